Source: an optimization exercise on an open RTL-to-GDS flow (aim: small area, a short achievable clock period and few clock cycles). Production flows keep margins and buffers that such runs may drop.
Where RTL was checked, it was by simulation tests only, not by an equivalence proof against the original.
Order is by start time. A run may have started before the one above it ended, and the first run may already hold edits.
Not every run is shown, and edits may drop behaviour that the tests do not exercise.
The RTL of runs 3 and 4 was laid out without a check of its function.
Power and IR drop assume default switching activity.

==> flow/design.v <==
module pcx2sms_core (
    input  wire         clk,
    input  wire         rst,
    input  wire         host_we,
    input  wire [3:0]   host_addr,
    input  wire [31:0]  host_wdata,
    output reg  [31:0]  host_rdata,
    input  wire [1:0]   buf_sel,
    input  wire [6:0]   buf_idx,
    output reg  [7:0]   buf_rdata,
    output wire         sr_req,
    input  wire         sr_ack,
    input  wire         sr_err,
    input  wire [4:0]   sr_n,
    input  wire [127:0] sr_data
);
    localparam WIN_CAP   = 16;
    localparam MAX_WIDTH = 32;
    localparam ST_IDLE = 2'd0, ST_READY = 2'd1, ST_BUSY = 2'd2, ST_ERROR = 2'd3;
    localparam C_NOP = 4'd0, C_START = 4'd1, C_PACK = 4'd2, C_DECODE = 4'd3, C_FILL = 4'd4;
    localparam E_TRUNC = 4'd1, E_OVERRUN = 4'd2, E_DIM = 4'd3, E_IO = 4'd4,
               E_SEQ = 4'd5, E_ILLEGAL = 4'd6;
    localparam M_START    = 4'd0,   
               M_REFILL   = 4'd1,   
               M_RUN_B0   = 4'd2,   
               M_RUN_B1   = 4'd3,   
               M_RUN_DONE = 4'd4,   
               M_SL_LOOP  = 4'd5,   
               M_SL_CHECK = 4'd6,   
               M_SL_WRITE = 4'd7,   
               M_PACK     = 4'd8,   
               M_DONE     = 4'd9;   
    reg  [1:0]  state;
    reg  [3:0]  cur_cmd;
    reg  [3:0]  ms, ret_ms;
    reg         cmd_ignored;
    reg  [3:0]  err_code;
    reg  [31:0] err_offset;
    reg  [31:0] width_reg;
    reg  [31:0] w_latched;
    reg  [31:0] in_offset;
    reg  [31:0] refill_count;
    reg  [4:0]  in_cursor;
    reg  [4:0]  in_filled;
    reg         eos;
    reg  [7:0]  run_value;
    reg  [5:0]  run_length;
    reg  [5:0]  sl_cursor;
    reg  [7:0]  code_b0;
    reg  [31:0] code_start;
    reg  [5:0]  remaining;
    reg  [2:0]  pk_row;
    reg  [1:0]  pk_col;
    reg  [7:0]  win  [0:WIN_CAP-1];
    reg  [7:0]  scan [0:MAX_WIDTH-1];
    reg  [7:0]  tile [0:4*MAX_WIDTH-1];
    wire [5:0]  w6 = w_latched[5:0];
    wire        width_legal = (w_latched != 32'd0) && (w_latched[2:0] == 3'd0) &&
                              (w_latched <= MAX_WIDTH);
    assign sr_req = (state == ST_BUSY) && (ms == M_REFILL);
    wire [7:0]  win_byte  = win[in_cursor[3:0]];
    wire        win_empty = (in_cursor == in_filled);
    wire        win_last  = (in_cursor + 5'd1 == in_filled);
    wire        ctrl_wr  = host_we && (host_addr == 4'd0);
    wire [3:0]  cmd      = host_wdata[3:0];
    wire        illegal  = (host_wdata[31:4] != 28'd0) || (cmd >= 4'd5);
    reg  [7:0]  plane [0:3];
    integer p, b;
    always @(*) begin
        for (p = 0; p < 4; p = p + 1) begin
            plane[p] = 8'd0;
            for (b = 0; b < 8; b = b + 1)
                plane[p][7-b] = scan[{sl_cursor[4:3], b[2:0]}][p];
        end
    end
    integer i;
    always @(posedge clk) begin
        if (rst) begin
            state        <= ST_IDLE;
            cur_cmd      <= C_NOP;
            ms           <= M_START;
            ret_ms       <= M_DONE;
            cmd_ignored  <= 1'b0;
            err_code     <= 4'd0;
            err_offset   <= 32'd0;
            width_reg    <= 32'd0;
            w_latched    <= 32'd0;
            in_offset    <= 32'd0;
            refill_count <= 32'd0;
            in_cursor    <= 5'd0;
            in_filled    <= 5'd0;
            eos          <= 1'b0;
            run_value    <= 8'd0;
            run_length   <= 6'd0;
            sl_cursor    <= 6'd0;
            code_b0      <= 8'd0;
            code_start   <= 32'd0;
            remaining    <= 6'd0;
            pk_row       <= 3'd0;
            pk_col       <= 2'd0;
        end else begin
            if (host_we && host_addr == 4'd2)
                width_reg <= host_wdata;
            if (ctrl_wr) begin
                if (state == ST_BUSY) begin
                    cmd_ignored <= 1'b1;
                end else if (state == ST_ERROR && (illegal || (cmd != C_NOP && cmd != C_START))) begin
                    cmd_ignored <= 1'b1;
                end else if (illegal) begin
                    err_code   <= E_ILLEGAL;
                    err_offset <= in_offset;
                    state      <= ST_ERROR;
                end else if (state == ST_IDLE && cmd != C_NOP && cmd != C_START) begin
                    err_code   <= E_SEQ;
                    err_offset <= in_offset;
                    state      <= ST_ERROR;
                end else begin
                    case (cmd)
                        C_START: begin
                            state        <= ST_BUSY;
                            cur_cmd      <= C_START;
                            ms           <= M_START;
                            err_code     <= 4'd0;
                            err_offset   <= 32'd0;
                            cmd_ignored  <= 1'b0;
                            in_cursor    <= 5'd0;
                            in_filled    <= 5'd0;
                            eos          <= 1'b0;
                            in_offset    <= 32'd0;
                            refill_count <= 32'd0;
                            run_value    <= 8'd0;
                            run_length   <= 6'd0;
                            sl_cursor    <= 6'd0;
                            w_latched    <= width_reg;
                        end
                        C_PACK: begin
                            state   <= ST_BUSY;
                            cur_cmd <= C_PACK;
                            ms      <= M_PACK;
                            pk_row  <= 3'd0;
                            pk_col  <= 2'd0;
                        end
                        C_DECODE: begin
                            state   <= ST_BUSY;
                            cur_cmd <= C_DECODE;
                            ms      <= M_RUN_B0;
                        end
                        C_FILL: begin
                            state     <= ST_BUSY;
                            cur_cmd   <= C_FILL;
                            ms        <= M_SL_LOOP;
                            sl_cursor <= 6'd0;
                        end
                        default: ;   
                    endcase
                end
            end
            if (state == ST_BUSY) begin
                case (ms)
                    M_START: begin
                        if (!width_legal) begin
                            err_code   <= E_DIM;
                            err_offset <= 32'd0;
                            state      <= ST_ERROR;
                        end else begin
                            sl_cursor    <= w6;
                            refill_count <= refill_count + 32'd1;
                            ms           <= M_REFILL;
                            ret_ms       <= M_DONE;
                        end
                    end
                    M_REFILL: begin
                        if (sr_ack) begin
                            if (sr_err) begin
                                err_code   <= E_IO;
                                err_offset <= in_offset;
                                state      <= ST_ERROR;
                            end else begin
                                for (i = 0; i < WIN_CAP; i = i + 1)
                                    if (i < sr_n)
                                        win[i] <= sr_data[8*i +: 8];
                                in_filled <= sr_n;
                                in_cursor <= 5'd0;
                                if (sr_n == 5'd0)
                                    eos <= 1'b1;
                                ms <= ret_ms;
                            end
                        end
                    end
                    M_RUN_B0: begin
                        code_start <= in_offset;
                        if (win_empty) begin
                            err_code   <= E_TRUNC;
                            err_offset <= in_offset;
                            state      <= ST_ERROR;
                        end else begin
                            code_b0   <= win_byte;
                            in_cursor <= in_cursor + 5'd1;
                            in_offset <= in_offset + 32'd1;
                            if (win_last) begin
                                refill_count <= refill_count + 32'd1;
                                ms           <= M_REFILL;
                                ret_ms       <= M_RUN_B1;
                            end else begin
                                ms <= M_RUN_B1;
                            end
                        end
                    end
                    M_RUN_B1: begin
                        if (code_b0[7:6] != 2'b11) begin
                            run_value  <= code_b0;
                            run_length <= 6'd1;
                            ms         <= (cur_cmd == C_DECODE) ? M_DONE : M_SL_CHECK;
                        end else if (win_empty) begin
                            err_code   <= E_TRUNC;
                            err_offset <= in_offset;
                            state      <= ST_ERROR;
                        end else begin
                            code_b0   <= win_byte;    
                            remaining <= code_b0[5:0];
                            in_cursor <= in_cursor + 5'd1;
                            in_offset <= in_offset + 32'd1;
                            if (win_last) begin
                                refill_count <= refill_count + 32'd1;
                                ms           <= M_REFILL;
                                ret_ms       <= M_RUN_DONE;
                            end else begin
                                ms <= M_RUN_DONE;
                            end
                        end
                    end
                    M_RUN_DONE: begin
                        run_value  <= code_b0;
                        run_length <= remaining;
                        ms         <= (cur_cmd == C_DECODE) ? M_DONE : M_SL_CHECK;
                    end
                    M_SL_LOOP: begin
                        if (sl_cursor < w6) begin
                            ms <= M_RUN_B0;
                        end else begin
                            sl_cursor <= 6'd0;
                            ms        <= (cur_cmd == C_PACK) ? M_PACK : M_DONE;
                        end
                    end
                    M_SL_CHECK: begin
                        if ({1'b0, sl_cursor} + {1'b0, run_length} > {1'b0, w6}) begin
                            err_code   <= E_OVERRUN;
                            err_offset <= code_start;
                            state      <= ST_ERROR;
                        end else begin
                            remaining <= run_length;
                            ms        <= M_SL_WRITE;
                        end
                    end
                    M_SL_WRITE: begin
                        if (remaining == 6'd0) begin
                            ms <= M_SL_LOOP;
                        end else begin
                            scan[sl_cursor[4:0]] <= run_value;
                            sl_cursor <= sl_cursor + 6'd1;
                            remaining <= remaining - 6'd1;
                        end
                    end
                    M_PACK: begin
                        if (sl_cursor == w6) begin
                            sl_cursor <= 6'd0;
                            ms        <= M_SL_LOOP;
                        end else begin
                            for (p = 0; p < 4; p = p + 1)
                                tile[{pk_col, pk_row, p[1:0]}] <= plane[p];
                            sl_cursor <= sl_cursor + 6'd8;
                            if ({pk_col, 3'b000} + 6'd8 == w6) begin
                                pk_col <= 2'd0;
                                if (pk_row == 3'd7)
                                    ms <= M_DONE;
                                else
                                    pk_row <= pk_row + 3'd1;
                            end else begin
                                pk_col <= pk_col + 2'd1;
                            end
                        end
                    end
                    M_DONE: begin
                        state   <= ST_READY;
                        cur_cmd <= C_NOP;
                    end
                    default: ms <= M_DONE;
                endcase
            end
        end
    end
    always @(*) begin
        case (host_addr)
            4'd1:    host_rdata = {24'd0, err_code, 1'b0, cmd_ignored, state};
            4'd2:    host_rdata = width_reg;
            4'd3:    host_rdata = w_latched;
            4'd4:    host_rdata = in_offset;
            4'd5:    host_rdata = {eos, 6'd0, 4'd0, in_filled, 7'd0, 4'd0, in_cursor};
            4'd6:    host_rdata = {18'd0, run_length, run_value};
            4'd7:    host_rdata = {26'd0, sl_cursor};
            4'd8:    host_rdata = err_offset;
            4'd9:    host_rdata = refill_count;
            default: host_rdata = 32'd0;
        endcase
    end
    always @(*) begin
        case (buf_sel)
            2'd0:    buf_rdata = win[buf_idx[3:0]];
            2'd1:    buf_rdata = scan[buf_idx[4:0]];
            2'd2:    buf_rdata = tile[buf_idx];
            default: buf_rdata = 8'd0;
        endcase
    end
endmodule
==> flow/run.sh <==
#!/bin/bash
# synth_recipe.tcl (not shown) runs the flow's synth.tcl, then flattens the netlist and writes it again
# the make line also repeats each setting of config.mk as NAME=value (left out here)
make -C /OpenROAD-flow-scripts/flow DESIGN_CONFIG=/design/flow/config.mk WORK_HOME=/design/flow/orfs CLKGATE_MAP_FILE= SYNTH_SCRIPT=/design/flow/synth_recipe.tcl finish
==> flow/config.mk <==
export PLATFORM = sky130hd
export DESIGN_NAME = pcx2sms_core
export DESIGN_NICKNAME = pcx2sms_core
export VERILOG_FILES = /design/flow/design.v
export SDC_FILE = /design/flow/constraint.sdc
export NUM_CORES = 4
export LEC_CHECK = 0
export CAP_MARGIN = 20
export CORE_MARGIN = 2
export CORE_UTILIZATION = 40
export SLEW_MARGIN = 20
==> flow/constraint.sdc <==
create_clock -name core_clock -period 8.0 [get_ports {clk}]
set_input_delay 1.6000 -clock core_clock [delete_from_list [all_inputs] [get_ports {clk}]]
set_output_delay 1.6000 -clock core_clock [all_outputs]
set_load 0.01 [all_outputs]
==> metrics.md, run 1 <==
| Metric | Value |
|---|---|
| Outcome | `complete, no violations` |
| Layout area overhead | `15.47%` |
| Worst reg2reg startpoint | `ms[2]` |
| VDD IR-drop max | `0.2364 mV` |
| CP max stage delay | `0.58 ns` |
| Cell Rows | `154` |
| Core Region | `175900 µm²` |
| Synthesized area | `70740 µm²` |
| HP Class | `flop to flop` |
| Most frequent CP cell | `mux4_2` |
| Count of final setup violators | `0` |
| All-Layer GR Usage | `0.2427` |
| YS warnings | `3` |
| Share of the synthesized area in the top cell type | `0.5977` |
| Nets@finish | `4900` |
| Register bit total from synthesis | `1669` |
| Crit-path cells | `buf_8, buf_12, mux4_2, mux4_2, mux2i_1, nor2_1, nor4_1, o21ai_1, clkdlybuf4s50_1` |
| PwrDens | `219.1 nW/µm²` |
| Synth top cells by count | `edfxtp_1 (1408), mux4_2 (421), nand2_1 (367), dfxtp_1 (261), nor2_1 (230)` |
| CP endpoint kind | `output port` |
| Max reg flops | `1024` |
| Initial core utilization | `0.4021` |
| First-pass GRT wire length | `313700 µm` |
| Syn_area_per_cell | `15.93 µm²` |
| Root Driver | `clkbuf_16` |
| Design Power | `17.90 mW` |
| Die width | `424.5 µm` |
| Hold Path End | `code_start[14]` |
| Final hold viol count | `0` |
| Worst Hold Depth | `2` |
| DRC errors left | `0` |
| Mapped Cells | `4440` |
| Port bufs | `223` |
| Hold-fix buffers, CTS | `0` |
| CP max-delay cell | `clkdlybuf4s50_1` |
| Die ar. | `180200 µm²` |
| Reg2Reg Capture Point | `win[8][6]` |
| Final clock skew | `0.05905 ns` |
| Starting DRT DRC Count | `6444` |
| Hold path start | `code_start[14]` |
| Via density per instance | `6.154` |
| Required @ worst endpoint | `6.40 ns` |
| Seq/Total Area, Yosys | `0.6715` |
| RSZ-0062 raised after global routing | `false` |
| Clk sinks | `1669` |
| Flop2flop setup slack | `3.04 ns` |
| MaxCap Viol Count | `0` |
| Htree depth | `4` |
| Vias in the first global route | `42320` |
| Worst Reg-to-Reg Cells | `6` |
| Arrival time worst endpoint | `5.39 ns` |
| CTS tree | `built` |
| GR Overflow Total | `0` |
| GPL Wtd Cong | `0.9612` |
| I/O Pins | `224` |
| Clk latency of the worst-skew pair | `0.83 ns` |
| Post-synth top area cell | `edfxtp_1` |
| Total negative slack | `0 ns` |
| Clock buffer count from CTS | `173` |
| Asr flop ratio synth | `0` |
| Largest net degree at the start of global routing | `91` |
| Number of synthesized flops with an enable pin | `1408` |
| Critical path fanouts, max | `55` |
| CTS max path bufs | `3` |
| FMAX | `143.1 MHz` |
| Crit start category | `input pin` |
| Slew HR | `0.1875` |
| Chip height | `424.5 µm` |
| Crit Path Category | `input pin to output port` |
| LEAKAGE | `25.68 nW` |
| Synth top area cells | `edfxtp_1 (60%), mux4_2 (13%), dfxtp_1 (7.4%)` |
| Syn nets | `4667` |
| Final Cycle Share | `0.8736` |
| Main synth FF type | `edfxtp_1` |
| HPWL after detailed placement | `147200 µm` |
| Synth cell types | `93` |
| DRT antenna net count | `0` |
| Max-slew violations | `0` |
| Post-CTS sizing | `0` |
| Initial antenna violation count | `33` |
| Period minus WS final | `6.989 ns` |
| First-pass iteration count of the detailed router | `9` |
| Most common cell in the netlist | `edfxtp_1` |
| Via count | `44200` |
| Clock-pin slew on the worst setup and hold paths | `0.05 ns` |
| Fraction of layout cells with a size suffix above 1 | `0.1926` |
| Worst Tran Pin Value | `1.219 ns` |
| Drt total wl | `221900 µm` |
| DR WL/cell | `30.90 µm` |
| Setup Buffers After CTS | `0` |
critical path, delay by kind of cell:
| kind | cells | cell delay, ns |
|---|---|---|
| simple gates | 2 | 0.63 |
| mux | 3 | 1.30 |
| compound gates | 1 | 0.36 |
| buf+inv | 3 | 1.41 |
cells by family after synthesis:
logic type               share of synthesized area
flip-flops                                  0.6715
AND/OR/NAND/NOR                            0.06765
AO/OA/AOI/OAI                              0.08001
multiplexers                                0.1470
buffers and inverters                      0.02237
adder cells (fa/ha/maj)                   0.007888
XOR/XNOR                                  0.003590
power breakdown:
| part | total, mW | switching [mW] | internal, mW |
|---|---|---|---|
| logic | 0.755 | 0.399 | 0.355 |
| clock network | 7.83 | 3.47 | 4.37 |
| registers | 9.31 | 0.00810 | 9.30 |
| total | 17.9 | 3.87 | 14.0 |
cell usage in the layout (no fill, tap or decap), types with 42 or more instances in the layout:
cell and instances:
edfxtp_1 1408, mux4_2 421, nand2_1 367, dfxtp_1 253
a21oi_1 222, clkdlybuf4s50_1 216, nor2_1 180, clkbuf_16 175
buf_4 129, a22oi_1 120, nand3_1 110, o21ai_0 70
o21ai_1 56, mux2i_1 55, nor3_1 51, inv_1 43
ha_1 43, clkinv_1 42
how the worst max path moves through the flow:
stage	from	slack [ns]	cells after the start	end
after global routing	buf_idx[0]	0.89	10	buf_rdata[3]
after floorplan	buf_idx[1]	2.41	8	buf_rdata[1]
final	buf_idx[0]	1.01	9	buf_rdata[3]
after CTS	buf_idx[0]	0.99	10	buf_rdata[3]
after detailed placement	buf_idx[0]	0.99	10	buf_rdata[3]
after global placement	buf_idx[0]	0.96	10	buf_rdata[3]
through the flow:
step	cell area, µm²	setup slack (ns)	std cells	hold slack, ns	util
after floorplan	70740	2.407	4440	0.4213	-
after global placement	75990	0.9585	6834	0.4361	0.4319
after global routing	81680	0.8878	7180	0.4701	0.4643
after detailed placement	76030	0.9927	6835	0.4418	0.4322
final	81680	1.011	7182	0.4541	0.4643
after CTS	81540	0.9937	7151	0.4482	0.4635
metal layers:
metal	wire (µm)	part of all wire	global-route usage	up-vias
met4	10090	0.045	0.1101	0
met1	88890	0.40	0.3374	22880
met5	0	0	0	-
li1	-	-	-	18420
met2	102100	0.46	0.3685	2499
met3	20860	0.094	0.04961	391
cell type report:
class                           instances  area, µm²
Inverter                               46      172.7
Timing Repair Buffer                  365       3468
Antenna cell                           28      70.07
Sequential cell                      1669      47520
Clock inverter                         97      914.6
Fill cell                           14930      94240
Tap cell                             2340       2928
Clock buffer                          219       4604
Multi-Input combinational cell       2418      22010
Testbench counts, summed over its fixed seeds: cycles 72,896.
==> inputs of run 2 (changes only) <==
==> flow/design.v (replaced) <==
module pcx2sms_core (
    input  wire         clk,
    input  wire         rst,
    input  wire         host_we,
    input  wire [3:0]   host_addr,
    input  wire [31:0]  host_wdata,
    output reg  [31:0]  host_rdata,
    input  wire [1:0]   buf_sel,
    input  wire [6:0]   buf_idx,
    output reg  [7:0]   buf_rdata,
    output wire         sr_req,
    input  wire         sr_ack,
    input  wire         sr_err,
    input  wire [4:0]   sr_n,
    input  wire [127:0] sr_data
);
    localparam ST_IDLE = 2'd0, ST_READY = 2'd1, ST_BUSY = 2'd2, ST_ERROR = 2'd3;
    localparam C_NOP = 4'd0, C_START = 4'd1, C_PACK = 4'd2, C_DECODE = 4'd3, C_FILL = 4'd4;
    localparam E_TRUNC = 4'd1, E_OVERRUN = 4'd2, E_DIM = 4'd3, E_IO = 4'd4,
               E_SEQ = 4'd5, E_ILLEGAL = 4'd6;
    localparam MD_DECODE = 2'd0, MD_FILL = 2'd1, MD_PACK = 2'd2;
    reg  [1:0]  state;
    reg         cmd_ignored;
    reg  [3:0]  err_code;
    reg  [31:0] err_offset;      
    reg  [31:0] width_reg;
    reg  [31:0] w_latched;
    reg  [31:0] in_offset;
    reg  [31:0] refill_count;
    reg  [4:0]  in_cursor;
    reg  [4:0]  in_filled;
    reg         eos;
    reg  [7:0]  run_value;
    reg  [5:0]  run_length;
    reg  [5:0]  sl_cursor;
    reg         rd_pend;         
    reg         need;            
    reg  [1:0]  mode;
    reg         copy;            
    reg  [2:0]  row;
    reg         pend_mk;         
    reg  [5:0]  pend_len;
    reg         ovr_pend;        
    reg  [7:0]  sh_value;        
    reg  [5:0]  sh_length;       
    reg  [5:0]  sh_cursor;
    reg  [127:0]  win;
    reg  [255:0]  scan;
    reg  [1023:0] tile;
    wire [5:0]  w6 = w_latched[5:0];
    wire        wreg_legal = (width_reg[31:6] == 26'd0) && (width_reg[2:0] == 3'd0) &&
                             (width_reg[5:0] != 6'd0) && (width_reg[5:0] <= 6'd32);
    assign sr_req = (state == ST_BUSY) && rd_pend;
    wire        ctrl_wr  = host_we && (host_addr == 4'd0);
    wire [3:0]  cmd      = host_wdata[3:0];
    wire        illegal  = (host_wdata[31:4] != 28'd0) || (cmd >= 4'd5);
    wire        busy   = (state == ST_BUSY);
    wire        ack    = busy && rd_pend && sr_ack;
    wire        io_err = ack && sr_err;
    wire        wack   = ack && !sr_err;
    wire [4:0]  v_fill = wack ? sr_n : in_filled;
    wire [4:0]  v_cur  = wack ? 5'd0 : in_cursor;
    wire [4:0]  avail  = v_fill - v_cur;
    wire        av1    = (avail != 5'd0);
    wire        av2    = (avail[4:1] != 4'd0);
    wire [3:0]  c1     = in_cursor[3:0] + 4'd1;
    wire [7:0]  b0     = wack ? sr_data[7:0]  : win[{in_cursor[3:0], 3'b000} +: 8];
    wire [7:0]  b1     = wack ? sr_data[15:8] : win[{c1, 3'b000} +: 8];
    wire [7:0]  scan_b = scan[{sl_cursor[4:0], 3'b000} +: 8];
    wire        go      = busy && need && (!rd_pend || wack) && !ovr_pend;
    wire        marker  = (b0[7:6] == 2'b11);
    reg         trunc;           
    reg  [1:0]  k;               
    reg         complete;        
    reg         split;           
    reg  [5:0]  c_len;
    reg  [7:0]  c_val;
    always @(*) begin
        trunc = 1'b0; k = 2'd0; complete = 1'b0; split = 1'b0;
        c_len = pend_len; c_val = b0;
        if (go && !copy) begin
            if (!av1) begin
                trunc = 1'b1;
            end else if (pend_mk) begin
                k = 2'd1; complete = 1'b1;
            end else if (!marker) begin
                k = 2'd1; complete = 1'b1; c_len = 6'd1;
            end else if (av2) begin
                k = 2'd2; complete = 1'b1; c_len = b0[5:0]; c_val = b1;
            end else begin
                k = 2'd1; split = 1'b1;
            end
        end
    end
    wire        cp_step  = go && copy;
    wire        sl_code  = complete && (mode != MD_DECODE);
    wire [5:0]  e_len    = cp_step ? 6'd1 : c_len;
    wire [7:0]  e_val    = cp_step ? scan_b : c_val;
    wire [6:0]  e_end    = {1'b0, sl_cursor} + {1'b0, e_len};
    wire        overrun  = sl_code && (e_end > {1'b0, w6});
    wire        emit     = (sl_code && !overrun) || cp_step;
    wire        row_end  = (e_end[5:0] == w6);
    wire        we_scan  = emit && !cp_step;
    wire        we_tile  = emit && (mode == MD_PACK);
    wire [4:0]  new_cur  = v_cur + {3'd0, k};
    wire        refill   = (k != 2'd0) && (new_cur == v_fill);
    reg  [31:0] mask;
    integer x;
    always @(*)
        for (x = 0; x < 32; x = x + 1)
            mask[x] = (x >= sl_cursor) && (x < e_end);
    integer i, r, p;
    always @(posedge clk) begin
        if (rst) begin
            state        <= ST_IDLE;
            cmd_ignored  <= 1'b0;
            err_code     <= 4'd0;
            err_offset   <= 32'd0;
            width_reg    <= 32'd0;
            w_latched    <= 32'd0;
            in_offset    <= 32'd0;
            refill_count <= 32'd0;
            in_cursor    <= 5'd0;
            in_filled    <= 5'd0;
            eos          <= 1'b0;
            run_value    <= 8'd0;
            run_length   <= 6'd0;
            sl_cursor    <= 6'd0;
            rd_pend      <= 1'b0;
            need         <= 1'b0;
            mode         <= MD_DECODE;
            copy         <= 1'b0;
            row          <= 3'd0;
            pend_mk      <= 1'b0;
            pend_len     <= 6'd0;
            ovr_pend     <= 1'b0;
            sh_value     <= 8'd0;
            sh_length    <= 6'd0;
            sh_cursor    <= 6'd0;
        end else begin
            if (host_we && host_addr == 4'd2)
                width_reg <= host_wdata;
            if (ctrl_wr) begin
                if (state == ST_BUSY) begin
                    cmd_ignored <= 1'b1;
                end else if (state == ST_ERROR && (illegal || (cmd != C_NOP && cmd != C_START))) begin
                    cmd_ignored <= 1'b1;
                end else if (illegal) begin
                    err_code   <= E_ILLEGAL;
                    err_offset <= in_offset;
                    state      <= ST_ERROR;
                end else if (state == ST_IDLE && cmd != C_NOP && cmd != C_START) begin
                    err_code   <= E_SEQ;
                    err_offset <= in_offset;
                    state      <= ST_ERROR;
                end else begin
                    case (cmd)
                        C_START: begin
                            err_code     <= wreg_legal ? 4'd0 : E_DIM;
                            err_offset   <= 32'd0;
                            cmd_ignored  <= 1'b0;
                            in_cursor    <= 5'd0;
                            in_filled    <= 5'd0;
                            eos          <= 1'b0;
                            in_offset    <= 32'd0;
                            refill_count <= wreg_legal ? 32'd1 : 32'd0;
                            run_value    <= 8'd0;
                            run_length   <= 6'd0;
                            sl_cursor    <= wreg_legal ? width_reg[5:0] : 6'd0;
                            w_latched    <= width_reg;
                            state        <= wreg_legal ? ST_BUSY : ST_ERROR;
                            rd_pend      <= wreg_legal;
                            need         <= 1'b0;
                            pend_mk      <= 1'b0;
                            ovr_pend     <= 1'b0;
                            sh_value     <= 8'd0;
                            sh_length    <= 6'd0;
                            sh_cursor    <= width_reg[5:0];
                        end
                        C_PACK: begin
                            state     <= ST_BUSY;
                            need      <= 1'b1;
                            mode      <= MD_PACK;
                            row       <= 3'd0;
                            copy      <= (sl_cursor != w6);
                            if (sl_cursor == w6)
                                sl_cursor <= 6'd0;
                        end
                        C_DECODE: begin
                            state <= ST_BUSY;
                            need  <= 1'b1;
                            mode  <= MD_DECODE;
                        end
                        C_FILL: begin
                            state     <= ST_BUSY;
                            need      <= 1'b1;
                            mode      <= MD_FILL;
                            copy      <= 1'b0;
                            sl_cursor <= 6'd0;
                        end
                        default: ;   
                    endcase
                end
            end
            if (busy) begin
                if (io_err) begin
                    err_code   <= E_IO;
                    err_offset <= in_offset;
                    state      <= ST_ERROR;
                    rd_pend    <= 1'b0;
                    run_value  <= sh_value;
                    run_length <= sh_length;
                    sl_cursor  <= sh_cursor;
                end else begin
                    if (wack) begin
                        win       <= sr_data;
                        in_filled <= sr_n;
                        in_cursor <= 5'd0;
                        eos       <= (sr_n == 5'd0);
                    end
                    if (k != 2'd0) begin
                        in_cursor <= new_cur;
                        in_offset <= in_offset + {30'd0, k};
                    end
                    if (refill) begin
                        refill_count <= refill_count + 32'd1;
                        sh_value     <= run_value;
                        sh_length    <= run_length;
                        sh_cursor    <= sl_cursor;
                    end
                    if (split) begin
                        pend_mk    <= 1'b1;
                        pend_len   <= b0[5:0];
                        err_offset <= in_offset;
                    end
                    if (complete) begin
                        pend_mk    <= 1'b0;
                        run_value  <= c_val;
                        run_length <= c_len;
                        if (!pend_mk)
                            err_offset <= in_offset;
                    end
                    if (wack && ovr_pend) begin
                        err_code <= E_OVERRUN;
                        state    <= ST_ERROR;
                        rd_pend  <= 1'b0;
                    end else if (trunc) begin
                        err_code   <= E_TRUNC;
                        err_offset <= in_offset;
                        state      <= ST_ERROR;
                    end else if (overrun) begin
                        if (refill) begin
                            ovr_pend <= 1'b1;
                            rd_pend  <= 1'b1;
                        end else begin
                            err_code <= E_OVERRUN;
                            state    <= ST_ERROR;
                        end
                    end else begin
                        if (complete && mode == MD_DECODE)
                            need <= 1'b0;
                        if (emit) begin
                            sl_cursor <= e_end[5:0];
                            if (row_end) begin
                                if (mode == MD_FILL) begin
                                    sl_cursor <= 6'd0;
                                    need      <= 1'b0;
                                end else if (row == 3'd7) begin
                                    need      <= 1'b0;
                                end else begin
                                    sl_cursor <= 6'd0;
                                    row       <= row + 3'd1;
                                    copy      <= 1'b0;
                                end
                            end
                        end
                        rd_pend <= refill || (rd_pend && !wack);
                        if (!refill && !(rd_pend && !wack) &&
                            !(need && !(complete && mode == MD_DECODE) &&
                              !(emit && row_end && (mode == MD_FILL || row == 3'd7))))
                            state <= ST_READY;
                    end
                end
            end
        end
    end
    always @(posedge clk) begin
        for (x = 0; x < 32; x = x + 1) begin
            if (we_scan && mask[x])
                scan[8*x +: 8] <= e_val;
            for (r = 0; r < 8; r = r + 1)
                if (we_tile && mask[x] && row == r)
                    for (p = 0; p < 4; p = p + 1)
                        tile[8*((x/8)*32 + r*4 + p) + 7 - (x%8)] <= e_val[p];
        end
    end
    always @(*) begin
        case (host_addr)
            4'd1:    host_rdata = {24'd0, err_code, 1'b0, cmd_ignored, state};
            4'd2:    host_rdata = width_reg;
            4'd3:    host_rdata = w_latched;
            4'd4:    host_rdata = in_offset;
            4'd5:    host_rdata = {eos, 10'd0, in_filled, 11'd0, in_cursor};
            4'd6:    host_rdata = {18'd0, run_length, run_value};
            4'd7:    host_rdata = {26'd0, sl_cursor};
            4'd8:    host_rdata = (state == ST_ERROR) ? err_offset : 32'd0;
            4'd9:    host_rdata = refill_count;
            default: host_rdata = 32'd0;
        endcase
    end
    always @(*) begin
        case (buf_sel)
            2'd0:    buf_rdata = win[{buf_idx[3:0], 3'b000} +: 8];
            2'd1:    buf_rdata = scan[{buf_idx[4:0], 3'b000} +: 8];
            2'd2:    buf_rdata = tile[{buf_idx, 3'b000} +: 8];
            default: buf_rdata = 8'd0;
        endcase
    end
endmodule
==> metrics.md, run 2 <==
| Metric | Value |
|---|---|
| Clock-pin slew on the worst setup and hold paths | `0.06 ns (about the same)` |
| Total negative slack | `0 ns (unchanged)` |
| Syn_area_per_cell | `16.44 µm² (+3.2%)` |
| Post-synth top area cell | `edfxtp_1` |
| Die width | `430.9 µm (+1.5%)` |
| Most common cell in the netlist | `edfxtp_1` |
| Share of the synthesized area in the top cell type | `0.5799 (-0.01775)` |
| Synth top area cells | `edfxtp_1 (58%), mux4_2 (19%), dfxtp_1 (6.4%)` |
| Slew HR | `0.2504 (+0.06290)` |
| Cell Rows | `156 (+1.3%)` |
| Core Region | `180900 µm² (+2.9%)` |
| PwrDens | `207.4 nW/µm² (-5.4%)` |
| GPL Wtd Cong | `0.8531 (-11%)` |
| Final Worst Setup Slack | `0.3519 ns (-0.6594 ns)` |
| Met2 usage | `0.3464 (-0.02214)` |
| Synth cell types | `86 (-7.5%)` |
| Simple-gate share of the synthesized area | `0.07628 (+0.008630)` |
| Root Driver | `clkbuf_16` |
| I/O Pins | `224 (unchanged)` |
| Layout area overhead | `18.71%` |
| Flop2flop setup slack | `0.91 ns (-2.13 ns)` |
| GR Overflow Total | `0 (unchanged)` |
| Placed Area | `80330 µm² (+5.7%)` |
| Period minus WS final | `7.648 ns (+0.6594 ns)` |
| Clk latency of the worst-skew pair | `0.81 ns (-0.02 ns)` |
| Max-slew violations | `0 (unchanged)` |
| N_diodes | `0 (-100%)` |
| Crit start category | `input pin` |
| DP Worst Slack | `-0.5652 ns (-1.558 ns)` |
| Number of synthesized flops with an enable pin | `1408 (unchanged)` |
| Outcome | `complete, no violations` |
| Worst Reg-to-Reg Cells | `30 (+24)` |
| FILL cells | `15050 (+0.86%)` |
| Worst Tran Pin Value | `1.124 ns (-0.09434 ns)` |
| RSZ-0062 raised after global routing | `true` |
| CP max-delay cell | `a21oi_4` |
| M1 GR Usage | `0.2939 (-0.04351)` |
| Htree depth | `4 (unchanged)` |
| FMAX | `130.8 MHz (-8.6%)` |
| Reg2Reg Capture Point | `tile[525]` |
| Nets@finish | `5071 (+3.5%)` |
| Port bufs | `223 (unchanged)` |
| Via count | `43700 (-1.1%)` |
| Worst reg2reg startpoint | `state[1]` |
| WHS | `0.4527 ns (-0.001376 ns)` |
| First-pass GRT wire length | `292400 µm (-6.8%)` |
| Compound-Gate Fraction of Synth Area | `0.04951 (-0.03050)` |
| Design Power | `17.95 mW (+0.28%)` |
| Adder-cell area share of the yosys netlist | `0.005903 (-0.001985)` |
| First-pass iteration count of the detailed router | `8 (-1)` |
| CP endpoint kind | `flop` |
| YS warnings | `1 (-2)` |
| Synth top cells by count | `edfxtp_1 (1408), mux4_2 (610), nand2_1 (356), dfxtp_1 (234), a21oi_1 (229)` |
| Initial antenna violation count | `11 (-67%)` |
| CP max stage delay | `0.65 ns (+0.07 ns)` |
| Crit path buffers/inverters | `5 (+2)` |
| Top cell family by delay on the critical path | `compound AO/OA/AOI/OAI gates` |
| HP Class | `flop to flop` |
| Chip height | `430.9 µm (+1.5%)` |
| DRC errors left | `0 (unchanged)` |
| Register bit total from synthesis | `1642 (-1.6%)` |
| MaxCap Viol Count | `0 (unchanged)` |
| Crit path from | `sr_err` |
| Main synth FF type | `edfxtp_1` |
| DR WL/cell | `26.92 µm (-13%)` |
| Final cell utilization of the core | `0.4783 (+0.01401)` |
| Setup Buffers After CTS | `0 (unchanged)` |
| Largest net degree at the start of global routing | `143 (+57%)` |
| Initial core utilization | `0.4029 (+0.0008192)` |
| Multiplexer share of the synthesized area | `0.1991 (+0.05209)` |
| Most frequent CP cell | `ha_1` |
| Seq/Total Area, Yosys | `0.6442 (-0.02736)` |
| Vias in the first global route | `44120 (+4.3%)` |
| LEAKAGE | `26.81 nW (+4.4%)` |
| Crit Path Category | `input pin to flop` |
| Post-synthesis xor/xnor area fraction | `0.003123 (-0.0004670)` |
| Die ar. | `185700 µm² (+3.0%)` |
| Max reg flops | `1024 (unchanged)` |
| HPWL after detailed placement | `122900 µm (-16%)` |
| Required @ worst endpoint | `8.52 ns (+2.12 ns)` |
| VDD IR-drop max | `0.2353 mV (-0.45%)` |
| CP Depth | `31 (+22)` |
| CTS max path bufs | `3 (unchanged)` |
| CTS tree | `built` |
| Largest family of logic cells by synthesized area | `multiplexers` |
| Syn nets | `4651 (-0.34%)` |
| Arrival time worst endpoint | `8.17 ns (+2.78 ns)` |
| Final Cycle Share | `0.9560 (+0.08243)` |
| Synthesized area | `72910 µm² (+3.1%)` |
| All-Layer GR Usage | `0.2110 (-0.03167)` |
| Post-Place Cells | `7048 (+3.1%)` |
| CP Capture Point | `tile[525]` |
| Count of final setup violators | `0 (unchanged)` |
| Clk sinks | `1642 (-1.6%)` |
| Final clock skew | `0.04462 ns (-0.01443 ns)` |
| Fraction of layout cells with a size suffix above 1 | `0.3021 (+0.1095)` |
| DRT antenna net count | `0 (unchanged)` |
| Worst Hold Depth | `2 (unchanged)` |
| Drt total wl | `198100 µm (-11%)` |
| Finished Layout Cells | `7359 (+2.5%)` |
| Critical path fanouts, max | `8 (-85%)` |
| Mapped Cells | `4436 (-0.090%)` |
| Grt peak-use layer | `met2` |
| Commonest non-fill, non-tap cell in the layout | `edfxtp_1` |
| Via density per instance | `5.939 (-3.5%)` |
| Routing usage on met3 | `0.03224 (-0.01737)` |
| Asr flop ratio synth | `0 (unchanged)` |
| Clock buffer count from CTS | `174 (+0.58%)` |
| Most frequent cells in the layout | `edfxtp_1 (1408), mux4_2 (610), nand2_1 (348)` |
| Final Cell Area | `86550 µm² (+6.0%)` |
| Starting DRT DRC Count | `4705 (-27%)` |
| Final hold viol count | `0 (unchanged)` |
==> run 2: cell count changes after synthesis, moves of 27 or more <==
cell	before	now
nor2_2	0	160
mux4_2	421	610
a32oi_1	37	2
a22oi_1	120	62
nor2_1	230	187
dfxtp_1	261	234
nand3_1	111	138
o21ai_1	56	2
==> run 2: cell families after synthesis <==
group	after synthesis
adders and majority gates	32
AOI/OAI and AO/OA	553
DFF	1642
muxes	685
xor gates and xnor gates	26
buffers and inverters	376
and+or+nand+nor	1122
==> run 2: what timing repair did <==
action	CTS	global route
resized for setup	0	95
hold buffers	0	0
endpoints found under the setup margin	0	776
==> run 2: layer usage <==
layer	vias up	routed length, µm	part of all wire
li1	18820	-	-
met1	22910	83160	0.42
met2	1689	97010	0.49
met3	285	13310	0.067
met4	6	4595	0.023
met5	-	40	0.00020
==> run 2: layout make-up <==
type / count / area (µm²) / share of cell area
Clock inverter: 94 / 1057 / 0.01222
Inverter: 43 / 162.7 / 0.001879
Timing Repair Buffer: 576 / 5534 / 0.06394
Tap cell: 2370 / 2965 / 0.03426
Sequential cell: 1642 / 46980 / 0.5428
Multi-Input combinational cell: 2419 / 25210 / 0.2912
Clock buffer: 215 / 4646 / 0.05368
==> run 2: worst min path at each step <==
| stage | from | endpoint | slack (ns) |
|---|---|---|---|
| detailed placement | w_latched[21] | w_latched[21] | 0.44 |
| CTS | w_latched[21] | w_latched[21] | 0.45 |
| floorplan | w_latched[8] | w_latched[8] | 0.43 |
| global placement | w_latched[30] | w_latched[30] | 0.44 |
| global route | w_latched[27] | w_latched[27] | 0.47 |
| finish | w_latched[21] | w_latched[21] | 0.45 |
==> run 2: power breakdown <==
group	internal, mW	leakage, nW	switching, mW	total [mW]
sequential	9.17	14.5	0.00527	9.17
combinational	0.372	9.48	0.348	0.720
clock	4.69	2.80	3.37	8.06
total	14.2	26.8	3.72	18.0
==> run 2: worst register-to-register path, delay by kind of cell (launching register included) <==
family,cells,cell delay (ns)
buf+inv,4,0.71
flops,1,0.74
simple gates,11,1.67
compound gates,8,1.84
xor+xnor,1,0.18
fa+ha+maj,5,1.48
mux,1,0.20
Testbench counts for the RTL of run 2, summed over its fixed seeds: cycles 10,515.
==> inputs of run 3 (changes only) <==
--- a/flow/design.v
+++ b/flow/design.v
@@ -15,4 +15,6 @@
     input  wire [127:0] sr_data
 );
+    localparam NC = 2;           
+    localparam NB = 2 * NC;      
     localparam ST_IDLE = 2'd0, ST_READY = 2'd1, ST_BUSY = 2'd2, ST_ERROR = 2'd3;
     localparam C_NOP = 4'd0, C_START = 4'd1, C_PACK = 4'd2, C_DECODE = 4'd3, C_FILL = 4'd4;
@@ -30,4 +32,5 @@
     reg  [4:0]  in_cursor;
     reg  [4:0]  in_filled;
+    reg  [4:0]  w_avail;         
     reg         eos;
     reg  [7:0]  run_value;
@@ -56,59 +59,125 @@
     wire        illegal  = (host_wdata[31:4] != 28'd0) || (cmd >= 4'd5);
     wire        busy   = (state == ST_BUSY);
-    wire        ack    = busy && rd_pend && sr_ack;
-    wire        io_err = ack && sr_err;
-    wire        wack   = ack && !sr_err;
-    wire [4:0]  v_fill = wack ? sr_n : in_filled;
-    wire [4:0]  v_cur  = wack ? 5'd0 : in_cursor;
-    wire [4:0]  avail  = v_fill - v_cur;
-    wire        av1    = (avail != 5'd0);
-    wire        av2    = (avail[4:1] != 4'd0);
-    wire [3:0]  c1     = in_cursor[3:0] + 4'd1;
-    wire [7:0]  b0     = wack ? sr_data[7:0]  : win[{in_cursor[3:0], 3'b000} +: 8];
-    wire [7:0]  b1     = wack ? sr_data[15:8] : win[{c1, 3'b000} +: 8];
-    wire [7:0]  scan_b = scan[{sl_cursor[4:0], 3'b000} +: 8];
-    wire        go      = busy && need && (!rd_pend || wack) && !ovr_pend;
-    wire        marker  = (b0[7:6] == 2'b11);
+    wire        ack    = rd_pend && sr_ack;          
+    wire        io_err = busy && ack && sr_err;
+    wire [4:0]  v_cur  = ack ? 5'd0 : in_cursor;
+    wire [4:0]  avail  = ack ? sr_n : w_avail;
+    reg  [7:0]  vb  [0:NB];
+    reg         agt [0:NB];      
+    integer j;
+    always @(*)
+        for (j = 0; j <= NB; j = j + 1) begin
+            vb[j]  = ack ? sr_data[8*j +: 8] : win[{in_cursor[3:0] + j[3:0], 3'b000} +: 8];
+            agt[j] = ack ? (sr_n > j) : (w_avail > j);
+        end
+    wire [3:0]  scan_lo = scan[{sl_cursor[4:0], 3'b000} +: 4];
+    wire        go      = busy && need && (!rd_pend || sr_ack) && !ovr_pend;
     reg         trunc;           
-    reg  [1:0]  k;               
-    reg         complete;        
+    reg  [4:0]  k;               
     reg         split;           
+    reg  [5:0]  split_len;
+    reg         any_code;        
+    reg  [7:0]  last_val;        
+    reg  [5:0]  last_len;
+    reg         overrun;         
+    reg         row_end;         
+    reg  [5:0]  cur;             
+    reg  [7:0]  pre_val;         
+    reg  [5:0]  pre_len;
+    reg  [5:0]  pre_cur;
+    reg         em   [0:NC-1];   
+    reg  [5:0]  em_s [0:NC-1];
+    reg  [6:0]  em_e [0:NC-1];
+    reg  [7:0]  em_v [0:NC-1];
+    reg         act, pm, cpl;
+    reg  [7:0]  ba, bb;
     reg  [5:0]  c_len;
     reg  [7:0]  c_val;
+    reg  [1:0]  nb;
+    reg  [6:0]  e_end;
+    integer i;
     always @(*) begin
-        trunc = 1'b0; k = 2'd0; complete = 1'b0; split = 1'b0;
-        c_len = pend_len; c_val = b0;
-        if (go && !copy) begin
-            if (!av1) begin
-                trunc = 1'b1;
-            end else if (pend_mk) begin
-                k = 2'd1; complete = 1'b1;
-            end else if (!marker) begin
-                k = 2'd1; complete = 1'b1; c_len = 6'd1;
-            end else if (av2) begin
-                k = 2'd2; complete = 1'b1; c_len = b0[5:0]; c_val = b1;
-            end else begin
-                k = 2'd1; split = 1'b1;
+        trunc = 1'b0; k = 5'd0; split = 1'b0; split_len = 6'd0;
+        any_code = 1'b0; last_val = run_value; last_len = run_length;
+        overrun = 1'b0; row_end = 1'b0; cur = sl_cursor;
+        pre_val = run_value; pre_len = run_length; pre_cur = sl_cursor;
+        act = go && !copy; pm = pend_mk;
+        for (i = 0; i < NC; i = i + 1) begin
+            em[i] = 1'b0; em_s[i] = cur; em_e[i] = {1'b0, cur}; em_v[i] = 8'd0;
+            ba = vb[k]; bb = vb[k + 1];
+            cpl = 1'b0; nb = 2'd0; c_len = pend_len; c_val = ba;
+            if (act) begin
+                if (!agt[k]) begin
+                    if (i == 0) trunc = 1'b1;
+                    act = 1'b0;
+                end else if (pm) begin
+                    cpl = 1'b1; nb = 2'd1;
+                end else if (ba[7:6] != 2'b11) begin
+                    cpl = 1'b1; nb = 2'd1; c_len = 6'd1;
+                end else if (agt[k + 1]) begin
+                    cpl = 1'b1; nb = 2'd2; c_len = ba[5:0]; c_val = bb;
+                end else begin
+                    nb = 2'd1;
+                end
+            end
+            e_end = {1'b0, cur} + {1'b0, c_len};
+            if (act && i > 0 && cpl && mode != MD_DECODE && e_end > {1'b0, w6})
+                act = 1'b0;
+            if (act) begin
+                pre_val = last_val; pre_len = last_len; pre_cur = cur;
+                k = k + {3'd0, nb};
+                pm = 1'b0;
+                if (!cpl) begin
+                    split = 1'b1; split_len = ba[5:0];
+                    act = 1'b0;
+                end else begin
+                    any_code = 1'b1; last_val = c_val; last_len = c_len;
+                    if (mode == MD_DECODE) begin
+                        act = 1'b0;
+                    end else if (e_end > {1'b0, w6}) begin
+                        overrun = 1'b1;
+                        act = 1'b0;
+                    end else begin
+                        em[i] = 1'b1; em_s[i] = cur; em_e[i] = e_end; em_v[i] = c_val;
+                        cur = e_end[5:0];
+                        if (e_end[5:0] == w6) begin
+                            row_end = 1'b1;
+                            act = 1'b0;
+                        end
+                    end
+                end
+                if (!agt[k])
+                    act = 1'b0;
             end
         end
     end
     wire        cp_step  = go && copy;
-    wire        sl_code  = complete && (mode != MD_DECODE);
-    wire [5:0]  e_len    = cp_step ? 6'd1 : c_len;
-    wire [7:0]  e_val    = cp_step ? scan_b : c_val;
-    wire [6:0]  e_end    = {1'b0, sl_cursor} + {1'b0, e_len};
-    wire        overrun  = sl_code && (e_end > {1'b0, w6});
-    wire        emit     = (sl_code && !overrun) || cp_step;
-    wire        row_end  = (e_end[5:0] == w6);
-    wire        we_scan  = emit && !cp_step;
-    wire        we_tile  = emit && (mode == MD_PACK);
-    wire [4:0]  new_cur  = v_cur + {3'd0, k};
-    wire        refill   = (k != 2'd0) && (new_cur == v_fill);
-    reg  [31:0] mask;
-    integer x;
+    wire        refill   = (k != 5'd0) && !agt[k];
+    wire        cp_end   = (sl_cursor + 6'd1 == w6);
+    wire        emit_any = em[0] || cp_step;
+    wire        r_end    = row_end || (cp_step && cp_end);
+    wire        fin      = (any_code && mode == MD_DECODE) ||
+                           (row_end && (mode == MD_FILL || row == 3'd7));
+    reg  [31:0] wmask;
+    reg  [7:0]  pval [0:31];
+    reg         lt_prev, lt_cur;
+    integer x, r, p;
     always @(*)
-        for (x = 0; x < 32; x = x + 1)
-            mask[x] = (x >= sl_cursor) && (x < e_end);
-    integer i, r, p;
+        for (x = 0; x < 32; x = x + 1) begin
+            wmask[x] = 1'b0; pval[x] = 8'd0;
+            lt_prev = (x < sl_cursor);
+            for (i = 0; i < NC; i = i + 1) begin
+                lt_cur = (x < em_e[i]);
+                if (em[i] && lt_cur && !lt_prev) begin
+                    wmask[x] = 1'b1;
+                    pval[x]  = pval[x] | em_v[i];
+                end
+                lt_prev = lt_cur;
+            end
+            if (cp_step && x == sl_cursor) begin
+                wmask[x] = 1'b1;
+                pval[x]  = {4'd0, scan_lo};
+            end
+        end
     always @(posedge clk) begin
         if (rst) begin
@@ -123,4 +192,5 @@
             in_cursor    <= 5'd0;
             in_filled    <= 5'd0;
+            w_avail      <= 5'd0;
             eos          <= 1'b0;
             run_value    <= 8'd0;
@@ -162,4 +232,5 @@
                             in_cursor    <= 5'd0;
                             in_filled    <= 5'd0;
+                            w_avail      <= 5'd0;
                             eos          <= 1'b0;
                             in_offset    <= 32'd0;
@@ -213,37 +284,40 @@
                     sl_cursor  <= sh_cursor;
                 end else begin
-                    if (wack) begin
+                    if (ack) begin
                         win       <= sr_data;
                         in_filled <= sr_n;
                         in_cursor <= 5'd0;
+                        w_avail   <= sr_n;
                         eos       <= (sr_n == 5'd0);
                     end
-                    if (k != 2'd0) begin
-                        in_cursor <= new_cur;
-                        in_offset <= in_offset + {30'd0, k};
+                    if (k != 5'd0) begin
+                        in_cursor <= v_cur + k;
+                        w_avail   <= avail - k;
+                        in_offset <= in_offset + {27'd0, k};
                     end
                     if (refill) begin
                         refill_count <= refill_count + 32'd1;
-                        sh_value     <= run_value;
-                        sh_length    <= run_length;
-                        sh_cursor    <= sl_cursor;
+                        sh_value     <= pre_val;
+                        sh_length    <= pre_len;
+                        sh_cursor    <= pre_cur;
                     end
                     if (split) begin
-                        pend_mk    <= 1'b1;
-                        pend_len   <= b0[5:0];
-                        err_offset <= in_offset;
+                        pend_mk  <= 1'b1;
+                        pend_len <= split_len;
+                    end else if (any_code) begin
+                        pend_mk  <= 1'b0;
                     end
-                    if (complete) begin
-                        pend_mk    <= 1'b0;
-                        run_value  <= c_val;
-                        run_length <= c_len;
-                        if (!pend_mk)
-                            err_offset <= in_offset;
+                    if (any_code) begin
+                        run_value  <= last_val;
+                        run_length <= last_len;
                     end
-                    if (wack && ovr_pend) begin
+                    if (overrun)     
+                        err_offset <= pend_mk ? in_offset - 32'd1 : in_offset;   
+                    if (ack && ovr_pend) begin
                         err_code <= E_OVERRUN;
                         state    <= ST_ERROR;
                         rd_pend  <= 1'b0;
                     end else if (trunc) begin
+                        rd_pend    <= 1'b0;
                         err_code   <= E_TRUNC;
                         err_offset <= in_offset;
@@ -256,17 +330,15 @@
                             err_code <= E_OVERRUN;
                             state    <= ST_ERROR;
+                            rd_pend  <= 1'b0;
                         end
                     end else begin
-                        if (complete && mode == MD_DECODE)
+                        if (fin)
                             need <= 1'b0;
-                        if (emit) begin
-                            sl_cursor <= e_end[5:0];
-                            if (row_end) begin
+                        if (emit_any) begin
+                            sl_cursor <= cp_step ? sl_cursor + 6'd1 : cur;
+                            if (r_end) begin
                                 if (mode == MD_FILL) begin
                                     sl_cursor <= 6'd0;
-                                    need      <= 1'b0;
-                                end else if (row == 3'd7) begin
-                                    need      <= 1'b0;
-                                end else begin
+                                end else if (row != 3'd7) begin
                                     sl_cursor <= 6'd0;
                                     row       <= row + 3'd1;
@@ -275,8 +347,6 @@
                             end
                         end
-                        rd_pend <= refill || (rd_pend && !wack);
-                        if (!refill && !(rd_pend && !wack) &&
-                            !(need && !(complete && mode == MD_DECODE) &&
-                              !(emit && row_end && (mode == MD_FILL || row == 3'd7))))
+                        rd_pend <= refill || (rd_pend && !sr_ack);
+                        if (!refill && !(rd_pend && !sr_ack) && (!need || fin))
                             state <= ST_READY;
                     end
@@ -285,12 +355,14 @@
         end
     end
+    wire we_scan = !cp_step && !overrun;
+    wire we_tile = (mode == MD_PACK) && !overrun;
     always @(posedge clk) begin
         for (x = 0; x < 32; x = x + 1) begin
-            if (we_scan && mask[x])
-                scan[8*x +: 8] <= e_val;
+            if (we_scan && wmask[x])
+                scan[8*x +: 8] <= pval[x];
             for (r = 0; r < 8; r = r + 1)
-                if (we_tile && mask[x] && row == r)
+                if (we_tile && wmask[x] && row == r)
                     for (p = 0; p < 4; p = p + 1)
-                        tile[8*((x/8)*32 + r*4 + p) + 7 - (x%8)] <= e_val[p];
+                        tile[8*((x/8)*32 + r*4 + p) + 7 - (x%8)] <= pval[x][p];
         end
     end
--- a/flow/config.mk
+++ b/flow/config.mk
@@ -9,3 +9,4 @@
 export CORE_MARGIN = 2
 export CORE_UTILIZATION = 40
+export SETUP_SLACK_MARGIN = 2.5
 export SLEW_MARGIN = 20
==> metrics.md, run 3 <==
| Metric | Value |
|---|---|
| Outcome | `failed layout checks` |
| SO Faults | `setup timing` |
| Pint | `13.93 mW (-2.1%)` |
| Syn nets | `6085 (+31%)` |
| DRC errors left | `0 (unchanged)` |
| HPWL after detailed placement | `197300 µm (+61%)` |
| I/O Pins | `224 (unchanged)` |
| Root Driver | `clkbuf_16` |
| Starting DRT DRC Count | `7908 (+68%)` |
| Synthesized area | `80860 µm² (+11%)` |
| RSZ-0062 raised after global routing | `true` |
| CTS tree | `built` |
| Slew HR | `0.1868 (-0.06356)` |
| Synth top cells by count | `edfxtp_1 (1408), mux4_2 (617), nand2_1 (563), nor2_1 (547), clkbuf_1 (333)` |
| HP Class | `flop to flop` |
| CP max stage delay | `0.55 ns (-0.10 ns)` |
| Post-synth top area cell | `edfxtp_1` |
| WHS | `0.4585 ns (+0.005822 ns)` |
| Final Cycle Share | `1.275 (+0.3190)` |
| Clk latency of the worst-skew pair | `0.87 ns (+0.06 ns)` |
| Count of final setup violators | `2687 (+2687)` |
| CP max-delay cell | `or4_4` |
| Clock-pin slew on the worst setup and hold paths | `0.06 ns (about the same)` |
| First-pass iteration count of the detailed router | `8 (unchanged)` |
| Synth top area cells | `edfxtp_1 (52%), mux4_2 (17%), dfxtp_1 (5.9%)` |
| Logic pwr share | `0.031 (-0.009)` |
| Main synth FF type | `edfxtp_1` |
| YS warnings | `8 (+7)` |
| Most frequent CP cell | `and3_4` |
| VDD IR-drop max | `0.1546 mV (-34%)` |
| Via density per instance | `6.223 (+4.8%)` |
| CP endpoint kind | `flop` |
| Most frequent cells in the layout | `edfxtp_1 (1408), buf_4 (938), mux4_2 (617)` |
| Placed Area | `93550 µm² (+16%)` |
| Final hold viol count | `0 (unchanged)` |
| Seq pwr share | `0.519 (+0.008)` |
| Synth cell types | `114 (+33%)` |
| Chip height | `453.6 µm (+5.3%)` |
| Crit Path Category | `input pin to flop` |
| Max-slew violations | `0 (unchanged)` |
| Die width | `453.6 µm (+5.3%)` |
| Initial core utilization | `0.4013 (-0.001649)` |
| Required @ worst endpoint | `8.75 ns (+0.23 ns)` |
| All-Layer GR Usage | `0.2685 (+0.05755)` |
| Mapped Cells | `5848 (+32%)` |
| Vias in the first global route | `58950 (+34%)` |
| Seq/Total Area, Yosys | `0.5821 (-0.06210)` |
| FILL cells | `17220 (+14%)` |
| Max reg flops | `1024 (unchanged)` |
| CTS max path bufs | `3 (unchanged)` |
| Final cell utilization of the core | `0.5048 (+0.02645)` |
| Register bit total from synthesis | `1647 (+0.30%)` |
| Most common cell in the netlist | `edfxtp_1` |
| Initial antenna violation count | `10 (-1)` |
| DRT antenna net count | `0 (unchanged)` |
| Fraction of layout cells with a size suffix above 1 | `0.3428 (+0.04074)` |
| Final Cell Area | `101700 µm² (+18%)` |
| Htree depth | `4 (unchanged)` |
| Commonest non-fill, non-tap cell in the layout | `edfxtp_1` |
| MaxCap Viol Count | `0 (unchanged)` |
| Asr flop ratio synth | `0 (unchanged)` |
| Clk sinks | `1647 (+0.30%)` |
| Largest net degree at the start of global routing | `129 (-9.8%)` |
| Syn_area_per_cell | `13.83 µm² (-16%)` |
| Share of the synthesized area in the top cell type | `0.5229 (-0.05702)` |
| Via count | `60240 (+38%)` |
| PwrDens | `174.3 nW/µm² (-16%)` |
| GR Overflow Total | `0 (unchanged)` |
| Net switching power | `3.802 mW (+2.1%)` |
| Port bufs | `223 (unchanged)` |
| Post-Place Cells | `9237 (+31%)` |
| Core Region | `201500 µm² (+11%)` |
| Switch share | `0.2145 (+0.007066)` |
| DR WL/cell | `29.08 µm (+8.0%)` |
| Crit start category | `input pin` |
| Final clock skew | `0.05836 ns (+0.01374 ns)` |
| First-pass GRT wire length | `405200 µm (+39%)` |
| Layout area overhead | `25.79%` |
| Critical path fanouts, max | `6 (-2)` |
| Clock power frac | `0.450 (about the same)` |
| Final Worst Setup Slack | `-2.200 ns (-2.552 ns)` |
| Period minus WS final | `10.20 ns (+2.552 ns)` |
| Arrival time worst endpoint | `10.95 ns (+2.78 ns)` |
| Clock buffer count from CTS | `175 (+0.57%)` |
| Die ar. | `205800 µm² (+11%)` |
| Finished Layout Cells | `9680 (+32%)` |
| FMAX | `98.04 MHz (-25%)` |
| Hold-fix buffers, CTS | `0 (unchanged)` |
| Number of synthesized flops with an enable pin | `1408 (unchanged)` |
| Nets@finish | `7102 (+40%)` |
| Cell Rows | `165 (+5.8%)` |
| LEAKAGE | `30.14 nW (+12%)` |
| Drt total wl | `281500 µm (+42%)` |
| Worst Tran Pin Value | `1.217 ns (+0.09239 ns)` |
| GPL Wtd Cong | `0.9743 (+14%)` |
[run 3: stage by stage]
step	worst slack, ns	total power [mW]	setup TNS, ns
CTS	-2.111	17.84	-4042.47
global route	-2.497	18.19	-5097.65
floorplan	-3.180	9.659	-5660.20
finish	-2.200	17.73	-4550.98
global placement	-3.792	9.924	-7749.29
detailed placement	-3.888	9.925	-8033.78
[run 3: final timing paths]
kind / start / to / slack [ns] / cells after the start
setup / recovery: sr_ack / in_offset[28] / -2.20 / 53
hold / removal: w_latched[12] / w_latched[12] / 0.46 / 2
setup reg to reg: in_cursor[0] / in_offset[28] / -2.08 / 54
hold reg to reg: w_latched[12] / w_latched[12] / 0.46 / 2
[run 3: per-layer routing]
metal,wire (µm),vias up,track usage
li1,-,25420,-
met1,111300,30830,0.3581
met2,131400,3321,0.4264
met3,25390,650,0.05447
met4,13380,12,0.1173
met5,81,-,0.0006996
[run 3: final cells by class]
cell class / instances / area [µm²] / area share
Multi-Input combinational cell: 3621 / 33290 / 0.3273
Antenna cell: 1 / 2.502 / 0.00002460
Sequential cell: 1647 / 47080 / 0.4628
Tap cell: 2672 / 3343 / 0.03287
Timing Repair Buffer: 1329 / 12030 / 0.1182
Clock inverter: 99 / 949.7 / 0.009337
Inverter: 91 / 346.6 / 0.003408
Clock buffer: 220 / 4674 / 0.04596
[run 3: cells by family after synthesis]
family          Yosys count  synth area share
xor+xnor                 38          0.004348
mux                     705            0.1830
fa+ha+maj                55          0.008944
buf+inv                 581           0.02935
flops                  1647            0.5821
compound gates         1175            0.1007
simple gates           1647           0.09154
[run 3: timing repair]
action                     4_1_cts  5_1_grt
cloned                           3        7
pin swaps                       96       54
setup endpoints to repair     2766     2766
resized for setup              219      184
setup buffers                   67       46
[run 3: power by group through the flow]
| stage | registers [mW] | logic (mW) | clock network, mW |
|---|---|---|---|
| after floorplan | 9.38 | 0.278 | 0 |
| after global placement | 9.38 | 0.541 | 0 |
| after detailed placement | 9.38 | 0.542 | 0 |
| after CTS | 9.20 | 0.543 | 8.09 |
| after global routing | 9.20 | 0.570 | 8.43 |
| final | 9.20 | 0.544 | 7.98 |
[run 3: critical path: cells and delay by family]
family	cells	cell delay, ns
adders and majority gates	6	1.74
muxes	1	0.20
xor gates and xnor gates	1	0.14
buffers and inverters	10	0.99
AOI/OAI and AO/OA	17	2.97
and+or+nand+nor	18	3.29
==> inputs of run 4 (changes only) <==
--- a/flow/design.v
+++ b/flow/design.v
@@ -1,2 +1,101 @@
+module pcx2sms_step #(
+    parameter NC = 2
+) (
+    input  wire              act,         
+    input  wire [8*2*NC-1:0] vb,          
+    input  wire [2*NC:0]     agt,         
+    input  wire              pend_mk,     
+    input  wire [5:0]        pend_len,
+    input  wire [5:0]        sl_cursor,
+    input  wire [5:0]        w6,
+    input  wire              decode,      
+    input  wire [7:0]        run_value,
+    input  wire [5:0]        run_length,
+    output reg               trunc,       
+    output reg  [4:0]        k,           
+    output wire              refill,      
+    output reg               split,       
+    output reg  [5:0]        split_len,
+    output reg               any_code,    
+    output reg  [7:0]        last_val,    
+    output reg  [5:0]        last_len,
+    output reg               overrun,     
+    output reg               row_end,     
+    output reg  [5:0]        cur,         
+    output reg  [7:0]        pre_val,     
+    output reg  [5:0]        pre_len,
+    output reg  [5:0]        pre_cur,
+    output reg  [NC-1:0]     em,          
+    output reg  [7*NC-1:0]   em_e,        
+    output reg  [8*NC-1:0]   em_v         
+);
+    localparam NB = 2 * NC;
+    reg         a, pm, cpl;
+    reg  [7:0]  ba, bb;
+    reg  [5:0]  c_len;
+    reg  [7:0]  c_val;
+    reg  [1:0]  nb;
+    reg  [6:0]  e_end;
+    integer i;
+    always @(*) begin
+        trunc = 1'b0; k = 5'd0; split = 1'b0; split_len = 6'd0;
+        any_code = 1'b0; last_val = run_value; last_len = run_length;
+        overrun = 1'b0; row_end = 1'b0; cur = sl_cursor;
+        pre_val = run_value; pre_len = run_length; pre_cur = sl_cursor;
+        em = {NC{1'b0}}; em_e = {7*NC{1'b0}}; em_v = {8*NC{1'b0}};
+        a = act; pm = pend_mk;
+        for (i = 0; i < NC; i = i + 1) begin
+            ba = vb[8*k +: 8];
+            bb = (k + 1 < NB) ? vb[8*(k+1) +: 8] : 8'd0;
+            cpl = 1'b0; nb = 2'd0; c_len = pend_len; c_val = ba;
+            if (a) begin
+                if (!agt[k]) begin
+                    if (i == 0) trunc = 1'b1;
+                    a = 1'b0;
+                end else if (pm) begin
+                    cpl = 1'b1; nb = 2'd1;
+                end else if (ba[7:6] != 2'b11) begin
+                    cpl = 1'b1; nb = 2'd1; c_len = 6'd1;
+                end else if (agt[k + 1]) begin
+                    cpl = 1'b1; nb = 2'd2; c_len = ba[5:0]; c_val = bb;
+                end else begin
+                    nb = 2'd1;
+                end
+            end
+            e_end = {1'b0, cur} + {1'b0, c_len};
+            if (a && i > 0 && cpl && !decode && e_end > {1'b0, w6})
+                a = 1'b0;
+            if (a) begin
+                pre_val = last_val; pre_len = last_len; pre_cur = cur;
+                k = k + {3'd0, nb};
+                pm = 1'b0;
+                if (!cpl) begin
+                    split = 1'b1; split_len = ba[5:0];
+                    a = 1'b0;
+                end else begin
+                    any_code = 1'b1; last_val = c_val; last_len = c_len;
+                    if (decode) begin
+                        a = 1'b0;
+                    end else if (e_end > {1'b0, w6}) begin
+                        overrun = 1'b1;
+                        a = 1'b0;
+                    end else begin
+                        em[i] = 1'b1;
+                        em_e[7*i +: 7] = e_end;
+                        em_v[8*i +: 8] = c_val;
+                        cur = e_end[5:0];
+                        if (e_end[5:0] == w6) begin
+                            row_end = 1'b1;
+                            a = 1'b0;
+                        end
+                    end
+                end
+                if (!agt[k])
+                    a = 1'b0;
+            end
+        end
+    end
+    assign refill = (k != 5'd0) && !agt[k];
+endmodule
 module pcx2sms_core (
     input  wire         clk,
@@ -54,113 +153,95 @@
     wire        wreg_legal = (width_reg[31:6] == 26'd0) && (width_reg[2:0] == 3'd0) &&
                              (width_reg[5:0] != 6'd0) && (width_reg[5:0] <= 6'd32);
-    assign sr_req = (state == ST_BUSY) && rd_pend;
     wire        ctrl_wr  = host_we && (host_addr == 4'd0);
     wire [3:0]  cmd      = host_wdata[3:0];
     wire        illegal  = (host_wdata[31:4] != 28'd0) || (cmd >= 4'd5);
+    wire        start_ok = ctrl_wr && !illegal && (cmd == C_START) && (state != ST_BUSY);
+    wire        start_rd = start_ok && wreg_legal;
     wire        busy   = (state == ST_BUSY);
-    wire        ack    = rd_pend && sr_ack;          
-    wire        io_err = busy && ack && sr_err;
-    wire [4:0]  v_cur  = ack ? 5'd0 : in_cursor;
-    wire [4:0]  avail  = ack ? sr_n : w_avail;
-    reg  [7:0]  vb  [0:NB];
-    reg         agt [0:NB];      
+    wire        run    = busy && need && !ovr_pend && !copy;
+    wire        decode = (mode == MD_DECODE);
+    reg  [8*NB-1:0] wv;
+    reg  [NB:0]     wagt;
+    reg  [8*NB-1:0] sv;
+    reg  [NB:0]     sagt;
     integer j;
-    always @(*)
-        for (j = 0; j <= NB; j = j + 1) begin
-            vb[j]  = ack ? sr_data[8*j +: 8] : win[{in_cursor[3:0] + j[3:0], 3'b000} +: 8];
-            agt[j] = ack ? (sr_n > j) : (w_avail > j);
-        end
-    wire [3:0]  scan_lo = scan[{sl_cursor[4:0], 3'b000} +: 4];
-    wire        go      = busy && need && (!rd_pend || sr_ack) && !ovr_pend;
-    reg         trunc;           
-    reg  [4:0]  k;               
-    reg         split;           
-    reg  [5:0]  split_len;
-    reg         any_code;        
-    reg  [7:0]  last_val;        
-    reg  [5:0]  last_len;
-    reg         overrun;         
-    reg         row_end;         
-    reg  [5:0]  cur;             
-    reg  [7:0]  pre_val;         
-    reg  [5:0]  pre_len;
-    reg  [5:0]  pre_cur;
-    reg         em   [0:NC-1];   
-    reg  [5:0]  em_s [0:NC-1];
-    reg  [6:0]  em_e [0:NC-1];
-    reg  [7:0]  em_v [0:NC-1];
-    reg         act, pm, cpl;
-    reg  [7:0]  ba, bb;
-    reg  [5:0]  c_len;
-    reg  [7:0]  c_val;
-    reg  [1:0]  nb;
-    reg  [6:0]  e_end;
-    integer i;
     always @(*) begin
-        trunc = 1'b0; k = 5'd0; split = 1'b0; split_len = 6'd0;
-        any_code = 1'b0; last_val = run_value; last_len = run_length;
-        overrun = 1'b0; row_end = 1'b0; cur = sl_cursor;
-        pre_val = run_value; pre_len = run_length; pre_cur = sl_cursor;
-        act = go && !copy; pm = pend_mk;
-        for (i = 0; i < NC; i = i + 1) begin
-            em[i] = 1'b0; em_s[i] = cur; em_e[i] = {1'b0, cur}; em_v[i] = 8'd0;
-            ba = vb[k]; bb = vb[k + 1];
-            cpl = 1'b0; nb = 2'd0; c_len = pend_len; c_val = ba;
-            if (act) begin
-                if (!agt[k]) begin
-                    if (i == 0) trunc = 1'b1;
-                    act = 1'b0;
-                end else if (pm) begin
-                    cpl = 1'b1; nb = 2'd1;
-                end else if (ba[7:6] != 2'b11) begin
-                    cpl = 1'b1; nb = 2'd1; c_len = 6'd1;
-                end else if (agt[k + 1]) begin
-                    cpl = 1'b1; nb = 2'd2; c_len = ba[5:0]; c_val = bb;
-                end else begin
-                    nb = 2'd1;
-                end
-            end
-            e_end = {1'b0, cur} + {1'b0, c_len};
-            if (act && i > 0 && cpl && mode != MD_DECODE && e_end > {1'b0, w6})
-                act = 1'b0;
-            if (act) begin
-                pre_val = last_val; pre_len = last_len; pre_cur = cur;
-                k = k + {3'd0, nb};
-                pm = 1'b0;
-                if (!cpl) begin
-                    split = 1'b1; split_len = ba[5:0];
-                    act = 1'b0;
-                end else begin
-                    any_code = 1'b1; last_val = c_val; last_len = c_len;
-                    if (mode == MD_DECODE) begin
-                        act = 1'b0;
-                    end else if (e_end > {1'b0, w6}) begin
-                        overrun = 1'b1;
-                        act = 1'b0;
-                    end else begin
-                        em[i] = 1'b1; em_s[i] = cur; em_e[i] = e_end; em_v[i] = c_val;
-                        cur = e_end[5:0];
-                        if (e_end[5:0] == w6) begin
-                            row_end = 1'b1;
-                            act = 1'b0;
-                        end
-                    end
-                end
-                if (!agt[k])
-                    act = 1'b0;
-            end
+        for (j = 0; j < NB; j = j + 1) begin
+            wv[8*j +: 8] = win[{in_cursor[3:0] + j[3:0], 3'b000} +: 8];
+            sv[8*j +: 8] = sr_data[8*j +: 8];
+        end
+        for (j = 0; j <= NB; j = j + 1) begin
+            wagt[j] = (w_avail > j);
+            sagt[j] = (sr_n > j);
         end
     end
-    wire        cp_step  = go && copy;
-    wire        refill   = (k != 5'd0) && !agt[k];
+    wire        w_trunc, w_refill, w_split, w_any, w_overrun, w_row_end;
+    wire [4:0]  w_k;
+    wire [5:0]  w_split_len, w_last_len, w_cur, w_pre_len, w_pre_cur;
+    wire [7:0]  w_last_val, w_pre_val;
+    wire [NC-1:0]   w_em;
+    wire [7*NC-1:0] w_em_e;
+    wire [8*NC-1:0] w_em_v;
+    pcx2sms_step #(.NC(NC)) step_w (
+        .act(run && !rd_pend), .vb(wv), .agt(wagt), .pend_mk(pend_mk), .pend_len(pend_len),
+        .sl_cursor(sl_cursor), .w6(w6), .decode(decode),
+        .run_value(run_value), .run_length(run_length),
+        .trunc(w_trunc), .k(w_k), .refill(w_refill), .split(w_split), .split_len(w_split_len),
+        .any_code(w_any), .last_val(w_last_val), .last_len(w_last_len),
+        .overrun(w_overrun), .row_end(w_row_end), .cur(w_cur),
+        .pre_val(w_pre_val), .pre_len(w_pre_len), .pre_cur(w_pre_cur),
+        .em(w_em), .em_e(w_em_e), .em_v(w_em_v));
+    wire        s_trunc, s_refill, s_split, s_any, s_overrun, s_row_end;
+    wire [4:0]  s_k;
+    wire [5:0]  s_split_len, s_last_len, s_cur, s_pre_len, s_pre_cur;
+    wire [7:0]  s_last_val, s_pre_val;
+    wire [NC-1:0]   s_em;
+    wire [7*NC-1:0] s_em_e;
+    wire [8*NC-1:0] s_em_v;
+    pcx2sms_step #(.NC(NC)) step_s (
+        .act(run && rd_pend), .vb(sv), .agt(sagt), .pend_mk(pend_mk), .pend_len(pend_len),
+        .sl_cursor(sl_cursor), .w6(w6), .decode(decode),
+        .run_value(run_value), .run_length(run_length),
+        .trunc(s_trunc), .k(s_k), .refill(s_refill), .split(s_split), .split_len(s_split_len),
+        .any_code(s_any), .last_val(s_last_val), .last_len(s_last_len),
+        .overrun(s_overrun), .row_end(s_row_end), .cur(s_cur),
+        .pre_val(s_pre_val), .pre_len(s_pre_len), .pre_cur(s_pre_cur),
+        .em(s_em), .em_e(s_em_e), .em_v(s_em_v));
+    wire        tk       = !rd_pend || sr_ack;
+    wire        trunc    = tk && (rd_pend ? s_trunc : w_trunc);
+    wire [4:0]  k        = tk ? (rd_pend ? s_k : w_k) : 5'd0;
+    wire        refill   = tk && (rd_pend ? s_refill : w_refill);
+    wire        split    = tk && (rd_pend ? s_split : w_split);
+    wire [5:0]  split_len= rd_pend ? s_split_len: w_split_len;
+    wire        any_code = tk && (rd_pend ? s_any : w_any);
+    wire [7:0]  last_val = rd_pend ? s_last_val : w_last_val;
+    wire [5:0]  last_len = rd_pend ? s_last_len : w_last_len;
+    wire        overrun  = tk && (rd_pend ? s_overrun : w_overrun);
+    wire        row_end  = tk && (rd_pend ? s_row_end : w_row_end);
+    wire [5:0]  cur      = rd_pend ? s_cur      : w_cur;
+    wire [7:0]  pre_val  = rd_pend ? s_pre_val  : w_pre_val;
+    wire [5:0]  pre_len  = rd_pend ? s_pre_len  : w_pre_len;
+    wire [5:0]  pre_cur  = rd_pend ? s_pre_cur  : w_pre_cur;
+    wire [NC-1:0]   em   = {NC{tk}} & (rd_pend ? s_em : w_em);
+    wire [7*NC-1:0] em_e = rd_pend ? s_em_e     : w_em_e;
+    wire [8*NC-1:0] em_v = rd_pend ? s_em_v     : w_em_v;
+    wire        rd_now   = busy && (rd_pend || w_refill);
+    assign sr_req = rd_now || start_rd;
+    wire        ans      = rd_now && sr_ack;                 
+    wire        ans_err  = ans && sr_err;
+    wire        cp_step  = busy && need && copy;
+    wire [3:0]  scan_lo  = scan[{sl_cursor[4:0], 3'b000} +: 4];
     wire        cp_end   = (sl_cursor + 6'd1 == w6);
-    wire        emit_any = em[0] || cp_step;
     wire        r_end    = row_end || (cp_step && cp_end);
-    wire        fin      = (any_code && mode == MD_DECODE) ||
+    wire        fin      = (any_code && decode) ||
                            (row_end && (mode == MD_FILL || row == 3'd7));
+    wire [3:0]  off_lo   = {1'b0, in_offset[2:0]} + {1'b0, k[2:0]};    
+    wire [28:0] off_hi1  = in_offset[31:3] + 29'd1;
+    wire [31:0] off_next = {off_lo[3] ? off_hi1 : in_offset[31:3], off_lo[2:0]};
+    wire        pend_nx  = rd_pend ? (!sr_ack || refill) : (w_refill && !sr_ack);
     reg  [31:0] wmask;
     reg  [7:0]  pval [0:31];
     reg         lt_prev, lt_cur;
-    integer x, r, p;
+    integer x, r, p, i;
     always @(*)
         for (x = 0; x < 32; x = x + 1) begin
@@ -168,8 +249,8 @@
             lt_prev = (x < sl_cursor);
             for (i = 0; i < NC; i = i + 1) begin
-                lt_cur = (x < em_e[i]);
+                lt_cur = (x < em_e[7*i +: 7]);
                 if (em[i] && lt_cur && !lt_prev) begin
                     wmask[x] = 1'b1;
-                    pval[x]  = pval[x] | em_v[i];
+                    pval[x]  = pval[x] | em_v[8*i +: 8];
                 end
                 lt_prev = lt_cur;
@@ -248,4 +329,17 @@
                             sh_length    <= 6'd0;
                             sh_cursor    <= width_reg[5:0];
+                            if (wreg_legal && sr_ack) begin
+                                rd_pend <= 1'b0;
+                                if (sr_err) begin
+                                    err_code <= E_IO;
+                                    state    <= ST_ERROR;
+                                end else begin
+                                    win       <= sr_data;
+                                    in_filled <= sr_n;
+                                    w_avail   <= sr_n;
+                                    eos       <= (sr_n == 5'd0);
+                                    state     <= ST_READY;
+                                end
+                            end
                         end
                         C_PACK: begin
@@ -275,30 +369,45 @@
             end
             if (busy) begin
-                if (io_err) begin
+                if (refill)
+                    refill_count <= refill_count + 32'd1;
+                if (ans_err) begin
                     err_code   <= E_IO;
-                    err_offset <= in_offset;
                     state      <= ST_ERROR;
                     rd_pend    <= 1'b0;
-                    run_value  <= sh_value;
-                    run_length <= sh_length;
-                    sl_cursor  <= sh_cursor;
+                    if (rd_pend) begin
+                        err_offset <= in_offset;
+                        run_value  <= sh_value;
+                        run_length <= sh_length;
+                        sl_cursor  <= sh_cursor;
+                    end else begin
+                        err_offset <= off_next;
+                        in_offset  <= off_next;
+                        in_cursor  <= in_filled;
+                        w_avail    <= 5'd0;
+                        run_value  <= w_pre_val;
+                        run_length <= w_pre_len;
+                        sl_cursor  <= w_pre_cur;
+                    end
                 end else begin
-                    if (ack) begin
+                    if (ans) begin
                         win       <= sr_data;
                         in_filled <= sr_n;
-                        in_cursor <= 5'd0;
-                        w_avail   <= sr_n;
                         eos       <= (sr_n == 5'd0);
                     end
-                    if (k != 5'd0) begin
-                        in_cursor <= v_cur + k;
-                        w_avail   <= avail - k;
-                        in_offset <= in_offset + {27'd0, k};
+                    if (ans && !rd_pend) begin
+                        in_cursor <= 5'd0;
+                        w_avail   <= sr_n;
+                    end else if (ans) begin
+                        in_cursor <= k;
+                        w_avail   <= sr_n - k;
+                    end else if (k != 5'd0) begin
+                        in_cursor <= in_cursor + k;
+                        w_avail   <= w_avail - k;
                     end
+                    in_offset <= off_next;
                     if (refill) begin
-                        refill_count <= refill_count + 32'd1;
-                        sh_value     <= pre_val;
-                        sh_length    <= pre_len;
-                        sh_cursor    <= pre_cur;
+                        sh_value  <= pre_val;
+                        sh_length <= pre_len;
+                        sh_cursor <= pre_cur;
                     end
                     if (split) begin
@@ -314,39 +423,31 @@
                     if (overrun)     
                         err_offset <= pend_mk ? in_offset - 32'd1 : in_offset;   
-                    if (ack && ovr_pend) begin
+                    rd_pend <= pend_nx;
+                    if ((ans && ovr_pend) || (overrun && !pend_nx)) begin
                         err_code <= E_OVERRUN;
                         state    <= ST_ERROR;
-                        rd_pend  <= 1'b0;
                     end else if (trunc) begin
-                        rd_pend    <= 1'b0;
                         err_code   <= E_TRUNC;
                         err_offset <= in_offset;
                         state      <= ST_ERROR;
                     end else if (overrun) begin
-                        if (refill) begin
-                            ovr_pend <= 1'b1;
-                            rd_pend  <= 1'b1;
-                        end else begin
-                            err_code <= E_OVERRUN;
-                            state    <= ST_ERROR;
-                            rd_pend  <= 1'b0;
-                        end
+                        ovr_pend <= 1'b1;
                     end else begin
                         if (fin)
                             need <= 1'b0;
-                        if (emit_any) begin
-                            sl_cursor <= cp_step ? sl_cursor + 6'd1 : cur;
-                            if (r_end) begin
-                                if (mode == MD_FILL) begin
-                                    sl_cursor <= 6'd0;
-                                end else if (row != 3'd7) begin
-                                    sl_cursor <= 6'd0;
-                                    row       <= row + 3'd1;
-                                    copy      <= 1'b0;
-                                end
+                        if (cp_step)
+                            sl_cursor <= sl_cursor + 6'd1;
+                        else if (em[0])
+                            sl_cursor <= cur;
+                        if (r_end) begin
+                            if (mode == MD_FILL) begin
+                                sl_cursor <= 6'd0;
+                            end else if (row != 3'd7) begin
+                                sl_cursor <= 6'd0;
+                                row       <= row + 3'd1;
+                                copy      <= 1'b0;
                             end
                         end
-                        rd_pend <= refill || (rd_pend && !sr_ack);
-                        if (!refill && !(rd_pend && !sr_ack) && (!need || fin))
+                        if (!pend_nx && (!need || fin))
                             state <= ST_READY;
                     end
--- a/flow/config.mk
+++ b/flow/config.mk
@@ -9,4 +9,3 @@
 export CORE_MARGIN = 2
 export CORE_UTILIZATION = 40
-export SETUP_SLACK_MARGIN = 2.5
 export SLEW_MARGIN = 20
==> metrics.md, run 4 <==
| Metric | Value |
|---|---|
| Outcome | `failed layout checks` |
| SO Faults | `setup timing` |
| HP Class | `flop to flop` |
| Final Cell Area | `109100 µm² (+7.3%)` |
| Synth cell types | `108 (-5.3%)` |
| DR WL/cell | `30.26 µm (+4.0%)` |
| Htree depth | `4 (unchanged)` |
| Fraction of layout cells with a size suffix above 1 | `0.3563 (+0.01350)` |
| Placed Area | `101600 µm² (+8.6%)` |
| Asr flop ratio synth | `0 (unchanged)` |
| Die ar. | `218300 µm² (+6.1%)` |
| Most common cell in the netlist | `edfxtp_1` |
| Via count | `67170 (+12%)` |
| CP max stage delay | `0.55 ns (about the same)` |
| First-pass iteration count of the detailed router | `8 (unchanged)` |
| Register bit total from synthesis | `1647 (unchanged)` |
| Chip height | `467.2 µm (+3.0%)` |
| Seq/Total Area, Yosys | `0.5484 (-0.03363)` |
| Switch share | `0.2238 (+0.009264)` |
| YS warnings | `3 (-5)` |
| Clock power frac | `0.453 (+0.003)` |
| Slew HR | `0.1870 (+0.0002280)` |
| LEAKAGE | `33.06 nW (+9.7%)` |
| Clk sinks | `1647 (unchanged)` |
| Final Cycle Share | `1.365 (+0.08990)` |
| CP max-delay cell | `mux4_2` |
| CTS max path bufs | `3 (unchanged)` |
| Via density per instance | `6.309 (+1.4%)` |
| Nets@finish | `7935 (+12%)` |
| Mapped Cells | `6533 (+12%)` |
| Critical path fanouts, max | `8 (+2)` |
| Vias in the first global route | `64910 (+10%)` |
| Final Worst Setup Slack | `-2.919 ns (-0.7192 ns)` |
| Drt total wl | `322200 µm (+14%)` |
| Hold-fix buffers, CTS | `0 (unchanged)` |
| PwrDens | `171.5 nW/µm² (-1.6%)` |
| Clock buffer count from CTS | `177 (+1.1%)` |
| Arrival time worst endpoint | `9.32 ns (-1.63 ns)` |
| Commonest non-fill, non-tap cell in the layout | `edfxtp_1` |
| Count of final setup violators | `2861 (+6.5%)` |
| All-Layer GR Usage | `0.2899 (+0.02136)` |
| Final cell utilization of the core | `0.5100 (+0.005252)` |
| Final clock skew | `0.06759 ns (+0.009222 ns)` |
| Period minus WS final | `10.92 ns (+0.7192 ns)` |
| Starting DRT DRC Count | `9035 (+14%)` |
| DRC errors left | `0 (unchanged)` |
| Layout area overhead | `27.17%` |
| VDD IR-drop max | `0.2222 mV (+44%)` |
| MaxCap Viol Count | `0 (unchanged)` |
| Logic pwr share | `0.052 (+0.021)` |
| Crit start category | `flop` |
| Worst Tran Pin Value | `1.219 ns (+0.002605 ns)` |
| Share of the synthesized area in the top cell type | `0.4927 (-0.03021)` |
| HPWL after detailed placement | `230600 µm (+17%)` |
| FMAX | `91.58 MHz (-6.6%)` |
| Syn_area_per_cell | `13.14 µm² (-5.0%)` |
| Largest net degree at the start of global routing | `72 (-44%)` |
| Die width | `467.2 µm (+3.0%)` |
| Port bufs | `223 (unchanged)` |
| Most frequent CP cell | `a21oi_2` |
| Main synth FF type | `edfxtp_1` |
| Core Region | `214000 µm² (+6.2%)` |
| Max reg flops | `1024 (unchanged)` |
| Root Driver | `clkbuf_16` |
| Net switching power | `4.187 mW (+10%)` |
| CP endpoint kind | `output port` |
| Required @ worst endpoint | `6.40 ns (-2.35 ns)` |
| Synth top cells by count | `edfxtp_1 (1408), nand2_1 (762), mux4_2 (636), nor2_1 (535), clkbuf_1 (390)` |
| Pint | `14.53 mW (+4.3%)` |
| I/O Pins | `224 (unchanged)` |
| Synthesized area | `85820 µm² (+6.1%)` |
| Clock-pin slew on the worst setup and hold paths | `0.06 ns (about the same)` |
| Syn nets | `6805 (+12%)` |
| First-pass GRT wire length | `460800 µm (+14%)` |
| Initial core utilization | `0.4011 (about the same)` |
| Cell Rows | `170 (+3.0%)` |
| Clk latency of the worst-skew pair | `0.88 ns (about the same)` |
| Post-synth top area cell | `edfxtp_1` |
| Most frequent cells in the layout | `edfxtp_1 (1408), buf_4 (1126), nand2_1 (733)` |
| Initial antenna violation count | `14 (+4)` |
| CTS tree | `built` |
| Seq pwr share | `0.495 (-0.024)` |
| GPL Wtd Cong | `1.024 (+5.1%)` |
| Max-slew violations | `0 (unchanged)` |
| Final hold viol count | `0 (unchanged)` |
| DRT antenna net count | `0 (unchanged)` |
| Crit Path Category | `flop to output port` |
| GR Overflow Total | `0 (unchanged)` |
| RSZ-0062 raised after global routing | `true` |
| Number of synthesized flops with an enable pin | `1408 (unchanged)` |
| Synth top area cells | `edfxtp_1 (49%), mux4_2 (17%), dfxtp_1 (5.6%)` |
run 4: stage by stage:
stage	hold slack [ns]	worst slack (ns)	TNS [ns]	total power [mW]	cells
finish	0.4565	-2.919	-4906.56	18.71	10650
CTS	0.4557	-3.026	-4845.63	18.82	10620
global route	0.4680	-3.191	-5613.88	19.21	10650
floorplan	0.4150	-2.795	-4281.82	9.922	6533
global placement	0.4434	-3.249	-5635.87	10.40	10250
detailed placement	0.4463	-3.380	-5874.18	10.40	10250
run 4: what timing repair did:
item,4_1_cts,5_1_grt
gates resized for setup,136,95
pin swaps,82,56
endpoints found under the hold margin,0,0
setup buffers,46,21
endpoints found under the setup margin,2861,2861
cloned,3,1
run 4: cell type report:
| cell class | count | area [µm²] |
|---|---|---|
| clock buffer | 213 | 4616 |
| multi-input combinational | 4244 | 38980 |
| sequential | 1647 | 47080 |
| fill | 18370 | 104800 |
| clock inverter | 111 | 1360 |
| inverter | 109 | 417.9 |
| timing repair buffer | 1484 | 13130 |
| antenna | 2 | 5.005 |
| tap | 2838 | 3551 |
run 4: path summary, 6_finish.rpt:
kind                      start            end  slack, ns  cells past startpoint
setup reg to reg   in_cursor[0]  in_offset[26]      -2.73                     52
hold / removal    w_latched[18]  w_latched[18]       0.46                      2
setup / recovery   in_cursor[0]         sr_req      -2.92                     38
hold reg to reg   w_latched[18]  w_latched[18]       0.46                      2
run 4: kinds of logic (layout without fill, tap and decap cells):
family | after synthesis | count (layout) | share of synthesized area
xor gates and xnor gates | 81 | 81 | 0.008442
DFF | 1647 | 1647 | 0.5484
buffers and inverters | 643 | 1917 | 0.03001
muxes | 849 | 849 | 0.1942
adders and majority gates | 90 | 90 | 0.01397
and+or+nand+nor | 1840 | 1841 | 0.09592
other | 0 | 2 | 0
AOI/OAI and AO/OA | 1383 | 1383 | 0.1090
run 4: critical path: cells and delay by family, from the launching register on:
kind | cells | cell delay (ns)
fa+ha+maj | 5 | 1.55
compound gates | 15 | 2.67
xor+xnor | 1 | 0.11
flops | 1 | 0.42
simple gates | 11 | 1.87
mux | 2 | 1.05
buf+inv | 4 | 0.74
run 4: layer usage:
metal / global-route usage / vias to the layer above / share of wire
met5: 0 / - / 0.00030
met2: 0.4541 / 4141 / 0.46
met3: 0.05933 / 763 / 0.10
li1: - / 28300 / -
met4: 0.1271 / 14 / 0.050
met1: 0.3909 / 33960 / 0.39
run 4: power by group through the flow:
stage / clock (mW) / combinational (mW) / sequential (mW)
after detailed placement: 0 / 0.955 / 9.45
final: 8.48 / 0.968 / 9.27
after floorplan: 0 / 0.461 / 9.46
after global routing: 8.93 / 1.01 / 9.26
after CTS: 8.60 / 0.959 / 9.26
after global placement: 0 / 0.950 / 9.45
==> inputs of run 5 (changes only) <==
--- a/flow/design.v
+++ b/flow/design.v
@@ -8,11 +8,11 @@
     input  wire [5:0]        pend_len,
     input  wire [5:0]        sl_cursor,
-    input  wire [5:0]        w6,
+    input  wire [5:0]        sl_left,     
     input  wire              decode,      
     input  wire [7:0]        run_value,
     input  wire [5:0]        run_length,
     output reg               trunc,       
-    output reg  [4:0]        k,           
-    output wire              refill,      
+    output reg  [2*NC:0]     kpos,        
+    output reg               refill,      
     output reg               split,       
     output reg  [5:0]        split_len,
@@ -23,7 +23,9 @@
     output reg               row_end,     
     output reg  [5:0]        cur,         
+    output reg  [5:0]        left,        
     output reg  [7:0]        pre_val,     
     output reg  [5:0]        pre_len,
     output reg  [5:0]        pre_cur,
+    output reg  [5:0]        pre_left,
     output reg  [NC-1:0]     em,          
     output reg  [7*NC-1:0]   em_e,        
@@ -31,70 +33,74 @@
 );
     localparam NB = 2 * NC;
-    reg         a, pm, cpl;
+    reg         a, pm, cpl, av1, av2, mk;
     reg  [7:0]  ba, bb;
     reg  [5:0]  c_len;
     reg  [7:0]  c_val;
-    reg  [1:0]  nb;
+    reg         two;
     reg  [6:0]  e_end;
-    integer i;
+    integer i, j;
     always @(*) begin
-        trunc = 1'b0; k = 5'd0; split = 1'b0; split_len = 6'd0;
+        trunc = 1'b0; split = 1'b0; split_len = 6'd0; refill = 1'b0;
         any_code = 1'b0; last_val = run_value; last_len = run_length;
-        overrun = 1'b0; row_end = 1'b0; cur = sl_cursor;
-        pre_val = run_value; pre_len = run_length; pre_cur = sl_cursor;
+        overrun = 1'b0; row_end = 1'b0; cur = sl_cursor; left = sl_left;
+        pre_val = run_value; pre_len = run_length; pre_cur = sl_cursor; pre_left = sl_left;
         em = {NC{1'b0}}; em_e = {7*NC{1'b0}}; em_v = {8*NC{1'b0}};
+        kpos = {{(NB){1'b0}}, 1'b1};
         a = act; pm = pend_mk;
         for (i = 0; i < NC; i = i + 1) begin
-            ba = vb[8*k +: 8];
-            bb = (k + 1 < NB) ? vb[8*(k+1) +: 8] : 8'd0;
-            cpl = 1'b0; nb = 2'd0; c_len = pend_len; c_val = ba;
-            if (a) begin
-                if (!agt[k]) begin
-                    if (i == 0) trunc = 1'b1;
-                    a = 1'b0;
-                end else if (pm) begin
-                    cpl = 1'b1; nb = 2'd1;
-                end else if (ba[7:6] != 2'b11) begin
-                    cpl = 1'b1; nb = 2'd1; c_len = 6'd1;
-                end else if (agt[k + 1]) begin
-                    cpl = 1'b1; nb = 2'd2; c_len = ba[5:0]; c_val = bb;
-                end else begin
-                    nb = 2'd1;
+            ba = 8'd0; bb = 8'd0; av1 = 1'b0; av2 = 1'b0;
+            for (j = 0; j <= NB; j = j + 1)
+                if (kpos[j]) begin
+                    if (j < NB)     ba = vb[8*j +: 8];
+                    if (j + 1 < NB) bb = vb[8*(j+1) +: 8];
+                    av1 = agt[j];
+                    if (j + 1 <= NB) av2 = agt[j+1];
                 end
-            end
+            mk    = (ba[7:6] == 2'b11) && !pm;
+            cpl   = pm || !mk || av2;
+            two   = mk && av2;
+            c_len = pm ? pend_len : (mk ? ba[5:0] : 6'd1);
+            c_val = two ? bb : ba;
             e_end = {1'b0, cur} + {1'b0, c_len};
-            if (a && i > 0 && cpl && !decode && e_end > {1'b0, w6})
-                a = 1'b0;
             if (a) begin
-                pre_val = last_val; pre_len = last_len; pre_cur = cur;
-                k = k + {3'd0, nb};
-                pm = 1'b0;
-                if (!cpl) begin
-                    split = 1'b1; split_len = ba[5:0];
+                if (!av1) begin
+                    if (i == 0) trunc = 1'b1;
+                    a = 1'b0;
+                end else if (i > 0 && cpl && !decode && c_len > left) begin
                     a = 1'b0;
                 end else begin
-                    any_code = 1'b1; last_val = c_val; last_len = c_len;
-                    if (decode) begin
-                        a = 1'b0;
-                    end else if (e_end > {1'b0, w6}) begin
-                        overrun = 1'b1;
+                    pre_val = last_val; pre_len = last_len; pre_cur = cur; pre_left = left;
+                    kpos = two ? (kpos << 2) : (kpos << 1);
+                    pm = 1'b0;
+                    if (!cpl) begin
+                        split = 1'b1; split_len = ba[5:0];
                         a = 1'b0;
                     end else begin
-                        em[i] = 1'b1;
-                        em_e[7*i +: 7] = e_end;
-                        em_v[8*i +: 8] = c_val;
-                        cur = e_end[5:0];
-                        if (e_end[5:0] == w6) begin
-                            row_end = 1'b1;
+                        any_code = 1'b1; last_val = c_val; last_len = c_len;
+                        if (decode) begin
                             a = 1'b0;
+                        end else if (c_len > left) begin
+                            overrun = 1'b1;
+                            a = 1'b0;
+                        end else begin
+                            em[i] = 1'b1;
+                            em_e[7*i +: 7] = e_end;
+                            em_v[8*i +: 8] = c_val;
+                            cur  = e_end[5:0];
+                            left = left - c_len;
+                            if (c_len == pre_left) begin
+                                row_end = 1'b1;
+                                a = 1'b0;
+                            end
                         end
                     end
+                    if ((kpos & ~agt) != {(NB+1){1'b0}}) begin
+                        refill = 1'b1;
+                        a = 1'b0;
+                    end
                 end
-                if (!agt[k])
-                    a = 1'b0;
             end
         end
     end
-    assign refill = (k != 5'd0) && !agt[k];
 endmodule
 module pcx2sms_core (
@@ -136,4 +142,6 @@
     reg  [5:0]  run_length;
     reg  [5:0]  sl_cursor;
+    reg  [5:0]  sl_left;         
+    reg  [5:0]  sh_left;
     reg         rd_pend;         
     reg         need;            
@@ -177,6 +185,6 @@
     end
     wire        w_trunc, w_refill, w_split, w_any, w_overrun, w_row_end;
-    wire [4:0]  w_k;
-    wire [5:0]  w_split_len, w_last_len, w_cur, w_pre_len, w_pre_cur;
+    wire [NB:0] w_kpos;
+    wire [5:0]  w_split_len, w_last_len, w_cur, w_pre_len, w_pre_cur, w_left, w_pre_left;
     wire [7:0]  w_last_val, w_pre_val;
     wire [NC-1:0]   w_em;
@@ -185,14 +193,14 @@
     pcx2sms_step #(.NC(NC)) step_w (
         .act(run && !rd_pend), .vb(wv), .agt(wagt), .pend_mk(pend_mk), .pend_len(pend_len),
-        .sl_cursor(sl_cursor), .w6(w6), .decode(decode),
+        .sl_cursor(sl_cursor), .sl_left(sl_left), .decode(decode),
         .run_value(run_value), .run_length(run_length),
-        .trunc(w_trunc), .k(w_k), .refill(w_refill), .split(w_split), .split_len(w_split_len),
+        .trunc(w_trunc), .kpos(w_kpos), .refill(w_refill), .split(w_split), .split_len(w_split_len),
         .any_code(w_any), .last_val(w_last_val), .last_len(w_last_len),
-        .overrun(w_overrun), .row_end(w_row_end), .cur(w_cur),
-        .pre_val(w_pre_val), .pre_len(w_pre_len), .pre_cur(w_pre_cur),
+        .overrun(w_overrun), .row_end(w_row_end), .cur(w_cur), .left(w_left),
+        .pre_val(w_pre_val), .pre_len(w_pre_len), .pre_cur(w_pre_cur), .pre_left(w_pre_left),
         .em(w_em), .em_e(w_em_e), .em_v(w_em_v));
     wire        s_trunc, s_refill, s_split, s_any, s_overrun, s_row_end;
-    wire [4:0]  s_k;
-    wire [5:0]  s_split_len, s_last_len, s_cur, s_pre_len, s_pre_cur;
+    wire [NB:0] s_kpos;
+    wire [5:0]  s_split_len, s_last_len, s_cur, s_pre_len, s_pre_cur, s_left, s_pre_left;
     wire [7:0]  s_last_val, s_pre_val;
     wire [NC-1:0]   s_em;
@@ -201,14 +209,21 @@
     pcx2sms_step #(.NC(NC)) step_s (
         .act(run && rd_pend), .vb(sv), .agt(sagt), .pend_mk(pend_mk), .pend_len(pend_len),
-        .sl_cursor(sl_cursor), .w6(w6), .decode(decode),
+        .sl_cursor(sl_cursor), .sl_left(sl_left), .decode(decode),
         .run_value(run_value), .run_length(run_length),
-        .trunc(s_trunc), .k(s_k), .refill(s_refill), .split(s_split), .split_len(s_split_len),
+        .trunc(s_trunc), .kpos(s_kpos), .refill(s_refill), .split(s_split), .split_len(s_split_len),
         .any_code(s_any), .last_val(s_last_val), .last_len(s_last_len),
-        .overrun(s_overrun), .row_end(s_row_end), .cur(s_cur),
-        .pre_val(s_pre_val), .pre_len(s_pre_len), .pre_cur(s_pre_cur),
+        .overrun(s_overrun), .row_end(s_row_end), .cur(s_cur), .left(s_left),
+        .pre_val(s_pre_val), .pre_len(s_pre_len), .pre_cur(s_pre_cur), .pre_left(s_pre_left),
         .em(s_em), .em_e(s_em_e), .em_v(s_em_v));
     wire        tk       = !rd_pend || sr_ack;
     wire        trunc    = tk && (rd_pend ? s_trunc : w_trunc);
-    wire [4:0]  k        = tk ? (rd_pend ? s_k : w_k) : 5'd0;
+    wire [NB:0] kpos     = rd_pend ? s_kpos : w_kpos;
+    reg  [4:0]  k_raw;
+    always @(*) begin
+        k_raw = 5'd0;
+        for (j = 1; j <= NB; j = j + 1)
+            if (kpos[j]) k_raw = k_raw | j[4:0];
+    end
+    wire [4:0]  k        = tk ? k_raw : 5'd0;
     wire        refill   = tk && (rd_pend ? s_refill : w_refill);
     wire        split    = tk && (rd_pend ? s_split : w_split);
@@ -220,4 +235,6 @@
     wire        row_end  = tk && (rd_pend ? s_row_end : w_row_end);
     wire [5:0]  cur      = rd_pend ? s_cur      : w_cur;
+    wire [5:0]  left     = rd_pend ? s_left     : w_left;
+    wire [5:0]  pre_left = rd_pend ? s_pre_left : w_pre_left;
     wire [7:0]  pre_val  = rd_pend ? s_pre_val  : w_pre_val;
     wire [5:0]  pre_len  = rd_pend ? s_pre_len  : w_pre_len;
@@ -278,4 +295,6 @@
             run_length   <= 6'd0;
             sl_cursor    <= 6'd0;
+            sl_left      <= 6'd0;
+            sh_left      <= 6'd0;
             rd_pend      <= 1'b0;
             need         <= 1'b0;
@@ -320,4 +339,5 @@
                             run_length   <= 6'd0;
                             sl_cursor    <= wreg_legal ? width_reg[5:0] : 6'd0;
+                            sl_left      <= 6'd0;
                             w_latched    <= width_reg;
                             state        <= wreg_legal ? ST_BUSY : ST_ERROR;
@@ -329,4 +349,5 @@
                             sh_length    <= 6'd0;
                             sh_cursor    <= width_reg[5:0];
+                            sh_left      <= 6'd0;
                             if (wreg_legal && sr_ack) begin
                                 rd_pend <= 1'b0;
@@ -349,4 +370,5 @@
                             row       <= 3'd0;
                             copy      <= (sl_cursor != w6);
+                            sl_left   <= w6;
                             if (sl_cursor == w6)
                                 sl_cursor <= 6'd0;
@@ -363,4 +385,5 @@
                             copy      <= 1'b0;
                             sl_cursor <= 6'd0;
+                            sl_left   <= w6;
                         end
                         default: ;   
@@ -380,4 +403,5 @@
                         run_length <= sh_length;
                         sl_cursor  <= sh_cursor;
+                        sl_left    <= sh_left;
                     end else begin
                         err_offset <= off_next;
@@ -388,4 +412,5 @@
                         run_length <= w_pre_len;
                         sl_cursor  <= w_pre_cur;
+                        sl_left    <= w_pre_left;
                     end
                 end else begin
@@ -410,4 +435,5 @@
                         sh_length <= pre_len;
                         sh_cursor <= pre_cur;
+                        sh_left   <= pre_left;
                     end
                     if (split) begin
@@ -436,13 +462,18 @@
                         if (fin)
                             need <= 1'b0;
-                        if (cp_step)
+                        if (cp_step) begin
                             sl_cursor <= sl_cursor + 6'd1;
-                        else if (em[0])
+                            sl_left   <= sl_left - 6'd1;
+                        end else if (em[0]) begin
                             sl_cursor <= cur;
+                            sl_left   <= left;
+                        end
                         if (r_end) begin
                             if (mode == MD_FILL) begin
                                 sl_cursor <= 6'd0;
+                                sl_left   <= w6;
                             end else if (row != 3'd7) begin
                                 sl_cursor <= 6'd0;
+                                sl_left   <= w6;
                                 row       <= row + 3'd1;
                                 copy      <= 1'b0;
==> metrics.md, run 5 <==
| Metric | Value |
|---|---|
| Most frequent CP cell | `o21a_1` |
| Post-Place Cells | `10350 (+0.96%)` |
| CP endpoint kind | `output port` |
| Finished Layout Cells | `10710 (+0.57%)` |
| Synth top cells by count | `edfxtp_1 (1408), nand2_1 (719), mux4_2 (628), nor2_1 (604), clkbuf_1 (434)` |
| Arrival time worst endpoint | `6.44 ns (-2.88 ns)` |
| Crit start category | `flop` |
| Post-synthesis xor/xnor area fraction | `0.008940 (+0.0004985)` |
| All-Layer GR Usage | `0.2869 (-0.003014)` |
| Main synth FF type | `edfxtp_1` |
| CTS tree | `built` |
| Hold Path End | `w_latched[13]` |
| Design Power | `19.18 mW (+2.5%)` |
| Via density per instance | `6.449 (+2.2%)` |
| Commonest non-fill, non-tap cell in the layout | `edfxtp_1` |
| Htree depth | `4 (unchanged)` |
| Period minus WS final | `8.039 ns (-2.880 ns)` |
| VDD IR-drop max | `0.2087 mV (-6.0%)` |
| CP max-delay cell | `mux4_2` |
| Adder-cell area share of the yosys netlist | `0.01379 (-0.0001740)` |
| Worst Hold Depth | `2 (unchanged)` |
| Via count | `69060 (+2.8%)` |
| Multiplexer share of the synthesized area | `0.1905 (-0.003734)` |
| RSZ-0062 raised after global routing | `true` |
| Crit path buffers/inverters | `5 (+1)` |
| PwrDens | `178.8 nW/µm² (+4.3%)` |
| CTS max path bufs | `3 (unchanged)` |
| Final Worst Setup Slack | `-0.03908 ns (+2.880 ns)` |
| Reg2Reg Capture Point | `in_offset[30]` |
| Initial core utilization | `0.4021 (+0.001006)` |
| Mapped Cells | `6883 (+5.4%)` |
| Total negative slack | `-0.06468 ns (+4906.50 ns)` |
| SO Faults | `setup timing` |
| Number of synthesized flops with an enable pin | `1408 (unchanged)` |
| Seq/Total Area, Yosys | `0.5365 (-0.01191)` |
| Final cell utilization of the core | `0.4892 (-0.02086)` |
| Max-slew violations | `0 (unchanged)` |
| Compound-Gate Fraction of Synth Area | `0.1206 (+0.01158)` |
| DRC errors left | `0 (unchanged)` |
| DRT antenna net count | `0 (unchanged)` |
| Die width | `473.5 µm (+1.3%)` |
| Final Cell Area | `107300 µm² (-1.7%)` |
| FMAX | `124.4 MHz (+36%)` |
| HP Class | `flop to flop` |
| Placed Area | `100300 µm² (-1.3%)` |
| HPWL after detailed placement | `234000 µm (+1.4%)` |
| Root Driver | `clkbuf_16` |
| Simple-gate share of the synthesized area | `0.09719 (+0.001272)` |
| Slew HR | `0.1694 (-0.01758)` |
| Most frequent cells in the layout | `edfxtp_1 (1408), buf_4 (914), nand2_1 (713)` |
| Required @ worst endpoint | `6.40 ns (about the same)` |
| Top cell family by delay on the critical path | `compound AO/OA/AOI/OAI gates` |
| Syn nets | `7156 (+5.2%)` |
| Register bit total from synthesis | `1659 (+0.73%)` |
| MaxCap Viol Count | `0 (unchanged)` |
| Nets@finish | `7964 (+0.37%)` |
| Count of final setup violators | `2 (-99.9%)` |
| DP Worst Slack | `-0.7654 ns (+2.614 ns)` |
| Most common cell in the netlist | `edfxtp_1` |
| Clock buffer count from CTS | `176 (-0.56%)` |
| Hold-fix buffers, CTS | `0 (unchanged)` |
| Clk latency of the worst-skew pair | `0.86 ns (-0.02 ns)` |
| YS warnings | `3 (unchanged)` |
| Synth cell types | `106 (-1.9%)` |
| Worst Reg-to-Reg Cells | `37 (-29%)` |
| WHS | `0.4493 ns (-0.007253 ns)` |
| Synthesized area | `88170 µm² (+2.7%)` |
| Largest net degree at the start of global routing | `110 (+53%)` |
| GR Overflow Total | `0 (unchanged)` |
| Outcome | `failed layout checks` |
| DR WL/cell | `30.71 µm (+1.5%)` |
| Final hold viol count | `0 (unchanged)` |
| GPL Wtd Cong | `0.9874 (-3.6%)` |
| Initial antenna violation count | `8 (-6)` |
| Final Cycle Share | `1.005 (-0.3600)` |
| Core Region | `219300 µm² (+2.5%)` |
| Max reg flops | `1024 (unchanged)` |
| Chip height | `473.5 µm (+1.3%)` |
| Syn_area_per_cell | `12.81 µm² (-2.5%)` |
| First-pass GRT wire length | `470100 µm (+2.0%)` |
| Vias in the first global route | `66220 (+2.0%)` |
| I/O Pins | `224 (unchanged)` |
| Post-synth top area cell | `edfxtp_1` |
| Die ar. | `224200 µm² (+2.7%)` |
| Worst Tran Pin Value | `1.246 ns (+0.02638 ns)` |
| Asr flop ratio synth | `0 (unchanged)` |
| Hold path start | `w_latched[13]` |
| Drt total wl | `328900 µm (+2.1%)` |
| Crit Path Category | `flop to output port` |
| Clk sinks | `1659 (+0.73%)` |
| Cell Rows | `172 (+1.2%)` |
| CP max stage delay | `0.55 ns (about the same)` |
| Critical path fanouts, max | `6 (-2)` |
| Fraction of layout cells with a size suffix above 1 | `0.2919 (-0.06435)` |
| Port bufs | `223 (unchanged)` |
| Synth top area cells | `edfxtp_1 (48%), mux4_2 (16%), dfxtp_1 (5.7%)` |
| Layout area overhead | `21.67%` |
| First-pass iteration count of the detailed router | `8 (unchanged)` |
| LEAKAGE | `32.56 nW (-1.5%)` |
| Starting DRT DRC Count | `9384 (+3.9%)` |
| Share of the synthesized area in the top cell type | `0.4795 (-0.01314)` |
| Largest family of logic cells by synthesized area | `multiplexers` |
| Worst reg2reg startpoint | `in_cursor[0]` |
| Flop2flop setup slack | `-0.03 ns (+2.70 ns)` |
| Clock-pin slew on the worst setup and hold paths | `0.06 ns (about the same)` |
| Final clock skew | `0.07588 ns (+0.008298 ns)` |
-- run 5: what timing repair did --
action                     CTS  global route
resized for setup           24           138
setup endpoints to repair  164          1074
gates cloned                 1             0
setup buffers               12            23
pin swaps                   11            38
-- run 5: worst max-delay path by stage --
stage                       startpoint       endpoint  cells past startpoint
final                     in_cursor[0]         sr_req                     26
after global routing      in_cursor[0]  in_offset[30]                     38
after CTS                 in_cursor[0]         sr_req                     25
after detailed placement    sr_data[7]      tile[504]                     31
after global placement      sr_data[6]      tile[496]                     31
after floorplan           in_cursor[0]  in_offset[30]                     42
-- run 5: cells by family after synthesis --
family                   count (synthesis)
adder cells (fa/ha/maj)                 90
flip-flops                            1659
AND/OR/NAND/NOR                       1926
AO/OA/AOI/OAI                         1538
buffers and inverters                  719
multiplexers                           864
XOR/XNOR                                87
-- run 5: worst min-delay path, stage by stage, from the launching register on --
cell     delay (ns)
dfxtp_1        0.31
nand2_1        0.05
a21oi_1        0.05
-- run 5: power breakdown --
group | total, mW | switching (mW) | internal [mW] | leakage [nW]
sequential | 9.36 | 0.0513 | 9.30 | 12.6
combinational | 1.33 | 0.730 | 0.598 | 17.1
clock | 8.50 | 3.62 | 4.88 | 2.88
total | 19.2 | 4.40 | 14.8 | 32.6
-- run 5: layout make-up --
| cell class | count | area [µm²] |
|---|---|---|
| antenna | 1 | 2.502 |
| clock buffer | 222 | 4690 |
| clock inverter | 102 | 1334 |
| fill | 19200 | 112000 |
| inverter | 121 | 461.7 |
| multi-input combinational | 4505 | 39020 |
| sequential | 1659 | 47320 |
| tap | 2871 | 3592 |
| timing repair buffer | 1228 | 10850 |
-- run 5: per-layer routing --
metal / vias to the layer above / share of wire / track usage
met4: 6 / 0.046 / 0.1201
met3: 699 / 0.095 / 0.04917
met1: 35060 / 0.39 / 0.3924
li1: 29020 / - / -
met2: 4282 / 0.46 / 0.4524
met5: - / 0.00014 / 0
Testbench counts for the RTL of run 5, summed over its fixed seeds: cycles 5,667.
==> inputs of run 6 (changes only) <==
--- a/flow/design.v
+++ b/flow/design.v
@@ -33,61 +33,82 @@
 );
     localparam NB = 2 * NC;
-    reg         a, pm, cpl, av1, av2, mk;
+    reg  [NB:0] sp_pos  [0:NC];          
+    reg  [5:0]  sp_cur  [0:NC];          
+    reg  [5:0]  sp_left [0:NC];          
+    reg  [7:0]  c_val   [0:NC-1];
+    reg  [5:0]  c_len   [0:NC-1];
+    reg         c_av1   [0:NC-1];        
+    reg         c_cpl   [0:NC-1];        
+    reg         c_ovr   [0:NC-1];        
+    reg         c_end   [0:NC-1];        
+    reg         c_emp   [0:NC-1];        
     reg  [7:0]  ba, bb;
-    reg  [5:0]  c_len;
-    reg  [7:0]  c_val;
-    reg         two;
-    reg  [6:0]  e_end;
+    reg         av1, av2, av3, mk, pm, two, a;
     integer i, j;
     always @(*) begin
-        trunc = 1'b0; split = 1'b0; split_len = 6'd0; refill = 1'b0;
-        any_code = 1'b0; last_val = run_value; last_len = run_length;
-        overrun = 1'b0; row_end = 1'b0; cur = sl_cursor; left = sl_left;
-        pre_val = run_value; pre_len = run_length; pre_cur = sl_cursor; pre_left = sl_left;
-        em = {NC{1'b0}}; em_e = {7*NC{1'b0}}; em_v = {8*NC{1'b0}};
-        kpos = {{(NB){1'b0}}, 1'b1};
-        a = act; pm = pend_mk;
+        sp_pos[0] = {{(NB){1'b0}}, 1'b1};
+        sp_cur[0] = sl_cursor;
+        sp_left[0] = sl_left;
         for (i = 0; i < NC; i = i + 1) begin
-            ba = 8'd0; bb = 8'd0; av1 = 1'b0; av2 = 1'b0;
+            ba = 8'd0; bb = 8'd0; av1 = 1'b0; av2 = 1'b0; av3 = 1'b0;
             for (j = 0; j <= NB; j = j + 1)
-                if (kpos[j]) begin
+                if (sp_pos[i][j]) begin
                     if (j < NB)     ba = vb[8*j +: 8];
                     if (j + 1 < NB) bb = vb[8*(j+1) +: 8];
                     av1 = agt[j];
                     if (j + 1 <= NB) av2 = agt[j+1];
+                    if (j + 2 <= NB) av3 = agt[j+2];
                 end
-            mk    = (ba[7:6] == 2'b11) && !pm;
-            cpl   = pm || !mk || av2;
-            two   = mk && av2;
-            c_len = pm ? pend_len : (mk ? ba[5:0] : 6'd1);
-            c_val = two ? bb : ba;
-            e_end = {1'b0, cur} + {1'b0, c_len};
+            pm  = (i == 0) && pend_mk;
+            mk  = (ba[7:6] == 2'b11) && !pm;
+            two = mk && av2;
+            c_av1[i] = av1;
+            c_cpl[i] = !mk || av2;
+            c_len[i] = pm ? pend_len : (mk ? ba[5:0] : 6'd1);
+            c_val[i] = two ? bb : ba;
+            c_ovr[i] = c_len[i] > sp_left[i];
+            c_end[i] = c_len[i] == sp_left[i];
+            c_emp[i] = two ? !av3 : !av2;
+            sp_pos[i+1]  = two ? (sp_pos[i] << 2) : (sp_pos[i] << 1);
+            sp_cur[i+1]  = sp_cur[i] + c_len[i];
+            sp_left[i+1] = sp_left[i] - c_len[i];
+        end
+    end
+    always @(*) begin
+        trunc = 1'b0; split = 1'b0; split_len = 6'd0; refill = 1'b0;
+        any_code = 1'b0; last_val = run_value; last_len = run_length;
+        overrun = 1'b0; row_end = 1'b0; cur = sl_cursor; left = sl_left;
+        pre_val = run_value; pre_len = run_length; pre_cur = sl_cursor; pre_left = sl_left;
+        em = {NC{1'b0}}; em_e = {7*NC{1'b0}}; em_v = {8*NC{1'b0}};
+        kpos = {{(NB){1'b0}}, 1'b1};
+        a = act;
+        for (i = 0; i < NC; i = i + 1) begin
+            em_e[7*i +: 7] = {1'b0, sp_cur[i+1]};
+            em_v[8*i +: 8] = c_val[i];
             if (a) begin
-                if (!av1) begin
+                if (!c_av1[i]) begin
                     if (i == 0) trunc = 1'b1;
                     a = 1'b0;
-                end else if (i > 0 && cpl && !decode && c_len > left) begin
+                end else if (i > 0 && c_cpl[i] && !decode && c_ovr[i]) begin
                     a = 1'b0;
                 end else begin
-                    pre_val = last_val; pre_len = last_len; pre_cur = cur; pre_left = left;
-                    kpos = two ? (kpos << 2) : (kpos << 1);
-                    pm = 1'b0;
-                    if (!cpl) begin
-                        split = 1'b1; split_len = ba[5:0];
+                    pre_val = last_val; pre_len = last_len;
+                    pre_cur = sp_cur[i]; pre_left = sp_left[i];
+                    kpos = sp_pos[i+1];
+                    if (!c_cpl[i]) begin
+                        split = 1'b1; split_len = c_len[i];
                         a = 1'b0;
                     end else begin
-                        any_code = 1'b1; last_val = c_val; last_len = c_len;
+                        any_code = 1'b1; last_val = c_val[i]; last_len = c_len[i];
                         if (decode) begin
                             a = 1'b0;
-                        end else if (c_len > left) begin
+                        end else if (c_ovr[i]) begin
                             overrun = 1'b1;
                             a = 1'b0;
                         end else begin
                             em[i] = 1'b1;
-                            em_e[7*i +: 7] = e_end;
-                            em_v[8*i +: 8] = c_val;
-                            cur  = e_end[5:0];
-                            left = left - c_len;
-                            if (c_len == pre_left) begin
+                            cur   = sp_cur[i+1];
+                            left  = sp_left[i+1];
+                            if (c_end[i]) begin
                                 row_end = 1'b1;
                                 a = 1'b0;
@@ -95,5 +116,5 @@
                         end
                     end
-                    if ((kpos & ~agt) != {(NB+1){1'b0}}) begin
+                    if (c_emp[i]) begin
                         refill = 1'b1;
                         a = 1'b0;
@@ -138,4 +159,5 @@
     reg  [4:0]  in_filled;
     reg  [4:0]  w_avail;         
+    reg  [15:0] cur_oh;          
     reg         eos;
     reg  [7:0]  run_value;
@@ -169,54 +191,37 @@
     wire        run    = busy && need && !ovr_pend && !copy;
     wire        decode = (mode == MD_DECODE);
-    reg  [8*NB-1:0] wv;
-    reg  [NB:0]     wagt;
-    reg  [8*NB-1:0] sv;
-    reg  [NB:0]     sagt;
     integer j;
+    reg  [8*NB-1:0] vb;
+    reg  [NB:0]     agt;
+    reg  [7:0]      wb;
+    integer q;
     always @(*) begin
         for (j = 0; j < NB; j = j + 1) begin
-            wv[8*j +: 8] = win[{in_cursor[3:0] + j[3:0], 3'b000} +: 8];
-            sv[8*j +: 8] = sr_data[8*j +: 8];
-        end
-        for (j = 0; j <= NB; j = j + 1) begin
-            wagt[j] = (w_avail > j);
-            sagt[j] = (sr_n > j);
+            wb = 8'd0;
+            for (q = 0; q + j < 16; q = q + 1)
+                wb = wb | ({8{cur_oh[q]}} & win[8*(q+j) +: 8]);
+            vb[8*j +: 8] = rd_pend ? sr_data[8*j +: 8] : wb;
         end
+        for (j = 0; j <= NB; j = j + 1)
+            agt[j] = rd_pend ? (sr_n > j) : (w_avail > j);
     end
-    wire        w_trunc, w_refill, w_split, w_any, w_overrun, w_row_end;
-    wire [NB:0] w_kpos;
-    wire [5:0]  w_split_len, w_last_len, w_cur, w_pre_len, w_pre_cur, w_left, w_pre_left;
-    wire [7:0]  w_last_val, w_pre_val;
-    wire [NC-1:0]   w_em;
-    wire [7*NC-1:0] w_em_e;
-    wire [8*NC-1:0] w_em_v;
-    pcx2sms_step #(.NC(NC)) step_w (
-        .act(run && !rd_pend), .vb(wv), .agt(wagt), .pend_mk(pend_mk), .pend_len(pend_len),
-        .sl_cursor(sl_cursor), .sl_left(sl_left), .decode(decode),
-        .run_value(run_value), .run_length(run_length),
-        .trunc(w_trunc), .kpos(w_kpos), .refill(w_refill), .split(w_split), .split_len(w_split_len),
-        .any_code(w_any), .last_val(w_last_val), .last_len(w_last_len),
-        .overrun(w_overrun), .row_end(w_row_end), .cur(w_cur), .left(w_left),
-        .pre_val(w_pre_val), .pre_len(w_pre_len), .pre_cur(w_pre_cur), .pre_left(w_pre_left),
-        .em(w_em), .em_e(w_em_e), .em_v(w_em_v));
     wire        s_trunc, s_refill, s_split, s_any, s_overrun, s_row_end;
-    wire [NB:0] s_kpos;
-    wire [5:0]  s_split_len, s_last_len, s_cur, s_pre_len, s_pre_cur, s_left, s_pre_left;
-    wire [7:0]  s_last_val, s_pre_val;
+    wire [NB:0] kpos;
+    wire [5:0]  split_len, last_len, cur, pre_len, pre_cur, left, pre_left;
+    wire [7:0]  last_val, pre_val;
     wire [NC-1:0]   s_em;
-    wire [7*NC-1:0] s_em_e;
-    wire [8*NC-1:0] s_em_v;
-    pcx2sms_step #(.NC(NC)) step_s (
-        .act(run && rd_pend), .vb(sv), .agt(sagt), .pend_mk(pend_mk), .pend_len(pend_len),
+    wire [7*NC-1:0] em_e;
+    wire [8*NC-1:0] em_v;
+    pcx2sms_step #(.NC(NC)) step (
+        .act(run), .vb(vb), .agt(agt), .pend_mk(pend_mk), .pend_len(pend_len),
         .sl_cursor(sl_cursor), .sl_left(sl_left), .decode(decode),
         .run_value(run_value), .run_length(run_length),
-        .trunc(s_trunc), .kpos(s_kpos), .refill(s_refill), .split(s_split), .split_len(s_split_len),
-        .any_code(s_any), .last_val(s_last_val), .last_len(s_last_len),
-        .overrun(s_overrun), .row_end(s_row_end), .cur(s_cur), .left(s_left),
-        .pre_val(s_pre_val), .pre_len(s_pre_len), .pre_cur(s_pre_cur), .pre_left(s_pre_left),
-        .em(s_em), .em_e(s_em_e), .em_v(s_em_v));
+        .trunc(s_trunc), .kpos(kpos), .refill(s_refill), .split(s_split), .split_len(split_len),
+        .any_code(s_any), .last_val(last_val), .last_len(last_len),
+        .overrun(s_overrun), .row_end(s_row_end), .cur(cur), .left(left),
+        .pre_val(pre_val), .pre_len(pre_len), .pre_cur(pre_cur), .pre_left(pre_left),
+        .em(s_em), .em_e(em_e), .em_v(em_v));
     wire        tk       = !rd_pend || sr_ack;
-    wire        trunc    = tk && (rd_pend ? s_trunc : w_trunc);
-    wire [NB:0] kpos     = rd_pend ? s_kpos : w_kpos;
+    wire        trunc    = tk && s_trunc;
     reg  [4:0]  k_raw;
     always @(*) begin
@@ -226,24 +231,18 @@
     end
     wire [4:0]  k        = tk ? k_raw : 5'd0;
-    wire        refill   = tk && (rd_pend ? s_refill : w_refill);
-    wire        split    = tk && (rd_pend ? s_split : w_split);
-    wire [5:0]  split_len= rd_pend ? s_split_len: w_split_len;
-    wire        any_code = tk && (rd_pend ? s_any : w_any);
-    wire [7:0]  last_val = rd_pend ? s_last_val : w_last_val;
-    wire [5:0]  last_len = rd_pend ? s_last_len : w_last_len;
-    wire        overrun  = tk && (rd_pend ? s_overrun : w_overrun);
-    wire        row_end  = tk && (rd_pend ? s_row_end : w_row_end);
-    wire [5:0]  cur      = rd_pend ? s_cur      : w_cur;
-    wire [5:0]  left     = rd_pend ? s_left     : w_left;
-    wire [5:0]  pre_left = rd_pend ? s_pre_left : w_pre_left;
-    wire [7:0]  pre_val  = rd_pend ? s_pre_val  : w_pre_val;
-    wire [5:0]  pre_len  = rd_pend ? s_pre_len  : w_pre_len;
-    wire [5:0]  pre_cur  = rd_pend ? s_pre_cur  : w_pre_cur;
-    wire [NC-1:0]   em   = {NC{tk}} & (rd_pend ? s_em : w_em);
-    wire [7*NC-1:0] em_e = rd_pend ? s_em_e     : w_em_e;
-    wire [8*NC-1:0] em_v = rd_pend ? s_em_v     : w_em_v;
-    wire        rd_now   = busy && (rd_pend || w_refill);
-    assign sr_req = rd_now || start_rd;
-    wire        ans      = rd_now && sr_ack;                 
+    reg  [15:0] cur_sh;          
+    always @(*) begin
+        cur_sh = 16'd0;
+        for (j = 1; j <= NB; j = j + 1)
+            if (kpos[j]) cur_sh = cur_sh | (cur_oh << j);
+    end
+    wire        refill   = tk && s_refill;
+    wire        split    = tk && s_split;
+    wire        any_code = tk && s_any;
+    wire        overrun  = tk && s_overrun;
+    wire        row_end  = tk && s_row_end;
+    wire [NC-1:0]   em   = {NC{tk}} & s_em;
+    assign sr_req = (busy && rd_pend) || start_rd;
+    wire        ans      = busy && rd_pend && sr_ack;        
     wire        ans_err  = ans && sr_err;
     wire        cp_step  = busy && need && copy;
@@ -253,8 +252,22 @@
     wire        fin      = (any_code && decode) ||
                            (row_end && (mode == MD_FILL || row == 3'd7));
-    wire [3:0]  off_lo   = {1'b0, in_offset[2:0]} + {1'b0, k[2:0]};    
     wire [28:0] off_hi1  = in_offset[31:3] + 29'd1;
+    reg  [3:0]  off_lo;
+    reg  [4:0]  cur_k, avl_k;
+    reg  [3:0]  t_lo;
+    always @(*) begin
+        off_lo = {1'b0, in_offset[2:0]};
+        cur_k  = rd_pend ? 5'd0 : in_cursor;
+        avl_k  = rd_pend ? sr_n : w_avail;
+        for (j = 1; j <= NB; j = j + 1)
+            if (tk && kpos[j]) begin
+                t_lo   = {1'b0, in_offset[2:0]} + j[3:0];
+                off_lo = t_lo;
+                cur_k  = (rd_pend ? 5'd0 : in_cursor) + j[4:0];
+                avl_k  = (rd_pend ? sr_n : w_avail) - j[4:0];
+            end
+    end
     wire [31:0] off_next = {off_lo[3] ? off_hi1 : in_offset[31:3], off_lo[2:0]};
-    wire        pend_nx  = rd_pend ? (!sr_ack || refill) : (w_refill && !sr_ack);
+    wire        pend_nx  = rd_pend ? (!sr_ack || refill) : refill;
     reg  [31:0] wmask;
     reg  [7:0]  pval [0:31];
@@ -291,4 +304,5 @@
             in_filled    <= 5'd0;
             w_avail      <= 5'd0;
+            cur_oh       <= 16'd1;
             eos          <= 1'b0;
             run_value    <= 8'd0;
@@ -333,5 +347,6 @@
                             in_filled    <= 5'd0;
                             w_avail      <= 5'd0;
-                            eos          <= 1'b0;
+                            cur_oh       <= 16'd1;
+                                            eos          <= 1'b0;
                             in_offset    <= 32'd0;
                             refill_count <= wreg_legal ? 32'd1 : 32'd0;
@@ -398,20 +413,9 @@
                     state      <= ST_ERROR;
                     rd_pend    <= 1'b0;
-                    if (rd_pend) begin
-                        err_offset <= in_offset;
-                        run_value  <= sh_value;
-                        run_length <= sh_length;
-                        sl_cursor  <= sh_cursor;
-                        sl_left    <= sh_left;
-                    end else begin
-                        err_offset <= off_next;
-                        in_offset  <= off_next;
-                        in_cursor  <= in_filled;
-                        w_avail    <= 5'd0;
-                        run_value  <= w_pre_val;
-                        run_length <= w_pre_len;
-                        sl_cursor  <= w_pre_cur;
-                        sl_left    <= w_pre_left;
-                    end
+                    err_offset <= in_offset;
+                    run_value  <= sh_value;
+                    run_length <= sh_length;
+                    sl_cursor  <= sh_cursor;
+                    sl_left    <= sh_left;
                 end else begin
                     if (ans) begin
@@ -420,13 +424,12 @@
                         eos       <= (sr_n == 5'd0);
                     end
-                    if (ans && !rd_pend) begin
-                        in_cursor <= 5'd0;
-                        w_avail   <= sr_n;
-                    end else if (ans) begin
-                        in_cursor <= k;
-                        w_avail   <= sr_n - k;
+                    if (ans) begin
+                        in_cursor <= cur_k;
+                        w_avail   <= avl_k;
+                        cur_oh    <= {{(15-NB){1'b0}}, kpos};
                     end else if (k != 5'd0) begin
-                        in_cursor <= in_cursor + k;
-                        w_avail   <= w_avail - k;
+                        in_cursor <= cur_k;
+                        w_avail   <= avl_k;
+                        cur_oh    <= cur_sh;
                     end
                     in_offset <= off_next;
@@ -447,6 +450,6 @@
                         run_length <= last_len;
                     end
-                    if (overrun)     
-                        err_offset <= pend_mk ? in_offset - 32'd1 : in_offset;   
+                    if (!ovr_pend)
+                        err_offset <= (pend_mk && !trunc) ? in_offset - 32'd1 : in_offset;
                     rd_pend <= pend_nx;
                     if ((ans && ovr_pend) || (overrun && !pend_nx)) begin
==> metrics.md, run 6 <==
| Metric | Value |
|---|---|
| RSZ-0062 raised after global routing | `false` |
| I/O Pins | `224 (unchanged)` |
| Post-CTS sizing | `0 (-100%)` |
| Max-slew violations | `0 (unchanged)` |
| First-pass GRT wire length | `418500 µm (-11%)` |
| Crit path buffers/inverters | `4 (-1)` |
| All-Layer GR Usage | `0.2698 (-0.01712)` |
| Seq pwr share | `0.495 (+0.007)` |
| Synthesized area | `82670 µm² (-6.2%)` |
| Commonest non-fill, non-tap cell in the layout | `edfxtp_1` |
| Final hold viol count | `0 (unchanged)` |
| Synth top area cells | `edfxtp_1 (51%), mux4_2 (13%), dfxtp_1 (6.5%)` |
| Crit start category | `flop` |
| Final clock skew | `0.07212 ns (-0.003762 ns)` |
| Port bufs | `223 (unchanged)` |
| Slew HR | `0.2070 (+0.03751)` |
| Fraction of layout cells with a size suffix above 1 | `0.2005 (-0.09149)` |
| Starting DRT DRC Count | `9674 (+3.1%)` |
| Core Region | `205000 µm² (-6.5%)` |
| DR WL/cell | `31.63 µm (+3.0%)` |
| CP max-delay cell | `a2111o_1` |
| CP endpoint kind | `flop` |
| Count of final setup violators | `0 (-2)` |
| Via count | `61590 (-11%)` |
| Initial core utilization | `0.4033 (+0.001226)` |
| Htree depth | `4 (unchanged)` |
| Root Driver | `clkbuf_16` |
| CP max stage delay | `0.69 ns (+0.14 ns)` |
| Switch share | `0.2271 (-0.002318)` |
| Arrival time worst endpoint | `7.97 ns (+1.53 ns)` |
| FMAX | `133.7 MHz (+7.5%)` |
| Logic pwr share | `0.051 (-0.018)` |
| Final cell utilization of the core | `0.4635 (-0.02568)` |
| PwrDens | `201.4 nW/µm² (+13%)` |
| Final Cycle Share | `0.9346 (-0.07030)` |
| Drt total wl | `291500 µm (-11%)` |
| GPL Wtd Cong | `1.005 (+1.8%)` |
| Nets@finish | `6604 (-17%)` |
| Via density per instance | `6.683 (+3.6%)` |
| Clock buffer count from CTS | `180 (+2.3%)` |
| Largest net degree at the start of global routing | `78 (-29%)` |
| Die width | `458.6 µm (-3.1%)` |
| Mapped Cells | `6225 (-9.6%)` |
| Asr flop ratio synth | `0 (unchanged)` |
| Layout area overhead | `14.93%` |
| CTS tree | `built` |
| Vias in the first global route | `59100 (-11%)` |
| Clock-pin slew on the worst setup and hold paths | `0.06 ns (about the same)` |
| Register bit total from synthesis | `1675 (+0.96%)` |
| Main synth FF type | `edfxtp_1` |
| Clk sinks | `1675 (+0.96%)` |
| Net switching power | `4.345 mW (-1.3%)` |
| Number of synthesized flops with an enable pin | `1408 (unchanged)` |
| DRT antenna net count | `0 (unchanged)` |
| Hold-fix buffers, CTS | `0 (unchanged)` |
| DRC errors left | `0 (unchanged)` |
| HP Class | `flop to flop` |
| Clk latency of the worst-skew pair | `0.87 ns (about the same)` |
| First-pass iteration count of the detailed router | `10 (+2)` |
| Chip height | `458.6 µm (-3.1%)` |
| Syn nets | `6465 (-9.7%)` |
| Clock power frac | `0.454 (+0.011)` |
| Max reg flops | `1024 (unchanged)` |
| MaxCap Viol Count | `0 (unchanged)` |
| Most frequent cells in the layout | `edfxtp_1 (1408), nand2_1 (558), nor2_1 (529)` |
| Required @ worst endpoint | `8.49 ns (+2.09 ns)` |
| CTS max path bufs | `3 (unchanged)` |
| Setup Buffers After CTS | `0 (-12)` |
| LEAKAGE | `26.39 nW (-19%)` |
| Cell Rows | `166 (-3.5%)` |
| Synth top cells by count | `edfxtp_1 (1408), nand2_1 (566), nor2_1 (533), mux4_2 (492), clkbuf_1 (401)` |
| Initial antenna violation count | `14 (+6)` |
| GR Overflow Total | `0 (unchanged)` |
| VDD IR-drop max | `0.2056 mV (-1.5%)` |
| Seq/Total Area, Yosys | `0.5761 (+0.03955)` |
| Crit-path cells | `buf_4, a221oi_1, nand4_1, mux2_2, a22oi_1, inv_1, ha_1, a21oi_1, nor2b_1, nor2_1, xor2_1, inv_1, ha_1, inv_1, o21bai_1, a21oi_1, xnor2_4, and2_1, a2111o_1, and3_1, nor2_1` |
| Critical path fanouts, max | `17 (+11)` |
| Most frequent CP cell | `inv_1` |
| Die ar. | `210300 µm² (-6.2%)` |
| Total negative slack | `0 ns (+0.06468 ns)` |
| Multi-input gate area | `32840 µm² (-16%)` |
| Syn_area_per_cell | `13.28 µm² (+3.7%)` |
| Pint | `14.79 mW (about the same)` |
| Top cell family by delay on the critical path | `compound AO/OA/AOI/OAI gates` |
| YS warnings | `13 (+10)` |
| FILL cells | `18000 (-6.3%)` |
| Outcome | `complete, no violations` |
| Worst Tran Pin Value | `1.190 ns (-0.05627 ns)` |
| Crit Path Category | `flop to flop` |
| Share of the synthesized area in the top cell type | `0.5114 (+0.03188)` |
| Period minus WS final | `7.477 ns (-0.5624 ns)` |
| Synth cell types | `105 (-0.94%)` |
| Most common cell in the netlist | `edfxtp_1` |
| HPWL after detailed placement | `197700 µm (-15%)` |
| Post-synth top area cell | `edfxtp_1` |
| Reg area | `47630 µm² (+0.65%)` |
run 6: layout make-up:
type | count | area share
Sequential cell | 1675 | 0.5013
Multi-Input combinational cell | 3921 | 0.3456
Clock buffer | 224 | 0.05068
Timing Repair Buffer | 507 | 0.04904
Tap cell | 2688 | 0.03540
Clock inverter | 114 | 0.01447
Inverter | 79 | 0.003305
Antenna cell | 8 | 0.0002107
run 6: per-stage QoR:
stage               setup slack [ns]  hold slack, ns  instance area [µm²]  power (mW)  std cells
finish                        0.5233          0.4595                95020       19.13       9216
global route                  0.1312          0.4660                95000       19.59       9211
CTS                           0.7422          0.4563                94960       19.20       9207
detailed placement            0.2033          0.4420                88770       10.60       8869
global placement              0.2910          0.4384                88770       10.59       8869
floorplan                      1.099          0.4265                82670       10.13       6225
run 6: cell families (layout without fill, tap and decap cells):
| logic type | count (synthesis) | count (layout) | synth area share |
|---|---|---|---|
| fa+ha+maj | 57 | 57 | 0.008990 |
| buf+inv | 629 | 924 | 0.03021 |
| flops | 1675 | 1675 | 0.5761 |
| simple gates | 1657 | 1657 | 0.09055 |
| other cells | 0 | 8 | 0 |
| mux | 709 | 709 | 0.1629 |
| compound gates | 1439 | 1439 | 0.1248 |
| xor+xnor | 59 | 59 | 0.006478 |
run 6: power groups by stage:
stage	Sequential (mW)	Combinational (mW)	Clock (mW)
final	9.46	0.981	8.69
after floorplan	9.61	0.521	0
after global placement	9.64	0.952	0
after global routing	9.46	1.01	9.11
after CTS	9.46	0.958	8.79
after detailed placement	9.64	0.955	0
run 6: path summary, 6_finish.rpt:
check,cells after the start,slack (ns),start,to
max,21,0.52,cur_oh[7],scan[168]
min reg2reg,2,0.46,w_latched[26],w_latched[26]
min,2,0.46,w_latched[26],w_latched[26]
max reg2reg,21,0.52,cur_oh[7],scan[168]
run 6: tightest hold or removal path: stages (launching register included):
cell and delay (ns):
dfxtp_1 0.31, nand2_1 0.05, a21oi_1 0.05
run 6: metal layers:
layer  GRT usage  wire (µm)  vias up  part of all wire
li1            -          -    25320                 -
met1      0.3595     110700    31120              0.38
met2      0.4182     133400     4296              0.46
met3     0.05870      31420      845              0.11
met4      0.1314      15890        8             0.055
met5    0.001837         80        -           0.00027
Testbench counts for the RTL of run 6, summed over its fixed seeds: cycles 6,380.
==> inputs of run 7 (changes only) <==
--- a/flow/design.v
+++ b/flow/design.v
@@ -243,6 +243,11 @@
     wire        row_end  = tk && s_row_end;
     wire [NC-1:0]   em   = {NC{tk}} & s_em;
-    assign sr_req = (busy && rd_pend) || start_rd;
-    wire        ans      = busy && rd_pend && sr_ack;        
+    wire        pre      = busy && need && !rd_pend && !copy && !ovr_pend &&
+                           ((w_avail == 5'd1) ||
+                            (w_avail == 5'd2 && !pend_mk && vb[7:6] == 2'b11));
+    assign sr_req = (busy && (rd_pend || pre)) || start_rd;
+    wire        ans_w    = pre && sr_ack;                    
+    wire        ans_s    = busy && rd_pend && sr_ack;        
+    wire        ans      = ans_w || ans_s;
     wire        ans_err  = ans && sr_err;
     wire        cp_step  = busy && need && copy;
@@ -269,5 +274,5 @@
     end
     wire [31:0] off_next = {off_lo[3] ? off_hi1 : in_offset[31:3], off_lo[2:0]};
-    wire        pend_nx  = rd_pend ? (!sr_ack || refill) : refill;
+    wire        pend_nx  = rd_pend ? (!sr_ack || refill) : (refill && !ans_w);
     reg  [31:0] wmask;
     reg  [7:0]  pval [0:31];
@@ -409,5 +414,5 @@
                 if (refill)
                     refill_count <= refill_count + 32'd1;
-                if (ans_err) begin
+                if (ans_err && rd_pend) begin
                     err_code   <= E_IO;
                     state      <= ST_ERROR;
@@ -418,4 +423,11 @@
                     sl_cursor  <= sh_cursor;
                     sl_left    <= sh_left;
+                end else if (ans_err) begin
+                    err_code   <= E_IO;
+                    state      <= ST_ERROR;
+                    err_offset <= off_next;
+                    in_offset  <= off_next;
+                    in_cursor  <= in_filled;
+                    w_avail    <= 5'd0;
                 end else begin
                     if (ans) begin
@@ -424,5 +436,9 @@
                         eos       <= (sr_n == 5'd0);
                     end
-                    if (ans) begin
+                    if (ans_w) begin
+                        in_cursor <= 5'd0;
+                        w_avail   <= sr_n;
+                        cur_oh    <= 16'd1;
+                    end else if (ans) begin
                         in_cursor <= cur_k;
                         w_avail   <= avl_k;
--- a/flow/config.mk
+++ b/flow/config.mk
@@ -6,6 +6,7 @@
 export NUM_CORES = 4
 export LEC_CHECK = 0
-export CAP_MARGIN = 20
+export CAP_MARGIN = 40
 export CORE_MARGIN = 2
 export CORE_UTILIZATION = 40
-export SLEW_MARGIN = 20
+export SETUP_SLACK_MARGIN = 2.5
+export SLEW_MARGIN = 40
==> metrics.md, run 7 <==
| Metric | Value |
|---|---|
| Outcome | `complete, no violations` |
| All-Layer GR Usage | `0.2873 (+0.01756)` |
| Commonest non-fill, non-tap cell in the layout | `edfxtp_1` |
| Synth cell types | `98 (-6.7%)` |
| Clock power frac | `0.427 (-0.027)` |
| Initial core utilization | `0.4034 (about the same)` |
| Chip height | `461.4 µm (+0.61%)` |
| First-pass GRT wire length | `445200 µm (+6.4%)` |
| HPWL after detailed placement | `205300 µm (+3.9%)` |
| Synth top area cells | `edfxtp_1 (51%), mux4_2 (13%), dfxtp_1 (6.4%)` |
| Post-synthesis xor/xnor area fraction | `0.01320 (+0.006724)` |
| Htree depth | `4 (unchanged)` |
| Arrival time worst endpoint | `4.36 ns (-3.61 ns)` |
| Max reg flops | `1024 (unchanged)` |
| Number of synthesized flops with an enable pin | `1408 (unchanged)` |
| Initial antenna violation count | `18 (+4)` |
| Clock-pin slew on the worst setup and hold paths | `0.06 ns (about the same)` |
| Adder-cell area share of the yosys netlist | `0.008851 (-0.0001392)` |
| YS warnings | `13 (unchanged)` |
| Cell Rows | `167 (+0.60%)` |
| DRC errors left | `0 (unchanged)` |
| Final clock skew | `0.09867 ns (+0.02655 ns)` |
| Register bit total from synthesis | `1675 (unchanged)` |
| Switch share | `0.2416 (+0.01451)` |
| Clock buffer count from CTS | `178 (-1.1%)` |
| Most frequent cells in the layout | `edfxtp_1 (1408), mux4_2 (489), buf_4 (450)` |
| Drt total wl | `320500 µm (+9.9%)` |
| LEAKAGE | `33.83 nW (+28%)` |
| Starting DRT DRC Count | `10640 (+10%)` |
| Final Cycle Share | `0.7453 (-0.1893)` |
| First-pass iteration count of the detailed router | `11 (+1)` |
| Post-synth top area cell | `edfxtp_1` |
| VDD IR-drop max | `0.2343 mV (+14%)` |
| GPL Wtd Cong | `0.9970 (-0.84%)` |
| DRT antenna net count | `0 (unchanged)` |
| DR WL/cell | `32.12 µm (+1.5%)` |
| CTS tree | `built` |
| Largest family of logic cells by synthesized area | `multiplexers` |
| Count of final setup violators | `0 (unchanged)` |
| Syn_area_per_cell | `13.01 µm² (-2.1%)` |
| Main synth FF type | `edfxtp_1` |
| Total negative slack | `0 ns (unchanged)` |
| Core Region | `207500 µm² (+1.2%)` |
| GR Overflow Total | `0 (unchanged)` |
| Asr flop ratio synth | `0 (unchanged)` |
| Worst Tran Pin Value | `1.217 ns (+0.02759 ns)` |
| Seq pwr share | `0.498 (+0.003)` |
| Critical path fanouts, max | `8 (-9)` |
| Vias in the first global route | `62300 (+5.4%)` |
| Seq/Total Area, Yosys | `0.5691 (-0.007002)` |
| FILL cells | `17050 (-5.3%)` |
| Root Driver | `clkbuf_16` |
| Pint | `14.41 mW (-2.5%)` |
| Port bufs | `223 (unchanged)` |
| Die ar. | `212900 µm² (+1.2%)` |
| Required @ worst endpoint | `6.40 ns (-2.09 ns)` |
| Compound-Gate Fraction of Synth Area | `0.1311 (+0.006317)` |
| Logic pwr share | `0.075 (+0.024)` |
| CP endpoint kind | `output port` |
| Max-slew violations | `0 (unchanged)` |
| Via count | `66240 (+7.6%)` |
| Most common cell in the netlist | `edfxtp_1` |
| Multiplexer share of the synthesized area | `0.1589 (-0.003953)` |
| Syn nets | `6673 (+3.2%)` |
| Layout area overhead | `29.08%` |
| Final hold viol count | `0 (unchanged)` |
| Slew HR | `0.1886 (-0.01839)` |
| CTS max path bufs | `3 (unchanged)` |
| Clk sinks | `1675 (unchanged)` |
| Largest net degree at the start of global routing | `76 (-2.6%)` |
| FMAX | `167.7 MHz (+25%)` |
| Die width | `461.4 µm (+0.61%)` |
| Final cell utilization of the core | `0.5206 (+0.05714)` |
| Fraction of layout cells with a size suffix above 1 | `0.3551 (+0.1547)` |
| Synthesized area | `83690 µm² (+1.2%)` |
| Crit Path Category | `input pin to output port` |
| PwrDens | `175.9 nW/µm² (-13%)` |
| RSZ-0062 raised after global routing | `true` |
| Mapped Cells | `6434 (+3.4%)` |
| Synth top cells by count | `edfxtp_1 (1408), nor2_1 (631), nand2_1 (517), mux4_2 (489), clkbuf_1 (435)` |
| Via density per instance | `6.638 (-0.66%)` |
| Simple-gate share of the synthesized area | `0.08951 (-0.001041)` |
| Nets@finish | `7274 (+10%)` |
| Clk latency of the worst-skew pair | `0.90 ns (+0.03 ns)` |
| Hold-fix buffers, CTS | `0 (unchanged)` |
| WHS | `0.4570 ns (-0.002484 ns)` |
| HP Class | `flop to flop` |
| Share of the synthesized area in the top cell type | `0.5052 (-0.006216)` |
| Net switching power | `4.592 mW (+5.7%)` |
| Crit start category | `input pin` |
| Period minus WS final | `5.963 ns (-1.514 ns)` |
| MaxCap Viol Count | `0 (unchanged)` |
| I/O Pins | `224 (unchanged)` |
-- run 7: cell count changes after synthesis, sizes merged, moves of 46 or more --
cell	change
o22a	+93
o21ai	+98
nand2	-49
nor2	+91
o221ai	-83
xor2	+46
-- run 7: cells by family (layout without fill, tap and decap cells) --
kind of cell	Yosys count	count (layout)
compound gates	1559	1573
xor+xnor	121	122
fa+ha+maj	57	57
buf+inv	640	1368
flops	1675	1675
mux	699	699
other cells	0	8
simple gates	1683	1689
-- run 7: critical path, stage by stage --
cell and delay (ns):
buf_16 0.14, buf_16 0.16, buf_12 0.14, buf_16 0.15, mux4_2 0.51, mux4_2 0.53
mux4_2 0.57, mux2i_2 0.19, o22ai_2 0.12, buf_2 0.21
-- run 7: metrics by stage --
| step | setup slack, ns | cell area (µm²) | std cells | total power, mW |
|---|---|---|---|---|
| 6_report | 2.037 | 108000 | 9979 | 19.00 |
| 5_1_grt | 1.990 | 108000 | 9973 | 19.45 |
| 4_1_cts | 2.036 | 102600 | 9672 | 18.93 |
| 3_5_place_dp | 0.3534 | 92840 | 9146 | 10.75 |
| 3_3_place_gp | 0.3861 | 92580 | 9136 | 10.74 |
| 2_1_floorplan | 1.910 | 87140 | 6434 | 10.24 |
-- run 7: worst paths after layout --
kind	from	cells past startpoint	slack, ns	endpoint
setup reg to reg	win[1]	25	2.25	tile[606]
hold / removal	w_latched[25]	2	0.46	w_latched[25]
setup / recovery	buf_idx[0]	10	2.04	buf_rdata[5]
hold reg to reg	w_latched[25]	2	0.46	w_latched[25]
-- run 7: final cells by class --
cell class	count	area, µm²	area share
Clock buffer	227	4720	0.04369
Multi-Input combinational cell	4140	40410	0.3740
Tap cell	2788	3488	0.03229
Antenna cell	8	20.02	0.0001853
Sequential cell	1675	47680	0.4413
Clock inverter	101	977.2	0.009046
Timing Repair Buffer	959	10420	0.09641
Inverter	81	324.1	0.003000
-- run 7: power by group through the flow --
stage	Sequential, mW	Combinational [mW]	Clock (mW)
3_5_place_dp	9.65	1.10	0
3_3_place_gp	9.65	1.09	0
5_1_grt	9.46	1.46	8.54
6_report	9.46	1.43	8.12
2_1_floorplan	9.61	0.627	0
4_1_cts	9.46	1.27	8.20
-- run 7: layer usage --
metal	share of wire	track usage
met5	0.00024	0
met4	0.061	0.1419
met3	0.11	0.06887
met2	0.45	0.4447
met1	0.37	0.3783
-- run 7: timing repair --
action,4_1_cts,5_1_grt
setup buffers,171,261
endpoints found under the setup margin,2796,2544
pin swaps,126,224
resized for setup,440,548
cloned,27,32
Testbench counts for the RTL of run 7, summed over its fixed seeds: cycles 6,007.
==> inputs of run 8 (changes only) <==
--- a/flow/design.v
+++ b/flow/design.v
@@ -141,5 +141,5 @@
     input  wire [127:0] sr_data
 );
-    localparam NC = 2;           
+    localparam NC = 3;           
     localparam NB = 2 * NC;      
     localparam ST_IDLE = 2'd0, ST_READY = 2'd1, ST_BUSY = 2'd2, ST_ERROR = 2'd3;
@@ -263,4 +263,5 @@
     always @(*) begin
         off_lo = {1'b0, in_offset[2:0]};
+        t_lo   = 4'd0;
         cur_k  = rd_pend ? 5'd0 : in_cursor;
         avl_k  = rd_pend ? sr_n : w_avail;
--- a/flow/config.mk
+++ b/flow/config.mk
@@ -9,4 +9,4 @@
 export CORE_MARGIN = 2
 export CORE_UTILIZATION = 40
-export SETUP_SLACK_MARGIN = 2.5
+export SETUP_SLACK_MARGIN = 1.0
 export SLEW_MARGIN = 40
==> metrics.md, run 8 <==
| Metric | Value |
|---|---|
| Worst Reg-to-Reg Cells | `27 (+8.0%)` |
| HPWL after detailed placement | `256300 µm (+25%)` |
| CTS max path bufs | `3 (unchanged)` |
| GPL Wtd Cong | `1.024 (+2.7%)` |
| Drt total wl | `361300 µm (+13%)` |
| Crit start category | `input pin` |
| I/O Pins | `224 (unchanged)` |
| Hold Path End | `w_latched[22]` |
| Post-Place Cells | `10860 (+19%)` |
| Max reg flops | `1024 (unchanged)` |
| First-pass GRT wire length | `516500 µm (+16%)` |
| Die width | `478.0 µm (+3.6%)` |
| GR Overflow Total | `0 (unchanged)` |
| All-Layer GR Usage | `0.3074 (+0.02001)` |
| Asr flop ratio synth | `0 (unchanged)` |
| Arrival time worst endpoint | `5.39 ns (+1.03 ns)` |
| Cell Rows | `174 (+4.2%)` |
| Register bit total from synthesis | `1675 (unchanged)` |
| PwrDens | `182.0 nW/µm² (+3.4%)` |
| Seq/Total Area, Yosys | `0.5298 (-0.03923)` |
| Clock buffer count from CTS | `183 (+2.8%)` |
| CP max-delay cell | `clkdlybuf4s50_1` |
| MaxCap Viol Count | `0 (unchanged)` |
| Worst Hold Depth | `2 (unchanged)` |
| HP Class | `flop to flop` |
| FILL cells | `19730 (+16%)` |
| Most frequent CP cell | `mux4_2` |
| Final Cell Area | `108600 µm² (+0.56%)` |
| CP max stage delay | `0.57 ns (about the same)` |
| Nets@finish | `8353 (+15%)` |
| Most common cell in the netlist | `edfxtp_1` |
| Main synth FF type | `edfxtp_1` |
| Slew HR | `0.3384 (+0.1498)` |
| Syn nets | `7728 (+16%)` |
| Count of final setup violators | `0 (unchanged)` |
| Final Cycle Share | `0.8737 (+0.1283)` |
| WHS | `0.4586 ns (+0.001613 ns)` |
| Layout area overhead | `20.85%` |
| DRC errors left | `0 (unchanged)` |
| YS warnings | `13 (unchanged)` |
| Htree depth | `4 (unchanged)` |
| Most frequent cells in the layout | `edfxtp_1 (1408), buf_4 (784), nand2_1 (712)` |
| Synth cell types | `111 (+13%)` |
| Clk latency of the worst-skew pair | `0.90 ns (about the same)` |
| Max-slew violations | `0 (unchanged)` |
| Synthesized area | `89890 µm² (+7.4%)` |
| Synth top cells by count | `edfxtp_1 (1408), nand2_1 (726), nor2_1 (675), a21oi_1 (555), clkbuf_1 (498)` |
| DRT antenna net count | `0 (unchanged)` |
| Clk sinks | `1675 (unchanged)` |
| VDD IR-drop max | `0.2226 mV (-5.0%)` |
| Largest net degree at the start of global routing | `90 (+18%)` |
| Final clock skew | `0.08453 ns (-0.01414 ns)` |
| Crit Path Category | `input pin to output port` |
| Post-synth top area cell | `edfxtp_1` |
| DR WL/cell | `32.12 µm (about the same)` |
| CTS tree | `built` |
| Outcome | `complete, no violations` |
| Root Driver | `clkbuf_16` |
| CP endpoint kind | `output port` |
| Reg2Reg Capture Point | `tile[387]` |
| Via count | `74550 (+13%)` |
| Starting DRT DRC Count | `11470 (+7.8%)` |
| Initial antenna violation count | `11 (-7)` |
| Worst Tran Pin Value | `0.9820 ns (-0.2351 ns)` |
| Flop2flop setup slack | `1.21 ns (-1.04 ns)` |
| Initial core utilization | `0.4012 (-0.002107)` |
| Number of synthesized flops with an enable pin | `1408 (unchanged)` |
| LEAKAGE | `33.54 nW (-0.84%)` |
| Fraction of layout cells with a size suffix above 1 | `0.2675 (-0.08765)` |
| Syn_area_per_cell | `12.04 µm² (-7.5%)` |
| Mapped Cells | `7468 (+16%)` |
| Hold-fix buffers, CTS | `0 (unchanged)` |
| Crit-path cells | `buf_8, buf_12, mux4_2, mux4_2, mux4_2, mux2i_1, o22ai_1, clkdlybuf4s50_1` |
| Synth top area cells | `edfxtp_1 (47%), mux4_2 (12%), dfxtp_1 (5.9%)` |
| Hold path start | `w_latched[22]` |
| Clock-pin slew on the worst setup and hold paths | `0.06 ns (about the same)` |
| FMAX | `143.1 MHz (-15%)` |
| First-pass iteration count of the detailed router | `12 (+1)` |
| Commonest non-fill, non-tap cell in the layout | `edfxtp_1` |
| Die ar. | `228500 µm² (+7.3%)` |
| Period minus WS final | `6.989 ns (+1.027 ns)` |
| Share of the synthesized area in the top cell type | `0.4704 (-0.03483)` |
| Final hold viol count | `0 (unchanged)` |
| Vias in the first global route | `71460 (+15%)` |
| Via density per instance | `6.628 (-0.15%)` |
| Port bufs | `223 (unchanged)` |
| Critical path fanouts, max | `29 (+21)` |
| RSZ-0062 raised after global routing | `true` |
| Placed Area | `101400 µm² (+9.2%)` |
| Finished Layout Cells | `11250 (+13%)` |
| Required @ worst endpoint | `6.40 ns (about the same)` |
| Chip height | `478.0 µm (+3.6%)` |
| Worst reg2reg startpoint | `cur_oh[5]` |
| Core Region | `224000 µm² (+8.0%)` |
[run 8: cell count changes in the layout (fill, tap and decap cells not counted), moves of 107 or more]
| cell | previous run | this run |
|---|---|---|
| nor2_4 | 284 | 25 |
| buf_6 | 122 | 15 |
| buf_4 | 450 | 784 |
| a21oi_1 | 214 | 525 |
| nor2_1 | 325 | 582 |
| o221ai_1 | 10 | 136 |
| nand2_1 | 448 | 712 |
[run 8: through the flow]
stage | power (mW) | setup TNS [ns] | setup WS (ns) | util
6_report | 19.77 | 0 | 1.011 | 0.4849
5_1_grt | 20.24 | 0 | 0.9482 | 0.4849
4_1_cts | 19.79 | 0 | 0.9496 | 0.4821
3_5_place_dp | 11.12 | -34.53 | -0.1641 | 0.4525
3_3_place_gp | 11.11 | -9.080 | -0.1287 | 0.4514
2_1_floorplan | 10.34 | 0 | 0.8422 | -
[run 8: report_power, final]
part | switching [mW] | total [mW] | internal [mW]
clock | 3.80 | 8.75 | 4.95
combinational | 0.957 | 1.53 | 0.577
sequential | 0.101 | 9.48 | 9.38
total | 4.86 | 19.8 | 14.9
[run 8: how the worst max path moves through the flow]
| stage | start | end | slack (ns) | cells past startpoint |
|---|---|---|---|---|
| after floorplan | sr_n[2] | err_offset[21] | 0.84 | 31 |
| after global placement | sr_n[2] | tile[199] | -0.13 | 33 |
| after detailed placement | sr_n[2] | w_avail[2] | -0.16 | 30 |
| after CTS | sr_n[4] | err_offset[8] | 0.95 | 34 |
| after global routing | win[94] | err_offset[24] | 0.95 | 31 |
| final | buf_idx[0] | buf_rdata[1] | 1.01 | 8 |
[run 8: cell families (layout without fill, tap and decap cells)]
| family | count (synthesis) | in the layout | synth area share |
|---|---|---|---|
| AO/OA/AOI/OAI | 2041 | 2041 | 0.1577 |
| XOR/XNOR | 120 | 120 | 0.01193 |
| adder cells (fa/ha/maj) | 78 | 78 | 0.01133 |
| buffers and inverters | 746 | 1525 | 0.03239 |
| flip-flops | 1675 | 1675 | 0.5298 |
| multiplexers | 734 | 734 | 0.1525 |
| other | 0 | 8 | 0 |
| AND/OR/NAND/NOR | 2074 | 2074 | 0.1043 |
[run 8: critical path, delay by kind of cell]
| family | cells | cell delay (ns) |
|---|---|---|
| multiplexers | 4 | 2.10 |
| buffers and inverters | 3 | 1.25 |
| AO/OA/AOI/OAI | 1 | 0.35 |
[run 8: metal layers]
metal	vias to the layer above	wire length (µm)	global-route usage
li1	30970	-	-
met1	37330	138700	0.4110
met2	5180	160000	0.4627
met3	1061	41190	0.07901
met4	10	21330	0.1543
met5	-	73	0
[run 8: final cells by class]
class                           count  area (µm²)  share of cell area
Sequential cell                  1675       47660              0.4387
Inverter                          100       394.1            0.003628
Timing Repair Buffer             1086        9555             0.08796
Tap cell                         2992        3744             0.03446
Clock buffer                      219        4796             0.04415
Multi-Input combinational cell   5047       41040              0.3777
Clock inverter                    120        1426             0.01313
Antenna cell                        8       20.02           0.0001843
[run 8: timing repair]
| item | CTS | global route |
|---|---|---|
| pin swaps | 21 | 43 |
| setup buffers | 19 | 15 |
| gates cloned | 1 | 0 |
| resized for setup | 51 | 112 |
| endpoints found under the hold margin | 0 | 0 |
| endpoints found under the setup margin | 898 | 2340 |
Testbench counts for the RTL of run 8, summed over its fixed seeds: cycles 4,796.
==> inputs of run 9 (changes only) <==
--- a/flow/config.mk
+++ b/flow/config.mk
@@ -9,4 +9,4 @@
 export CORE_MARGIN = 2
 export CORE_UTILIZATION = 40
-export SETUP_SLACK_MARGIN = 1.0
+export SETUP_SLACK_MARGIN = 1.5
 export SLEW_MARGIN = 40
==> metrics.md, run 9 <==
| Metric | Value |
|---|---|
| Final Cell Area | `118200 µm² (+8.8%)` |
| GR Overflow Total | `0 (unchanged)` |
| Chip height | `478.0 µm (unchanged)` |
| Count of final setup violators | `0 (unchanged)` |
| CP endpoint kind | `flop` |
| Number of synthesized flops with an enable pin | `1408 (unchanged)` |
| DRT antenna net count | `0 (unchanged)` |
| YS warnings | `13 (unchanged)` |
| Post-synth top area cell | `edfxtp_1` |
| Mapped Cells | `7468 (unchanged)` |
| Worst Reg-to-Reg Cells | `34 (+26%)` |
| Max reg flops | `1024 (unchanged)` |
| Synthesized area | `89890 µm² (unchanged)` |
| CP max-delay cell | `clkdlybuf4s50_1` |
| Crit start category | `input pin` |
| Reg2Reg Capture Point | `in_offset[18]` |
| Vias in the first global route | `72580 (+1.6%)` |
| Arrival time worst endpoint | `7.59 ns (+2.20 ns)` |
| Largest family of logic cells by synthesized area | `compound AO/OA/AOI/OAI gates` |
| Nets@finish | `8701 (+4.2%)` |
| RSZ-0062 raised after global routing | `true` |
| Htree depth | `4 (unchanged)` |
| Crit path from | `sr_data[14]` |
| Finished Layout Cells | `11600 (+3.1%)` |
| GPL Wtd Cong | `1.024 (about the same)` |
| First-pass iteration count of the detailed router | `10 (-2)` |
| Multiplexer share of the synthesized area | `0.1525 (unchanged)` |
| Hold path start | `w_latched[18]` |
| Asr flop ratio synth | `0 (unchanged)` |
| Worst Hold Depth | `2 (unchanged)` |
| Via density per instance | `6.758 (+2.0%)` |
| Placed Area | `101400 µm² (about the same)` |
| Adder-cell area share of the yosys netlist | `0.01133 (unchanged)` |
| Post-Place Cells | `10840 (-0.17%)` |
| Die ar. | `228500 µm² (unchanged)` |
| Most common cell in the netlist | `edfxtp_1` |
| Required @ worst endpoint | `8.79 ns (+2.39 ns)` |
| Syn nets | `7728 (unchanged)` |
| I/O Pins | `224 (unchanged)` |
| Commonest non-fill, non-tap cell in the layout | `edfxtp_1` |
| Cell Rows | `174 (unchanged)` |
| Met2 usage | `0.4640 (+0.001234)` |
| Compound-Gate Fraction of Synth Area | `0.1577 (unchanged)` |
| DRC errors left | `0 (unchanged)` |
| CTS max path bufs | `3 (unchanged)` |
| Outcome | `complete, no violations` |
| HPWL after detailed placement | `250800 µm (-2.1%)` |
| M1 GR Usage | `0.4122 (+0.001173)` |
| Flop2flop setup slack | `1.25 ns (+0.04 ns)` |
| Design Power | `19.71 mW (-0.31%)` |
| Clk latency of the worst-skew pair | `0.93 ns (+0.03 ns)` |
| Crit Path Category | `input pin to flop` |
| Layout area overhead | `31.46%` |
| Clock buffer count from CTS | `183 (unchanged)` |
| WHS | `0.4556 ns (-0.003060 ns)` |
| Via count | `78380 (+5.1%)` |
| Synth top area cells | `edfxtp_1 (47%), mux4_2 (12%), dfxtp_1 (5.9%)` |
| Total negative slack | `0 ns (unchanged)` |
| Worst Tran Pin Value | `1.346 ns (+0.3644 ns)` |
| Starting DRT DRC Count | `12100 (+5.4%)` |
| HP Class | `flop to flop` |
| Post-synthesis xor/xnor area fraction | `0.01193 (unchanged)` |
| Main synth FF type | `edfxtp_1` |
| Hold-fix buffers, CTS | `0 (unchanged)` |
| Final hold viol count | `0 (unchanged)` |
| Core Region | `224000 µm² (unchanged)` |
| CTS tree | `built` |
| Root Driver | `clkbuf_16` |
| Most frequent cells in the layout | `edfxtp_1 (1408), buf_4 (719), nand2_1 (696)` |
| Syn_area_per_cell | `12.04 µm² (unchanged)` |
| CP max stage delay | `0.55 ns (-0.02 ns)` |
| Worst reg2reg startpoint | `win[94]` |
| Port bufs | `223 (unchanged)` |
| Synth cell types | `111 (unchanged)` |
| FILL cells | `18730 (-5.1%)` |
| VDD IR-drop max | `0.1749 mV (-21%)` |
| Largest net degree at the start of global routing | `75 (-17%)` |
| Clk sinks | `1675 (unchanged)` |
| Hold Path End | `w_latched[18]` |
| Period minus WS final | `6.795 ns (-0.1946 ns)` |
| MaxCap Viol Count | `0 (unchanged)` |
| Drt total wl | `384400 µm (+6.4%)` |
| Fraction of layout cells with a size suffix above 1 | `0.3622 (+0.09471)` |
| Final Worst Setup Slack | `1.205 ns (+0.1946 ns)` |
| FMAX | `147.2 MHz (+2.9%)` |
| Initial antenna violation count | `22 (+11)` |
| Final clock skew | `0.1242 ns (+0.03965 ns)` |
| Clock-pin slew on the worst setup and hold paths | `0.06 ns (about the same)` |
| Final Cycle Share | `0.8493 (-0.02433)` |
| Grt peak-use layer | `met2` |
| DR WL/cell | `33.14 µm (+3.2%)` |
| Routing usage on met3 | `0.08243 (+0.003421)` |
| Simple-gate share of the synthesized area | `0.1043 (unchanged)` |
| Final cell utilization of the core | `0.5275 (+0.04257)` |
| Slew HR | `0.08318 (-0.2552)` |
| Critical path fanouts, max | `6 (-79%)` |
| Die width | `478.0 µm (unchanged)` |
| Share of the synthesized area in the top cell type | `0.4704 (unchanged)` |
| Synth top cells by count | `edfxtp_1 (1408), nand2_1 (726), nor2_1 (675), a21oi_1 (555), clkbuf_1 (498)` |
| All-Layer GR Usage | `0.3096 (+0.002247)` |
| PwrDens | `166.8 nW/µm² (-8.4%)` |
| DP Worst Slack | `-0.1382 ns (+0.02581 ns)` |
| First-pass GRT wire length | `519800 µm (+0.64%)` |
| Seq/Total Area, Yosys | `0.5298 (unchanged)` |
| LEAKAGE | `36.56 nW (+9.0%)` |
| Initial core utilization | `0.4012 (unchanged)` |
| Register bit total from synthesis | `1675 (unchanged)` |
| Max-slew violations | `0 (unchanged)` |
## run 9: worst max-delay path by stage
stage | end | slack (ns) | cells past startpoint
2_1_floorplan | err_offset[21] | 0.84 | 31
4_1_cts | in_offset[18] | 1.38 | 29
5_1_grt | tile[30] | 1.05 | 36
3_3_place_gp | tile[227] | -0.10 | 25
6_report | in_offset[18] | 1.21 | 32
3_5_place_dp | in_offset[20] | -0.14 | 29
## run 9: area by class of cell
type | count | area (µm²) | area share
sequential | 1675 | 47680 | 0.4035
multi-input combinational | 5055 | 46220 | 0.3911
timing repair buffer | 1426 | 14160 | 0.1198
clock buffer | 226 | 4825 | 0.04083
tap | 2992 | 3744 | 0.03168
clock inverter | 110 | 1109 | 0.009381
inverter | 100 | 399.1 | 0.003378
antenna | 15 | 37.54 | 0.0003176
## run 9: kinds of logic (layout without fill, tap and decap cells)
group,after synthesis,in the layout
buffers and inverters,746,1862
and+or+nand+nor,2074,2078
adders and majority gates,78,78
xor gates and xnor gates,120,120
muxes,734,734
AOI/OAI and AO/OA,2041,2045
other,0,15
DFF,1675,1675
## run 9: where the power goes
group          switching, mW  internal [mW]  total [mW]
registers             0.0936           9.38        9.47
clock network           3.75           4.70        8.45
logic                   1.10          0.676        1.78
total                   4.95           14.8        19.7
## run 9: repair_timing
| action | CTS | global route |
|---|---|---|
| pin swaps | 65 | 356 |
| setup buffers | 63 | 248 |
| cloned | 3 | 93 |
| setup endpoints to repair | 2621 | 2496 |
| resized for setup | 237 | 1540 |
## run 9: worst max-delay path, delay by kind of cell
| family | cells | cell delay [ns] |
|---|---|---|
| compound gates | 11 | 1.69 |
| buf+inv | 6 | 1.15 |
| mux | 1 | 0.33 |
| fa+ha+maj | 2 | 0.56 |
| simple gates | 12 | 2.24 |
## run 9: metal layers
layer / vias up / wire (µm)
met4: 12 / 25140
met3: 1352 / 48690
met5: - / 155
li1: 31770 / -
met2: 6143 / 168200
met1: 39100 / 142200

## port drivers added, routing unchanged
How much do the figures lean on ideal ports? The routed layouts below were timed once more, with nothing changed but the port constraints. Step 1 sets driving cells, clkbuf_16 on the clock port and buf_2 on the other inputs (assumed; they add their load-dependent delay and slew). Step 2 adds t to the input delays and takes it off the output delays; t is the mean of the earliest and latest rising clock arrival at the registers after step 1. Input paths then give back, and output paths get back, about the clock's delay inside the block. Three values: ideal, step 1, step 2; two values: the first two.
| run | shift t [ns] | setup slack, ns | cell pins on the clock port's net |
|---|---|---|---|
| run 1 | 0.892 | 1.011 / 0.965 / 0.965 | 1 |
| run 2 | 0.875 | 0.352 / 0.412 / -0.463 | 1 |
| run 3 | 0.937 | -2.200 / -2.168 / -3.105 | 1 |
| run 4 | 0.944 | -2.919 / -3.017 / -3.205 | 1 |
| run 5 | 0.910 | -0.039 / -0.130 / -0.738 | 1 |
| run 6 | 0.934 | 0.523 / 0.523 / 0.044 | 1 |
| run 7 | 0.946 | 2.037 / 1.671 / 1.422 | 1 |
| run 8 | 0.951 | 1.011 / 0.960 / 0.278 | 1 |
| run 9 | 0.962 | 1.205 / 1.164 / 0.303 | 1 |
With both steps, setup timing fails in run 2, where it was met with ideal ports. For run 3, which loses most, drivers alone change the setup slack by +0.032 ns; drivers and shift together by -0.905 ns.
